Background: an optimization exercise with open tools, aiming at small area, a short achievable clock period and few clock cycles. Do not read the settings as production practice. RTL that was checked went through simulation tests only; none was proved equivalent to the original. Order is by start time. A run may have started before the one above it ended, and the first run may already hold edits. The series may have gaps, and a smaller design here may also do less where the tests do not look. For runs 4, 5, 9, 10, 12 and 13, only the layout was checked, not whether the RTL still works. Power is estimated from default activity; no workload was simulated.

===== design/flow/design.v =====
module mcproto_core (
    input  wire        clk,
    input  wire        rst,
    input  wire        cmd_valid,
    output wire        cmd_ready,
    input  wire [3:0]  cmd_op,
    input  wire [63:0] cmd_val,
    input  wire [31:0] cmd_x,
    input  wire [31:0] cmd_y,
    input  wire [31:0] cmd_z,
    input  wire [31:0] cmd_ptr,
    input  wire [63:0] cmd_avail,
    input  wire [63:0] cmd_plen,
    input  wire        pin_valid,
    output wire        pin_ready,
    input  wire [7:0]  pin_data,
    output wire        mem_req,
    output wire        mem_we,
    output wire [31:0] mem_addr,
    output wire [7:0]  mem_wdata,
    input  wire        mem_gnt,
    input  wire [7:0]  mem_rdata,
    output wire        rsp_valid,
    output wire [2:0]  rsp_status,
    output wire [63:0] rsp_consumed,
    output wire [63:0] rsp_val,
    output wire [31:0] rsp_x,
    output wire [31:0] rsp_y,
    output wire [31:0] rsp_z,
    output wire        pout_valid,
    output wire [7:0]  pout_data
);
    localparam [3:0] OP_ENC_VARINT  = 4'h0;
    localparam [3:0] OP_ENC_VARLONG = 4'h1;
    localparam [3:0] OP_DEC_VARINT  = 4'h2;
    localparam [3:0] OP_DEC_VARLONG = 4'h3;
    localparam [3:0] OP_SIZE_VARINT = 4'h4;
    localparam [3:0] OP_SIZE_VARLONG= 4'h5;
    localparam [3:0] OP_ENC_POS     = 4'h8;
    localparam [3:0] OP_DEC_POS     = 4'hA;
    localparam [3:0] OP_ENC_PKT     = 4'hC;
    localparam [3:0] OP_DEC_PKT     = 4'hE;
    localparam [2:0] ST_OK   = 3'd0;
    localparam [2:0] ST_BTS  = 3'd1;    
    localparam [2:0] ST_VTL  = 3'd2;    
    localparam [2:0] ST_BAD  = 3'd7;    
    localparam [2:0] S_IDLE    = 3'd0;
    localparam [2:0] S_START   = 3'd1;
    localparam [2:0] S_WR      = 3'd2;
    localparam [2:0] S_PIN     = 3'd3;
    localparam [2:0] S_RD      = 3'd4;
    localparam [2:0] S_RDATA   = 3'd5;
    localparam [2:0] S_PKT_CHK = 3'd6;
    localparam [2:0] S_RSP     = 3'd7;
    localparam [1:0] PH_VAR0 = 2'd0;    
    localparam [1:0] PH_VAR1 = 2'd1;    
    localparam [1:0] PH_PAY  = 2'd2;    
    localparam [1:0] PH_POS  = 2'd3;    
    function [3:0] varint_size;
        input [63:0] u;
        integer k;
        begin
            varint_size = 4'd1;
            for (k = 1; k < 10; k = k + 1)
                if ((u >> (7 * k)) != 64'd0)
                    varint_size = k + 1;
        end
    endfunction
    reg  [2:0]  state_q;
    reg  [3:0]  op_q;
    reg  [63:0] val_q;
    reg  [31:0] ptr_q;
    reg  [63:0] avail_q;
    reg  [1:0]  phase_q;
    reg  [63:0] sh_q;        
    reg  [3:0]  left_q;      
    reg  [3:0]  opc_size_q;  
    reg  [7:0]  pay_q;       
    reg  [63:0] tot_q;       
    reg  [63:0] lim_q;       
    reg  [63:0] acc_q;
    reg  [3:0]  grp_q;       
    reg  [1:0]  pphase_q;    
    reg  [2:0]  n_q;         
    reg  [31:0] len_q;       
    reg  [31:0] opc_q;       
    reg  [63:0] idx_q;
    reg  [2:0]  st_q;
    reg  [63:0] cons_q;
    reg  [63:0] rval_q;
    reg  [31:0] rx_q, ry_q, rz_q;
    reg         pout_valid_q;
    reg  [7:0]  pout_data_q;
    wire        op_reserved = (op_q == 4'h6) || (op_q == 4'h7) || (op_q == 4'h9) ||
                              (op_q == 4'hB) || (op_q == 4'hD) || (op_q == 4'hF);
    wire [64:0] win_end     = {33'd0, ptr_q} + {1'b0, avail_q};
    wire        win_bad     = win_end > 65'h1_0000_0000;
    wire [3:0]  size32      = varint_size({32'd0, val_q[31:0]});
    wire [3:0]  size64      = varint_size(val_q);
    reg  [63:0] plen_q;
    wire [64:0] pkt_len     = {61'd0, size32} + {1'b0, plen_q};
    wire        pkt_too_big = pkt_len > 65'h0_7FFF_FFFF;
    wire [3:0]  pkt_pfx     = varint_size({32'd0, pkt_len[31:0]});
    wire [63:0] pkt_tot     = {60'd0, pkt_pfx} + pkt_len[63:0];
    reg  [31:0] x_q, y_q, z_q;
    wire [63:0] pos_word    = {x_q[25:0], y_q[11:0], z_q[25:0]};
    reg  [7:0]  wr_byte;
    always @(*) begin
        case (phase_q)
            PH_VAR0, PH_VAR1: wr_byte = {left_q > 4'd1, sh_q[6:0]};
            PH_PAY:           wr_byte = pay_q;
            default:          wr_byte = sh_q[63:56];
        endcase
    end
    wire [7:0]  rb       = mem_rdata;
    wire        dec32    = (op_q != OP_DEC_VARLONG);
    wire [63:0] acc_or   = acc_q | ({57'd0, rb[6:0]} << (7 * grp_q));
    wire [63:0] acc_next = dec32 ? {32'd0, acc_or[31:0]} : acc_or;
    wire [3:0]  dec_maxb = dec32 ? 4'd5 : 4'd10;
    wire [63:0] pos_next = {acc_q[55:0], rb};
    wire [63:0] idx_inc  = idx_q + 64'd1;
    wire [63:0] pkt_end  = {61'd0, n_q} + {32'd0, len_q};    
    assign cmd_ready    = (state_q == S_IDLE);
    assign pin_ready    = (state_q == S_PIN);
    assign mem_req      = (state_q == S_WR) || (state_q == S_RD);
    assign mem_we       = (state_q == S_WR);
    assign mem_addr     = ptr_q + idx_q[31:0];
    assign mem_wdata    = wr_byte;
    assign rsp_valid    = (state_q == S_RSP);
    assign rsp_status   = st_q;
    assign rsp_consumed = cons_q;
    assign rsp_val      = rval_q;
    assign rsp_x        = rx_q;
    assign rsp_y        = ry_q;
    assign rsp_z        = rz_q;
    assign pout_valid   = pout_valid_q;
    assign pout_data    = pout_data_q;
    task finish;
        input [2:0]  st;
        input [63:0] cons;
        begin
            st_q    <= st;
            cons_q  <= cons;
            rval_q  <= 64'd0;
            rx_q    <= 32'd0;
            ry_q    <= 32'd0;
            rz_q    <= 32'd0;
            state_q <= S_RSP;
        end
    endtask
    always @(posedge clk) begin
        pout_valid_q <= 1'b0;
        if (rst) begin
            state_q <= S_IDLE;
        end else begin
            case (state_q)
            S_IDLE: begin
                if (cmd_valid) begin
                    op_q    <= cmd_op;
                    val_q   <= cmd_val;
                    x_q     <= cmd_x;
                    y_q     <= cmd_y;
                    z_q     <= cmd_z;
                    ptr_q   <= cmd_ptr;
                    avail_q <= cmd_avail;
                    plen_q  <= cmd_plen;
                    state_q <= S_START;
                end
            end
            S_START: begin
                idx_q    <= 64'd0;
                acc_q    <= 64'd0;
                grp_q    <= 4'd0;
                pphase_q <= 2'd0;
                if (op_reserved) begin
                    finish(ST_BAD, 64'd0);
                end else if (op_q == OP_SIZE_VARINT) begin
                    finish(ST_OK, {60'd0, size32});
                end else if (op_q == OP_SIZE_VARLONG) begin
                    finish(ST_OK, {60'd0, size64});
                end else if (win_bad) begin
                    finish(ST_BAD, 64'd0);
                end else begin
                    case (op_q)
                    OP_ENC_VARINT, OP_ENC_VARLONG: begin
                        phase_q <= PH_VAR0;
                        if (op_q == OP_ENC_VARINT) begin
                            sh_q   <= {32'd0, val_q[31:0]};
                            left_q <= size32;
                            tot_q  <= {60'd0, size32};
                            lim_q  <= ({60'd0, size32} > avail_q) ? avail_q : {60'd0, size32};
                        end else begin
                            sh_q   <= val_q;
                            left_q <= size64;
                            tot_q  <= {60'd0, size64};
                            lim_q  <= ({60'd0, size64} > avail_q) ? avail_q : {60'd0, size64};
                        end
                        if (avail_q == 64'd0)
                            finish(ST_BTS, 64'd0);
                        else
                            state_q <= S_WR;
                    end
                    OP_ENC_POS: begin
                        phase_q <= PH_POS;
                        sh_q    <= pos_word;
                        tot_q   <= 64'd8;
                        lim_q   <= (avail_q < 64'd8) ? avail_q : 64'd8;
                        if (avail_q == 64'd0)
                            finish(ST_BTS, 64'd0);
                        else
                            state_q <= S_WR;
                    end
                    OP_ENC_PKT: begin
                        phase_q    <= PH_VAR0;
                        sh_q       <= {32'd0, pkt_len[31:0]};
                        left_q     <= pkt_pfx;
                        opc_size_q <= size32;
                        tot_q      <= pkt_tot;
                        lim_q      <= (pkt_tot > avail_q) ? avail_q : pkt_tot;
                        if (pkt_too_big)
                            finish(ST_VTL, 64'd0);
                        else if (avail_q == 64'd0)
                            finish(ST_BTS, 64'd0);
                        else
                            state_q <= S_WR;
                    end
                    OP_DEC_POS: begin
                        if (avail_q < 64'd8)
                            finish(ST_BTS, avail_q);
                        else
                            state_q <= S_RD;
                    end
                    default: begin  
                        if (avail_q == 64'd0)
                            finish(ST_BTS, 64'd0);
                        else
                            state_q <= S_RD;
                    end
                    endcase
                end
            end
            S_PIN: begin
                if (pin_valid) begin
                    pay_q   <= pin_data;
                    state_q <= S_WR;
                end
            end
            S_WR: begin
                if (mem_gnt) begin
                    idx_q <= idx_inc;
                    case (phase_q)
                    PH_VAR0, PH_VAR1: begin
                        sh_q   <= sh_q >> 7;
                        left_q <= left_q - 4'd1;
                        if (left_q == 4'd1 && op_q == OP_ENC_PKT) begin
                            if (phase_q == PH_VAR0) begin
                                phase_q <= PH_VAR1;
                                sh_q    <= {32'd0, val_q[31:0]};
                                left_q  <= opc_size_q;
                            end else begin
                                phase_q <= PH_PAY;
                            end
                        end
                    end
                    PH_POS: sh_q <= sh_q << 8;
                    default: ;
                    endcase
                    if (idx_inc == lim_q) begin
                        if (tot_q > avail_q)
                            finish(ST_BTS, avail_q);
                        else
                            finish(ST_OK, tot_q);
                    end else if (op_q == OP_ENC_PKT &&
                                 (phase_q == PH_PAY || (phase_q == PH_VAR1 && left_q == 4'd1))) begin
                        state_q <= S_PIN;
                    end
                end
            end
            S_RD: begin
                if (mem_gnt)
                    state_q <= S_RDATA;
            end
            S_RDATA: begin
                state_q <= S_RD;
                case (op_q)
                OP_DEC_POS: begin
                    acc_q <= pos_next;
                    idx_q <= idx_inc;
                    if (idx_q == 64'd7) begin
                        finish(ST_OK, 64'd8);
                        rx_q <= {{6{pos_next[63]}}, pos_next[63:38]};
                        ry_q <= {{20{pos_next[37]}}, pos_next[37:26]};
                        rz_q <= {{6{pos_next[25]}}, pos_next[25:0]};
                    end
                end
                OP_DEC_VARINT, OP_DEC_VARLONG: begin
                    acc_q <= acc_next;
                    grp_q <= grp_q + 4'd1;
                    idx_q <= idx_inc;
                    if (!rb[7]) begin
                        finish(ST_OK, {60'd0, grp_q} + 64'd1);
                        rval_q <= dec32 ? {{32{acc_next[31]}}, acc_next[31:0]} : acc_next;
                    end else if (grp_q == dec_maxb - 4'd1) begin
                        finish(ST_VTL, {60'd0, dec_maxb});
                    end else if (idx_inc >= avail_q) begin
                        finish(ST_BTS, avail_q);
                    end
                end
                default: begin  
                    idx_q <= idx_inc;
                    case (pphase_q)
                    2'd0: begin  
                        acc_q <= acc_next;
                        grp_q <= grp_q + 4'd1;
                        if (!rb[7]) begin
                            n_q     <= grp_q[2:0] + 3'd1;
                            len_q   <= acc_next[31:0];
                            state_q <= S_PKT_CHK;
                        end else if (grp_q == 4'd4) begin
                            finish(ST_VTL, 64'd5);
                        end else if (idx_inc >= avail_q) begin
                            finish(ST_BTS, avail_q);
                        end
                    end
                    2'd1: begin  
                        acc_q <= acc_next;
                        grp_q <= grp_q + 4'd1;
                        if (!rb[7]) begin
                            opc_q    <= acc_next[31:0];
                            pphase_q <= 2'd2;
                            if ({28'd0, grp_q} + 32'd1 == len_q) begin
                                finish(ST_OK, pkt_end);
                                rval_q <= {{32{acc_next[31]}}, acc_next[31:0]};
                            end
                        end else if (grp_q == 4'd4) begin
                            finish(ST_VTL, {61'd0, n_q} + 64'd5);
                        end else if ({28'd0, grp_q} + 32'd1 >= len_q) begin
                            finish(ST_VTL, pkt_end);
                        end
                    end
                    default: begin  
                        pout_valid_q <= 1'b1;
                        pout_data_q  <= rb;
                        if (idx_inc == pkt_end) begin
                            finish(ST_OK, pkt_end);
                            rval_q <= {{32{opc_q[31]}}, opc_q};
                        end
                    end
                    endcase
                end
                endcase
            end
            S_PKT_CHK: begin
                acc_q <= 64'd0;
                grp_q <= 4'd0;
                if (len_q[31])
                    finish(ST_VTL, {61'd0, n_q});
                else if (avail_q < pkt_end)
                    finish(ST_BTS, avail_q);
                else if (len_q == 32'd0)
                    finish(ST_VTL, {61'd0, n_q});
                else begin
                    pphase_q <= 2'd1;
                    state_q  <= S_RD;
                end
            end
            S_RSP: begin
                state_q <= S_IDLE;
            end
            default: state_q <= S_IDLE;
            endcase
        end
    end
endmodule

===== design/flow/run.sh =====
#!/bin/bash
# synth_recipe.tcl (not shown) runs the flow's synth.tcl, then flattens the netlist and writes it again
# the make line also repeats each setting of config.mk as NAME=value (left out here)
make -C /OpenROAD-flow-scripts/flow DESIGN_CONFIG=/design/flow/config.mk WORK_HOME=/design/flow/orfs CLKGATE_MAP_FILE= SYNTH_SCRIPT=/design/flow/synth_recipe.tcl finish

===== design/flow/config.mk =====
export PLATFORM = sky130hd
export DESIGN_NAME = mcproto_core
export DESIGN_NICKNAME = mcproto_core
export VERILOG_FILES = /design/flow/design.v
export SDC_FILE = /design/flow/constraint.sdc
export NUM_CORES = 4
export LEC_CHECK = 0
export CAP_MARGIN = 20
export CORE_MARGIN = 2
export CORE_UTILIZATION = 40
export SLEW_MARGIN = 20

===== design/flow/constraint.sdc =====
create_clock -name core_clock -period 12.0 [get_ports {clk}]
set_input_delay 2.4000 -clock core_clock [delete_from_list [all_inputs] [get_ports {clk}]]
set_output_delay 2.4000 -clock core_clock [all_outputs]
set_load 0.01 [all_outputs]

==> key figures, run 1 <==
Placed design
  – Post-place setup slack: 0.591 ns
  – Cell total after placement: 7886
  – GP Congestion: 1.01
  – Hpwl dp: 181 mm
  – Placement Cell Area: 0.0664 mm^2
  – Input/output buffers: 593

Final layout
  – Layout cell share with drive strength beyond 1: 0.0593
  – Non-Filler Instances: 8096
  – Commonest non-fill, non-tap cell in the layout: edfxtp_1
  – Area delta synth->final: 19.9%
  – Fin util: 0.482
  – Count of nets after finishing: 6746
  – Fin area: 0.0701 mm^2
  – Most frequent cells in the layout: edfxtp_1 (937), clkdlybuf4s50_1 (593), nor2_1 (498)

Worst hold path
  – Hold WC Path Type: flip-flop to flip-flop

STA
  – Slew Viols, Final: 0
  – Clk_skew: 0.0634 ns
  – Final setup fails: 0
  – RSZ-0062 raised after global routing: no
  – Hold slack: 0.542 ns
  – Setup WS post-layout: 0.778 ns
  – Final hold viol count: 0
  – Final period utilization: 0.935
  – Fmax achieved: 89.1 MHz
  – Min Tclk post-route: 11.22 ns
  – Worst slew pin tran: 1.14 ns
  – Final setup TNS: 0 ns
  – Worst slew margin: 0.231

Yosys
  – Seq/Total Area, Yosys: 0.483
  – XOR/XNOR share of the synthesized area: 0.0552
  – FFs w/ async S/R, synth: 0
  – Post-synthesis adder-cell area fraction: 0.0689
  – Synth Flop Type: edfxtp_1
  – EDFF count, synth: 937
  – Yosys Warn Count: 1
  – Post-synthesis cell count: 5613
  – Compound-Gate Fraction of Synth Area: 0.182
  – Post-synthesis mux area share: 0.0125
  – Unique masters post-synth: 106
  – Synthesized area: 0.0584 mm^2
  – Largest family of logic cells by synthesized area: compound AO/OA/AOI/OAI gates
  – Mean Syn Cell Area: 10.4 um^2
  – Post-synthesis simple-gate area fraction: 0.161
  – #FFs+latches synth: 941

Clock network
  – Clock Sinks: 941
  – Worst-Skew Late Latency: 0.79 ns
  – CTS clock-pin slew for the worst setup and hold paths: 0.06 ns
  – Root buffer cell: clkbuf_16
  – CTS tree: built
  – H-tree Lvls: 3
  – CTS Hold Buffers Added: 0
  – Number of CTS-inserted buffers: 108
  – Max clock buf depth: 3

Critical path
  – Flop-to-flop setup slack: 0.78 ns
  – Req. time, crit path: 12.60 ns
  – End of the critical path: lim_q[33]
  – Reg2Reg Depth: 41
  – Worst R2R End: lim_q[33]
  – WP data arrival: 11.83 ns
  – CP startpoint kind: flip-flop
  – Most used cell, CP: nand2_1
  – Setup CP Type: flip-flop to flip-flop
  – Critical Path Max Stage Delay: 0.57 ns
  – Worst path slowest cell: or4_1
  – Largest fanout on the critical path: 60
  – Worst r2r src: val_q[8]
  – Crit. Startpoint: val_q[8]
  – Setup crit end kind: flip-flop

Run
  – Max Cap Viol: 0

Die
  – Core Box Area: 0.145 mm^2
  – # rows: 140
  – Die width: 386 um
  – Die area: 0.149 mm^2
  – Initial core utilization: 0.402
  – # IOs: 626
  – Die span in y: 386 um

Route
  – DR iter-0 viols: 6408
  – Via density: 6.31
  – Residual DRC: 0
  – Post-route ant nets: 0
  – DR vias: 51.1k
  – DRT Pass-1 Iters: 8
  – Routed len/inst: 29.5 um
  – Post-Route WL: 239 mm

Global routing
  – Antenna violations before repair: 12
  – GRT Util Overall: 0.309
  – Total congestion overflow: 0
  – Pin count of the biggest net entering global routing: 140
  – Vias in the first global route: 47.8k
  – First-pass GRT wire length: 337 mm

Power
  – Peak supply drop: 158 uV
  – PwrDens: 178 mW/mm^2
  – Static Leak: 25.7 nW
  – Tot Pwr: 12.5 mW

Run status
  – Status: no timing/DRC/antenna violations
-- registers in the layout (all words and copies together), names as in the netlist, 4 cells and up --
name,count
acc_q,64
avail_q,64
cons_q,64
grp_q,4
idx_q,64
left_q,4
len_q,32
lim_q,64
op_q,4
opc_q,32
pay_q,8
plen_q,64
pout_data_q,8
ptr_q,32
rval_q,64
rx_q,32
ry_q,32
rz_q,32
sh_q,64
tot_q,64
val_q,64
x_q,26
y_q,12
z_q,26
-- metal layers --
layer / routed length, um / vias to the layer above / global-route usage
li1: - / 22474 / -
met1: 100000 / 25036 / 0.440
met2: 102000 / 3061 / 0.455
met3: 25400 / 485 / 0.0712
met4: 10300 / 8 / 0.117
met5: 63 / - / 0
-- critical path, delay by kind of cell (launching register included) --
family	cells	cell delay, ns
xor+xnor	1	0.17
compound gates	10	2.29
buf+inv	4	0.66
flops	1	0.50
simple gates	21	5.91
fa+ha+maj	5	1.48
-- cell type report --
type / instances / area (um^2)
Fill cell: 13443 / 75300
Multi-Input combinational cell: 4113 / 28300
Sequential cell: 941 / 28200
Timing Repair Buffer: 691 / 6710
Clock buffer: 125 / 2770
Tap cell: 1917 / 2400
Inverter: 227 / 852
Clock inverter: 76 / 831
Antenna cell: 6 / 15.0
-- power breakdown --
part           total [mW]  leakage, nW  internal [mW]  switching (mW)
combinational        4.01         15.3           1.55            2.46
sequential           5.00         8.71           4.36           0.646
clock                3.45         1.75           1.94            1.51
total                12.5         25.7           7.85            4.62
-- worst min-delay path by stage --
stage	from	endpoint	slack [ns]	cells past startpoint
global placement	rx_q[27]	rx_q[27]	0.54	1
global route	ry_q[25]	ry_q[25]	0.57	1
detailed placement	rx_q[28]	rx_q[28]	0.54	1
finish	sh_q[54]	sh_q[62]	0.54	2
floorplan	sh_q[49]	sh_q[57]	0.52	2
CTS	sh_q[54]	sh_q[62]	0.54	2
-- synth_stat cells, types with 59 or more instances --
cell / n / share of area
edfxtp_1: 937 / 0.48
nor2_1: 505 / 0.032
a21oi_1: 376 / 0.032
nand2_1: 346 / 0.022
ha_1: 314 / 0.067
clkbuf_1: 250 / 0.016
o21ai_0: 244 / 0.021
inv_1: 226 / 0.015
xnor2_1: 213 / 0.032
a22o_1: 174 / 0.026
nand4_1: 166 / 0.018
a21o_1: 160 / 0.021
nand3_1: 146 / 0.013
nor3_1: 131 / 0.011
xor2_1: 131 / 0.020
nor4_1: 105 / 0.011
and2_1: 102 / 0.011
a22oi_1: 80 / 0.010
a221o_1: 79 / 0.014
mux2i_1: 64 / 0.011
and3_1: 59 / 0.0063
-- repair_timing --
item,4_1_cts,5_1_grt
gates resized for setup,0,2
hold endpoints to repair,0,0
setup buffers,0,2
setup endpoints to repair,0,61
-- cell families (layout without fill, tap and decap cells) --
logic type | count (synthesis) | in the layout
AO/OA/AOI/OAI | 1531 | 1531
AND/OR/NAND/NOR | 1837 | 1837
XOR/XNOR | 354 | 354
flip-flops | 941 | 941
other | 0 | 6
adder cells (fa/ha/maj) | 319 | 319
buffers and inverters | 559 | 1119
multiplexers | 72 | 72
Testbench counts, summed over its fixed seeds: cycles 66,203.
==> run 2, diff against run 1 <==
==> design/flow/design.v (replaced) <==
module mcproto_core (
    input  wire        clk,
    input  wire        rst,
    input  wire        cmd_valid,
    output wire        cmd_ready,
    input  wire [3:0]  cmd_op,
    input  wire [63:0] cmd_val,
    input  wire [31:0] cmd_x,
    input  wire [31:0] cmd_y,
    input  wire [31:0] cmd_z,
    input  wire [31:0] cmd_ptr,
    input  wire [63:0] cmd_avail,
    input  wire [63:0] cmd_plen,
    input  wire        pin_valid,
    output wire        pin_ready,
    input  wire [7:0]  pin_data,
    output wire        mem_req,
    output wire        mem_we,
    output wire [31:0] mem_addr,
    output wire [7:0]  mem_wdata,
    input  wire        mem_gnt,
    input  wire [7:0]  mem_rdata,
    output wire        rsp_valid,
    output wire [2:0]  rsp_status,
    output wire [63:0] rsp_consumed,
    output wire [63:0] rsp_val,
    output wire [31:0] rsp_x,
    output wire [31:0] rsp_y,
    output wire [31:0] rsp_z,
    output wire        pout_valid,
    output wire [7:0]  pout_data
);
    localparam [2:0] ST_OK  = 3'd0;
    localparam [2:0] ST_BTS = 3'd1;
    localparam [2:0] ST_VTL = 3'd2;
    localparam [2:0] ST_BAD = 3'd7;
    function [3:0] varint_size;
        input [63:0] u;
        integer k;
        begin
            varint_size = 4'd1;
            for (k = 1; k < 10; k = k + 1)
                if ((u >> (7 * k)) != 64'd0)
                    varint_size = k + 1;
        end
    endfunction
    reg         busy_q;         
    reg         rsp_valid_q;
    reg  [2:0]  st_q;
    reg  [32:0] cons_q;         
    reg         val_en_q, pos_en_q, is32_q;
    reg         mem_req_q, mem_we_q;
    reg  [31:0] addr_q;
    reg  [7:0]  wdata_q;
    reg  [63:0] sd_q;           
    reg  [32:0] rw_q;           
    reg  [32:0] avail_q;
    reg  [30:0] cnt_q;          
    reg  [3:0]  grp_q;          
    reg         lneg_q;         
    reg         k_ev, k_ep, k_ek, k_dv, k_dp, k_dk, k_32;
    reg         ph_a, ph_b, ph_c, ph_k;
    reg         bv_q;           
    reg  [7:0]  b_q;
    reg         pin_ready_q;
    reg         rdv_q;          
    reg         pout_valid_q;
    reg  [7:0]  pout_data_q;
    wire        acc      = cmd_valid & ~busy_q;
    wire        o_encv   = cmd_op == 4'h0;
    wire        o_encl   = cmd_op == 4'h1;
    wire        o_decv   = cmd_op == 4'h2;
    wire        o_decl   = cmd_op == 4'h3;
    wire        o_sizv   = cmd_op == 4'h4;
    wire        o_sizl   = cmd_op == 4'h5;
    wire        o_encp   = cmd_op == 4'h8;
    wire        o_decp   = cmd_op == 4'hA;
    wire        o_enck   = cmd_op == 4'hC;
    wire        o_deck   = cmd_op == 4'hE;
    wire        o_res    = ~(o_encv | o_encl | o_decv | o_decl | o_sizv | o_sizl |
                             o_encp | o_decp | o_enck | o_deck);
    wire        o_enc    = o_encv | o_encl | o_encp | o_enck;
    wire [3:0]  i_size32 = varint_size({32'd0, cmd_val[31:0]});
    wire [3:0]  i_size64 = varint_size(cmd_val);
    wire [32:0] i_wsum   = {1'b0, cmd_ptr} + {1'b0, cmd_avail[31:0]};
    wire        i_winbad = (|cmd_avail[63:33]) |
                           (cmd_avail[32] & ((|cmd_ptr) | (|cmd_avail[31:0]))) |
                           (~cmd_avail[32] & i_wsum[32] & (|i_wsum[31:0]));
    wire        i_av0    = ~|cmd_avail;
    wire        i_avlt8  = ~|cmd_avail[63:3];
    wire [31:0] i_lsum   = {1'b0, cmd_plen[30:0]} + {28'd0, i_size32};
    wire        i_lbig   = (|cmd_plen[63:31]) | i_lsum[31];
    wire [30:0] i_len    = i_lsum[30:0];
    wire [63:0] i_pos    = {cmd_x[25:0], cmd_y[11:0], cmd_z[25:0]};
    reg  [7:0]  i_wbyte;
    reg  [63:0] i_sd;
    always @(*) begin
        i_wbyte = 8'd0;
        i_sd    = 64'd0;
        if (o_encv) begin
            i_wbyte = {|cmd_val[31:7], cmd_val[6:0]};
            i_sd    = {39'd0, cmd_val[31:7]};
        end else if (o_encl) begin
            i_wbyte = {|cmd_val[63:7], cmd_val[6:0]};
            i_sd    = {7'd0, cmd_val[63:7]};
        end else if (o_encp) begin
            i_wbyte = i_pos[63:56];
            i_sd    = {i_pos[55:0], 8'd0};
        end else if (o_enck) begin
            i_wbyte = {|i_len[30:7], i_len[6:0]};
            i_sd    = {cmd_val[31:0], 8'd0, i_len[30:7]};
        end
    end
    reg         i_imm;
    reg  [2:0]  i_st;
    reg  [3:0]  i_cons;
    always @(*) begin
        i_imm  = 1'b1;
        i_st   = ST_OK;
        i_cons = 4'd0;
        if (o_res)
            i_st = ST_BAD;
        else if (o_sizv)
            i_cons = i_size32;
        else if (o_sizl)
            i_cons = i_size64;
        else if (i_winbad)
            i_st = ST_BAD;
        else if (o_enck & i_lbig)
            i_st = ST_VTL;
        else if (i_av0)
            i_st = ST_BTS;
        else if (o_decp & i_avlt8) begin
            i_st   = ST_BTS;
            i_cons = {1'b0, cmd_avail[2:0]};
        end else
            i_imm = 1'b0;
    end
    wire        perf     = mem_req_q & mem_gnt;           
    wire        take     = pin_valid & pin_ready_q;
    wire        k_enc    = k_ev | k_ep | k_ek;
    wire        rw_one   = rw_q == 33'd1;
    wire        rw_gt0   = |rw_q;
    wire        rw_gt1   = |rw_q[32:1];
    wire        rw_gt2   = (|rw_q[32:2]) | (rw_q[1] & rw_q[0]);
    wire        rw_gt3   = |rw_q[32:2] & ~(rw_q[32:2] == 31'd1 && rw_q[1:0] == 2'd0);
    wire        cnt_zero = ~|cnt_q;
    wire        cnt_one  = cnt_q == 31'd1;
    wire [7:0]  rb       = mem_rdata;
    reg  [63:0] sd_ins;
    integer j;
    always @(*) begin
        sd_ins = sd_q;
        for (j = 0; j < 9; j = j + 1)
            if (grp_q == j)
                sd_ins[7 * j +: 7] = rb[6:0];
        if (grp_q == 4'd9)
            sd_ins[63] = rb[0];
    end
    wire        maxb_hit = k_32 ? (grp_q == 4'd4) : (grp_q == 4'd9);
    wire        e_last   = k_ev ? ~wdata_q[7] :
                           k_ep ? (cons_q[2:0] == 3'd7) :
                           ((ph_b & ~wdata_q[7]) | ph_c) & cnt_zero & ~bv_q;
    wire [1:0]  pend     = {1'b0, mem_req_q} + {1'b0, bv_q};
    wire [2:0]  pend_t   = {1'b0, pend} + {2'd0, take};
    wire        room     = (pend_t == 3'd0) ? rw_gt0 :
                           (pend_t == 3'd1) ? rw_gt1 :
                           (pend_t == 3'd2) ? rw_gt2 : rw_gt3;
    wire        more_pay = take ? ~cnt_one & ~cnt_zero : ~cnt_zero;
    wire        in_take  = ph_c | (ph_b & ~wdata_q[7]);
    task respond;
        input [2:0] st;
        begin
            st_q        <= st;
            rsp_valid_q <= 1'b1;
            busy_q      <= 1'b0;
            mem_req_q   <= 1'b0;
            pin_ready_q <= 1'b0;
        end
    endtask
    always @(posedge clk) begin
        rsp_valid_q  <= 1'b0;
        pout_valid_q <= 1'b0;
        rdv_q        <= 1'b0;
        if (rst) begin
            busy_q      <= 1'b0;
            mem_req_q   <= 1'b0;
            pin_ready_q <= 1'b0;
        end else if (busy_q) begin
            if (k_enc) begin
                if (perf) begin
                    addr_q <= addr_q + 32'd1;
                    cons_q <= cons_q + 33'd1;
                    rw_q   <= rw_q - 33'd1;
                end
                if (perf & (e_last | rw_one)) begin
                    respond(e_last ? ST_OK : ST_BTS);
                end else if (k_ev) begin
                    if (perf) begin
                        wdata_q <= {|sd_q[63:7], sd_q[6:0]};
                        sd_q    <= {7'd0, sd_q[63:7]};
                    end
                end else if (k_ep) begin
                    if (perf) begin
                        wdata_q <= sd_q[63:56];
                        sd_q    <= {sd_q[55:0], 8'd0};
                    end
                end else begin
                    pin_ready_q <= 1'b0;
                    if (ph_a) begin
                        if (perf) begin
                            if (wdata_q[7]) begin
                                wdata_q      <= {|sd_q[31:7], sd_q[6:0]};
                                sd_q[31:0]   <= {7'd0, sd_q[31:7]};
                            end else begin
                                wdata_q <= {|sd_q[63:39], sd_q[38:32]};
                                sd_q    <= {39'd0, sd_q[63:39]};
                                ph_a    <= 1'b0;
                                ph_b    <= 1'b1;
                                pin_ready_q <= ~|sd_q[63:39] & ~cnt_zero & rw_gt2;
                            end
                        end
                    end else if (ph_b & wdata_q[7]) begin
                        if (perf) begin
                            wdata_q <= {|sd_q[63:7], sd_q[6:0]};
                            sd_q    <= {7'd0, sd_q[63:7]};
                            pin_ready_q <= ~|sd_q[63:7] & ~cnt_zero & rw_gt2;
                        end
                    end else begin
                        if (perf) begin
                            ph_b <= 1'b0;
                            ph_c <= 1'b1;
                        end
                        if (take)
                            cnt_q <= cnt_q - 31'd1;
                        if (perf | ~mem_req_q) begin
                            if (bv_q) begin
                                wdata_q   <= b_q;
                                mem_req_q <= 1'b1;
                                bv_q      <= take;
                                b_q       <= pin_data;
                            end else if (take) begin
                                wdata_q   <= pin_data;
                                mem_req_q <= 1'b1;
                            end else begin
                                mem_req_q <= 1'b0;
                            end
                            pin_ready_q <= more_pay & room & ~(bv_q & take);
                        end else begin
                            if (take) begin
                                bv_q <= 1'b1;
                                b_q  <= pin_data;
                            end
                            pin_ready_q <= more_pay & room & ~(bv_q | take);
                        end
                    end
                end
            end else begin
                if (perf)
                    addr_q <= addr_q + 32'd1;
                rdv_q     <= perf;
                mem_req_q <= (rdv_q ? (perf ? rw_gt2 : rw_gt1) : (perf ? rw_gt1 : rw_gt0));
                if (rdv_q & ~ph_k) begin
                    rw_q   <= rw_q - 33'd1;
                    cons_q <= cons_q + 33'd1;
                end
                if (k_dp) begin
                    if (rdv_q) begin
                        sd_q  <= {sd_q[55:0], rb};
                        grp_q <= grp_q + 4'd1;
                        if (grp_q == 4'd7) begin
                            respond(ST_OK);
                            pos_en_q <= 1'b1;
                        end
                    end
                end else if (k_dv | ph_a) begin
                    if (rdv_q) begin
                        sd_q  <= sd_ins;
                        grp_q <= grp_q + 4'd1;
                        if (~rb[7]) begin
                            if (k_dv) begin
                                respond(ST_OK);
                                val_en_q <= 1'b1;
                            end else begin
                                cnt_q  <= sd_ins[30:0];
                                lneg_q <= sd_ins[31];
                                sd_q   <= 64'd0;
                                grp_q  <= 4'd0;
                                ph_a   <= 1'b0;
                                ph_k   <= 1'b1;
                            end
                        end else if (maxb_hit) begin
                            respond(ST_VTL);
                        end else if (rw_one) begin
                            respond(ST_BTS);
                        end
                    end
                end else if (ph_k & (lneg_q | (rw_q < {2'd0, cnt_q}) | cnt_zero)) begin
                    if (~lneg_q & (rw_q < {2'd0, cnt_q})) begin
                        respond(ST_BTS);
                        cons_q <= avail_q;
                    end else begin
                        respond(ST_VTL);
                    end
                end else begin
                    if (ph_k) begin
                        ph_k <= 1'b0;
                        ph_b <= 1'b1;
                        if (rdv_q) begin
                            rw_q   <= rw_q - 33'd1;
                            cons_q <= cons_q + 33'd1;
                        end
                    end
                    if (rdv_q) begin
                        cnt_q <= cnt_q - 31'd1;
                        if (ph_k | ph_b) begin
                            sd_q  <= sd_ins;
                            grp_q <= grp_q + 4'd1;
                            if (~rb[7]) begin
                                if (cnt_one) begin
                                    respond(ST_OK);
                                    val_en_q <= 1'b1;
                                end else begin
                                    ph_k <= 1'b0;
                                    ph_b <= 1'b0;
                                    ph_c <= 1'b1;
                                end
                            end else if (grp_q == 4'd4 || cnt_one) begin
                                respond(ST_VTL);
                            end
                        end else begin
                            pout_valid_q <= 1'b1;
                            pout_data_q  <= rb;
                            if (cnt_one) begin
                                respond(ST_OK);
                                val_en_q <= 1'b1;
                            end
                        end
                    end
                end
            end
        end else if (acc) begin
            addr_q   <= cmd_ptr;
            rw_q     <= cmd_avail[32:0];
            avail_q  <= cmd_avail[32:0];
            grp_q    <= 4'd0;
            lneg_q   <= 1'b0;
            ph_a     <= 1'b1;
            ph_b     <= 1'b0;
            ph_c     <= 1'b0;
            ph_k     <= 1'b0;
            bv_q     <= 1'b0;
            k_ev     <= o_encv | o_encl;
            k_ep     <= o_encp;
            k_ek     <= o_enck;
            k_dv     <= o_decv | o_decl;
            k_dp     <= o_decp;
            k_dk     <= o_deck;
            k_32     <= ~o_decl;
            is32_q   <= ~o_decl;
            val_en_q <= 1'b0;
            pos_en_q <= 1'b0;
            sd_q     <= i_sd;
            wdata_q  <= i_wbyte;
            cnt_q    <= cmd_plen[30:0];
            mem_we_q <= o_enc;
            pin_ready_q <= 1'b0;
            if (i_imm) begin
                st_q        <= i_st;
                cons_q      <= {29'd0, i_cons};
                rsp_valid_q <= 1'b1;
                mem_req_q   <= 1'b0;
            end else begin
                cons_q      <= 33'd0;
                busy_q      <= 1'b1;
                mem_req_q   <= 1'b1;
            end
        end
    end
    assign cmd_ready    = ~busy_q;
    assign pin_ready    = pin_ready_q;
    assign mem_req      = mem_req_q;
    assign mem_we       = mem_we_q;
    assign mem_addr     = addr_q;
    assign mem_wdata    = wdata_q;
    assign rsp_valid    = rsp_valid_q;
    assign rsp_status   = st_q;
    assign rsp_consumed = {31'd0, cons_q};
    assign rsp_val      = ~val_en_q ? 64'd0 :
                          is32_q ? {{32{sd_q[31]}}, sd_q[31:0]} : sd_q;
    assign rsp_x        = pos_en_q ? {{6{sd_q[63]}}, sd_q[63:38]} : 32'd0;
    assign rsp_y        = pos_en_q ? {{20{sd_q[37]}}, sd_q[37:26]} : 32'd0;
    assign rsp_z        = pos_en_q ? {{6{sd_q[25]}}, sd_q[25:0]} : 32'd0;
    assign pout_valid   = pout_valid_q;
    assign pout_data    = pout_data_q;
endmodule
==> key figures, run 2 <==
Run status
  – Status: no timing/DRC/antenna violations

STA
  – Final hold viol count: 0
  – Fmax achieved: 126 MHz
  – Final setup fails: 0
  – Clk_skew: 0.0242 ns
  – Slew Viols, Final: 0
  – Worst slew pin tran: 1.19 ns
  – Setup WS post-layout: 4.08 ns
  – Final period utilization: 0.660
  – Final setup TNS: 0 ns
  – RSZ-0062 raised after global routing: no
  – Worst slew margin: 0.202
  – Min Tclk post-route: 7.92 ns

Die
  – Initial core utilization: 0.403
  – Die width: 256 um
  – Core Box Area: 0.0630 mm^2
  – Die span in y: 256 um
  – Die area: 0.0655 mm^2
  – # rows: 92
  – # IOs: 626

Final layout
  – Top reg by flops: sd_q
  – Commonest non-fill, non-tap cell in the layout: clkdlybuf4s50_1
  – Fin util: 0.516
  – Most frequent cells in the layout: clkdlybuf4s50_1 (562), edfxtp_1 (272), nand2_1 (265)
  – Number of flip-flops in the largest register: 64
  – Layout cell share with drive strength beyond 1: 0.0526
  – Non-Filler Instances: 4293
  – Count of nets after finishing: 3837
  – Area delta synth->final: 28.1%
  – Area of the multi-input gates: 0.0156 mm^2
  – FILL cells: 5929
  – Sequential standard cell area: 0.00829 mm^2

Global routing
  – Met1 Use GR: 0.514
  – Total congestion overflow: 0
  – GRT Util Overall: 0.379
  – Met3 Use GR: 0.0915
  – GR met2 Demand/Resource: 0.577
  – Most used routing layer: met2
  – Antenna violations before repair: 14
  – Vias in the first global route: 26.3k
  – First-pass GRT wire length: 186 mm
  – Pin count of the biggest net entering global routing: 198

Yosys
  – Seq/Total Area, Yosys: 0.326
  – Yosys top cell by area: edfxtp_1
  – FFs w/ async S/R, synth: 0
  – Mean Syn Cell Area: 8.39 um^2
  – Post-synthesis cell count: 3026
  – Unique masters post-synth: 88
  – EDFF count, synth: 272
  – Yosys Warn Count: 1
  – Share of the synthesized area in the top cell type: 0.322
  – Synth top cells by count: edfxtp_1 (272), nand2_1 (267), nor2_1 (262), a21oi_1 (219), clkbuf_1 (190)
  – Top cells by area, synth: edfxtp_1 (32%), mux2i_1 (5.5%), xnor2_1 (4.6%)
  – #FFs+latches synth: 278
  – Synth Flop Type: edfxtp_1
  – Most common cell in the synthesized netlist: edfxtp_1
  – Synthesized area: 0.0254 mm^2

Clock network
  – CTS tree: built
  – H-tree Lvls: 2
  – Number of CTS-inserted buffers: 36
  – Max clock buf depth: 3
  – Clock Sinks: 278
  – CTS clock-pin slew for the worst setup and hold paths: 0.06 ns
  – CTS Hold Buffers Added: 0
  – Root buffer cell: clkbuf_16
  – Post-CTS setup buffers: 0
  – Number of gates resized after CTS: 0
  – Worst-Skew Late Latency: 0.57 ns

Worst hold path
  – Hold WC Path Type: flip-flop to flip-flop

Critical path
  – Worst Path Buf+Inv: 2
  – CP startpoint kind: primary input
  – Flop-to-flop setup slack: 6.65 ns
  – Critical Path Max Stage Delay: 0.80 ns
  – WP data arrival: 8.19 ns
  – Largest fanout on the critical path: 7
  – Worst path cell trace: clkdlybuf4s50_1 -> nor4_1 -> nand2_1 -> a31oi_1 -> nor3b_1 -> inv_1 -> ha_1 -> fa_1 -> a21o_1 -> nor2b_1 -> and2_1 -> and4_1 -> o21ai_0 -> a31oi_1 -> or3_1 -> a2111oi_0 -> nand4_1 -> nor4_2 -> a211oi_1
  – Most used cell, CP: a31oi_1
  – Req. time, crit path: 12.27 ns
  – Cell family with most CP delay: simple AND/OR/NAND/NOR gates
  – Worst path slowest cell: nor4_2
  – Setup crit end kind: flip-flop
  – Setup CP Type: primary input to flip-flop

Route
  – Routed len/inst: 30.3 um
  – DRT Pass-1 Iters: 7
  – DR iter-0 viols: 3741
  – Post-Route WL: 130 mm
  – Post-route ant nets: 0
  – DR vias: 27.8k
  – Via density: 6.48
  – Residual DRC: 0

Run
  – Max Cap Viol: 0

Placed design
  – Cell total after placement: 4218
  – Hpwl dp: 97.8 mm
  – Post-place setup slack: 3.69 ns
  – GP Congestion: 1.03
  – Input/output buffers: 562

Power
  – Peak supply drop: 86.5 uV
  – PwrDens: 90.0 mW/mm^2
  – Static Leak: 11.4 nW
[run 2: cells by family (layout without fill, tap and decap cells)]
logic type / after synthesis / in the layout / synth area share
AO/OA/AOI/OAI: 859 / 859 / 0.224
XOR/XNOR: 185 / 185 / 0.0638
adder cells (fa/ha/maj): 80 / 80 / 0.0403
buffers and inverters: 369 / 751 / 0.0658
flip-flops: 278 / 278 / 0.326
multiplexers: 163 / 163 / 0.0654
other: 1 / 40 / 0.000148
AND/OR/NAND/NOR: 1091 / 1091 / 0.214
[run 2: final timing paths]
check	from	endpoint	cells past startpoint
min reg2reg	pin_ready_q	pin_ready_q	2
max	cmd_val[28]	wdata_q[7]	19
min	pin_ready_q	pin_ready_q	2
max reg2reg	cnt_q[16]	sd_q[51]	10
[run 2: area by class of cell]
type	count	share of cell area
well taps	846	0.0326
diodes	9	0.000693
clock buffers	43	0.0301
clock inverters	21	0.00646
flip-flops and latches	278	0.255
inverters	79	0.00912
multi-input cells	2409	0.481
repair buffers	608	0.185
[run 2: power breakdown]
group | internal, mW | total (mW) | switching, mW
sequential | 1.11 | 1.18 | 0.0670
clock | 0.668 | 1.14 | 0.470
combinational | 0.266 | 0.611 | 0.345
[run 2: routing by layer]
layer	part of all wire	routed length, um	vias to the layer above
met5	0.00044	57	-
met4	0.044	5790	8
li1	-	-	12065
met2	0.44	57000	1866
met3	0.11	14500	302
met1	0.41	52700	13597
[run 2: worst register-to-register path, stage by stage (launching register included)]
cell,delay [ns]
edfxtp_1,0.49
or4_1,0.57
or3_1,0.41
nor4_1,0.75
and3_1,0.74
o311ai_0,0.40
a21boi_0,0.34
o211a_2,0.20
buf_4,0.41
o31a_1,0.23
buf_4,0.43
[run 2: metrics by stage]
| stage | cell area, um^2 | hold slack (ns) | power (mW) |
|---|---|---|---|
| floorplan | 25500 | 0.501 | 1.46 |
| global placement | 31200 | 0.517 | 1.78 |
| CTS | 32400 | 0.524 | 2.92 |
| finish | 32500 | 0.526 | 2.93 |
| global route | 32500 | 0.560 | 3.00 |
| detailed placement | 31300 | 0.516 | 1.79 |
Testbench counts for the RTL of run 2, summed over its fixed seeds: cycles 35,042.
==> run 3, diff against run 2 <==
--- a/design/flow/config.mk
+++ b/design/flow/config.mk
@@ -6,4 +6,5 @@
 export NUM_CORES = 4
 export LEC_CHECK = 0
+export ABC_AREA = 1
 export CAP_MARGIN = 20
 export CORE_MARGIN = 2
==> key figures, run 3 <==
Power
  – Static Leak: 15.5 nW
  – Clock power frac: 0.382
  – Peak supply drop: 85.6 uV
  – Tot Pwr: 3.13 mW
  – Seq pwr share: 0.381
  – Net Sw Frac: 0.328
  – PwrDens: 85.3 mW/mm^2
  – Combinational power share: 0.236
  – Pint: 2.10 mW
  – P_sw: 1.03 mW

Run status
  – Status: no timing/DRC/antenna violations

Clock network
  – Post-CTS setup buffers: 0
  – CTS tree: built
  – Number of CTS-inserted buffers: 38
  – Number of gates resized after CTS: 0
  – Root buffer cell: clkbuf_16
  – CTS Hold Buffers Added: 0
  – Clock Sinks: 278
  – Worst-Skew Late Latency: 0.60 ns
  – Max clock buf depth: 3
  – CTS clock-pin slew for the worst setup and hold paths: 0.06 ns
  – H-tree Lvls: 2

Final layout
  – Count of nets after finishing: 5357
  – Layout cell share with drive strength beyond 1: 0.0500
  – Commonest non-fill, non-tap cell in the layout: nand2_1
  – Fin util: 0.504
  – FILL cells: 7512
  – Area delta synth->final: 24.7%
  – Fin area: 0.0367 mm^2
  – Number of flip-flops in the largest register: 64
  – Most frequent cells in the layout: nand2_1 (1337), inv_1 (571), clkdlybuf4s50_1 (562)
  – Top reg by flops: sd_q

Route
  – Post-Route WL: 140 mm
  – Via density: 5.78
  – DRT Pass-1 Iters: 7
  – Post-route ant nets: 0
  – DR vias: 34.3k
  – DR iter-0 viols: 4468
  – Routed len/inst: 23.6 um
  – Residual DRC: 0

Yosys
  – Yosys Warn Count: 1
  – Top cells by area, synth: edfxtp_1 (28%), nand2_1 (17%), inv_1 (7.3%)
  – Synth top cells by count: nand2_1 (1339), inv_1 (572), nor2_1 (372), o21ai_0 (314), edfxtp_1 (272)
  – Unique masters post-synth: 74
  – Most common cell in the synthesized netlist: nand2_1
  – FFs w/ async S/R, synth: 0
  – #FFs+latches synth: 278
  – EDFF count, synth: 272
  – Yosys top cell by area: edfxtp_1
  – Synth Flop Type: edfxtp_1
  – Synthesized area: 0.0294 mm^2
  – Post-synthesis cell count: 4535
  – Mean Syn Cell Area: 6.49 um^2
  – Seq/Total Area, Yosys: 0.282
  – Share of the synthesized area in the top cell type: 0.278

STA
  – Clk_skew: 0.0520 ns
  – Worst slew pin tran: 1.23 ns
  – Fmax achieved: 147 MHz
  – Worst slew margin: 0.174
  – RSZ-0062 raised after global routing: no
  – Slew Viols, Final: 0
  – Final hold viol count: 0
  – Final period utilization: 0.566
  – Final setup fails: 0
  – Min Tclk post-route: 6.79 ns
  – Final setup TNS: 0 ns

Die
  – Die width: 275 um
  – # IOs: 626
  – Initial core utilization: 0.404
  – Die area: 0.0757 mm^2
  – # rows: 99
  – Core Box Area: 0.0728 mm^2
  – Die span in y: 275 um

Critical path
  – Largest fanout on the critical path: 4
  – Req. time, crit path: 12.29 ns
  – Most used cell, CP: nand2_1
  – Worst Path Buf+Inv: 3
  – CP startpoint kind: primary input
  – Setup CP Type: primary input to flip-flop
  – WP data arrival: 7.08 ns
  – Setup crit end kind: flip-flop
  – Worst path cell trace: clkdlybuf4s50_1 -> nor4_1 -> nand4_1 -> nor3_1 -> o21ai_0 -> nand2_1 -> ha_1 -> fa_1 -> nand2_1 -> a21oi_1 -> nand2_1 -> nor2_1 -> inv_1 -> nor2_2 -> nand2_1 -> nor2_1 -> xor2_1 -> inv_1 -> nor2_1 -> o21ai_0 -> o311ai_0
  – Worst path slowest cell: o21ai_0
  – Critical Path Max Stage Delay: 0.74 ns
  – Cell family with most CP delay: simple AND/OR/NAND/NOR gates

Placed design
  – Placement Cell Area: 0.0354 mm^2
  – Hpwl dp: 108 mm
  – Input/output buffers: 562
  – GP Congestion: 1.03

Global routing
  – Pin count of the biggest net entering global routing: 82
  – First-pass GRT wire length: 202 mm
  – GRT Util Overall: 0.355
  – Met3 Use GR: 0.0996
  – Most used routing layer: met2
  – Antenna violations before repair: 14
  – Total congestion overflow: 0
  – GR met2 Demand/Resource: 0.531
  – Vias in the first global route: 30.7k
  – Met1 Use GR: 0.482

Run
  – Max Cap Viol: 0

Worst hold path
  – Hold WC Path Type: flip-flop to flip-flop
==> run 3: changes by cell type after synthesis, moves of 53 or more <==
cell / previous run / this run
xor2_1: 53 / 106
o211ai_1: 34 / 142
xnor2_1: 132 / 16
mux2i_1: 139 / 3
and2_1: 121 / 5
nand3_1: 74 / 253
nand2_1: 267 / 1339
inv_1: 79 / 572
nor2_1: 262 / 372
o21ai_0: 175 / 314
==> run 3: final timing paths <==
check / start / endpoint / slack, ns / cells past startpoint
setup / recovery: cmd_val[25] / sd_q[13] / 5.21 / 21
hold / removal: pin_ready_q / pin_ready_q / 0.58 / 2
setup reg to reg: busy_q / ph_c / 7.49 / 10
hold reg to reg: pin_ready_q / pin_ready_q / 0.58 / 2
==> run 3: power by group through the flow <==
stage                     Sequential (mW)  Combinational [mW]  Clock, mW
final                                1.19               0.739       1.20
after global routing                 1.19               0.805       1.23
after CTS                            1.19               0.726       1.20
after detailed placement             1.21               0.723          0
after global placement               1.21               0.719          0
after floorplan                      1.18               0.384          0
==> run 3: layer usage <==
| metal | share of wire | wire (um) | vias to the layer above |
|---|---|---|---|
| met3 | 0.13 | 17700 | 339 |
| li1 | - | - | 15982 |
| met5 | 0.00039 | 54 | - |
| met4 | 0.046 | 6460 | 8 |
| met2 | 0.43 | 59800 | 2029 |
| met1 | 0.40 | 56100 | 15913 |
==> run 3: metrics by stage <==
stage | setup slack [ns] | instances | hold WS [ns]
6_report | 5.21 | 5925 | 0.582
5_1_grt | 4.74 | 5923 | 0.623
4_1_cts | 5.40 | 5920 | 0.582
3_5_place_dp | 4.79 | 5851 | 0.569
3_3_place_gp | 4.85 | 5850 | 0.577
2_1_floorplan | 5.37 | 4565 | 0.510
==> run 3: cells by family (layout without fill, tap and decap cells) <==
| family | count (synthesis) | after routing | synth area share |
|---|---|---|---|
| buf+inv | 876 | 1272 | 0.122 |
| simple gates | 2277 | 2277 | 0.334 |
| mux | 3 | 3 | 0.00102 |
| fa+ha+maj | 80 | 80 | 0.0348 |
| other cells | 1 | 36 | 0.000127 |
| flops | 278 | 278 | 0.282 |
| compound gates | 898 | 898 | 0.190 |
| xor+xnor | 122 | 122 | 0.0363 |
==> run 3: layout make-up <==
| class | instances | area (um^2) | share of cell area |
|---|---|---|---|
| inverter | 607 | 2280 | 0.0622 |
| tap | 959 | 1200 | 0.0327 |
| antenna | 5 | 12.5 | 0.000341 |
| sequential | 278 | 8290 | 0.226 |
| timing repair buffer | 596 | 5890 | 0.161 |
| clock buffer | 51 | 1030 | 0.0281 |
| clock inverter | 18 | 215 | 0.00587 |
| multi-input combinational | 3411 | 17800 | 0.484 |
==> run 3: tightest hold or removal path, stage by stage (launching register included) <==
cell	delay, ns
dfxtp_1	0.36
a21oi_1	0.13
nor2_1	0.05
==> run 4, diff against run 3 <==
--- a/design/flow/design.v
+++ b/design/flow/design.v
@@ -55,5 +55,4 @@
     reg  [63:0] sd_q;           
     reg  [32:0] rw_q;           
-    reg  [32:0] avail_q;
     reg  [30:0] cnt_q;          
     reg  [3:0]  grp_q;          
@@ -299,5 +298,5 @@
                     if (~lneg_q & (rw_q < {2'd0, cnt_q})) begin
                         respond(ST_BTS);
-                        cons_q <= avail_q;
+                        cons_q <= cons_q + rw_q;
                     end else begin
                         respond(ST_VTL);
@@ -343,5 +342,4 @@
             addr_q   <= cmd_ptr;
             rw_q     <= cmd_avail[32:0];
-            avail_q  <= cmd_avail[32:0];
             grp_q    <= 4'd0;
             lneg_q   <= 1'b0;
--- a/design/flow/config.mk
+++ b/design/flow/config.mk
@@ -10,3 +10,4 @@
 export CORE_MARGIN = 2
 export CORE_UTILIZATION = 40
+export SETUP_SLACK_MARGIN = 5
 export SLEW_MARGIN = 20
==> key figures, run 4 <==
Run status
  – Status: no timing/DRC/antenna violations

Route
  – Via density: 5.84
  – DRT Pass-1 Iters: 7
  – DR iter-0 viols: 4533
  – Residual DRC: 0
  – Post-Route WL: 154 mm
  – Post-route ant nets: 0
  – Routed len/inst: 24.5 um
  – DR vias: 36.6k

Final layout
  – Biggest regs: sd_q (64), cons_q (33), rw_q (33)
  – Layout cell share with drive strength beyond 1: 0.0531
  – Most frequent cells in the layout: nand2_1 (1389), inv_1 (663), clkdlybuf4s50_1 (562)
  – Count of nets after finishing: 5724
  – Commonest non-fill, non-tap cell in the layout: nand2_1
  – Sequential standard cell area: 0.00730 mm^2
  – Number of flip-flops in the largest register: 64
  – Area of the multi-input gates: 0.0194 mm^2
  – FILL cells: 8050
  – Top reg by flops: sd_q
  – Fin area: 0.0377 mm^2
  – Area delta synth->final: 23.8%

Clock network
  – Max clock buf depth: 3
  – Clock Sinks: 245
  – Post-CTS setup buffers: 0
  – CTS Hold Buffers Added: 0
  – Root buffer cell: clkbuf_16
  – CTS clock-pin slew for the worst setup and hold paths: 0.05 ns
  – Number of gates resized after CTS: 0
  – Worst-Skew Late Latency: 0.60 ns
  – CTS tree: built
  – H-tree Lvls: 2
  – Number of CTS-inserted buffers: 37

Critical path
  – CP startpoint kind: primary input
  – Worst R2R End: sd_q[40]
  – Most used cell, CP: nand2_1
  – WP data arrival: 6.86 ns
  – Worst path slowest cell: o21ai_0
  – Reg2Reg Depth: 10
  – Req. time, crit path: 12.28 ns
  – Setup CP Type: primary input to flip-flop
  – Worst r2r src: k_ev
  – Critical Path Max Stage Delay: 0.66 ns
  – Worst Path Buf+Inv: 2
  – Largest fanout on the critical path: 6
  – Flop-to-flop setup slack: 7.59 ns
  – Cell family with most CP delay: simple AND/OR/NAND/NOR gates
  – Setup crit end kind: flip-flop
  – Worst path cell trace: clkdlybuf4s50_1 -> nor4_1 -> nand3_1 -> nor4_1 -> nand2_1 -> nand2_1 -> nand2_1 -> ha_1 -> fa_1 -> nand3_1 -> nand2_1 -> nand2_1 -> nor2_1 -> nand2_1 -> nor2_1 -> nand2_1 -> xor2_1 -> inv_1 -> nor2_1 -> o21ai_0 -> o311ai_0

Yosys
  – Seq/Total Area, Yosys: 0.240
  – Post-synthesis cell count: 4858
  – Synthesized area: 0.0304 mm^2
  – Share of the synthesized area in the top cell type: 0.236
  – Yosys top cell by area: edfxtp_1
  – Synth Flop Type: edfxtp_1
  – Most common cell in the synthesized netlist: nand2_1
  – FFs w/ async S/R, synth: 0
  – Synth top cells by count: nand2_1 (1389), inv_1 (665), nor2_1 (397), o21ai_0 (355), edfxtp_1 (239)
  – Top cells by area, synth: edfxtp_1 (24%), nand2_1 (17%), inv_1 (8.2%)
  – Unique masters post-synth: 76
  – #FFs+latches synth: 245
  – Mean Syn Cell Area: 6.27 um^2
  – EDFF count, synth: 239
  – Yosys Warn Count: 1

Global routing
  – Total congestion overflow: 0
  – GRT Util Overall: 0.376
  – Antenna violations before repair: 12
  – First-pass GRT wire length: 220 mm
  – Pin count of the biggest net entering global routing: 89
  – Vias in the first global route: 32.9k

Run
  – Max Cap Viol: 0

Worst hold path
  – Worst Hold Depth: 4
  – Hold WC Path Type: flip-flop to flip-flop
  – Hold endpoint: mem_req_q
  – Hold path start: mem_req_q

Die
  – # IOs: 626
  – Die area: 0.0783 mm^2
  – Initial core utilization: 0.402
  – # rows: 101
  – Die width: 280 um
  – Die span in y: 280 um
  – Core Box Area: 0.0757 mm^2

STA
  – Hold slack: 0.650 ns
  – Setup WS post-layout: 5.42 ns
  – Worst slew pin tran: 1.25 ns
  – Final setup fails: 0
  – Worst slew margin: 0.159
  – Clk_skew: 0.0282 ns
  – Fmax achieved: 152 MHz
  – Final period utilization: 0.548
  – Final setup TNS: 0 ns
  – Slew Viols, Final: 0
  – Final hold viol count: 0
  – Min Tclk post-route: 6.58 ns
  – RSZ-0062 raised after global routing: no

Power
  – Static Leak: 16.6 nW
  – Tot Pwr: 3.04 mW
  – PwrDens: 80.7 mW/mm^2
  – Peak supply drop: 116 uV

Placed design
  – GP Congestion: 1.02
  – Post-place setup slack: 5.10 ns
  – Placement Cell Area: 0.0365 mm^2
  – Hpwl dp: 120 mm
  – Input/output buffers: 562
==> run 4: worst max path at each step <==
stage                start          to  slack (ns)  cells after the start
2_1_floorplan      mem_gnt    sd_q[32]        5.29                      8
3_3_place_gp   cmd_val[15]  wdata_q[7]        5.03                     25
3_5_place_dp   cmd_val[15]  wdata_q[7]        5.10                     25
4_1_cts        cmd_val[15]  wdata_q[7]        5.71                     25
5_1_grt        cmd_val[15]  wdata_q[7]        5.26                     25
6_report       cmd_val[15]    sd_q[21]        5.42                     21
==> run 4: cell type report <==
class,count,area share
Antenna cell,2,0.000133
Clock buffer,47,0.0258
Clock inverter,20,0.00458
Inverter,704,0.0702
Multi-Input combinational cell,3670,0.514
Sequential cell,245,0.194
Tap cell,978,0.0325
Timing Repair Buffer,608,0.159
==> run 4: kinds of logic (layout without fill, tap and decap cells) <==
group | count (synthesis) | count (layout) | synth area share
AO/OA/AOI/OAI | 1010 | 1010 | 0.206
multiplexers | 1 | 1 | 0.000329
buffers and inverters | 973 | 1379 | 0.130
other | 1 | 33 | 0.000123
adder cells (fa/ha/maj) | 113 | 113 | 0.0474
XOR/XNOR | 151 | 151 | 0.0434
AND/OR/NAND/NOR | 2364 | 2364 | 0.333
flip-flops | 245 | 245 | 0.240
==> run 4: worst min-delay path, stage by stage, from the launching register on <==
cell	delay, ns
dfxtp_1	0.36
inv_1	0.10
nand2_1	0.05
nand2_1	0.06
nor2_2	0.04
==> run 4: routing by layer <==
layer  vias up  share of wire  track usage
li1      17019              -            -
met1     17167           0.42        0.520
met2      2088           0.43        0.563
met3       324           0.12        0.103
met4        18          0.034        0.121
met5         -        0.00072            0
==> run 4: report_power, final <==
group	internal (mW)	switching, mW	leakage (nW)
registers	0.988	0.0950	2.25
clock network	0.619	0.472	0.564
logic	0.340	0.528	13.8
==> run 4: per-stage QoR <==
stage / utilization / cells
2_1_floorplan: - / 4888
3_3_place_gp: 0.482 / 6202
3_5_place_dp: 0.482 / 6204
4_1_cts: 0.498 / 6271
5_1_grt: 0.498 / 6274
6_report: 0.498 / 6274
==> run 5, diff against run 4 <==
--- a/design/flow/config.mk
+++ b/design/flow/config.mk
@@ -6,5 +6,4 @@
 export NUM_CORES = 4
 export LEC_CHECK = 0
-export ABC_AREA = 1
 export CAP_MARGIN = 20
 export CORE_MARGIN = 2
==> key figures, run 5 <==
Run status
  – Status: no timing/DRC/antenna violations

Critical path
  – Worst path slowest cell: a222oi_1
  – Critical Path Max Stage Delay: 0.69 ns
  – Setup CP Type: primary input to flip-flop
  – WP data arrival: 7.29 ns
  – CP startpoint kind: primary input
  – Setup crit end kind: flip-flop
  – Req. time, crit path: 12.29 ns
  – Largest fanout on the critical path: 6
  – Worst Path Buf+Inv: 1
  – Most used cell, CP: or3_1
  – Worst path cell trace: clkdlybuf4s50_1 -> nor4_2 -> nand3b_1 -> or3_1 -> and2_1 -> ha_1 -> a21o_1 -> a21oi_4 -> or3_1 -> nor2_1 -> nand2_1 -> xnor2_2 -> o2111ai_1 -> nor3_2 -> o2111ai_2 -> a222oi_1 -> o21ai_0
  – Cell family with most CP delay: simple AND/OR/NAND/NOR gates

Clock network
  – Number of CTS-inserted buffers: 34
  – H-tree Lvls: 2
  – CTS tree: built
  – Root buffer cell: clkbuf_16
  – Worst-Skew Late Latency: 0.58 ns
  – CTS Hold Buffers Added: 0
  – Max clock buf depth: 3
  – Clock Sinks: 245
  – CTS clock-pin slew for the worst setup and hold paths: 0.06 ns

Power
  – PwrDens: 82.6 mW/mm^2
  – Peak supply drop: 100 uV
  – Tot Pwr: 2.78 mW
  – Static Leak: 12.1 nW

STA
  – Worst slew pin tran: 1.10 ns
  – Final setup fails: 0
  – Worst slew margin: 0.265
  – Final hold viol count: 0
  – Slew Viols, Final: 0
  – Final period utilization: 0.583
  – Fmax achieved: 143 MHz
  – Clk_skew: 0.0292 ns
  – Min Tclk post-route: 7.00 ns
  – RSZ-0062 raised after global routing: no
  – Final setup TNS: 0 ns
  – Setup WS post-layout: 5.00 ns

Die
  – Core Box Area: 0.0655 mm^2
  – Initial core utilization: 0.403
  – # rows: 94
  – Die span in y: 261 um
  – Die width: 261 um
  – # IOs: 626
  – Die area: 0.0680 mm^2

Final layout
  – Number of flip-flops in the largest register: 64
  – Top reg by flops: sd_q
  – Non-Filler Instances: 4589
  – FILL cells: 6233
  – Layout cell share with drive strength beyond 1: 0.0478
  – Count of nets after finishing: 4153
  – Most frequent cells in the layout: clkdlybuf4s50_1 (555), a21oi_1 (299), nand2_1 (264)
  – Biggest regs: sd_q (64), cons_q (33), rw_q (33)
  – Fin util: 0.514
  – Area delta synth->final: 27.6%
  – Commonest non-fill, non-tap cell in the layout: clkdlybuf4s50_1

Yosys
  – EDFF count, synth: 239
  – Yosys top cell by area: edfxtp_1
  – #FFs+latches synth: 245
  – Share of the synthesized area in the top cell type: 0.272
  – Synth Flop Type: edfxtp_1
  – Synthesized area: 0.0264 mm^2
  – FFs w/ async S/R, synth: 0
  – Mean Syn Cell Area: 8.00 um^2
  – Yosys Warn Count: 1
  – Seq/Total Area, Yosys: 0.277
  – Top cells by area, synth: edfxtp_1 (27%), a21oi_1 (5.7%), mux2i_1 (5.3%)
  – Post-synthesis cell count: 3298
  – Most common cell in the synthesized netlist: a21oi_1
  – Unique masters post-synth: 92
  – Synth top cells by count: a21oi_1 (302), nand2_1 (267), nor2_1 (266), edfxtp_1 (239), clkbuf_1 (190)

Global routing
  – Total congestion overflow: 0
  – Antenna violations before repair: 9
  – Pin count of the biggest net entering global routing: 94
  – Vias in the first global route: 27.9k
  – First-pass GRT wire length: 191 mm
  – GRT Util Overall: 0.378

Route
  – DRT Pass-1 Iters: 9
  – Post-route ant nets: 0
  – Residual DRC: 0
  – Post-Route WL: 136 mm
  – Routed len/inst: 29.6 um
  – DR vias: 30.4k
  – Via density: 6.62
  – DR iter-0 viols: 4176

Placed design
  – Cell total after placement: 4517
  – GP Congestion: 0.995
  – Input/output buffers: 562
  – Post-place setup slack: 3.44 ns
  – Hpwl dp: 103 mm

Run
  – Max Cap Viol: 0

Worst hold path
  – Hold WC Path Type: flip-flop to flip-flop
## run 5: cell count changes after synthesis, sizes merged, moves of 113 or more
cell / previous run / this run
nand3: 242 / 96
inv: 694 / 101
and2: 6 / 119
o21ai: 376 / 173
nor2: 442 / 266
nand2: 1414 / 268
mux2i: 1 / 139
## run 5: layout make-up
type | instances | area, um^2 | share of cell area
Timing Repair Buffer | 616 | 6060 | 0.180
Clock buffer | 43 | 906 | 0.0269
Clock inverter | 19 | 218 | 0.00647
Multi-Input combinational cell | 2693 | 17700 | 0.526
Inverter | 105 | 394 | 0.0117
Antenna cell | 4 | 10.0 | 0.000297
Tap cell | 864 | 1080 | 0.0321
Sequential cell | 245 | 7300 | 0.217
## run 5: per-layer routing
layer | global-route usage | wire length (um) | share of wire
met1 | 0.529 | 55800 | 0.41
met2 | 0.557 | 58600 | 0.43
met3 | 0.0926 | 16100 | 0.12
met4 | 0.144 | 5240 | 0.039
met5 | 0 | 55 | 0.00041
## run 5: metrics by stage
stage	hold slack, ns	instance area, um^2
after floorplan	0.424	26500
after global placement	0.628	32300
after detailed placement	0.629	32300
after CTS	0.642	33600
after global routing	0.669	33700
final	0.651	33700
## run 5: cells by family (layout without fill, tap and decap cells)
family | after synthesis | count (layout) | synth area share
AO/OA/AOI/OAI | 1046 | 1046 | 0.264
XOR/XNOR | 163 | 163 | 0.0541
adder cells (fa/ha/maj) | 113 | 113 | 0.0547
buffers and inverters | 390 | 783 | 0.0649
AND/OR/NAND/NOR | 1192 | 1192 | 0.229
other | 1 | 35 | 0.000142
flip-flops | 245 | 245 | 0.277
multiplexers | 148 | 148 | 0.0566
## run 5: final timing paths
path	start	endpoint	cells after the start	slack, ns
worst max-delay path	cmd_val[24]	wdata_q[7]	17	5.00
worst min-delay path	grp_q[0]	grp_q[0]	1	0.65
worst max register to register	rw_q[26]	sd_q[54]	13	6.80
worst min register to register	grp_q[0]	grp_q[0]	1	0.65
## run 5: where the power goes
group | internal (mW) | leakage (nW) | total [mW] | switching, mW
Clock | 0.625 | 0.547 | 1.08 | 0.452
Sequential | 0.976 | 2.39 | 1.05 | 0.0713
Combinational | 0.291 | 9.15 | 0.656 | 0.366
## run 5: what timing repair did
action	CTS	global route
pin swaps	4	6
endpoints found under the setup margin	12	1
setup buffers	4	1
gates resized for setup	15	7
==> run 6, diff against run 5 <==
--- a/design/flow/design.v
+++ b/design/flow/design.v
@@ -57,5 +57,6 @@
     reg  [30:0] cnt_q;          
     reg  [3:0]  grp_q;          
-    reg         lneg_q;         
+    reg         lneg_q;
+    reg         c7_q;           
     reg         k_ev, k_ep, k_ek, k_dv, k_dp, k_dk, k_32;
     reg         ph_a, ph_b, ph_c, ph_k;
@@ -88,7 +89,7 @@
     wire        i_av0    = ~|cmd_avail;
     wire        i_avlt8  = ~|cmd_avail[63:3];
-    wire [31:0] i_lsum   = {1'b0, cmd_plen[30:0]} + {28'd0, i_size32};
-    wire        i_lbig   = (|cmd_plen[63:31]) | i_lsum[31];
-    wire [30:0] i_len    = i_lsum[30:0];
+    wire [7:0]  i_lsum   = {1'b0, cmd_plen[6:0]} + {4'd0, i_size32};
+    wire        i_c7     = i_lsum[7];
+    wire        i_lbig   = (|cmd_plen[63:31]) | (i_c7 & (&cmd_plen[30:7]));
     wire [63:0] i_pos    = {cmd_x[25:0], cmd_y[11:0], cmd_z[25:0]};
     reg  [7:0]  i_wbyte;
@@ -107,6 +108,6 @@
             i_sd    = {i_pos[55:0], 8'd0};
         end else if (o_enck) begin
-            i_wbyte = {|i_len[30:7], i_len[6:0]};
-            i_sd    = {cmd_val[31:0], 8'd0, i_len[30:7]};
+            i_wbyte = {i_c7 | (|cmd_plen[30:7]), i_lsum[6:0]};
+            i_sd    = {cmd_val[31:0], 8'd0, cmd_plen[30:7]};
         end
     end
@@ -167,4 +168,5 @@
                            (pend_t == 3'd2) ? rw_gt2 : rw_gt3;
     wire        more_pay = take ? ~cnt_one & ~cnt_zero : ~cnt_zero;
+    wire [23:0] l_rest   = sd_q[23:0] + {23'd0, c7_q};
     wire        in_take  = ph_c | (ph_b & ~wdata_q[7]);
     task respond;
@@ -209,7 +211,8 @@
                     if (ph_a) begin
                         if (perf) begin
+                            c7_q <= 1'b0;
                             if (wdata_q[7]) begin
-                                wdata_q      <= {|sd_q[31:7], sd_q[6:0]};
-                                sd_q[31:0]   <= {7'd0, sd_q[31:7]};
+                                wdata_q      <= {|l_rest[23:7], l_rest[6:0]};
+                                sd_q[31:0]   <= {15'd0, l_rest[23:7]};
                             end else begin
                                 wdata_q <= {|sd_q[63:39], sd_q[38:32]};
@@ -339,9 +342,10 @@
                 end
             end
-        end else if (acc) begin
+        end else begin
             addr_q   <= cmd_ptr;
             rw_q     <= cmd_avail[32:0];
             grp_q    <= 4'd0;
             lneg_q   <= 1'b0;
+            c7_q     <= i_c7;
             ph_a     <= 1'b1;
             ph_b     <= 1'b0;
@@ -364,14 +368,9 @@
             mem_we_q <= o_enc;
             pin_ready_q <= 1'b0;
-            if (i_imm) begin
-                st_q        <= i_st;
-                cons_q      <= {29'd0, i_cons};
-                rsp_valid_q <= 1'b1;
-                mem_req_q   <= 1'b0;
-            end else begin
-                cons_q      <= 33'd0;
-                busy_q      <= 1'b1;
-                mem_req_q   <= 1'b1;
-            end
+            st_q     <= i_st;
+            cons_q   <= i_imm ? {29'd0, i_cons} : 33'd0;
+            rsp_valid_q <= cmd_valid & i_imm;
+            busy_q      <= cmd_valid & ~i_imm;
+            mem_req_q   <= cmd_valid & ~i_imm;
         end
     end
==> key figures, run 6 <==
Global routing
  – First-pass GRT wire length: 191 mm
  – Total congestion overflow: 0
  – GRT Util Overall: 0.366
  – Pin count of the biggest net entering global routing: 170
  – Antenna violations before repair: 13
  – Vias in the first global route: 27.8k

Route
  – DR iter-0 viols: 4413
  – Post-route ant nets: 0
  – Residual DRC: 0
  – DRT Pass-1 Iters: 10
  – Via density: 6.43
  – Routed len/inst: 28.2 um
  – DR vias: 30.1k
  – Post-Route WL: 132 mm

Final layout
  – Commonest non-fill, non-tap cell in the layout: clkdlybuf4s50_1
  – Number of flip-flops in the largest register: 64
  – Most frequent cells in the layout: clkdlybuf4s50_1 (562), nand2_1 (357), nor2_1 (308)
  – Biggest regs: sd_q (64), cons_q (33), rw_q (33)
  – Count of nets after finishing: 4258
  – Fin area: 0.0339 mm^2
  – FILL cells: 6433
  – Fin util: 0.513
  – Non-Filler Instances: 4690
  – Top reg by flops: sd_q
  – Area delta synth->final: 26.4%
  – Layout cell share with drive strength beyond 1: 0.0476

STA
  – Clk_skew: 0.0246 ns
  – Hold slack: 0.573 ns
  – Final period utilization: 0.544
  – Worst slew margin: 0.177
  – Final setup TNS: 0 ns
  – Final hold viol count: 0
  – Fmax achieved: 153 MHz
  – Worst slew pin tran: 1.23 ns
  – Final setup fails: 0
  – Min Tclk post-route: 6.53 ns
  – RSZ-0062 raised after global routing: no
  – Setup WS post-layout: 5.47 ns
  – Slew Viols, Final: 0

Yosys
  – Post-synthesis cell count: 3424
  – Unique masters post-synth: 89
  – Synth Flop Type: edfxtp_1
  – Top cells by area, synth: edfxtp_1 (27%), a21oi_1 (5.5%), ha_1 (5.2%)
  – Synthesized area: 0.0268 mm^2
  – Share of the synthesized area in the top cell type: 0.269
  – Mean Syn Cell Area: 7.82 um^2
  – Most common cell in the synthesized netlist: nand2_1
  – Yosys top cell by area: edfxtp_1
  – Yosys Warn Count: 1
  – EDFF count, synth: 240
  – Seq/Total Area, Yosys: 0.274
  – Synth top cells by count: nand2_1 (358), nor2_1 (310), a21oi_1 (292), edfxtp_1 (240), clkbuf_1 (221)
  – #FFs+latches synth: 246
  – FFs w/ async S/R, synth: 0

Power
  – Seq pwr share: 0.369
  – Net Sw Frac: 0.330
  – Combinational power share: 0.261
  – Clock power frac: 0.370
  – P_sw: 984 uW
  – Tot Pwr: 2.98 mW
  – Peak supply drop: 70.2 uV
  – Pint: 2.00 mW
  – PwrDens: 88.1 mW/mm^2
  – Static Leak: 12.1 nW

Placed design
  – Input/output buffers: 562
  – Hpwl dp: 100 mm
  – Post-place setup slack: 4.82 ns
  – GP Congestion: 0.981
  – Placement Cell Area: 0.0326 mm^2
  – Cell total after placement: 4620

Worst hold path
  – Worst Hold Depth: 1
  – Hold WC Path Type: flip-flop to flip-flop
  – Hold endpoint: pin_ready_q
  – Hold path start: pin_ready_q

Critical path
  – Worst path slowest cell: clkdlybuf4s50_1
  – CP startpoint kind: primary input
  – Critical Path Max Stage Delay: 0.55 ns
  – Setup crit end kind: flip-flop
  – Cell family with most CP delay: compound AO/OA/AOI/OAI gates
  – Reg2Reg Depth: 12
  – Largest fanout on the critical path: 6
  – Req. time, crit path: 12.37 ns
  – Worst R2R End: sd_q[14]
  – Worst path cell trace: clkdlybuf4s50_1 -> ha_1 -> fa_1 -> nand3_1 -> a21oi_2 -> o41ai_2 -> a31oi_1 -> mux2_2 -> nor4_1 -> nand4_1 -> o21ai_2 -> and3_1 -> a21oi_1 -> o41ai_1
  – Worst Path Buf+Inv: 1
  – WP data arrival: 6.90 ns
  – Flop-to-flop setup slack: 6.89 ns
  – Setup CP Type: primary input to flip-flop
  – Worst r2r src: sd_q[0]

Die
  – Core Box Area: 0.0660 mm^2
  – Die width: 263 um
  – Die span in y: 263 um
  – Initial core utilization: 0.406
  – # rows: 94
  – # IOs: 626
  – Die area: 0.0690 mm^2

Clock network
  – CTS tree: built
  – CTS clock-pin slew for the worst setup and hold paths: 0.06 ns
  – Root buffer cell: clkbuf_16
  – Max clock buf depth: 3
  – Number of CTS-inserted buffers: 34
  – Clock Sinks: 246
  – Worst-Skew Late Latency: 0.58 ns
  – H-tree Lvls: 2

Run status
  – Status: no timing/DRC/antenna violations

Run
  – Max Cap Viol: 0
## run 6: worst max path at each step
| stage | cells past startpoint | start | endpoint |
|---|---|---|---|
| after CTS | 14 | cmd_avail[0] | cons_q[0] |
| after global placement | 14 | cmd_avail[0] | cons_q[0] |
| after global routing | 14 | cmd_avail[0] | cons_q[0] |
| after detailed placement | 14 | cmd_avail[0] | cons_q[0] |
| final | 14 | cmd_ptr[0] | cons_q[0] |
| after floorplan | 6 | mem_gnt | sd_q[32] |
## run 6: repair_timing
item	4_1_cts	5_1_grt
setup buffers	0	0
hold buffers	0	0
endpoints found under the setup margin	0	2
gates resized for setup	0	1
## run 6: final cells by class
cell class | count | area [um^2] | area share
multi-input cells | 2783 | 17800 | 0.525
clock inverters | 18 | 223 | 0.00658
inverters | 114 | 428 | 0.0126
flip-flops and latches | 246 | 7330 | 0.217
clock buffers | 41 | 940 | 0.0278
well taps | 864 | 1080 | 0.0319
repair buffers | 619 | 6060 | 0.179
diodes | 5 | 12.5 | 0.000370
## run 6: layer usage
metal	global-route usage	up-vias	wire [um]
met4	0.121	12	4620
met2	0.550	1981	56700
li1	-	13454	-
met3	0.122	309	17400
met5	0	-	75
met1	0.490	14388	53700
## run 6: power by group through the flow
stage | registers, mW | clock network [mW] | logic (mW)
after global routing | 1.10 | 1.14 | 0.833
after CTS | 1.09 | 1.11 | 0.758
after global placement | 1.11 | 0 | 0.753
final | 1.10 | 1.10 | 0.779
after detailed placement | 1.11 | 0 | 0.754
after floorplan | 1.06 | 0 | 0.433
## run 6: logic make-up (layout without fill, tap and decap cells)
group                      after synthesis  in the layout  synth area share
AOI/OAI and AO/OA                     1020           1020             0.249
DFF                                    246            246             0.274
buffers and inverters                  425            792            0.0708
muxes                                  136            136            0.0518
xor gates and xnor gates               202            202            0.0661
and+or+nand+nor                       1279           1279             0.234
adders and majority gates              115            115            0.0549
other                                    1             36          0.000140
Testbench counts for the RTL of run 6, summed over its fixed seeds: cycles 35,042.
==> run 7, diff against run 6 <==
==> design/flow/flow/run.sh (new file) <==
#!/bin/bash
# Standard ORFS layout, with the port buffers made from sky130_fd_sc_hd__buf_1
# instead of the delay buffer buffer_ports picks by default.
set -euo pipefail
export BUFFER_PORTS_ARGS="-buffer_cell sky130_fd_sc_hd__buf_1"
bash standard.sh > standard_make.log 2>&1
==> design/flow/standard.sh (new file) <==
#!/bin/bash
# synth_recipe.tcl (not shown) runs the flow's synth.tcl, then flattens the netlist and writes it again
# the make line also repeats each setting of config.mk as NAME=value (left out here)
make -C /OpenROAD-flow-scripts/flow DESIGN_CONFIG=/design/flow/config.mk WORK_HOME=/design/flow/orfs CLKGATE_MAP_FILE= SYNTH_SCRIPT=/design/flow/synth_recipe.tcl "${@:-finish}"
removed: design/flow/run.sh
==> key figures, run 7 <==
Critical path
  – Cell family with most CP delay: compound AO/OA/AOI/OAI gates
  – Worst path slowest cell: o21ai_1
  – Most used cell, CP: nand3_1
  – WP data arrival: 6.77 ns
  – Largest fanout on the critical path: 6
  – Critical Path Max Stage Delay: 0.72 ns
  – Worst Path Buf+Inv: 1
  – CP startpoint kind: primary input
  – Req. time, crit path: 12.33 ns
  – Setup CP Type: primary input to flip-flop
  – Setup crit end kind: flip-flop
  – Worst path cell trace: buf_1 -> ha_1 -> fa_1 -> nand3_1 -> a21oi_2 -> o41ai_2 -> a31oi_1 -> mux2_2 -> nor4_1 -> nand4_1 -> o21ai_1 -> nand3_1 -> nand3_1 -> o311ai_0

Yosys
  – Synthesized area: 0.0268 mm^2
  – Post-synthesis adder-cell area fraction: 0.0549
  – FFs w/ async S/R, synth: 0
  – Synth top cells by count: nand2_1 (358), nor2_1 (310), a21oi_1 (292), edfxtp_1 (240), clkbuf_1 (221)
  – Synth Flop Type: edfxtp_1
  – Yosys Warn Count: 1
  – Share of the synthesized area in the top cell type: 0.269
  – Yosys top cell by area: edfxtp_1
  – Post-synthesis simple-gate area fraction: 0.234
  – #FFs+latches synth: 246
  – Seq/Total Area, Yosys: 0.274
  – Compound-Gate Fraction of Synth Area: 0.249
  – Mean Syn Cell Area: 7.82 um^2
  – Post-synthesis mux area share: 0.0518
  – Largest family of logic cells by synthesized area: compound AO/OA/AOI/OAI gates
  – EDFF count, synth: 240
  – Top cells by area, synth: edfxtp_1 (27%), a21oi_1 (5.5%), ha_1 (5.2%)
  – Unique masters post-synth: 89
  – XOR/XNOR share of the synthesized area: 0.0661
  – Post-synthesis cell count: 3424
  – Most common cell in the synthesized netlist: nand2_1

Die
  – Core Box Area: 0.0660 mm^2
  – Die width: 263 um
  – Initial core utilization: 0.406
  – # IOs: 626
  – Die area: 0.0690 mm^2
  – # rows: 94
  – Die span in y: 263 um

STA
  – Min Tclk post-route: 6.44 ns
  – Final setup TNS: 0 ns
  – Worst slew pin tran: 1.27 ns
  – Hold slack: 0.556 ns
  – RSZ-0062 raised after global routing: no
  – Final setup fails: 0
  – Final hold viol count: 0
  – Clk_skew: 0.0279 ns
  – Setup WS post-layout: 5.56 ns
  – Final period utilization: 0.536
  – Worst slew margin: 0.151
  – Slew Viols, Final: 0
  – Fmax achieved: 155 MHz

Global routing
  – Antenna violations before repair: 8
  – Vias in the first global route: 27.4k
  – Total congestion overflow: 0
  – Pin count of the biggest net entering global routing: 198
  – First-pass GRT wire length: 184 mm
  – GRT Util Overall: 0.348

Route
  – DR iter-0 viols: 4355
  – Routed len/inst: 27.2 um
  – Residual DRC: 0
  – Post-route ant nets: 0
  – DR vias: 30.2k
  – Via density: 6.44
  – Post-Route WL: 127 mm
  – DRT Pass-1 Iters: 10

Clock network
  – Max clock buf depth: 3
  – Root buffer cell: clkbuf_16
  – CTS tree: built
  – Number of gates resized after CTS: 0
  – Clock Sinks: 246
  – CTS clock-pin slew for the worst setup and hold paths: 0.06 ns
  – H-tree Lvls: 1
  – Number of CTS-inserted buffers: 31
  – Post-CTS setup buffers: 0
  – CTS Hold Buffers Added: 0
  – Worst-Skew Late Latency: 0.63 ns

Power
  – PwrDens: 90.1 mW/mm^2
  – Static Leak: 10.6 nW
  – Peak supply drop: 111 uV

Worst hold path
  – Hold WC Path Type: flip-flop to flip-flop

Run
  – Max Cap Viol: 0

Final layout
  – Top reg by flops: sd_q
  – Area delta synth->final: 12.5%
  – Layout cell share with drive strength beyond 1: 0.0450
  – Non-Filler Instances: 4686
  – Commonest non-fill, non-tap cell in the layout: buf_1
  – Fin area: 0.0301 mm^2
  – Most frequent cells in the layout: buf_1 (562), nand2_1 (357), nor2_1 (308)
  – Number of flip-flops in the largest register: 64
  – Count of nets after finishing: 4254
  – Biggest regs: sd_q (64), cons_q (33), rw_q (33)

Placed design
  – Post-place setup slack: 5.19 ns
  – Input/output buffers: 562
  – Cell total after placement: 4623
  – Hpwl dp: 96.3 mm
  – Placement Cell Area: 0.0291 mm^2
  – GP Congestion: 0.992

Run status
  – Status: no timing/DRC/antenna violations
-- run 7: cell counts after synthesis --
Identical to the previous run, type by type.
-- run 7: area by class of cell --
class	count	area, um^2
Tap cell	864	1080
Multi-Input combinational cell	2783	17800
Clock buffer	40	810
Clock inverter	17	144
Sequential cell	246	7330
Timing Repair Buffer	618	2540
Fill cell	6789	35900
Antenna cell	4	10.0
Inverter	114	428
-- run 7: power by group --
| group | total (mW) | internal (mW) | switching (mW) |
|---|---|---|---|
| clock network | 0.939 | 0.517 | 0.422 |
| registers | 1.10 | 0.995 | 0.101 |
| logic | 0.680 | 0.240 | 0.440 |
-- run 7: metal layers --
layer,routed length (um),track usage,vias up,part of all wire
met2,54900,0.533,2028,0.43
li1,-,-,13456,-
met3,16300,0.0961,313,0.13
met1,51800,0.479,14383,0.41
met4,4480,0.0979,4,0.035
met5,29,0,-,0.00023
-- run 7: kinds of logic (layout without fill, tap and decap cells) --
kind of cell	after synthesis	after routing
multiplexers	136	136
adder cells (fa/ha/maj)	115	115
other	1	35
AND/OR/NAND/NOR	1279	1279
AO/OA/AOI/OAI	1020	1020
buffers and inverters	425	789
flip-flops	246	246
XOR/XNOR	202	202
-- run 7: path summary, 6_finish.rpt --
| path | depth (start not counted) | from | slack (ns) | to |
|---|---|---|---|---|
| hold / removal | 1 | pin_ready_q | 0.56 | pin_ready_q |
| setup reg to reg | 13 | cnt_q[22] | 7.00 | sd_q[40] |
| hold reg to reg | 1 | pin_ready_q | 0.56 | pin_ready_q |
| setup / recovery | 14 | cmd_avail[0] | 5.56 | st_q[0] |
-- run 7: per-stage QoR --
step,power [mW],utilization
after detailed placement,1.76,0.442
after CTS,2.68,0.456
after global placement,1.76,0.442
after global routing,2.80,0.456
final,2.71,0.457
after floorplan,1.49,-
==> run 8, diff against run 7 <==
--- a/design/flow/design.v
+++ b/design/flow/design.v
@@ -83,8 +83,10 @@
     wire [3:0]  i_size32 = varint_size({32'd0, cmd_val[31:0]});
     wire [3:0]  i_size64 = varint_size(cmd_val);
-    wire [32:0] i_wsum   = {1'b0, cmd_ptr} + {1'b0, cmd_avail[31:0]};
+    wire [32:0] i_ws     = {1'b0, ~(cmd_ptr ^ cmd_avail[31:0])};
+    wire [32:0] i_wc     = {cmd_ptr | cmd_avail[31:0], 1'b0};
+    wire [33:0] i_wsum   = {1'b0, i_ws} + {1'b0, i_wc};
     wire        i_winbad = (|cmd_avail[63:33]) |
                            (cmd_avail[32] & ((|cmd_ptr) | (|cmd_avail[31:0]))) |
-                           (~cmd_avail[32] & i_wsum[32] & (|i_wsum[31:0]));
+                           (~cmd_avail[32] & i_wsum[33]);
     wire        i_av0    = ~|cmd_avail;
     wire        i_avlt8  = ~|cmd_avail[63:3];
@@ -116,13 +118,20 @@
     reg  [3:0]  i_cons;
     always @(*) begin
+        if (o_sizv)
+            i_cons = i_size32;
+        else if (o_sizl)
+            i_cons = i_size64;
+        else if (o_decp & i_avlt8 & ~i_winbad)
+            i_cons = {1'b0, cmd_avail[2:0]};
+        else
+            i_cons = 4'd0;
+    end
+    always @(*) begin
         i_imm  = 1'b1;
         i_st   = ST_OK;
-        i_cons = 4'd0;
         if (o_res)
             i_st = ST_BAD;
-        else if (o_sizv)
-            i_cons = i_size32;
-        else if (o_sizl)
-            i_cons = i_size64;
+        else if (o_sizv | o_sizl)
+            i_st = ST_OK;
         else if (i_winbad)
             i_st = ST_BAD;
@@ -131,8 +140,7 @@
         else if (i_av0)
             i_st = ST_BTS;
-        else if (o_decp & i_avlt8) begin
-            i_st   = ST_BTS;
-            i_cons = {1'b0, cmd_avail[2:0]};
-        end else
+        else if (o_decp & i_avlt8)
+            i_st = ST_BTS;
+        else
             i_imm = 1'b0;
     end
@@ -369,5 +377,5 @@
             pin_ready_q <= 1'b0;
             st_q     <= i_st;
-            cons_q   <= i_imm ? {29'd0, i_cons} : 33'd0;
+            cons_q   <= {29'd0, i_cons};
             rsp_valid_q <= cmd_valid & i_imm;
             busy_q      <= cmd_valid & ~i_imm;
==> design/flow/flow/run.sh (replaced) <==
#!/bin/bash
# Standard ORFS layout (bash standard.sh), with two changes to how it is made:
#  - the port buffers are sky130_fd_sc_hd__buf_1 rather than the delay buffer
#    buffer_ports picks by default;
#  - repair_timing aims for 8 ns of setup slack (a 4 ns path) instead of 0.
# The clock period and the constraints are the standard flow's, unchanged.
set -euo pipefail
export BUFFER_PORTS_ARGS="-buffer_cell sky130_fd_sc_hd__buf_1"
export SETUP_SLACK_MARGIN=8
bash standard.sh > standard_make.log 2>&1
--- a/design/flow/config.mk
+++ b/design/flow/config.mk
@@ -9,4 +9,3 @@
 export CORE_MARGIN = 2
 export CORE_UTILIZATION = 40
-export SETUP_SLACK_MARGIN = 5
 export SLEW_MARGIN = 20
==> key figures, run 8 <==
Route
  – Via density: 6.35
  – DR top layer: met5
  – DR iter-0 viols: 4148
  – Routed len/inst: 28.8 um
  – Residual DRC: 0
  – DR vias: 30.4k
  – DRT Pass-1 Iters: 12
  – Post-route ant nets: 0
  – Post-Route WL: 138 mm
  – Routed wl met3: 19.1 mm
  – Met2 wire len: 58.0 mm
  – M1 WL: 52.0 mm

Yosys
  – Synth top cells by count: a21oi_1 (321), nor2_1 (310), nand2_1 (286), edfxtp_1 (240), inv_1 (223)
  – EDFF count, synth: 240
  – Synthesized area: 0.0261 mm^2
  – Synth Flop Type: edfxtp_1
  – Post-synthesis mux area share: 0.0706
  – Seq/Total Area, Yosys: 0.281
  – Post-synthesis adder-cell area fraction: 0.0694
  – Unique masters post-synth: 91
  – Post-synthesis cell count: 3311
  – XOR/XNOR share of the synthesized area: 0.0567
  – Top cells by area, synth: edfxtp_1 (28%), ha_1 (6.7%), a21oi_1 (6.2%)
  – Yosys top cell by area: edfxtp_1
  – Mean Syn Cell Area: 7.89 um^2
  – Most common cell in the synthesized netlist: a21oi_1
  – Post-synthesis simple-gate area fraction: 0.226
  – Compound-Gate Fraction of Synth Area: 0.214
  – #FFs+latches synth: 246
  – Yosys Warn Count: 1
  – FFs w/ async S/R, synth: 0
  – Largest family of logic cells by synthesized area: simple AND/OR/NAND/NOR gates
  – Share of the synthesized area in the top cell type: 0.276

Power
  – Static Leak: 13.4 nW
  – PwrDens: 85.3 mW/mm^2
  – Peak supply drop: 93.9 uV

Worst hold path
  – Hold WC Path Type: flip-flop to flip-flop

STA
  – Min Tclk post-route: 4.90 ns
  – Worst slew margin: 0.117
  – Final period utilization: 0.408
  – Slew Viols, Final: 0
  – RSZ-0062 raised after global routing: yes
  – Clk_skew: 0.0244 ns
  – Final setup fails: 0
  – Setup WS post-layout: 7.10 ns
  – Fmax achieved: 204 MHz
  – Final hold viol count: 0
  – Final setup TNS: 0 ns
  – Worst slew pin tran: 1.31 ns
  – Hold slack: 0.501 ns

Clock network
  – CTS clock-pin slew for the worst setup and hold paths: 0.06 ns
  – CTS Hold Buffers Added: 0
  – Root buffer cell: clkbuf_16
  – Max clock buf depth: 3
  – H-tree Lvls: 2
  – Clock Sinks: 246
  – CTS tree: built
  – Number of CTS-inserted buffers: 34
  – Worst-Skew Late Latency: 0.58 ns

Critical path
  – Largest fanout on the critical path: 5
  – Cell family with most CP delay: compound AO/OA/AOI/OAI gates
  – Worst Path Buf+Inv: 2
  – Worst path slowest cell: a221oi_4
  – WP data arrival: 5.18 ns
  – Setup crit end kind: flip-flop
  – Worst path cell trace: buf_8 -> or3_4 -> buf_6 -> nor4_4 -> ha_1 -> a21o_1 -> a21oi_4 -> xnor2_1 -> mux2_4 -> a221oi_4 -> a21oi_2
  – Critical Path Max Stage Delay: 0.57 ns
  – Setup CP Type: primary input to flip-flop
  – Req. time, crit path: 12.29 ns
  – CP startpoint kind: primary input

Final layout
  – Layout cell share with drive strength beyond 1: 0.220
  – FILL cells: 6166
  – Commonest non-fill, non-tap cell in the layout: buf_1
  – Area delta synth->final: 32.9%
  – Most frequent cells in the layout: buf_1 (383), nor2_1 (298), nand2_1 (275)
  – Number of flip-flops in the largest register: 64
  – Biggest regs: sd_q (64), cons_q (33), rw_q (33)
  – Count of nets after finishing: 4389
  – Top reg by flops: sd_q
  – Non-Filler Instances: 4788

Die
  – Die span in y: 259 um
  – Core Box Area: 0.0645 mm^2
  – Die area: 0.0673 mm^2
  – Die width: 259 um
  – # rows: 93
  – Initial core utilization: 0.405
  – # IOs: 626

Placed design
  – Input/output buffers: 562
  – Post-place setup slack: 6.05 ns
  – Hpwl dp: 94.2 mm
  – GP Congestion: 0.980
  – Cell total after placement: 4522

Global routing
  – GRT Util Overall: 0.379
  – Pin count of the biggest net entering global routing: 160
  – Antenna violations before repair: 10
  – Total congestion overflow: 0
  – First-pass GRT wire length: 189 mm
  – Vias in the first global route: 27.7k

Run
  – Max Cap Viol: 0

Run status
  – Status: no timing/DRC/antenna violations
[run 8: layout make-up]
| type | count | area [um^2] | share of cell area |
|---|---|---|---|
| antenna | 7 | 17.5 | 0.000505 |
| clock buffer | 44 | 910 | 0.0262 |
| clock inverter | 17 | 190 | 0.00548 |
| inverter | 228 | 921 | 0.0265 |
| multi-input combinational | 2597 | 18800 | 0.543 |
| sequential | 246 | 7330 | 0.211 |
| tap | 855 | 1070 | 0.0308 |
| timing repair buffer | 793 | 5400 | 0.156 |
| timing repair inverter | 1 | 20.0 | 0.000577 |
[run 8: cells by family after synthesis]
group,count (synthesis)
AOI/OAI and AO/OA,885
xor gates and xnor gates,169
adders and majority gates,143
buffers and inverters,506
DFF,246
muxes,179
other,1
and+or+nand+nor,1182
[run 8: where the power goes]
group	internal, mW	leakage (nW)	switching, mW	total (mW)
clock	0.622	0.537	0.443	1.07
combinational	0.323	10.5	0.499	0.821
sequential	0.991	2.44	0.0835	1.07
total	1.94	13.4	1.03	2.96
[run 8: routing by layer]
metal / up-vias / track usage
li1: 13247 / -
met1: 14532 / 0.491
met2: 2147 / 0.556
met3: 497 / 0.138
met4: 4 / 0.178
met5: - / 0.00427
[run 8: repair_timing]
action,CTS,global route
setup buffers,139,37
setup endpoints to repair,376,310
resized for setup,445,370
pin swaps,113,72
gates cloned,9,13
[run 8: path summary, 6_finish.rpt]
| kind | from | endpoint | slack [ns] | depth (start not counted) |
|---|---|---|---|---|
| worst max-delay path | cmd_val[29] | wdata_q[3] | 7.10 | 11 |
| worst min-delay path | pin_ready_q | pin_ready_q | 0.50 | 2 |
| worst max register to register | sd_q[0] | wdata_q[7] | 7.87 | 11 |
| worst min register to register | pin_ready_q | pin_ready_q | 0.50 | 2 |
[run 8: per-stage QoR]
stage	power, mW	utilization	instance area, um^2
floorplan	1.45	-	26600
global placement	1.70	0.447	28800
detailed placement	1.71	0.447	28800
CTS	2.86	0.511	32900
global route	3.03	0.538	34700
finish	2.96	0.538	34700
[run 8: worst register-to-register path, stage by stage, from the launching register on]
cell	delay, ns
edfxtp_1	0.59
ha_1	0.26
nand3_1	0.20
nor4_4	0.54
nand3_1	0.30
nor3_2	0.38
mux2_2	0.38
mux2_2	0.26
nor2_1	0.08
nor4bb_1	0.47
o21ai_0	0.22
a21o_1	0.23
Testbench counts for the RTL of run 8, summed over its fixed seeds: cycles 35,042.
==> run 9, diff against run 8 <==
--- a/design/flow/design.v
+++ b/design/flow/design.v
@@ -91,5 +91,15 @@
     wire        i_av0    = ~|cmd_avail;
     wire        i_avlt8  = ~|cmd_avail[63:3];
-    wire [7:0]  i_lsum   = {1'b0, cmd_plen[6:0]} + {4'd0, i_size32};
+    wire [4:1]  i_gnz    = {|cmd_val[31:28], |cmd_val[27:21], |cmd_val[20:14], |cmd_val[13:7]};
+    wire [5:1]  i_m1h    = {i_gnz[4], i_gnz[3] & ~i_gnz[4], i_gnz[2] & ~|i_gnz[4:3],
+                            i_gnz[1] & ~|i_gnz[4:2], ~|i_gnz};
+    wire [7:0]  i_ls1    = {1'b0, cmd_plen[6:0]} + 8'd1;
+    wire [7:0]  i_ls2    = {1'b0, cmd_plen[6:0]} + 8'd2;
+    wire [7:0]  i_ls3    = {1'b0, cmd_plen[6:0]} + 8'd3;
+    wire [7:0]  i_ls4    = {1'b0, cmd_plen[6:0]} + 8'd4;
+    wire [7:0]  i_ls5    = {1'b0, cmd_plen[6:0]} + 8'd5;
+    wire [7:0]  i_lsum   = ({8{i_m1h[1]}} & i_ls1) | ({8{i_m1h[2]}} & i_ls2) |
+                           ({8{i_m1h[3]}} & i_ls3) | ({8{i_m1h[4]}} & i_ls4) |
+                           ({8{i_m1h[5]}} & i_ls5);
     wire        i_c7     = i_lsum[7];
     wire        i_lbig   = (|cmd_plen[63:31]) | (i_c7 & (&cmd_plen[30:7]));
@@ -155,4 +165,20 @@
     wire        cnt_zero = ~|cnt_q;
     wire        cnt_one  = cnt_q == 31'd1;
+    function lt64;
+        input [63:0] a, b;
+        reg   [63:0] g, e;
+        integer w, i;
+        begin
+            g = ~a & b;
+            e = ~(a ^ b);
+            for (w = 1; w < 64; w = w * 2)
+                for (i = 0; i + w < 64; i = i + 2 * w) begin
+                    g[i] = g[i + w] | (e[i + w] & g[i]);
+                    e[i] = e[i + w] & e[i];
+                end
+            lt64 = g[0];
+        end
+    endfunction
+    wire        rw_lt_cnt = lt64({31'd0, rw_q}, {33'd0, cnt_q});
     wire [7:0]  rb       = mem_rdata;
     reg  [63:0] sd_ins;
@@ -306,6 +332,6 @@
                         end
                     end
-                end else if (ph_k & (lneg_q | (rw_q < {2'd0, cnt_q}) | cnt_zero)) begin
-                    if (~lneg_q & (rw_q < {2'd0, cnt_q})) begin
+                end else if (ph_k & (lneg_q | rw_lt_cnt | cnt_zero)) begin
+                    if (~lneg_q & rw_lt_cnt) begin
                         respond(ST_BTS);
                         cons_q <= cons_q + rw_q;
==> design/flow/flow/run.sh (replaced) <==
#!/bin/bash
# Standard ORFS layout (bash standard.sh), with two changes to how it is made:
#  - the port buffers are sky130_fd_sc_hd__buf_1 rather than the delay buffer
#    buffer_ports picks by default;
#  - repair_timing aims for 7 ns of setup slack (a 5 ns path) instead of 0.
# The clock period and the constraints are the standard flow's, unchanged.
set -euo pipefail
export BUFFER_PORTS_ARGS="-buffer_cell sky130_fd_sc_hd__buf_1"
export SETUP_SLACK_MARGIN=7
bash standard.sh > standard_make.log 2>&1
==> key figures, run 9 <==
Run status
  – Status: no timing/DRC/antenna violations

Placed design
  – Input/output buffers: 562
  – Hpwl dp: 96.3 mm
  – Post-place setup slack: 6.05 ns
  – Cell total after placement: 4649
  – GP Congestion: 1.02

STA
  – Worst slew margin: 0.186
  – Setup WS post-layout: 7.01 ns
  – Final setup fails: 0
  – Worst slew pin tran: 1.21 ns
  – Hold slack: 0.628 ns
  – Final setup TNS: 0 ns
  – RSZ-0062 raised after global routing: yes
  – Min Tclk post-route: 4.99 ns
  – Clk_skew: 0.0369 ns
  – Final period utilization: 0.416
  – Slew Viols, Final: 0
  – Final hold viol count: 0
  – Fmax achieved: 200 MHz

Yosys
  – Yosys top cell by area: edfxtp_1
  – EDFF count, synth: 240
  – Mean Syn Cell Area: 7.74 um^2
  – Seq/Total Area, Yosys: 0.275
  – Synthesized area: 0.0266 mm^2
  – Synth top cells by count: nand2_1 (368), a21oi_1 (301), nor2_1 (255), edfxtp_1 (240), clkbuf_1 (221)
  – FFs w/ async S/R, synth: 0
  – Share of the synthesized area in the top cell type: 0.271
  – Most common cell in the synthesized netlist: nand2_1
  – Unique masters post-synth: 84
  – Top cells by area, synth: edfxtp_1 (27%), ha_1 (6.8%), a21oi_1 (5.7%)
  – Yosys Warn Count: 1
  – Synth Flop Type: edfxtp_1
  – #FFs+latches synth: 246
  – Post-synthesis cell count: 3438

Critical path
  – Worst r2r src: rw_q[29]
  – Setup CP Type: primary input to flip-flop
  – WP data arrival: 5.20 ns
  – Flop-to-flop setup slack: 7.28 ns
  – Req. time, crit path: 12.20 ns
  – CP startpoint kind: primary input
  – Crit. Startpoint: cmd_val[30]
  – Setup crit end kind: flip-flop
  – Largest fanout on the critical path: 8

Clock network
  – CTS tree: built
  – H-tree Lvls: 2
  – Max clock buf depth: 3
  – Clock Sinks: 246
  – CTS clock-pin slew for the worst setup and hold paths: 0.06 ns
  – Root buffer cell: clkbuf_16
  – CTS Hold Buffers Added: 0
  – Number of CTS-inserted buffers: 34
  – Worst-Skew Late Latency: 0.59 ns

Final layout
  – Non-Filler Instances: 4719
  – Fin util: 0.462
  – Biggest regs: sd_q (64), cons_q (33), rw_q (33)
  – Commonest non-fill, non-tap cell in the layout: buf_1
  – Top reg by flops: sd_q
  – Count of nets after finishing: 4317
  – Number of flip-flops in the largest register: 64
  – Area delta synth->final: 14.4%
  – Layout cell share with drive strength beyond 1: 0.0506
  – Most frequent cells in the layout: buf_1 (561), nand2_1 (366), a21oi_1 (295)

Die
  – Die width: 262 um
  – # IOs: 626
  – Initial core utilization: 0.404
  – # rows: 94
  – Core Box Area: 0.0659 mm^2
  – Die span in y: 262 um
  – Die area: 0.0686 mm^2

Route
  – Post-Route WL: 129 mm
  – Routed len/inst: 27.3 um
  – Residual DRC: 0
  – DR vias: 30.2k
  – DR iter-0 viols: 4484
  – Via density: 6.41
  – Post-route ant nets: 0
  – DRT Pass-1 Iters: 14

Global routing
  – GRT Util Overall: 0.356
  – Antenna violations before repair: 7
  – Total congestion overflow: 0
  – First-pass GRT wire length: 181 mm
  – Pin count of the biggest net entering global routing: 195
  – Vias in the first global route: 26.9k

Worst hold path
  – Hold path start: st_q[2]
  – Hold WC Path Type: flip-flop to flip-flop

Run
  – Max Cap Viol: 0

Power
  – Static Leak: 11.1 nW
  – PwrDens: 92.4 mW/mm^2
  – Peak supply drop: 96.3 uV
-- run 9: layout make-up --
cell class / instances / area, um^2
inverter: 222 / 833
antenna: 4 / 10.0
clock buffer: 40 / 905
clock inverter: 21 / 274
fill: 6911 / 35400
tap: 864 / 1080
timing repair buffer: 634 / 2680
sequential: 246 / 7330
multi-input combinational: 2688 / 17300
-- run 9: what timing repair did --
| action | 4_1_cts | 5_1_grt |
|---|---|---|
| resized for setup | 6 | 12 |
| endpoints found under the setup margin | 38 | 17 |
| setup buffers | 2 | 3 |
| endpoints found under the hold margin | 0 | 0 |
| pin swaps | 1 | 4 |
-- run 9: final timing paths --
check                    end  cells after the start
setup / recovery  wdata_q[0]                      9
hold / removal       st_q[2]                      2
setup reg to reg   cons_q[1]                     11
hold reg to reg      st_q[2]                      2
-- run 9: report_power, final --
group / internal [mW] / switching [mW]
Clock: 0.673 / 0.461
Sequential: 0.990 / 0.0912
Combinational: 0.209 / 0.390
-- run 9: per-stage QoR --
stage                     area (um^2)  power (mW)
final                           30500        2.81
after CTS                       30400        2.79
after floorplan                 26800        1.42
after global routing            30500        2.90
after global placement          29100        1.66
after detailed placement        29100        1.67
-- run 9: routing by layer --
layer	global-route usage	part of all wire
met1	0.486	0.40
met2	0.525	0.42
met3	0.115	0.13
met4	0.130	0.042
met5	0	0.00023
-- run 9: critical path, cell delays in order --
cell	delay, ns
buf_1	0.15
nor4_1	0.56
buf_4	0.27
and3_1	0.30
o21ai_0	0.14
nand2_1	0.21
xnor2_1	0.15
a221oi_1	0.10
o31ai_1	0.92
-- run 9: cells by family (layout without fill, tap and decap cells) --
group	Yosys count	count (layout)	share of synthesized area
other cells	1	35	0.000141
mux	102	102	0.0389
flops	246	246	0.275
simple gates	1261	1261	0.234
buf+inv	534	917	0.0845
xor+xnor	169	169	0.0556
fa+ha+maj	146	146	0.0692
compound gates	979	979	0.242
==> run 10, diff against run 9 <==
==> design/flow/flow/run.sh (replaced) <==
#!/bin/bash
# Standard ORFS layout (bash standard.sh), with two changes to how it is made:
#  - the port buffers are sky130_fd_sc_hd__buf_1 rather than the delay buffer
#    buffer_ports picks by default;
#  - repair_timing aims for 6.5 ns of setup slack (a 5.5 ns path) instead of 0.
# The clock period and the constraints are the standard flow's, unchanged.
set -euo pipefail
export BUFFER_PORTS_ARGS="-buffer_cell sky130_fd_sc_hd__buf_1"
export SETUP_SLACK_MARGIN=6.5
bash standard.sh > standard_make.log 2>&1
==> key figures, run 10 <==
Critical path
  – Req. time, crit path: 12.39 ns
  – Largest fanout on the critical path: 3
  – WP data arrival: 5.70 ns
  – Setup CP Type: primary input to flip-flop
  – CP startpoint kind: primary input
  – Setup crit end kind: flip-flop

Yosys
  – Synth Flop Type: edfxtp_1
  – Compound-Gate Fraction of Synth Area: 0.242
  – #FFs+latches synth: 246
  – Synth top cells by count: nand2_1 (368), a21oi_1 (301), nor2_1 (255), edfxtp_1 (240), clkbuf_1 (221)
  – Largest family of logic cells by synthesized area: compound AO/OA/AOI/OAI gates
  – Yosys Warn Count: 1
  – Seq/Total Area, Yosys: 0.275
  – Unique masters post-synth: 84
  – Post-synthesis simple-gate area fraction: 0.234
  – Share of the synthesized area in the top cell type: 0.271
  – Yosys top cell by area: edfxtp_1
  – Mean Syn Cell Area: 7.74 um^2
  – Post-synthesis cell count: 3438
  – EDFF count, synth: 240
  – Most common cell in the synthesized netlist: nand2_1
  – Top cells by area, synth: edfxtp_1 (27%), ha_1 (6.8%), a21oi_1 (5.7%)
  – Synthesized area: 0.0266 mm^2
  – Post-synthesis adder-cell area fraction: 0.0692
  – XOR/XNOR share of the synthesized area: 0.0556
  – FFs w/ async S/R, synth: 0
  – Post-synthesis mux area share: 0.0389

Route
  – DRT Pass-1 Iters: 10
  – DR iter-0 viols: 4583
  – DR vias: 30.3k
  – Post-Route WL: 130 mm
  – Via density: 6.41
  – Routed len/inst: 27.5 um
  – Post-route ant nets: 0
  – Residual DRC: 0

Final layout
  – FILL cells: 6849
  – Commonest non-fill, non-tap cell in the layout: buf_1
  – Area delta synth->final: 13.8%
  – Area of the multi-input gates: 0.0173 mm^2
  – Number of flip-flops in the largest register: 64
  – Count of nets after finishing: 4316
  – Top reg by flops: sd_q
  – Fin area: 0.0303 mm^2
  – Layout cell share with drive strength beyond 1: 0.0452
  – Sequential standard cell area: 0.00733 mm^2
  – Biggest regs: sd_q (64), cons_q (33), rw_q (33)
  – Most frequent cells in the layout: buf_1 (562), nand2_1 (367), a21oi_1 (298)

Clock network
  – CTS tree: built
  – CTS Hold Buffers Added: 0
  – Root buffer cell: clkbuf_16
  – Worst-Skew Late Latency: 0.59 ns
  – Post-CTS setup buffers: 0
  – CTS clock-pin slew for the worst setup and hold paths: 0.06 ns
  – Clock Sinks: 246
  – Number of CTS-inserted buffers: 34
  – H-tree Lvls: 2
  – Max clock buf depth: 3

Global routing
  – Vias in the first global route: 27.4k
  – GRT Util Overall: 0.360
  – GR met2 Demand/Resource: 0.529
  – Antenna violations before repair: 7
  – First-pass GRT wire length: 183 mm
  – Met1 Use GR: 0.496
  – Met3 Use GR: 0.111
  – Most used routing layer: met2
  – Total congestion overflow: 0
  – Pin count of the biggest net entering global routing: 171

STA
  – Worst slew pin tran: 1.14 ns
  – RSZ-0062 raised after global routing: no
  – Final period utilization: 0.442
  – Worst slew margin: 0.237
  – Clk_skew: 0.0301 ns
  – Fmax achieved: 188 MHz
  – Final setup TNS: 0 ns
  – Slew Viols, Final: 0
  – Min Tclk post-route: 5.31 ns
  – Final setup fails: 0
  – Final hold viol count: 0

Die
  – Die width: 262 um
  – Die area: 0.0686 mm^2
  – Initial core utilization: 0.404
  – Core Box Area: 0.0659 mm^2
  – Die span in y: 262 um
  – # IOs: 626
  – # rows: 94

Power
  – Seq pwr share: 0.393
  – Pint: 1.81 mW
  – Clock power frac: 0.388
  – PwrDens: 90.7 mW/mm^2
  – Net Sw Frac: 0.341
  – Peak supply drop: 80.5 uV
  – P_sw: 938 uW
  – Static Leak: 11.0 nW
  – Combinational power share: 0.219

Placed design
  – Placement Cell Area: 0.0292 mm^2
  – GP Congestion: 0.983
  – Hpwl dp: 96.3 mm
  – Input/output buffers: 562

Worst hold path
  – Hold WC Path Type: flip-flop to flip-flop

Run status
  – Status: no timing/DRC/antenna violations

Run
  – Max Cap Viol: 0
==> run 10: cell counts after synthesis <==
No cell type changed its count.
==> run 10: kinds of logic after synthesis <==
| family | after synthesis |
|---|---|
| compound gates | 979 |
| xor+xnor | 169 |
| fa+ha+maj | 146 |
| buf+inv | 534 |
| flops | 246 |
| mux | 102 |
| other cells | 1 |
| simple gates | 1261 |
==> run 10: worst max-delay path, cell delays in order <==
cell and delay [ns]:
buf_1 0.12, nor4_1 0.51, nand4_1 0.33, nor3_1 0.58, o41ai_1 0.17, a2111oi_1 0.98, a211oi_1 0.26, o311ai_1 0.33
==> run 10: routing by layer <==
| metal | vias up | share of wire | wire length [um] |
|---|---|---|---|
| li1 | 13448 | - | - |
| met1 | 14349 | 0.40 | 51900 |
| met2 | 2091 | 0.43 | 55300 |
| met3 | 357 | 0.13 | 17200 |
| met4 | 12 | 0.040 | 5230 |
| met5 | - | 0.00058 | 75 |
==> run 10: power groups by stage <==
stage / sequential, mW / clock (mW) / combinational (mW)
detailed placement: 1.09 / 0 / 0.580
global route: 1.08 / 1.10 / 0.649
global placement: 1.09 / 0 / 0.575
finish: 1.08 / 1.07 / 0.601
floorplan: 1.05 / 0 / 0.366
CTS: 1.07 / 1.07 / 0.583
==> run 10: stage by stage <==
step                      setup WS, ns  hold slack (ns)  total power [mW]  cells   util
after global routing              6.51            0.630              2.83   4716  0.460
final                             6.69            0.595              2.75   4717  0.460
after detailed placement          6.03            0.580              1.67   4652  0.443
after CTS                         6.59            0.593              2.73   4714  0.460
after global placement            5.65            0.575              1.67   4651  0.443
after floorplan                   6.65            0.445              1.42   3468      -
==> run 10: area by class of cell <==
type	instances	share of cell area
Inverter	222	0.0275
Timing Repair Buffer	633	0.0875
Antenna cell	2	0.000165
Clock inverter	21	0.00748
Sequential cell	246	0.242
Clock buffer	41	0.0290
Multi-Input combinational cell	2688	0.571
Tap cell	864	0.0357
==> run 10: final timing paths <==
path | from | endpoint | slack [ns] | depth (start not counted)
setup reg to reg | rw_q[2] | rw_q[32] | 7.03 | 11
hold reg to reg | pin_ready_q | pin_ready_q | 0.59 | 2
setup / recovery | cmd_val[49] | cons_q[0] | 6.69 | 8
hold / removal | pin_ready_q | pin_ready_q | 0.59 | 2
==> run 10: repair_timing <==
item / 4_1_cts / 5_1_grt
gates resized for setup: 0 / 1
setup endpoints to repair: 0 / 1
hold endpoints to repair: 0 / 0
==> run 11, diff against run 10 <==
--- a/design/flow/design.v
+++ b/design/flow/design.v
@@ -91,15 +91,5 @@
     wire        i_av0    = ~|cmd_avail;
     wire        i_avlt8  = ~|cmd_avail[63:3];
-    wire [4:1]  i_gnz    = {|cmd_val[31:28], |cmd_val[27:21], |cmd_val[20:14], |cmd_val[13:7]};
-    wire [5:1]  i_m1h    = {i_gnz[4], i_gnz[3] & ~i_gnz[4], i_gnz[2] & ~|i_gnz[4:3],
-                            i_gnz[1] & ~|i_gnz[4:2], ~|i_gnz};
-    wire [7:0]  i_ls1    = {1'b0, cmd_plen[6:0]} + 8'd1;
-    wire [7:0]  i_ls2    = {1'b0, cmd_plen[6:0]} + 8'd2;
-    wire [7:0]  i_ls3    = {1'b0, cmd_plen[6:0]} + 8'd3;
-    wire [7:0]  i_ls4    = {1'b0, cmd_plen[6:0]} + 8'd4;
-    wire [7:0]  i_ls5    = {1'b0, cmd_plen[6:0]} + 8'd5;
-    wire [7:0]  i_lsum   = ({8{i_m1h[1]}} & i_ls1) | ({8{i_m1h[2]}} & i_ls2) |
-                           ({8{i_m1h[3]}} & i_ls3) | ({8{i_m1h[4]}} & i_ls4) |
-                           ({8{i_m1h[5]}} & i_ls5);
+    wire [7:0]  i_lsum   = {1'b0, cmd_plen[6:0]} + {4'd0, i_size32};
     wire        i_c7     = i_lsum[7];
     wire        i_lbig   = (|cmd_plen[63:31]) | (i_c7 & (&cmd_plen[30:7]));
@@ -165,20 +155,4 @@
     wire        cnt_zero = ~|cnt_q;
     wire        cnt_one  = cnt_q == 31'd1;
-    function lt64;
-        input [63:0] a, b;
-        reg   [63:0] g, e;
-        integer w, i;
-        begin
-            g = ~a & b;
-            e = ~(a ^ b);
-            for (w = 1; w < 64; w = w * 2)
-                for (i = 0; i + w < 64; i = i + 2 * w) begin
-                    g[i] = g[i + w] | (e[i + w] & g[i]);
-                    e[i] = e[i + w] & e[i];
-                end
-            lt64 = g[0];
-        end
-    endfunction
-    wire        rw_lt_cnt = lt64({31'd0, rw_q}, {33'd0, cnt_q});
     wire [7:0]  rb       = mem_rdata;
     reg  [63:0] sd_ins;
@@ -332,6 +306,6 @@
                         end
                     end
-                end else if (ph_k & (lneg_q | rw_lt_cnt | cnt_zero)) begin
-                    if (~lneg_q & rw_lt_cnt) begin
+                end else if (ph_k & (lneg_q | (rw_q < {2'd0, cnt_q}) | cnt_zero)) begin
+                    if (~lneg_q & (rw_q < {2'd0, cnt_q})) begin
                         respond(ST_BTS);
                         cons_q <= cons_q + rw_q;
==> design/flow/flow/run.sh (replaced) <==
#!/bin/bash
# Standard ORFS layout (bash standard.sh), with two changes to how it is made:
#  - the port buffers are sky130_fd_sc_hd__buf_1 rather than the delay buffer
#    buffer_ports picks by default;
#  - repair_timing aims for 7 ns of setup slack (a 5 ns path) instead of 0.
# The clock period and the constraints are the standard flow's, unchanged.
set -euo pipefail
export BUFFER_PORTS_ARGS="-buffer_cell sky130_fd_sc_hd__buf_1"
export SETUP_SLACK_MARGIN=7
bash standard.sh > standard_make.log 2>&1
==> key figures, run 11 <==
Yosys
  – XOR/XNOR share of the synthesized area: 0.0567
  – Compound-Gate Fraction of Synth Area: 0.214
  – Post-synthesis cell count: 3311
  – Mean Syn Cell Area: 7.89 um^2
  – Largest family of logic cells by synthesized area: simple AND/OR/NAND/NOR gates
  – Post-synthesis mux area share: 0.0706
  – Unique masters post-synth: 91
  – #FFs+latches synth: 246
  – Synth Flop Type: edfxtp_1
  – EDFF count, synth: 240
  – Seq/Total Area, Yosys: 0.281
  – Share of the synthesized area in the top cell type: 0.276
  – FFs w/ async S/R, synth: 0
  – Synthesized area: 0.0261 mm^2
  – Most common cell in the synthesized netlist: a21oi_1
  – Top cells by area, synth: edfxtp_1 (28%), ha_1 (6.7%), a21oi_1 (6.2%)
  – Post-synthesis adder-cell area fraction: 0.0694
  – Synth top cells by count: a21oi_1 (321), nor2_1 (310), nand2_1 (286), edfxtp_1 (240), inv_1 (223)
  – Yosys Warn Count: 1
  – Post-synthesis simple-gate area fraction: 0.226
  – Yosys top cell by area: edfxtp_1

Route
  – DR vias: 28.8k
  – Post-route ant nets: 0
  – DR iter-0 viols: 3766
  – Post-Route WL: 127 mm
  – Routed len/inst: 27.5 um
  – Via density: 6.24
  – DRT Pass-1 Iters: 8
  – Residual DRC: 0

STA
  – RSZ-0062 raised after global routing: yes
  – Slew Viols, Final: 0
  – Final setup TNS: 0 ns
  – Worst slew margin: 0.120
  – Final hold viol count: 0
  – Final setup fails: 0
  – Fmax achieved: 196 MHz
  – Worst slew pin tran: 1.32 ns
  – Min Tclk post-route: 5.10 ns
  – Clk_skew: 0.0238 ns
  – Final period utilization: 0.425

Critical path
  – Setup crit end kind: flip-flop
  – Cell family with most CP delay: compound AO/OA/AOI/OAI gates
  – CP startpoint kind: primary input
  – Setup CP Type: primary input to flip-flop
  – Worst path cell trace: buf_1 -> or3_4 -> or2_2 -> or2_2 -> ha_1 -> mux2_2 -> a221oi_1 -> a21oi_1
  – Req. time, crit path: 12.25 ns
  – WP data arrival: 5.35 ns
  – Worst R2R End: cons_q[32]
  – Worst path slowest cell: a221oi_1
  – Worst r2r src: rw_q[19]
  – Reg2Reg Depth: 11
  – Largest fanout on the critical path: 4
  – End of the critical path: wdata_q[0]
  – Crit. Startpoint: cmd_val[31]
  – Worst path depth: 8
  – Worst Path Buf+Inv: 1
  – Critical Path Max Stage Delay: 1.06 ns
  – Flop-to-flop setup slack: 7.08 ns
  – Most used cell, CP: or2_2

Global routing
  – Vias in the first global route: 26.2k
  – Antenna violations before repair: 15
  – GRT Util Overall: 0.359
  – First-pass GRT wire length: 179 mm
  – Pin count of the biggest net entering global routing: 85
  – Total congestion overflow: 0

Placed design
  – Placement Cell Area: 0.0287 mm^2
  – Hpwl dp: 96.0 mm
  – GP Congestion: 0.986
  – Input/output buffers: 562

Power
  – Peak supply drop: 72.7 uV
  – Static Leak: 11.1 nW
  – PwrDens: 92.3 mW/mm^2

Final layout
  – Number of flip-flops in the largest register: 64
  – Count of nets after finishing: 4216
  – Biggest regs: sd_q (64), cons_q (33), rw_q (33)
  – Sequential standard cell area: 0.00733 mm^2
  – Commonest non-fill, non-tap cell in the layout: buf_1
  – Fin area: 0.0301 mm^2
  – Area of the multi-input gates: 0.0171 mm^2
  – FILL cells: 6824
  – Layout cell share with drive strength beyond 1: 0.0645
  – Most frequent cells in the layout: buf_1 (560), a21oi_1 (317), nor2_1 (305)
  – Area delta synth->final: 15.1%
  – Top reg by flops: sd_q

Die
  – Die width: 259 um
  – Die area: 0.0673 mm^2
  – Die span in y: 259 um
  – # rows: 93
  – # IOs: 626
  – Core Box Area: 0.0645 mm^2
  – Initial core utilization: 0.405

Worst hold path
  – Hold WC Path Type: flip-flop to flip-flop

Clock network
  – CTS clock-pin slew for the worst setup and hold paths: 0.06 ns
  – Number of CTS-inserted buffers: 35
  – Max clock buf depth: 3
  – Clock Sinks: 246
  – Worst-Skew Late Latency: 0.57 ns
  – CTS tree: built
  – H-tree Lvls: 2
  – Root buffer cell: clkbuf_16

Run status
  – Status: no timing/DRC/antenna violations

Run
  – Max Cap Viol: 0
==> run 11: changes by cell type after synthesis, sizes merged, moves of 11 or more <==
| cell | delta |
|---|---|
| xnor2 | +20 |
| a22oi | -15 |
| nor2 | +55 |
| nor3 | -28 |
| a21oi | +20 |
| a222oi | -28 |
| xor2 | -20 |
| clkbuf | -41 |
| nand2 | -79 |
| a2111oi | -11 |
| mux2 | +29 |
| mux2i | +48 |
| a21boi | -28 |
==> run 11: layer usage <==
layer / global-route usage / vias up / wire (um)
met4: 0.150 / 8 / 6060
met2: 0.537 / 1846 / 54500
met5: 0.0185 / - / 304
li1: - / 12879 / -
met3: 0.107 / 370 / 14900
met1: 0.479 / 13701 / 51100
==> run 11: layout make-up <==
cell class              count  share of cell area
well taps                 855              0.0356
diodes                      9            0.000749
inverters                 228              0.0286
clock inverters            20             0.00483
multi-input cells        2589               0.568
repair buffers            628              0.0868
clock buffers              42              0.0318
flip-flops and latches    246               0.244
==> run 11: through the flow <==
| step | std cells | util | setup WS [ns] | hold slack [ns] | power (mW) |
|---|---|---|---|---|---|
| global placement | 4538 | 0.445 | 5.89 | 0.491 | 1.70 |
| CTS | 4602 | 0.464 | 6.99 | 0.494 | 2.75 |
| finish | 4617 | 0.466 | 6.90 | 0.491 | 2.77 |
| detailed placement | 4538 | 0.445 | 5.80 | 0.490 | 1.70 |
| floorplan | 3341 | - | 6.38 | 0.486 | 1.44 |
| global route | 4613 | 0.466 | 6.88 | 0.532 | 2.86 |
==> run 11: worst register-to-register path, cell delays in order (launching register included) <==
cell      delay (ns)
edfxtp_1        0.62
ha_1            0.41
nand4_1         0.12
or4_1           0.60
or4_1           0.47
o22a_2          0.28
a31oi_2         0.76
nor2_1          0.42
nand2_1         0.35
nor3b_1         0.10
mux2_2          0.28
a211o_1         0.26
==> run 11: kinds of logic (layout without fill, tap and decap cells) <==
family / Yosys count / in the layout
simple gates: 1182 / 1182
compound gates: 885 / 885
buf+inv: 506 / 918
flops: 246 / 246
mux: 179 / 179
xor+xnor: 169 / 169
fa+ha+maj: 143 / 143
other cells: 1 / 40
==> run 11: worst min-delay path by stage <==
stage,from,to,slack (ns),depth (start not counted)
5_1_grt,pin_ready_q,pin_ready_q,0.53,2
2_1_floorplan,pin_ready_q,pin_ready_q,0.49,2
6_report,pin_ready_q,pin_ready_q,0.49,2
4_1_cts,pin_ready_q,pin_ready_q,0.49,2
3_5_place_dp,pin_ready_q,pin_ready_q,0.49,2
3_3_place_gp,pin_ready_q,pin_ready_q,0.49,2
==> run 11: power breakdown <==
group / internal, mW / switching, mW
Clock: 0.608 / 0.445
Combinational: 0.221 / 0.409
Sequential: 0.991 / 0.0987
Total: 1.82 / 0.953
==> run 11: timing repair <==
action | 4_1_cts | 5_1_grt
resized for setup | 19 | 18
setup endpoints to repair | 45 | 16
hold buffers | 0 | 0
setup buffers | 2 | 5
gates cloned | 0 | 0
pin swaps | 2 | 10
endpoints found under the hold margin | 0 | 0
Testbench counts for the RTL of run 11, summed over its fixed seeds: cycles 35,042.
==> run 12, diff against run 11 <==
--- a/design/flow/design.v
+++ b/design/flow/design.v
@@ -91,5 +91,15 @@
     wire        i_av0    = ~|cmd_avail;
     wire        i_avlt8  = ~|cmd_avail[63:3];
-    wire [7:0]  i_lsum   = {1'b0, cmd_plen[6:0]} + {4'd0, i_size32};
+    wire [4:1]  i_gnz    = {|cmd_val[31:28], |cmd_val[27:21], |cmd_val[20:14], |cmd_val[13:7]};
+    wire [5:1]  i_m1h    = {i_gnz[4], i_gnz[3] & ~i_gnz[4], i_gnz[2] & ~|i_gnz[4:3],
+                            i_gnz[1] & ~|i_gnz[4:2], ~|i_gnz};
+    wire [7:0]  i_ls1    = {1'b0, cmd_plen[6:0]} + 8'd1;
+    wire [7:0]  i_ls2    = {1'b0, cmd_plen[6:0]} + 8'd2;
+    wire [7:0]  i_ls3    = {1'b0, cmd_plen[6:0]} + 8'd3;
+    wire [7:0]  i_ls4    = {1'b0, cmd_plen[6:0]} + 8'd4;
+    wire [7:0]  i_ls5    = {1'b0, cmd_plen[6:0]} + 8'd5;
+    wire [7:0]  i_lsum   = ({8{i_m1h[1]}} & i_ls1) | ({8{i_m1h[2]}} & i_ls2) |
+                           ({8{i_m1h[3]}} & i_ls3) | ({8{i_m1h[4]}} & i_ls4) |
+                           ({8{i_m1h[5]}} & i_ls5);
     wire        i_c7     = i_lsum[7];
     wire        i_lbig   = (|cmd_plen[63:31]) | (i_c7 & (&cmd_plen[30:7]));
@@ -155,4 +165,20 @@
     wire        cnt_zero = ~|cnt_q;
     wire        cnt_one  = cnt_q == 31'd1;
+    function lt64;
+        input [63:0] a, b;
+        reg   [63:0] g, e;
+        integer w, i;
+        begin
+            g = ~a & b;
+            e = ~(a ^ b);
+            for (w = 1; w < 64; w = w * 2)
+                for (i = 0; i + w < 64; i = i + 2 * w) begin
+                    g[i] = g[i + w] | (e[i + w] & g[i]);
+                    e[i] = e[i + w] & e[i];
+                end
+            lt64 = g[0];
+        end
+    endfunction
+    wire        rw_lt_cnt = lt64({31'd0, rw_q}, {33'd0, cnt_q});
     wire [7:0]  rb       = mem_rdata;
     reg  [63:0] sd_ins;
@@ -306,6 +332,6 @@
                         end
                     end
-                end else if (ph_k & (lneg_q | (rw_q < {2'd0, cnt_q}) | cnt_zero)) begin
-                    if (~lneg_q & (rw_q < {2'd0, cnt_q})) begin
+                end else if (ph_k & (lneg_q | rw_lt_cnt | cnt_zero)) begin
+                    if (~lneg_q & rw_lt_cnt) begin
                         respond(ST_BTS);
                         cons_q <= cons_q + rw_q;
==> design/flow/flow/run.sh (replaced) <==
#!/bin/bash
# Standard ORFS layout (bash standard.sh), with two changes to how it is made:
#  - the port buffers are sky130_fd_sc_hd__buf_1 rather than the delay buffer
#    buffer_ports picks by default;
#  - repair_timing aims for 7.5 ns of setup slack (a 4.5 ns path) instead of 0.
# The clock period and the constraints are the standard flow's, unchanged.
set -euo pipefail
export BUFFER_PORTS_ARGS="-buffer_cell sky130_fd_sc_hd__buf_1"
export SETUP_SLACK_MARGIN=7.5
bash standard.sh > standard_make.log 2>&1
==> key figures, run 12 <==
Yosys
  – Synth top cells by count: nand2_1 (368), a21oi_1 (301), nor2_1 (255), edfxtp_1 (240), clkbuf_1 (221)
  – Synth Flop Type: edfxtp_1
  – Unique masters post-synth: 84
  – FFs w/ async S/R, synth: 0
  – Share of the synthesized area in the top cell type: 0.271
  – Synthesized area: 0.0266 mm^2
  – EDFF count, synth: 240
  – Post-synthesis cell count: 3438
  – #FFs+latches synth: 246
  – Yosys Warn Count: 1
  – Mean Syn Cell Area: 7.74 um^2
  – Top cells by area, synth: edfxtp_1 (27%), ha_1 (6.8%), a21oi_1 (5.7%)
  – Seq/Total Area, Yosys: 0.275
  – Yosys top cell by area: edfxtp_1
  – Most common cell in the synthesized netlist: nand2_1

Route
  – Post-Route WL: 129 mm
  – DR top layer: met5
  – DRT Pass-1 Iters: 10
  – Met2 wire len: 54.4 mm
  – Routed wl met3: 17.1 mm
  – Routed len/inst: 27.2 um
  – M1 WL: 51.8 mm
  – Post-route ant nets: 0
  – DR iter-0 viols: 4752
  – Via density: 6.39
  – DR vias: 30.3k
  – Residual DRC: 0

STA
  – Slew Viols, Final: 0
  – Final setup TNS: 0 ns
  – Final setup fails: 0
  – Hold slack: 0.584 ns
  – Clk_skew: 0.0428 ns
  – Fmax achieved: 217 MHz
  – Final hold viol count: 0
  – Worst slew margin: 0.219
  – Worst slew pin tran: 1.17 ns
  – Min Tclk post-route: 4.60 ns
  – RSZ-0062 raised after global routing: yes
  – Final period utilization: 0.383
  – Setup WS post-layout: 7.40 ns

Final layout
  – Biggest regs: sd_q (64), cons_q (33), rw_q (33)
  – Most frequent cells in the layout: buf_1 (514), nand2_1 (366), a21oi_1 (292)
  – Area delta synth->final: 17.6%
  – Commonest non-fill, non-tap cell in the layout: buf_1
  – Count of nets after finishing: 4331
  – Non-Filler Instances: 4735
  – Fin util: 0.476
  – Number of flip-flops in the largest register: 64
  – Top reg by flops: sd_q
  – Layout cell share with drive strength beyond 1: 0.0911
  – Fin area: 0.0313 mm^2

Die
  – # IOs: 626
  – Initial core utilization: 0.404
  – Die area: 0.0686 mm^2
  – Die span in y: 262 um
  – Core Box Area: 0.0659 mm^2
  – Die width: 262 um
  – # rows: 94

Global routing
  – Vias in the first global route: 27.0k
  – Pin count of the biggest net entering global routing: 82
  – First-pass GRT wire length: 181 mm
  – GRT Util Overall: 0.355
  – Antenna violations before repair: 9
  – Total congestion overflow: 0

Power
  – Net Sw Frac: 0.343
  – P_sw: 948 uW
  – Combinational power share: 0.234
  – Peak supply drop: 87.6 uV
  – Static Leak: 11.3 nW
  – Clock power frac: 0.375
  – Tot Pwr: 2.76 mW
  – Seq pwr share: 0.391
  – Pint: 1.81 mW
  – PwrDens: 88.1 mW/mm^2

Clock network
  – CTS Hold Buffers Added: 0
  – Worst-Skew Late Latency: 0.58 ns
  – Clock Sinks: 246
  – Max clock buf depth: 3
  – CTS tree: built
  – H-tree Lvls: 2
  – Root buffer cell: clkbuf_16
  – Number of CTS-inserted buffers: 35
  – CTS clock-pin slew for the worst setup and hold paths: 0.06 ns

Worst hold path
  – Hold path start: pin_ready_q
  – Hold WC Path Type: flip-flop to flip-flop

Placed design
  – GP Congestion: 1.02
  – Hpwl dp: 96.4 mm
  – Input/output buffers: 562
  – Post-place setup slack: 6.04 ns
  – Cell total after placement: 4650
  – Placement Cell Area: 0.0294 mm^2

Run
  – Max Cap Viol: 0

Run status
  – Status: no timing/DRC/antenna violations

Critical path
  – CP startpoint kind: primary input
  – Largest fanout on the critical path: 3
  – Setup CP Type: primary input to flip-flop
  – Req. time, crit path: 12.29 ns
  – Setup crit end kind: flip-flop
  – Worst r2r src: rw_q[5]
  – WP data arrival: 4.89 ns
  – Crit. Startpoint: cmd_ptr[10]
[run 12: cell count changes in the layout (fill, tap and decap cells not counted), sizes merged, moves of 13 or more]
cell and change:
a22oi +15, xor2 +20, a21boi +28, nor3 +28, xnor2 -20, nor2 -55
mux2i -48, a21oi -20, nand2 +79, clkbuf +13, a222oi +28, mux2 -29
[run 12: layout make-up]
| class | count | area, um^2 |
|---|---|---|
| Timing Repair Buffer | 647 | 2970 |
| Clock inverter | 15 | 123 |
| Antenna cell | 6 | 15.0 |
| Tap cell | 864 | 1080 |
| Multi-Input combinational cell | 2688 | 18000 |
| Clock buffer | 47 | 962 |
| Inverter | 222 | 873 |
| Fill cell | 6680 | 34500 |
| Sequential cell | 246 | 7330 |
[run 12: power by group through the flow]
stage	Clock, mW	Sequential (mW)	Combinational, mW
finish	1.04	1.08	0.646
global route	1.07	1.08	0.694
CTS	1.04	1.07	0.610
detailed placement	0	1.09	0.594
global placement	0	1.09	0.590
floorplan	0	1.05	0.378
[run 12: cells by family after synthesis]
kind of cell,synth area share
AOI/OAI and AO/OA,0.242
buffers and inverters,0.0845
xor gates and xnor gates,0.0556
adders and majority gates,0.0692
muxes,0.0389
DFF,0.275
and+or+nand+nor,0.234
other,0.000141
[run 12: routing by layer]
metal	vias up	track usage
li1	13470	-
met1	14336	0.488
met2	2082	0.522
met3	367	0.111
met4	8	0.129
met5	-	0
[run 12: worst paths after layout]
| path | to | slack [ns] | cells past startpoint |
|---|---|---|---|
| worst max-delay path | st_q[0] | 7.40 | 15 |
| worst min-delay path | pin_ready_q | 0.58 | 2 |
| worst max register to register | st_q[2] | 7.68 | 9 |
| worst min register to register | pin_ready_q | 0.58 | 2 |
[run 12: timing repair]
item | in CTS | in global routing
setup buffers | 11 | 6
gates resized for setup | 98 | 91
pin swaps | 17 | 22
setup endpoints to repair | 78 | 52
[run 12: critical path: stages]
cell and delay (ns):
buf_4 0.11, inv_1 0.05, ha_1 0.26, inv_1 0.04
ha_1 0.30, a21o_1 0.17, a21o_1 0.19, a21oi_2 0.11
nand2_1 0.07, o31a_1 0.30, buf_6 0.14, nor3_4 0.20
buf_12 0.15, o21ai_1 0.06, a211o_1 0.31
==> run 13, diff against run 12 <==
==> design/flow/flow/run.sh (replaced) <==
#!/bin/bash
# Standard ORFS layout (bash standard.sh), with two changes to how it is made:
#  - the port buffers are sky130_fd_sc_hd__buf_1 rather than the delay buffer
#    buffer_ports picks by default;
#  - repair_timing aims for 7 ns of setup slack (a 5 ns path) instead of 0.
# The clock period and the constraints are the standard flow's, unchanged.
set -euo pipefail
export BUFFER_PORTS_ARGS="-buffer_cell sky130_fd_sc_hd__buf_1"
export SETUP_SLACK_MARGIN=7
bash standard.sh > standard_make.log 2>&1
--- a/design/flow/config.mk
+++ b/design/flow/config.mk
@@ -8,4 +8,4 @@
 export CAP_MARGIN = 20
 export CORE_MARGIN = 2
-export CORE_UTILIZATION = 40
+export CORE_UTILIZATION = 55
 export SLEW_MARGIN = 20
==> key figures, run 13 <==
Die
  – Die span in y: 224 um
  – Die width: 224 um
  – Core Box Area: 0.0477 mm^2
  – # rows: 80
  – Initial core utilization: 0.558
  – Die area: 0.0502 mm^2
  – # IOs: 626

STA
  – Final setup fails: 0
  – Final setup TNS: 0 ns
  – Min Tclk post-route: 4.97 ns
  – Clk_skew: 0.0362 ns
  – Fmax achieved: 201 MHz
  – Slew Viols, Final: 0
  – RSZ-0062 raised after global routing: yes
  – Worst slew pin tran: 1.27 ns
  – Final hold viol count: 0
  – Final period utilization: 0.414
  – Worst slew margin: 0.144

Global routing
  – GRT Util Overall: 0.480
  – Antenna violations before repair: 12
  – Total congestion overflow: 0
  – Vias in the first global route: 29.0k
  – Pin count of the biggest net entering global routing: 232
  – First-pass GRT wire length: 182 mm

Final layout
  – Commonest non-fill, non-tap cell in the layout: buf_1
  – Layout cell share with drive strength beyond 1: 0.0498
  – Number of flip-flops in the largest register: 64
  – Most frequent cells in the layout: buf_1 (553), nand2_1 (366), a21oi_1 (295)
  – Non-Filler Instances: 4469
  – Top reg by flops: sd_q
  – Count of nets after finishing: 4304
  – Area delta synth->final: 12.7%
  – Biggest regs: sd_q (64), cons_q (33), rw_q (33)

Yosys
  – Top cells by area, synth: edfxtp_1 (27%), ha_1 (6.8%), a21oi_1 (5.7%)
  – Share of the synthesized area in the top cell type: 0.271
  – Post-synthesis cell count: 3438
  – Yosys top cell by area: edfxtp_1
  – Most common cell in the synthesized netlist: nand2_1
  – EDFF count, synth: 240
  – Yosys Warn Count: 1
  – Synth Flop Type: edfxtp_1
  – Synthesized area: 0.0266 mm^2
  – FFs w/ async S/R, synth: 0
  – #FFs+latches synth: 246
  – Mean Syn Cell Area: 7.74 um^2
  – Synth top cells by count: nand2_1 (368), a21oi_1 (301), nor2_1 (255), edfxtp_1 (240), clkbuf_1 (221)
  – Seq/Total Area, Yosys: 0.275
  – Unique masters post-synth: 84

Run
  – Max Cap Viol: 0

Route
  – DR vias: 31.6k
  – DR iter-0 viols: 5677
  – Routed len/inst: 28.4 um
  – Residual DRC: 0
  – DRT Pass-1 Iters: 14
  – Post-Route WL: 127 mm
  – Via density: 7.07
  – Post-route ant nets: 0

Clock network
  – Root buffer cell: clkbuf_16
  – Number of CTS-inserted buffers: 34
  – Clock Sinks: 246
  – Worst-Skew Late Latency: 0.57 ns
  – Max clock buf depth: 3
  – CTS clock-pin slew for the worst setup and hold paths: 0.06 ns
  – CTS tree: built
  – H-tree Lvls: 2
  – CTS Hold Buffers Added: 0

Critical path
  – Req. time, crit path: 12.28 ns
  – Flop-to-flop setup slack: 7.35 ns
  – Crit. Startpoint: cmd_avail[30]
  – WP data arrival: 5.25 ns
  – Setup CP Type: primary input to flip-flop
  – Worst r2r src: cnt_q[14]
  – Setup crit end kind: flip-flop
  – CP startpoint kind: primary input
  – Largest fanout on the critical path: 4

Power
  – Pint: 1.77 mW
  – Clock power frac: 0.372
  – Peak supply drop: 118 uV
  – Static Leak: 11.0 nW
  – Seq pwr share: 0.401
  – P_sw: 925 uW
  – Net Sw Frac: 0.343
  – PwrDens: 89.8 mW/mm^2
  – Combinational power share: 0.227

Worst hold path
  – Hold WC Path Type: flip-flop to flip-flop
  – Hold path start: pin_ready_q

Placed design
  – GP Congestion: 1.03
  – Hpwl dp: 94.3 mm
  – Cell total after placement: 4386
  – Input/output buffers: 562

Run status
  – Status: no timing/DRC/antenna violations
## run 13: power by group through the flow
stage	clock, mW	sequential (mW)	combinational, mW
floorplan	0	1.05	0.367
global placement	0	1.09	0.557
detailed placement	0	1.09	0.573
CTS	0.998	1.07	0.579
global route	1.02	1.08	0.651
finish	1.00	1.08	0.612
## run 13: critical path, cell delays in order
cell	delay, ns
buf_1	0.24
inv_1	0.09
ha_1	0.28
inv_1	0.04
ha_1	0.29
nand4b_1	0.15
or4_4	0.57
a21oi_4	0.14
o31a_1	0.32
nor4_1	0.09
o21ai_0	0.53
nand2_1	0.09
## run 13: worst paths after layout
check	to	cells past startpoint
setup / recovery	cons_q[2]	12
hold / removal	pin_ready_q	2
setup reg to reg	cons_q[2]	10
hold reg to reg	pin_ready_q	2
## run 13: layout make-up
cell class,instances,area [um^2]
multi-input cells,2688,17400
repair buffers,621,2580
inverters,222,836
fillers,4313,17700
diodes,16,40.0
well taps,615,769
clock buffers,47,941
clock inverters,14,96.3
flip-flops and latches,246,7330
## run 13: layer usage
metal / vias to the layer above / routed length (um) / track usage
met1: 14780 / 45700 / 0.613
met4: 2 / 8220 / 0.261
met3: 630 / 20900 / 0.196
met2: 2751 / 52100 / 0.687
li1: 13413 / - / -
met5: - / 13 / 0
## run 13: kinds of logic (layout without fill, tap and decap cells)
group | Yosys count | in the layout | share of synthesized area
multiplexers | 102 | 102 | 0.0389
buffers and inverters | 534 | 904 | 0.0845
AO/OA/AOI/OAI | 979 | 979 | 0.242
other | 1 | 47 | 0.000141
flip-flops | 246 | 246 | 0.275
XOR/XNOR | 169 | 169 | 0.0556
adder cells (fa/ha/maj) | 146 | 146 | 0.0692
AND/OR/NAND/NOR | 1261 | 1261 | 0.234
## run 13: through the flow
| stage | hold WS, ns | worst slack (ns) | total power [mW] | util | cell area (um^2) |
|---|---|---|---|---|---|
| finish | 0.559 | 7.03 | 2.70 | 0.629 | 30000 |
| global route | 0.583 | 6.96 | 2.75 | 0.628 | 30000 |
| CTS | 0.562 | 6.91 | 2.65 | 0.625 | 29800 |
| detailed placement | 0.551 | 5.95 | 1.66 | 0.602 | 28700 |
| global placement | 0.554 | 5.96 | 1.65 | 0.602 | 28700 |
| floorplan | 0.445 | 6.97 | 1.42 | - | 26800 |
## run 13: what timing repair did
item	CTS	global route
setup buffers	2	1
hold endpoints to repair	0	0
resized for setup	10	30
endpoints found under the setup margin	50	46
pin swaps	3	6
==> run 14, diff against run 13 <==
--- a/design/flow/design.v
+++ b/design/flow/design.v
@@ -85,8 +85,23 @@
     wire [32:0] i_ws     = {1'b0, ~(cmd_ptr ^ cmd_avail[31:0])};
     wire [32:0] i_wc     = {cmd_ptr | cmd_avail[31:0], 1'b0};
-    wire [33:0] i_wsum   = {1'b0, i_ws} + {1'b0, i_wc};
+    function cout33;      
+        input [32:0] a, b;
+        reg   [63:0] g, p;
+        integer w, i;
+        begin
+            g = {31'd0, a & b};
+            p = {{31{1'b1}}, a | b};
+            for (w = 1; w < 64; w = w * 2)
+                for (i = 0; i + w < 64; i = i + 2 * w) begin
+                    g[i] = g[i + w] | (p[i + w] & g[i]);
+                    p[i] = p[i + w] & p[i];
+                end
+            cout33 = g[0];
+        end
+    endfunction
+    wire        i_wcarry = cout33(i_ws, i_wc);
     wire        i_winbad = (|cmd_avail[63:33]) |
                            (cmd_avail[32] & ((|cmd_ptr) | (|cmd_avail[31:0]))) |
-                           (~cmd_avail[32] & i_wsum[33]);
+                           (~cmd_avail[32] & i_wcarry);
     wire        i_av0    = ~|cmd_avail;
     wire        i_avlt8  = ~|cmd_avail[63:3];
@@ -239,5 +254,5 @@
                     if (perf) begin
                         wdata_q <= sd_q[63:56];
-                        sd_q    <= {sd_q[55:0], 8'd0};
+                        sd_q    <= {sd_q[55:0], rb};
                     end
                 end else begin
@@ -335,5 +350,5 @@
                     if (~lneg_q & rw_lt_cnt) begin
                         respond(ST_BTS);
-                        cons_q <= cons_q + rw_q;
+                        cons_q <= rw_q + {30'd0, cons_q[2:0]};    
                     end else begin
                         respond(ST_VTL);
==> design/flow/flow/run.sh (replaced) <==
#!/bin/bash
# Standard ORFS layout (bash standard.sh), with two changes to how it is made:
#  - the port buffers are sky130_fd_sc_hd__buf_1 rather than the delay buffer
#    buffer_ports picks by default;
#  - repair_timing aims for 7.5 ns of setup slack (a 4.5 ns path) instead of 0.
# The clock period and the constraints are the standard flow's, unchanged.
set -euo pipefail
export BUFFER_PORTS_ARGS="-buffer_cell sky130_fd_sc_hd__buf_1"
export SETUP_SLACK_MARGIN=7.5
bash standard.sh > standard_make.log 2>&1
==> key figures, run 14 <==
Clock network
  – Max clock buf depth: 3
  – Clock Sinks: 246
  – Root buffer cell: clkbuf_16
  – H-tree Lvls: 2
  – CTS tree: built
  – Number of CTS-inserted buffers: 34
  – CTS Hold Buffers Added: 0
  – CTS clock-pin slew for the worst setup and hold paths: 0.06 ns
  – Worst-Skew Late Latency: 0.58 ns

Global routing
  – Total congestion overflow: 0
  – Pin count of the biggest net entering global routing: 105
  – First-pass GRT wire length: 177 mm
  – GRT Util Overall: 0.494
  – Vias in the first global route: 27.4k
  – Antenna violations before repair: 7

Final layout
  – Number of flip-flops in the largest register: 64
  – Layout cell share with drive strength beyond 1: 0.0728
  – Top reg by flops: sd_q
  – Count of nets after finishing: 4072
  – Most frequent cells in the layout: buf_1 (532), nand2_1 (361), nor2_1 (255)
  – Fin area: 0.0294 mm^2
  – FILL cells: 4086
  – Biggest regs: sd_q (64), cons_q (33), rw_q (33)
  – Commonest non-fill, non-tap cell in the layout: buf_1
  – Area delta synth->final: 15.5%

Critical path
  – Req. time, crit path: 12.29 ns
  – Setup CP Type: primary input to flip-flop
  – Worst r2r src: rw_q[10]
  – Reg2Reg Depth: 9
  – WP data arrival: 4.87 ns
  – Crit. Startpoint: cmd_val[20]
  – CP startpoint kind: primary input
  – Worst path slowest cell: a21oi_2
  – Largest fanout on the critical path: 6
  – Critical Path Max Stage Delay: 0.54 ns
  – Setup crit end kind: flip-flop
  – Worst path cell trace: buf_1 -> nor4_4 -> nand4_1 -> nand3_2 -> and3_1 -> o22a_1 -> o21ai_0 -> a21oi_2 -> a21oi_1

STA
  – Final hold viol count: 0
  – Worst slew pin tran: 1.17 ns
  – Hold slack: 0.535 ns
  – Slew Viols, Final: 0
  – Final period utilization: 0.382
  – Min Tclk post-route: 4.58 ns
  – Clk_skew: 0.0248 ns
  – Worst slew margin: 0.220
  – Final setup TNS: 0 ns
  – Final setup fails: 0
  – Fmax achieved: 218 MHz
  – RSZ-0062 raised after global routing: yes

Worst hold path
  – Worst Hold Depth: 2
  – Hold path start: pin_ready_q
  – Hold WC Path Type: flip-flop to flip-flop

Yosys
  – Yosys Warn Count: 1
  – Unique masters post-synth: 94
  – Top cells by area, synth: edfxtp_1 (28%), nand2_1 (5.4%), a21oi_1 (4.5%)
  – Post-synthesis adder-cell area fraction: 0.0433
  – FFs w/ async S/R, synth: 0
  – EDFF count, synth: 240
  – #FFs+latches synth: 246
  – XOR/XNOR share of the synthesized area: 0.0585
  – Compound-Gate Fraction of Synth Area: 0.244
  – Synthesized area: 0.0255 mm^2
  – Yosys top cell by area: edfxtp_1
  – Most common cell in the synthesized netlist: nand2_1
  – Synth top cells by count: nand2_1 (366), nor2_1 (257), edfxtp_1 (240), a21oi_1 (229), clkbuf_1 (209)
  – Post-synthesis simple-gate area fraction: 0.239
  – Post-synthesis cell count: 3257
  – Largest family of logic cells by synthesized area: compound AO/OA/AOI/OAI gates
  – Synth Flop Type: edfxtp_1
  – Mean Syn Cell Area: 7.82 um^2
  – Post-synthesis mux area share: 0.0482
  – Seq/Total Area, Yosys: 0.288
  – Share of the synthesized area in the top cell type: 0.283

Die
  – Die area: 0.0480 mm^2
  – Die span in y: 219 um
  – Die width: 219 um
  – # IOs: 626
  – Initial core utilization: 0.559
  – Core Box Area: 0.0456 mm^2
  – # rows: 78

Power
  – PwrDens: 96.1 mW/mm^2
  – Peak supply drop: 110 uV
  – Static Leak: 10.3 nW

Placed design
  – GP Congestion: 1.04
  – Input/output buffers: 562
  – Hpwl dp: 89.7 mm
  – Placement Cell Area: 0.0274 mm^2

Run status
  – Status: no timing/DRC/antenna violations

Route
  – Routed len/inst: 29.1 um
  – DRT Pass-1 Iters: 15
  – Post-route ant nets: 0
  – Via density: 7.07
  – DR iter-0 viols: 5588
  – Post-Route WL: 124 mm
  – DR vias: 30.2k
  – Residual DRC: 0

Run
  – Max Cap Viol: 0
run 14: changes by cell type after synthesis, moves of 16 or more:
cell and delta:
a21oi_1 -72, a221oi_1 -16, a31oi_1 +30, ha_1 -59
inv_1 -66, mux2i_1 +18, nand3_1 -17, o21ai_0 +19
or3_1 +17
run 14: repair_timing:
item	CTS	global route
cloned	0	1
setup endpoints to repair	72	30
setup buffers	18	7
resized for setup	78	59
pin swaps	22	27
run 14: layer usage:
layer	routed length, um	GRT usage	part of all wire	up-vias
met3	17100	0.144	0.14	741
met1	41600	0.585	0.33	13865
li1	-	-	-	12801
met4	12000	0.384	0.097	6
met2	53500	0.753	0.43	2775
met5	82	0	0.00066	-
run 14: worst max-delay path, delay by kind of cell:
kind	cells	cell delay, ns
buffers and inverters	1	0.16
and+or+nand+nor	4	1.42
AOI/OAI and AO/OA	4	0.88
run 14: cells by family (layout without fill, tap and decap cells):
logic type	after synthesis	after routing
AOI/OAI and AO/OA	930	930
DFF	246	246
xor gates and xnor gates	170	170
adders and majority gates	87	87
other	1	32
buffers and inverters	473	852
muxes	121	121
and+or+nand+nor	1229	1229
run 14: layout make-up:
type                            count  area, um^2  area share
Multi-Input combinational cell   2568       16700       0.568
Sequential cell                   246        7330       0.249
Timing Repair Buffer              633        2810      0.0955
Clock buffer                       42         966      0.0328
Tap cell                          600         751      0.0255
Inverter                          157         612      0.0208
Clock inverter                     20         240     0.00817
Antenna cell                        1        2.50   0.0000851
run 14: report_power, final:
part	switching, mW	total [mW]	internal, mW
clock network	0.454	1.14	0.683
registers	0.110	1.11	0.995
logic	0.382	0.584	0.202
total	0.946	2.83	1.88
run 14: through the flow:
step           std cells  power [mW]   util  setup WS [ns]
2_1_floorplan       3287        1.40      -           7.13
3_3_place_gp        4173        1.63  0.602           6.16
3_5_place_dp        4173        1.64  0.602           6.20
4_1_cts             4253        2.76  0.638           7.35
5_1_grt             4267        2.87  0.645           7.41
6_report            4267        2.83  0.645           7.42
run 14: worst paths after layout:
| kind | endpoint | slack [ns] |
|---|---|---|
| max | wdata_q[3] | 7.42 |
| min | pin_ready_q | 0.54 |
| max reg2reg | sd_q[59] | 7.70 |
| min reg2reg | pin_ready_q | 0.54 |
Testbench counts for the RTL of run 14, summed over its fixed seeds: cycles 35,042.
==> run 15, diff against run 14 <==
--- a/design/flow/config.mk
+++ b/design/flow/config.mk
@@ -8,4 +8,5 @@
 export CAP_MARGIN = 20
 export CORE_MARGIN = 2
-export CORE_UTILIZATION = 55
+export CORE_UTILIZATION = 40
+export CTS_BUF_LIST = sky130_fd_sc_hd__clkbuf_4 sky130_fd_sc_hd__clkbuf_8
 export SLEW_MARGIN = 20
==> key figures, run 15 <==
Run status
  – Status: no timing/DRC/antenna violations

STA
  – Worst slew pin tran: 1.15 ns
  – Final period utilization: 0.375
  – Worst slew margin: 0.234
  – RSZ-0062 raised after global routing: no
  – Fmax achieved: 223 MHz
  – Slew Viols, Final: 0
  – Final hold viol count: 0
  – Final setup fails: 0
  – Final setup TNS: 0 ns
  – Hold slack: 0.524 ns
  – Clk_skew: 0.0821 ns
  – Min Tclk post-route: 4.49 ns

Critical path
  – Worst r2r src: rw_q[10]
  – Flop-to-flop setup slack: 7.76 ns
  – Crit. Startpoint: cmd_val[28]
  – CP startpoint kind: primary input
  – Worst R2R End: sd_q[48]
  – Req. time, crit path: 12.53 ns
  – Largest fanout on the critical path: 5
  – WP data arrival: 5.02 ns
  – Reg2Reg Depth: 9
  – End of the critical path: wdata_q[2]
  – Setup crit end kind: flip-flop
  – Setup CP Type: primary input to flip-flop

Final layout
  – Layout cell share with drive strength beyond 1: 0.0722
  – Number of flip-flops in the largest register: 64
  – Commonest non-fill, non-tap cell in the layout: buf_1
  – Non-Filler Instances: 4533
  – Top reg by flops: sd_q
  – Count of nets after finishing: 4072
  – Most frequent cells in the layout: buf_1 (540), nand2_1 (360), nor2_1 (255)
  – Biggest regs: sd_q (64), cons_q (33), rw_q (33)
  – Area delta synth->final: 15.3%

Clock network
  – Number of CTS-inserted buffers: 50
  – H-tree Lvls: 2
  – Max clock buf depth: 3
  – Root buffer cell: clkbuf_8
  – Clock Sinks: 246
  – CTS tree: built
  – CTS Hold Buffers Added: 0
  – CTS clock-pin slew for the worst setup and hold paths: 0.06 ns
  – Worst-Skew Late Latency: 0.72 ns

Global routing
  – Total congestion overflow: 0
  – First-pass GRT wire length: 179 mm
  – Pin count of the biggest net entering global routing: 149
  – Vias in the first global route: 26.3k
  – Antenna violations before repair: 12
  – GRT Util Overall: 0.360

Yosys
  – Post-synthesis mux area share: 0.0482
  – Mean Syn Cell Area: 7.82 um^2
  – Yosys Warn Count: 1
  – Unique masters post-synth: 94
  – Top cells by area, synth: edfxtp_1 (28%), nand2_1 (5.4%), a21oi_1 (4.5%)
  – XOR/XNOR share of the synthesized area: 0.0585
  – Share of the synthesized area in the top cell type: 0.283
  – Post-synthesis adder-cell area fraction: 0.0433
  – Synth Flop Type: edfxtp_1
  – Most common cell in the synthesized netlist: nand2_1
  – #FFs+latches synth: 246
  – Synthesized area: 0.0255 mm^2
  – Post-synthesis cell count: 3257
  – Yosys top cell by area: edfxtp_1
  – Largest family of logic cells by synthesized area: compound AO/OA/AOI/OAI gates
  – Seq/Total Area, Yosys: 0.288
  – Synth top cells by count: nand2_1 (366), nor2_1 (257), edfxtp_1 (240), a21oi_1 (229), clkbuf_1 (209)
  – Post-synthesis simple-gate area fraction: 0.239
  – FFs w/ async S/R, synth: 0
  – Compound-Gate Fraction of Synth Area: 0.244
  – EDFF count, synth: 240

Power
  – Static Leak: 10.1 nW
  – PwrDens: 90.6 mW/mm^2
  – Peak supply drop: 75.9 uV

Placed design
  – Hpwl dp: 91.9 mm
  – Input/output buffers: 562
  – GP Congestion: 1.01
  – Cell total after placement: 4429

Route
  – DR iter-0 viols: 4561
  – DRT Pass-1 Iters: 9
  – Residual DRC: 0
  – Routed len/inst: 27.5 um
  – Post-route ant nets: 0
  – Via density: 6.43
  – Post-Route WL: 125 mm
  – DR vias: 29.1k

Die
  – Die span in y: 256 um
  – Die area: 0.0657 mm^2
  – Die width: 256 um
  – # rows: 92
  – Core Box Area: 0.0630 mm^2
  – # IOs: 626
  – Initial core utilization: 0.405

Run
  – Max Cap Viol: 0

Worst hold path
  – Hold WC Path Type: flip-flop to flip-flop
## run 15: cell counts after synthesis
Identical to the previous run, type by type.
## run 15: layout make-up
class                           count  area, um^2
Tap cell                          846        1060
Timing Repair Buffer              617        2620
Clock buffer                       67         822
Inverter                          157         602
Antenna cell                        5        12.5
Clock inverter                     27         226
Multi-Input combinational cell   2568       16700
Sequential cell                   246        7330
Fill cell                        6518       33600
## run 15: timing repair
item | in CTS | in global routing
setup endpoints to repair | 110 | 120
pin swaps | 6 | 16
setup buffers | 0 | 4
resized for setup | 27 | 78
## run 15: power by group
| part | total [mW] | switching (mW) | internal [mW] |
|---|---|---|---|
| clock | 0.980 | 0.448 | 0.532 |
| sequential | 1.10 | 0.105 | 0.995 |
| combinational | 0.579 | 0.382 | 0.197 |
| total | 2.66 | 0.936 | 1.72 |
## run 15: worst min-delay path by stage
| stage | start | endpoint | slack, ns | cells after the start |
|---|---|---|---|---|
| after floorplan | busy_q | ph_c | 0.45 | 0 |
| after global placement | pin_ready_q | pin_ready_q | 0.52 | 2 |
| after detailed placement | pin_ready_q | pin_ready_q | 0.53 | 2 |
| after CTS | pin_ready_q | pin_ready_q | 0.54 | 2 |
| after global routing | pin_ready_q | pin_ready_q | 0.56 | 2 |
| final | pin_ready_q | pin_ready_q | 0.52 | 2 |
## run 15: cell families (layout without fill, tap and decap cells)
group | Yosys count | after routing
AND/OR/NAND/NOR | 1229 | 1229
other | 1 | 36
multiplexers | 121 | 121
adder cells (fa/ha/maj) | 87 | 87
flip-flops | 246 | 246
buffers and inverters | 473 | 868
XOR/XNOR | 170 | 170
AO/OA/AOI/OAI | 930 | 930
## run 15: critical path, cell delays in order
cell	delay (ns)
buf_1	0.21
or4_1	0.69
or3_1	0.47
nor2_1	0.28
nand2_1	0.08
o211ai_1	0.28
a222oi_1	0.18
clkbuf_4	0.25
o22ai_1	0.16
## run 15: per-stage QoR
step                      power [mW]  utilization  instance area, um^2  setup WS, ns
after floorplan                 1.40            -                25800          7.13
after global placement          1.65        0.442                27900          6.13
after detailed placement        1.65        0.443                27900          6.12
after CTS                       2.62        0.461                29000          7.36
after global routing            2.73        0.466                29400          7.47
final                           2.66        0.466                29400          7.51
## run 15: metal layers
metal  track usage  routed length (um)  up-vias  part of all wire
met4         0.193                7730       14             0.062
met2         0.522               51900     2117              0.42
li1              -                   -    12832                 -
met1         0.482               48300    13738              0.39
met5             0                 131        -            0.0011
met3         0.105               16600      435              0.13
==> run 16, diff against run 15 <==
==> design/flow/flow/run.sh (replaced) <==
#!/bin/bash
# Standard ORFS layout (bash standard.sh), with two changes to how it is made:
#  - the port buffers are sky130_fd_sc_hd__buf_1 rather than the delay buffer
#    buffer_ports picks by default;
#  - repair_timing aims for 7.75 ns of setup slack (a 4.25 ns path) instead of 0.
# The clock period and the constraints are the standard flow's, unchanged.
set -euo pipefail
export BUFFER_PORTS_ARGS="-buffer_cell sky130_fd_sc_hd__buf_1"
export SETUP_SLACK_MARGIN=7.75
bash standard.sh > standard_make.log 2>&1
==> key figures, run 16 <==
Run status
  – Status: no timing/DRC/antenna violations

Yosys
  – Yosys Warn Count: 1
  – Mean Syn Cell Area: 7.82 um^2
  – Top cells by area, synth: edfxtp_1 (28%), nand2_1 (5.4%), a21oi_1 (4.5%)
  – Seq/Total Area, Yosys: 0.288
  – #FFs+latches synth: 246
  – Yosys top cell by area: edfxtp_1
  – Synth top cells by count: nand2_1 (366), nor2_1 (257), edfxtp_1 (240), a21oi_1 (229), clkbuf_1 (209)
  – EDFF count, synth: 240
  – Most common cell in the synthesized netlist: nand2_1
  – Share of the synthesized area in the top cell type: 0.283
  – Unique masters post-synth: 94
  – FFs w/ async S/R, synth: 0
  – Synthesized area: 0.0255 mm^2
  – Post-synthesis cell count: 3257
  – Synth Flop Type: edfxtp_1

Final layout
  – Fin area: 0.0304 mm^2
  – Count of nets after finishing: 4160
  – Layout cell share with drive strength beyond 1: 0.109
  – Top reg by flops: sd_q
  – Commonest non-fill, non-tap cell in the layout: buf_1
  – Non-Filler Instances: 4624
  – Biggest regs: sd_q (64), cons_q (33), rw_q (33)
  – Area delta synth->final: 19.4%
  – Number of flip-flops in the largest register: 64
  – Most frequent cells in the layout: buf_1 (517), nand2_1 (359), nor2_1 (254)
  – FILL cells: 6413

Die
  – Die width: 256 um
  – # rows: 92
  – Core Box Area: 0.0630 mm^2
  – Die area: 0.0657 mm^2
  – Initial core utilization: 0.405
  – # IOs: 626
  – Die span in y: 256 um

Placed design
  – Post-place setup slack: 6.30 ns
  – Cell total after placement: 4432
  – Input/output buffers: 562
  – Hpwl dp: 92.1 mm
  – Placement Cell Area: 0.0280 mm^2
  – GP Congestion: 1.00

Clock network
  – Worst-Skew Late Latency: 0.69 ns
  – CTS Hold Buffers Added: 0
  – Root buffer cell: clkbuf_8
  – Number of CTS-inserted buffers: 52
  – H-tree Lvls: 2
  – CTS clock-pin slew for the worst setup and hold paths: 0.06 ns
  – CTS tree: built
  – Max clock buf depth: 3
  – Clock Sinks: 246

Power
  – PwrDens: 86.8 mW/mm^2
  – Peak supply drop: 72.4 uV
  – Tot Pwr: 2.64 mW
  – Static Leak: 10.7 nW

Global routing
  – GRT Util Overall: 0.368
  – Pin count of the biggest net entering global routing: 154
  – First-pass GRT wire length: 183 mm
  – Vias in the first global route: 26.9k
  – Total congestion overflow: 0
  – Antenna violations before repair: 12

Route
  – Residual DRC: 0
  – Via density: 6.43
  – Post-route ant nets: 0
  – DR vias: 29.7k
  – Routed len/inst: 27.7 um
  – Post-Route WL: 128 mm
  – DR iter-0 viols: 4459
  – DRT Pass-1 Iters: 13

Critical path
  – Cell family with most CP delay: compound AO/OA/AOI/OAI gates
  – CP startpoint kind: primary input
  – Worst path slowest cell: a222oi_1
  – Worst path cell trace: buf_8 -> inv_4 -> ha_4 -> a222oi_1 -> nand4_1 -> a211oi_2 -> a21oi_2 -> a211oi_4 -> buf_6 -> buf_6 -> buf_6 -> buf_6 -> buf_6 -> nor2_4 -> a21oi_4 -> o211ai_1
  – Setup CP Type: primary input to flip-flop
  – Largest fanout on the critical path: 2
  – Reg2Reg Depth: 9
  – Most used cell, CP: buf_6
  – Flop-to-flop setup slack: 7.97 ns
  – Setup crit end kind: flip-flop
  – Worst r2r src: rw_q[10]
  – Req. time, crit path: 12.41 ns
  – Worst R2R End: sd_q[50]
  – WP data arrival: 4.90 ns
  – Critical Path Max Stage Delay: 0.47 ns
  – Worst Path Buf+Inv: 7

STA
  – Worst slew pin tran: 1.16 ns
  – Worst slew margin: 0.222
  – Slew Viols, Final: 0
  – Setup WS post-layout: 7.51 ns
  – Fmax achieved: 223 MHz
  – Final period utilization: 0.374
  – Clk_skew: 0.0486 ns
  – RSZ-0062 raised after global routing: yes
  – Final setup fails: 0
  – Final setup TNS: 0 ns
  – Final hold viol count: 0
  – Min Tclk post-route: 4.49 ns

Worst hold path
  – Hold path start: pin_ready_q
  – Hold WC Path Type: flip-flop to flip-flop
  – Hold endpoint: pin_ready_q
  – Worst Hold Depth: 2

Run
  – Max Cap Viol: 0
==> run 16: kinds of logic after synthesis <==
logic type,Yosys count,synth area share
buffers and inverters,473,0.0801
AO/OA/AOI/OAI,930,0.244
other,1,0.000147
AND/OR/NAND/NOR,1229,0.239
multiplexers,121,0.0482
flip-flops,246,0.288
XOR/XNOR,170,0.0585
adder cells (fa/ha/maj),87,0.0433
==> run 16: area by class of cell <==
class	instances	area (um^2)	share of cell area
sequential	246	7330	0.241
inverter	157	617	0.0203
clock inverter	24	134	0.00440
timing repair buffer	701	3420	0.112
multi-input combinational	2570	17000	0.558
antenna	10	25.0	0.000823
clock buffer	70	857	0.0282
tap	846	1060	0.0348
==> run 16: per-stage QoR <==
step / utilization / hold WS (ns)
floorplan: - / 0.445
global placement: 0.444 / 0.514
detailed placement: 0.445 / 0.521
CTS: 0.470 / 0.532
global route: 0.483 / 0.599
finish: 0.483 / 0.528
==> run 16: where the power goes <==
| part | switching (mW) | total (mW) | internal, mW | leakage (nW) |
|---|---|---|---|---|
| sequential | 0.0989 | 1.09 | 0.995 | 2.47 |
| clock | 0.448 | 0.930 | 0.482 | 0.525 |
| combinational | 0.401 | 0.617 | 0.216 | 7.73 |
==> run 16: worst max path at each step <==
stage	startpoint	to	slack (ns)	cells after the start
finish	cmd_ptr[29]	cons_q[1]	7.51	16
CTS	cmd_ptr[29]	cons_q[0]	7.48	12
detailed placement	cmd_avail[19]	cons_q[0]	6.30	11
global route	cmd_ptr[29]	mem_req_q	7.39	15
floorplan	mem_gnt	ph_b	7.13	7
global placement	cmd_op[0]	wdata_q[5]	6.19	7
==> run 16: repair_timing <==
item                       CTS  global route
pin swaps                   12            26
setup endpoints to repair  203           215
gates resized for setup     85           114
setup buffers               35            50
gates cloned                 1             2
==> run 16: worst min-delay path, stage by stage, from the launching register on <==
cell and delay, ns:
dfxtp_1 0.34, o21ai_0 0.08, a21oi_1 0.06
==> run 16: per-layer routing <==
layer,vias to the layer above,GRT usage,share of wire
met2,2248,0.537,0.42
met4,4,0.216,0.066
met1,13982,0.485,0.38
li1,13006,-,-
met5,-,0.00585,0.00023
met3,477,0.102,0.13
==> run 17, diff against run 16 <==
==> design/flow/flow/run.sh (replaced) <==
#!/bin/bash
# Standard ORFS layout (bash standard.sh), with two changes to how it is made:
#  - the port buffers are sky130_fd_sc_hd__buf_1 rather than the delay buffer
#    buffer_ports picks by default;
#  - repair_timing aims for 7.5 ns of setup slack (a 4.5 ns path) instead of 0.
# The clock period and the constraints are the standard flow's, unchanged.
set -euo pipefail
export BUFFER_PORTS_ARGS="-buffer_cell sky130_fd_sc_hd__buf_1"
export SETUP_SLACK_MARGIN=7.5
bash standard.sh > standard_make.log 2>&1
--- a/design/flow/config.mk
+++ b/design/flow/config.mk
@@ -8,5 +8,5 @@
 export CAP_MARGIN = 20
 export CORE_MARGIN = 2
-export CORE_UTILIZATION = 40
+export CORE_UTILIZATION = 55
 export CTS_BUF_LIST = sky130_fd_sc_hd__clkbuf_4 sky130_fd_sc_hd__clkbuf_8
 export SLEW_MARGIN = 20
==> key figures, run 17 <==
Run status
  – Status: no timing/DRC/antenna violations

Clock network
  – Clock Sinks: 246
  – CTS Hold Buffers Added: 0
  – CTS tree: built
  – H-tree Lvls: 2
  – Number of CTS-inserted buffers: 50
  – CTS clock-pin slew for the worst setup and hold paths: 0.06 ns
  – Max clock buf depth: 3
  – Worst-Skew Late Latency: 0.68 ns
  – Root buffer cell: clkbuf_8

Route
  – Routed len/inst: 28.8 um
  – Post-Route WL: 124 mm
  – Residual DRC: 0
  – Post-route ant nets: 0
  – DRT Pass-1 Iters: 13
  – Via density: 7.04
  – DR vias: 30.2k
  – DR iter-0 viols: 5269

Yosys
  – Unique masters post-synth: 94
  – Synth Flop Type: edfxtp_1
  – Mean Syn Cell Area: 7.82 um^2
  – Synthesized area: 0.0255 mm^2
  – Most common cell in the synthesized netlist: nand2_1
  – Seq/Total Area, Yosys: 0.288
  – Yosys Warn Count: 1
  – EDFF count, synth: 240
  – Post-synthesis cell count: 3257
  – FFs w/ async S/R, synth: 0
  – Top cells by area, synth: edfxtp_1 (28%), nand2_1 (5.4%), a21oi_1 (4.5%)
  – Synth top cells by count: nand2_1 (366), nor2_1 (257), edfxtp_1 (240), a21oi_1 (229), clkbuf_1 (209)
  – Yosys top cell by area: edfxtp_1
  – Share of the synthesized area in the top cell type: 0.283
  – #FFs+latches synth: 246

STA
  – Min Tclk post-route: 4.67 ns
  – Worst slew margin: 0.134
  – Clk_skew: 0.0373 ns
  – Final setup TNS: 0 ns
  – Final hold viol count: 0
  – Final period utilization: 0.389
  – RSZ-0062 raised after global routing: yes
  – Fmax achieved: 214 MHz
  – Slew Viols, Final: 0
  – Worst slew pin tran: 1.30 ns
  – Final setup fails: 0

Die
  – Core Box Area: 0.0456 mm^2
  – Die width: 219 um
  – Initial core utilization: 0.559
  – # IOs: 626
  – Die span in y: 219 um
  – Die area: 0.0480 mm^2
  – # rows: 78

Placed design
  – GP Congestion: 1.04
  – Input/output buffers: 562
  – Placement Cell Area: 0.0274 mm^2
  – Hpwl dp: 89.7 mm

Final layout
  – Fin area: 0.0290 mm^2
  – Most frequent cells in the layout: buf_1 (542), nand2_1 (361), nor2_1 (255)
  – Layout cell share with drive strength beyond 1: 0.0700
  – Commonest non-fill, non-tap cell in the layout: buf_1
  – Top reg by flops: sd_q
  – Area delta synth->final: 13.8%
  – Biggest regs: sd_q (64), cons_q (33), rw_q (33)
  – Number of flip-flops in the largest register: 64
  – Count of nets after finishing: 4081

Critical path
  – Critical Path Max Stage Delay: 0.73 ns
  – Worst path slowest cell: a31oi_1
  – CP startpoint kind: primary input
  – Worst Path Buf+Inv: 1
  – Req. time, crit path: 12.50 ns
  – Largest fanout on the critical path: 4
  – Cell family with most CP delay: compound AO/OA/AOI/OAI gates
  – WP data arrival: 5.17 ns
  – Worst path cell trace: buf_1 -> nor4_1 -> nand4_1 -> a31oi_1 -> o21a_1 -> a22oi_1 -> a21boi_0 -> o21ai_0
  – Setup CP Type: primary input to flip-flop
  – Setup crit end kind: flip-flop

Global routing
  – GR met2 Demand/Resource: 0.751
  – Pin count of the biggest net entering global routing: 105
  – Met1 Use GR: 0.584
  – GRT Util Overall: 0.492
  – First-pass GRT wire length: 177 mm
  – Antenna violations before repair: 4
  – Vias in the first global route: 27.5k
  – Met3 Use GR: 0.140
  – Most used routing layer: met2
  – Total congestion overflow: 0

Power
  – Static Leak: 10.1 nW
  – Peak supply drop: 90.0 uV
  – PwrDens: 91.8 mW/mm^2

Run
  – Max Cap Viol: 0

Worst hold path
  – Hold WC Path Type: flip-flop to flip-flop
## run 17: routing by layer
layer | wire length, um | up-vias | share of wire
met4 | 12200 | 0 | 0.098
met3 | 17200 | 693 | 0.14
li1 | - | 12829 | -
met1 | 41300 | 13975 | 0.33
met2 | 52900 | 2721 | 0.43
met5 | 0 | - | 0
## run 17: path summary, 6_finish.rpt
| check | from | to | slack [ns] | cells after the start |
|---|---|---|---|---|
| hold / removal | pin_ready_q | pin_ready_q | 0.54 | 2 |
| setup / recovery | cmd_val[63] | cons_q[2] | 7.33 | 8 |
| hold reg to reg | pin_ready_q | pin_ready_q | 0.54 | 2 |
| setup reg to reg | rw_q[10] | sd_q[58] | 7.67 | 9 |
## run 17: final cells by class
type / instances / area (um^2)
Antenna cell: 4 / 10.0
Clock buffer: 68 / 848
Clock inverter: 22 / 205
Fill cell: 4143 / 16600
Inverter: 157 / 589
Multi-Input combinational cell: 2568 / 16600
Sequential cell: 246 / 7330
Tap cell: 600 / 751
Timing Repair Buffer: 626 / 2690
## run 17: repair_timing
item                       CTS  global route
pin swaps                   15            13
resized for setup           34            40
setup endpoints to repair   69            48
setup buffers               11             9
## run 17: cells by family after synthesis
group / after synthesis / synth area share
simple gates: 1229 / 0.239
compound gates: 930 / 0.244
buf+inv: 473 / 0.0801
flops: 246 / 0.288
xor+xnor: 170 / 0.0585
mux: 121 / 0.0482
fa+ha+maj: 87 / 0.0433
other cells: 1 / 0.000147
## run 17: where the power goes
group / internal [mW] / switching, mW / total (mW)
Clock: 0.543 / 0.443 / 0.986
Sequential: 0.996 / 0.109 / 1.10
Combinational: 0.195 / 0.377 / 0.572
Total: 1.73 / 0.929 / 2.66
## run 17: metrics by stage
stage,utilization,std cells,setup slack [ns],hold WS (ns),total power [mW]
after floorplan,-,3287,7.13,0.445,1.40
after global placement,0.602,4173,6.16,0.506,1.63
after detailed placement,0.602,4173,6.20,0.523,1.64
after CTS,0.630,4274,7.43,0.531,2.61
after global routing,0.636,4288,7.35,0.563,2.72
final,0.636,4291,7.33,0.540,2.66
## run 17: worst reg2reg max path: cells and delay by family (launching register included)
family          cells  cell delay, ns
simple gates        6            2.44
buf+inv             1            0.32
compound gates      2            0.67
flops               1            0.57
==> run 18, diff against run 17 <==
--- a/design/flow/config.mk
+++ b/design/flow/config.mk
@@ -6,7 +6,7 @@
 export NUM_CORES = 4
 export LEC_CHECK = 0
-export CAP_MARGIN = 20
+export CAP_MARGIN = 10
 export CORE_MARGIN = 2
-export CORE_UTILIZATION = 55
+export CORE_UTILIZATION = 40
 export CTS_BUF_LIST = sky130_fd_sc_hd__clkbuf_4 sky130_fd_sc_hd__clkbuf_8
-export SLEW_MARGIN = 20
+export SLEW_MARGIN = 10
==> key figures, run 18 <==
Final layout
  – Commonest non-fill, non-tap cell in the layout: buf_1
  – Number of flip-flops in the largest register: 64
  – Biggest regs: sd_q (64), cons_q (33), rw_q (33)
  – Top reg by flops: sd_q
  – Layout cell share with drive strength beyond 1: 0.0686
  – Count of nets after finishing: 4081
  – Most frequent cells in the layout: buf_1 (548), nand2_1 (361), nor2_1 (255)
  – Area delta synth->final: 15.1%
  – FILL cells: 6546
  – Non-Filler Instances: 4544

Worst hold path
  – Hold endpoint: pin_ready_q
  – Hold WC Path Type: flip-flop to flip-flop
  – Worst Hold Depth: 2
  – Hold path start: pin_ready_q

Route
  – Residual DRC: 0
  – Routed len/inst: 27.5 um
  – DRT Pass-1 Iters: 10
  – DR vias: 29.2k
  – Post-Route WL: 125 mm
  – Post-route ant nets: 0
  – DR iter-0 viols: 4543
  – Via density: 6.42

Critical path
  – Worst R2R End: sd_q[2]
  – CP startpoint kind: primary input
  – Crit. Startpoint: cmd_ptr[30]
  – Setup crit end kind: flip-flop
  – Reg2Reg Depth: 9
  – Largest fanout on the critical path: 4
  – WP data arrival: 5.07 ns
  – Setup CP Type: primary input to flip-flop
  – Flop-to-flop setup slack: 7.80 ns
  – Worst r2r src: rw_q[10]
  – Req. time, crit path: 12.54 ns

Die
  – # IOs: 626
  – Die span in y: 256 um
  – Initial core utilization: 0.405
  – Die area: 0.0657 mm^2
  – Die width: 256 um
  – # rows: 92
  – Core Box Area: 0.0630 mm^2

Yosys
  – EDFF count, synth: 240
  – Unique masters post-synth: 94
  – Synth top cells by count: nand2_1 (366), nor2_1 (257), edfxtp_1 (240), a21oi_1 (229), clkbuf_1 (209)
  – FFs w/ async S/R, synth: 0
  – Most common cell in the synthesized netlist: nand2_1
  – Yosys Warn Count: 1
  – Mean Syn Cell Area: 7.82 um^2
  – Synthesized area: 0.0255 mm^2
  – Seq/Total Area, Yosys: 0.288
  – Top cells by area, synth: edfxtp_1 (28%), nand2_1 (5.4%), a21oi_1 (4.5%)
  – Synth Flop Type: edfxtp_1
  – Post-synthesis cell count: 3257
  – #FFs+latches synth: 246
  – Share of the synthesized area in the top cell type: 0.283
  – Yosys top cell by area: edfxtp_1

STA
  – Worst slew pin tran: 1.30 ns
  – Clk_skew: 0.0667 ns
  – Slew Viols, Final: 0
  – Worst slew margin: 0.132
  – Final hold viol count: 0
  – Hold slack: 0.524 ns
  – Final period utilization: 0.378
  – Final setup TNS: 0 ns
  – Min Tclk post-route: 4.53 ns
  – Fmax achieved: 221 MHz
  – Final setup fails: 0
  – RSZ-0062 raised after global routing: yes

Power
  – Peak supply drop: 76.4 uV
  – Pint: 1.68 mW
  – Clock power frac: 0.357
  – PwrDens: 89.0 mW/mm^2
  – Seq pwr share: 0.422
  – Static Leak: 10.1 nW
  – P_sw: 929 uW
  – Combinational power share: 0.221
  – Net Sw Frac: 0.356

Global routing
  – Antenna violations before repair: 12
  – Pin count of the biggest net entering global routing: 149
  – Total congestion overflow: 0
  – GRT Util Overall: 0.361
  – First-pass GRT wire length: 179 mm
  – Vias in the first global route: 26.5k

Run
  – Max Cap Viol: 0

Clock network
  – CTS Hold Buffers Added: 0
  – H-tree Lvls: 2
  – Worst-Skew Late Latency: 0.71 ns
  – Root buffer cell: clkbuf_8
  – CTS clock-pin slew for the worst setup and hold paths: 0.06 ns
  – Max clock buf depth: 3
  – Number of CTS-inserted buffers: 50
  – CTS tree: built
  – Clock Sinks: 246

Placed design
  – GP Congestion: 1.01
  – Input/output buffers: 562
  – Hpwl dp: 92.2 mm
  – Cell total after placement: 4429

Run status
  – Status: no timing/DRC/antenna violations
-- run 18: cell families after synthesis --
group	count (synthesis)	share of synthesized area
fa+ha+maj	87	0.0433
simple gates	1229	0.239
xor+xnor	170	0.0585
buf+inv	473	0.0801
compound gates	930	0.244
other cells	1	0.000147
flops	246	0.288
mux	121	0.0482
-- run 18: what timing repair did --
item	CTS	global route
gates resized for setup	34	45
cloned	0	0
pin swaps	14	17
setup buffers	4	9
endpoints found under the setup margin	110	110
-- run 18: metrics by stage --
step	cell area (um^2)	total power, mW	worst slack [ns]	utilization
CTS	29000	2.57	7.38	0.461
floorplan	25800	1.40	7.13	-
detailed placement	27900	1.65	6.14	0.442
finish	29300	2.61	7.47	0.466
global route	29300	2.68	7.46	0.466
global placement	27900	1.65	6.13	0.442
-- run 18: per-layer routing --
| layer | global-route usage | share of wire |
|---|---|---|
| met1 | 0.481 | 0.39 |
| met2 | 0.523 | 0.42 |
| met3 | 0.0989 | 0.13 |
| met4 | 0.208 | 0.067 |
| met5 | 0 | 0.00046 |
-- run 18: worst max-delay path by stage --
stage | end | slack (ns) | cells after the start
5_1_grt | rsp_valid_q | 7.46 | 14
3_3_place_gp | wdata_q[2] | 6.13 | 7
6_report | rsp_valid_q | 7.47 | 14
4_1_cts | wdata_q[2] | 7.38 | 7
2_1_floorplan | ph_b | 7.13 | 7
3_5_place_dp | wdata_q[2] | 6.14 | 7
-- run 18: critical path, cell delays in order --
cell and delay (ns):
clkbuf_2 0.11, inv_1 0.06, ha_1 0.32, a222oi_1 0.34
nand4_1 0.28, a211oi_2 0.27, a21oi_1 0.07, a211oi_2 0.17
buf_4 0.19, buf_4 0.13, nor3_4 0.04, buf_12 0.14
buf_4 0.13, a311oi_1 0.40
-- run 18: power by group through the flow --
stage	sequential (mW)	clock, mW	combinational, mW
finish	1.10	0.933	0.577
global placement	1.11	0	0.539
detailed placement	1.11	0	0.542
floorplan	1.06	0	0.348
global route	1.10	0.962	0.612
CTS	1.09	0.928	0.550
-- run 18: layout make-up --
| cell class | count | area, um^2 | area share |
|---|---|---|---|
| antenna | 8 | 20.0 | 0.000683 |
| clock buffer | 68 | 830 | 0.0283 |
| clock inverter | 25 | 160 | 0.00546 |
| inverter | 157 | 594 | 0.0203 |
| multi-input combinational | 2568 | 16700 | 0.568 |
| sequential | 246 | 7330 | 0.250 |
| tap | 846 | 1060 | 0.0361 |
| timing repair buffer | 626 | 2670 | 0.0910 |

afterwards: timing with drivers on the ports:
The results above use ideal ports. As a check the final layouts listed here were re-extracted and re-timed, cells and wires unchanged.
Step 1, drivers: a clkbuf_16 drives clk and a buf_2 each remaining input, both assumed.
Step 2 also shifts input and output timing later by t, the mid clock arrival at the registers, as if the neighbouring blocks saw the same clock.
Slacks: no drivers / after step 1 / after step 2; pairs: no drivers / after step 1.
| run | t, ns | slack for setup (ns) | clock arrival spread, ns |
|---|---|---|---|
| run 1 | 0.837 | 0.778 / 0.778 / 0.778 | 0.063 / 0.064 |
| run 2 | 0.627 | 4.075 / 4.105 / 3.478 | 0.026 / 0.025 |
| run 3 | 0.649 | 5.210 / 5.261 / 4.612 | 0.052 / 0.052 |
| run 4 | 0.653 | 5.418 / 5.455 / 4.802 | 0.031 / 0.031 |
| run 5 | 0.630 | 5.005 / 5.039 / 4.409 | 0.032 / 0.032 |
| run 6 | 0.630 | 5.474 / 5.513 / 4.883 | 0.026 / 0.026 |
| run 7 | 0.675 | 5.563 / 5.596 / 4.921 | 0.028 / 0.028 |
| run 8 | 0.615 | 7.104 / 7.109 / 6.493 | 0.026 / 0.025 |
| run 9 | 0.641 | 7.008 / 7.057 / 6.416 | 0.037 / 0.037 |
| run 10 | 0.641 | 6.690 / 6.737 / 6.095 | 0.031 / 0.031 |
| run 11 | 0.627 | 6.899 / 6.939 / 6.311 | 0.025 / 0.025 |
| run 12 | 0.626 | 7.401 / 7.437 / 6.811 | 0.043 / 0.044 |
| run 13 | 0.612 | 7.029 / 7.066 / 6.454 | 0.036 / 0.036 |
| run 14 | 0.631 | 7.420 / 7.437 / 6.805 | 0.025 / 0.025 |
| run 15 | 0.739 | 7.506 / 7.470 / 6.801 | 0.082 / 0.082 |
| run 16 | 0.732 | 7.511 / 7.523 / 6.791 | 0.051 / 0.050 |
| run 17 | 0.722 | 7.327 / 7.362 / 6.639 | 0.039 / 0.039 |
| run 18 | 0.730 | 7.470 / 7.440 / 6.762 | 0.077 / 0.077 |
After both steps setup and hold are still met in every run listed. The setup slack of run 16, which loses most, moves by +0.012 ns with the drivers and by -0.720 ns with both steps.
